Background: an optimization exercise with open tools, aiming at small area. Do not read the settings as production practice.
RTL that was checked went through simulation tests only; none was proved equivalent to the original.
Runs are listed by start time; runs that overlapped did not see each other's results, and the first one shown may already differ from the original design.
The series may have gaps, and a smaller design here may also do less where the tests do not look.
No functional check of the RTL was part of runs 2 to 5, 7 and 8.

### run.sh
#!/bin/bash
# synth_recipe.tcl (not shown) runs the flow's synth.tcl, then flattens the netlist and writes it again
# the make line also repeats each setting of config.mk as NAME=value (left out here)
make -C /OpenROAD-flow-scripts/flow DESIGN_CONFIG=/design/flow/config.mk WORK_HOME=/design/flow/orfs CLKGATE_MAP_FILE= SYNTH_SCRIPT=/design/flow/synth_recipe.tcl finish
### design.v
module modbus_slave (
    input  wire        clk,
    input  wire        rst,            
    input  wire [7:0]  slave_addr,     
    input  wire [9:0]  t35_interval,   
    input  wire        time_unit,      
    input  wire        rx_valid,       
    input  wire [7:0]  rx_data,
    output reg         rx_en,
    output reg         tx_en,
    output wire        tx_valid,       
    output wire [7:0]  tx_data,
    input  wire        tx_ready,
    output wire        mem_req,        
    output wire        mem_we,
    output wire [15:0] mem_addr,
    output wire [31:0] mem_wdata,
    input  wire        mem_ack,
    input  wire [31:0] mem_rdata
);
    localparam [1:0] S_SIL  = 2'd0,
                     S_WAIT = 2'd1,
                     S_READ = 2'd2,
                     S_SEND = 2'd3;
    localparam [3:0] P_IDLE   = 4'd0,
                     P_DISP   = 4'd1,    
                     P_ALIGN  = 4'd2,    
                     P_HDR    = 4'd3,    
                     P_RREQ   = 4'd4,    
                     P_RSEND  = 4'd5,    
                     P_CRCL   = 4'd6,    
                     P_CRCH   = 4'd7,    
                     P_WSR    = 4'd8,    
                     P_WSEL   = 4'd9,    
                     P_WPAIR  = 4'd10,   
                     P_WSHIFT = 4'd11,   
                     P_TAILRD = 4'd12,   
                     P_TAILWR = 4'd13;   
    localparam [1:0] K_EXC = 2'd0, K_RD = 2'd1, K_WSR = 2'd2, K_WMR = 2'd3;
    localparam integer NB = 118;         
    reg [1:0]  state;
    reg [9:0]  sil_cnt;
    reg [7:0]  rx_cur;
    reg [7:0]  rx_len;
    reg        rx_ovf;
    reg        addr_ok;
    reg [7:0]  fc;
    reg [15:0] a_r;        
    reg [15:0] q_r;        
    reg [8*NB-1:0] dch;    
    reg [3:0]  ph;
    reg [1:0]  kind;
    reg [15:0] crc;
    reg [2:0]  pos;        
    reg [1:0]  bsel;       
    reg [1:0]  gcnt;       
    reg [7:0]  dreg;       
    wire busy = (ph != P_IDLE);
    wire        byte_acc = rx_valid && rx_en;       
    wire        tu       = time_unit && !busy && !byte_acc;
    wire        tick     = tu && ({1'b0, sil_cnt} + 11'd1 == {1'b0, t35_interval});
    wire        frame_b  = byte_acc && (state == S_WAIT) && (rx_cur != 8'd128);
    wire        fc_rd = (fc == 8'h03) || (fc == 8'h04);
    wire        fc_ws = (fc == 8'h06);
    wire        fc_wm = (fc == 8'h10);
    wire        fc_ok = fc_rd || fc_ws || fc_wm;
    wire [4:0]  ncell    = q_r[5:1] + {4'd0, q_r[0]};
    wire        range_ok = ({1'b0, a_r} + {12'd0, ncell}) <= 17'h08000;
    wire [7:0]  wmr_need = 8'd9 + {q_r[6:0], 1'b0};
    wire [7:0]  s117 = dch[8*117 +: 8];
    wire [7:0]  s116 = dch[8*116 +: 8];
    wire [7:0]  s115 = dch[8*115 +: 8];
    wire [7:0]  s114 = dch[8*114 +: 8];
    reg  [7:0]  hdr_byte;
    always @* begin
        case (pos)
            3'd0: hdr_byte = slave_addr;
            3'd1: hdr_byte = fc;
            3'd2: hdr_byte = (kind == K_EXC) ? {6'd0, fc_ok, !fc_ok} :
                             (kind == K_RD)  ? {q_r[6:0], 1'b0} : a_r[15:8];
            3'd3: hdr_byte = a_r[7:0];
            3'd4: hdr_byte = q_r[15:8];
            default: hdr_byte = q_r[7:0];
        endcase
    end
    assign tx_valid = (ph == P_HDR) || (ph == P_RSEND) || (ph == P_CRCL) || (ph == P_CRCH);
    assign tx_data  = (ph == P_HDR)   ? hdr_byte :
                      (ph == P_RSEND) ? dreg :
                      (ph == P_CRCL)  ? crc[7:0] : crc[15:8];
    wire [7:0]  crc_byte = busy ? tx_data : rx_data;
    reg  [15:0] crc_next;
    integer     b;
    always @* begin
        crc_next = crc ^ {8'h00, crc_byte};
        for (b = 0; b < 8; b = b + 1)
            crc_next = crc_next[0] ? ((crc_next >> 1) ^ 16'hA001) : (crc_next >> 1);
    end
    assign mem_req   = (ph == P_RREQ) || (ph == P_WSR) || (ph == P_WPAIR) ||
                       (ph == P_TAILRD) || (ph == P_TAILWR);
    assign mem_we    = (ph == P_WSR) || (ph == P_WPAIR) || (ph == P_TAILWR);
    assign mem_addr  = {1'b1, a_r[14:0]};
    assign mem_wdata = (kind == K_WSR) ? {16'h0000, q_r} : {s115, s114, s117, s116};
    reg  [7:0]  rd_byte;
    always @* begin
        case (bsel)
            2'd0: rd_byte = mem_rdata[15:8];
            2'd1: rd_byte = mem_rdata[7:0];
            2'd2: rd_byte = mem_rdata[31:24];
            default: rd_byte = mem_rdata[23:16];
        endcase
    end
    wire hdr_last = (kind == K_EXC || kind == K_RD) ? (pos == 3'd2) : (pos == 3'd5);
    wire dsh = (frame_b && rx_cur >= 8'd7 && rx_cur <= 8'd124) ||
               (ph == P_ALIGN && rx_len < 8'd125) || (ph == P_WSHIFT);
    wire tail_ld = (ph == P_TAILRD) && mem_ack;
    always @(posedge clk) begin
        if (dsh)
            dch <= {dch[8*NB-9:0], rx_data};
        else if (tail_ld)
            dch[8*114 +: 16] <= mem_rdata[31:16];
    end
    reg fin;
    always @(posedge clk) begin
        fin = 1'b0;
        if (rst) begin
            state   <= S_SIL;
            sil_cnt <= 10'd0;
            rx_cur  <= 8'd0;
            rx_ovf  <= 1'b0;
            rx_en   <= 1'b0;
            tx_en   <= 1'b0;
            ph      <= P_IDLE;
        end else begin
            if (byte_acc) begin
                sil_cnt <= 10'd0;
                if (rx_cur == 8'd128)
                    rx_ovf <= 1'b1;
                else
                    rx_cur <= rx_cur + 8'd1;
            end
            if (frame_b) begin
                crc <= crc_next;
                if (rx_cur == 8'd0) addr_ok <= (rx_data == slave_addr);
                if (rx_cur == 8'd1) fc <= rx_data;
                if (rx_cur == 8'd2 || rx_cur == 8'd3) a_r <= {a_r[7:0], rx_data};
                if (rx_cur == 8'd4 || rx_cur == 8'd5) q_r <= {q_r[7:0], rx_data};
            end
            if (tu) begin
                if (tick) sil_cnt <= 10'd0;
                else      sil_cnt <= sil_cnt + 10'd1;
            end
            if (tick) begin
                case (state)
                    S_SIL: begin
                        rx_en <= 1'b1;
                        tx_en <= 1'b0;
                        crc   <= 16'hFFFF;
                        state <= S_WAIT;
                    end
                    S_WAIT: begin
                        if (rx_cur != 8'd0) begin
                            rx_len <= rx_cur;
                            state  <= S_READ;
                        end
                    end
                    S_READ: begin
                        rx_cur <= 8'd0;
                        rx_en  <= 1'b0;
                        tx_en  <= 1'b1;
                        state  <= S_SEND;
                    end
                    S_SEND: begin
                        ph <= P_DISP;
                    end
                endcase
            end
            case (ph)
                P_DISP: begin
                    crc <= 16'hFFFF;
                    pos <= 3'd0;
                    ph  <= P_HDR;
                    if (rx_ovf || rx_len < 8'd4 || crc != 16'h0000 || !addr_ok)
                        fin = 1'b1;
                    else if (!fc_ok)
                        kind <= K_EXC;
                    else if (rx_len < (fc_wm ? 8'd9 : 8'd8))
                        fin = 1'b1;
                    else if (fc_rd) begin
                        if (q_r > 16'd61 || !range_ok) kind <= K_EXC;
                        else                           kind <= K_RD;
                    end else if (fc_ws) begin
                        if (a_r[15]) kind <= K_EXC;
                        else         kind <= K_WSR;
                    end else begin
                        if (q_r > 16'd59 || !range_ok) kind <= K_EXC;
                        else if (rx_len < wmr_need)    fin = 1'b1;
                        else begin
                            kind <= K_WMR;
                            ph   <= P_ALIGN;
                        end
                    end
                end
                P_ALIGN: begin
                    if (rx_len < 8'd125)
                        rx_len <= rx_len + 8'd1;
                    else
                        ph <= P_HDR;
                end
                P_HDR: begin
                    if (tx_ready) begin
                        crc <= crc_next;
                        pos <= pos + 3'd1;
                        if (hdr_last) begin
                            bsel <= 2'd0;
                            ph   <= (kind == K_RD && q_r != 16'd0) ? P_RREQ : P_CRCL;
                        end
                    end
                end
                P_RREQ: begin
                    if (mem_ack) begin
                        dreg <= rd_byte;
                        ph   <= P_RSEND;
                    end
                end
                P_RSEND: begin
                    if (tx_ready) begin
                        crc  <= crc_next;
                        bsel <= bsel + 2'd1;
                        if (bsel[0]) q_r <= q_r - 16'd1;
                        if (bsel == 2'd3) a_r <= a_r + 16'd1;
                        ph <= (bsel[0] && q_r == 16'd1) ? P_CRCL : P_RREQ;
                    end
                end
                P_CRCL: begin
                    if (tx_ready) ph <= P_CRCH;
                end
                P_CRCH: begin
                    if (tx_ready) begin
                        if (kind == K_WSR)      ph <= P_WSR;
                        else if (kind == K_WMR) ph <= P_WSEL;
                        else                    fin = 1'b1;
                    end
                end
                P_WSR: begin
                    if (mem_ack) fin = 1'b1;
                end
                P_WSEL: begin
                    if (q_r == 16'd0)      fin = 1'b1;
                    else if (q_r == 16'd1) ph <= P_TAILRD;
                    else                   ph <= P_WPAIR;
                end
                P_WPAIR: begin
                    if (mem_ack) begin
                        a_r  <= a_r + 16'd1;
                        q_r  <= q_r - 16'd2;
                        gcnt <= 2'd0;
                        ph   <= P_WSHIFT;
                    end
                end
                P_WSHIFT: begin
                    gcnt <= gcnt + 2'd1;
                    if (gcnt == 2'd3) ph <= P_WSEL;
                end
                P_TAILRD: begin
                    if (mem_ack) ph <= P_TAILWR;
                end
                P_TAILWR: begin
                    if (mem_ack) fin = 1'b1;
                end
                default: ;
            endcase
            if (fin) begin
                rx_en  <= 1'b0;
                tx_en  <= 1'b0;
                rx_ovf <= 1'b0;
                state  <= S_SIL;
                ph     <= P_IDLE;
            end
        end
    end
endmodule
### config.mk
export PLATFORM = sky130hd
export DESIGN_NAME = modbus_slave
export DESIGN_NICKNAME = modbus_slave
export VERILOG_FILES = /design/flow/design.v
export SDC_FILE = /design/flow/constraint.sdc
export NUM_CORES = 4
export LEC_CHECK = 0
export CAP_MARGIN = 40
export CORE_MARGIN = 2
export CORE_UTILIZATION = 40
export PLACE_DENSITY = 0.55
export SLEW_MARGIN = 40
### constraint.sdc
create_clock -name core_clock -period 10.0 [get_ports {clk}]
set_input_delay 2.0000 -clock core_clock [delete_from_list [all_inputs] [get_ports {clk}]]
set_output_delay 2.0000 -clock core_clock [all_outputs]
set_load 0.01 [all_outputs]
==> results.cfg, run 1 <==
[status]
status = no timing/DRC/antenna violations

[cells_and_area]
num_antenna_cells = 0
utilization = 0.4656
finalNetCount = 2401
syn2layout_area_growth_pct = 15.86
final_cell_area_um2 = 44110
final_layout_size_suffix_gt1_frac = 0.1005

[drt]
routedWlPerCell_um = 19.84
drtIter0Drc = 1820
vias = 18441
first_pass_iters = 5
drcViolationCount = 0
wirelength_mm = 72.26
ant_nets = 0
viasPerCell = 5.063

[yosys]
synthCells = 2127
synth_compound_area_frac = 0.04805
syn-num-nets = 2237
synth_xor_area_frac = 0.01725
synth_area_um2 = 38070
synthAdderAreaFrac = 0.01532
netlist_top_cells_area = edfxtp_1 (81%), ha_1 (1.5%), dfxtp_1 (1.4%)
yosys.area_share.simple = 0.06245
synth.mux.area_fraction = 0.01765
yosys_most_used_dff = edfxtp_1
async_flop_share = 0
ys_seq_area_frac = 0.8235
netlist.area_leader.share = 0.8093
synth_edf_count = 1026
syn_avg_cell_area_um2 = 17.90
yosys_register_bits = 1053
synth_warnings = 1
ys_types = 84
synth_comb_area_leader = simple AND/OR/NAND/NOR gates
synth_largest_area_cell = edfxtp_1

[grt]
track_usage = 0.1468
grt_pass1_wl_mm = 111.0
grt_max_degree = 185
antenna_found_initial = 5
grt_overflow = 0
grt_pass1_vias = 18008

[floorplan]
core_area_um2 = 94730
die_x_um = 312.5
die_y_um = 312.5
initial_utilization = 0.4019
fp-row-count = 113
fp.dieArea_um2 = 97660
pin_count = 125

[worst_setup_path]
cp.arrival_ns = 4.05
rrSetupSlack_ns = 5.38
required_ns = 8.00
worstPathMaxFanout = 2
cp-end-kind = output port
crit_type = in2out
crit_path_start_kind = primary input

[clock_network]
clk_path_buf_depth = 3
cts_tree = built
cts_resized = 0
post_cts_buffers = 0
clkTransAtPathRegs_ns = 0.06
htree_levels = 3
numCtsBuffers = 103
worstSkewPairLatency_ns = 0.67
hold_buffers = 0
cts-root-buf = clkbuf_16
clock_sinks = 1053

[placement]
io_buffer_count = 123
dp_hpwl_mm = 43.76
gp_congestion = 0.8647
place_area_um2 = 40750

[sta]
whs_ns = 0.3986
hold_violations = 0
worst_pin_slew_ns = 0.8354
setup_viol = 0
fin_setup_tns_ns = 0
relSlewSlack = 0.4431
rsz0062_at_grt = no
report.final.slew_viol_count = 0
post-route-period-util = 0.6054
finalCriticalPeriod_ns = 6.054
finClkSkew_ns = 0.02745
clock.fmax_ghz = 0.1652

[min_path]
worstHoldPathType = reg2reg

[run]
cap_viol_max_count = 0
## cells in the mapped netlist, types with 28 or more instances
cell      number
clkbuf_1      56
a21oi_1       69
xor2_1        28
xnor2_1       38
edfxtp_1    1026
nor2_1       129
mux2_2        32
nand3_1       48
o21ai_0       54
ha_1          45
mux2i_1       30
nand2_1      142
inv_1         43
## cells in the final DEF (no fill, tap or decap), types with 10 or more instances in the layout
cell type / netlist / routed
or4_1: 11 / 11
a222oi_1: 10 / 10
nor3_1: 26 / 25
a21oi_1: 69 / 69
xor2_1: 28 / 28
nand3_1: 48 / 47
mux2i_1: 30 / 30
a211oi_1: 14 / 14
buf_4: 17 / 18
o21ai_0: 54 / 53
ha_1: 45 / 45
and2_1: 26 / 25
clkinv_1: 0 / 20
dfxtp_1: 27 / 25
clkbuf_16: 0 / 103
clkinv_2: 0 / 20
a21o_1: 12 / 12
o211ai_1: 11 / 11
mux2_2: 32 / 32
nand2_1: 142 / 142
clkbuf_1: 56 / 23
nand4_1: 11 / 11
edfxtp_1: 1026 / 1026
clkdlybuf4s50_1: 0 / 123
o31ai_1: 11 / 11
a31oi_1: 18 / 18
inv_1: 43 / 41
nor2_1: 129 / 127
xnor2_1: 38 / 38
nor4_1: 14 / 13
nand2b_1: 13 / 13
## cell type report
class                   count  area [um2]
inverters                  43       165.2
flip-flops and latches   1053       31350
well taps                1265        1583
multi-input cells         939        6171
clock inverters            65       630.6
repair buffers            151        1540
clock buffers             126        2664
fillers                  8058       50620
## critical path, cell delays in order
cell and delay [ns]:
clkdlybuf4s50_1 0.45, mux2_1 0.32, a222oi_1 0.25, a31oi_1 0.19, or2_2 0.35, clkdlybuf4s50_1 0.50
## layer usage
layer / vias to the layer above / share of wire / GRT usage
li1: 8522 / - / -
met1: 9263 / 0.48 / 0.2227
met2: 515 / 0.43 / 0.2081
met3: 135 / 0.065 / 0.03537
met4: 6 / 0.027 / 0.04774
met5: - / 0.00043 / 0
## sequential cells by signal, summed over array words and instances (netlist names), 2 cells and up
register,flops
gcnt,2
rx_len,8
dreg,8
dch,944
pos,3
kind,2
sil_cnt,10
bsel,2
ph,4
state,2
a_r,16
rx_cur,8
crc,16
q_r,16
fc,8
## cells by family (layout without fill, tap and decap cells)
| logic type | after synthesis | after routing |
|---|---|---|
| muxes | 63 | 63 |
| buffers and inverters | 135 | 385 |
| DFF | 1053 | 1053 |
| xor gates and xnor gates | 70 | 70 |
| AOI/OAI and AO/OA | 274 | 274 |
| other | 1 | 1 |
| adders and majority gates | 46 | 46 |
| and+or+nand+nor | 485 | 485 |
## through the flow
step | setup slack, ns | instances
finish | 3.946 | 3642
floorplan | -7.148 | 2127
global route | 3.834 | 3642
global placement | 3.951 | 3446
detailed placement | 3.828 | 3448
CTS | 3.949 | 3639
## worst paths after layout
| kind | from | to | depth (start not counted) |
|---|---|---|---|
| max | slave_addr[2] | tx_data[2] | 6 |
| min | dch[725]$_DFFE_PN_ | dch[733]$_DFFE_PN_ | 0 |
| max reg2reg | q_r[0]$_DFFE_PP_ | ph[3]$_SDFF_PP0_ | 15 |
| min reg2reg | dch[725]$_DFFE_PN_ | dch[733]$_DFFE_PN_ | 0 |
Power of run 1 is not shown: the default activity estimate is doubtful for this run.
==> inputs of run 2 (changes only) <==
--- a/design.v
+++ b/design.v
@@ -30,10 +30,9 @@
                      P_RSEND  = 4'd5,    
-                     P_CRCL   = 4'd6,    
-                     P_CRCH   = 4'd7,    
-                     P_WSR    = 4'd8,    
-                     P_WSEL   = 4'd9,    
-                     P_WPAIR  = 4'd10,   
-                     P_WSHIFT = 4'd11,   
-                     P_TAILRD = 4'd12,   
-                     P_TAILWR = 4'd13;   
+                     P_CRC    = 4'd6,    
+                     P_WSR    = 4'd7,    
+                     P_WSEL   = 4'd8,    
+                     P_WPAIR  = 4'd9,    
+                     P_WSHIFT = 4'd10,   
+                     P_TAILRD = 4'd11,   
+                     P_TAILWR = 4'd12;   
     localparam [1:0] K_EXC = 2'd0, K_RD = 2'd1, K_WSR = 2'd2, K_WMR = 2'd3;
@@ -46,3 +45,3 @@
     reg        addr_ok;
-    reg [7:0]  fc;
+    reg [7:0]  fc;         
     reg [15:0] a_r;        
@@ -53,6 +52,3 @@
     reg [15:0] crc;
-    reg [2:0]  pos;        
-    reg [1:0]  bsel;       
-    reg [1:0]  gcnt;       
-    reg [7:0]  dreg;       
+    reg [2:0]  cnt;        
     wire busy = (ph != P_IDLE);
@@ -60,3 +56,4 @@
     wire        tu       = time_unit && !busy && !byte_acc;
-    wire        tick     = tu && ({1'b0, sil_cnt} + 11'd1 == {1'b0, t35_interval});
+    wire [9:0]  sil_inc  = sil_cnt + 10'd1;
+    wire        tick     = tu && (sil_inc == t35_interval) && (sil_cnt != 10'h3FF);
     wire        frame_b  = byte_acc && (state == S_WAIT) && (rx_cur != 8'd128);
@@ -66,5 +63,6 @@
     wire        fc_ok = fc_rd || fc_ws || fc_wm;
-    wire [4:0]  ncell    = q_r[5:1] + {4'd0, q_r[0]};
-    wire        range_ok = ({1'b0, a_r} + {12'd0, ncell}) <= 17'h08000;
-    wire [7:0]  wmr_need = 8'd9 + {q_r[6:0], 1'b0};
+    wire [5:0]  lo_sum   = {1'b0, a_r[4:0]} + {1'b0, q_r[5:1]} + {5'd0, q_r[0]};
+    wire        range_ok = a_r[15] ? (a_r[14:0] == 15'd0 && lo_sum == 6'd0)
+                                   : !(&a_r[14:5] && lo_sum[5] && lo_sum[4:0] != 5'd0);
+    wire [7:0]  wmr_need = {q_r[6:0], 1'b1} + 8'd8;       
     wire [7:0]  s117 = dch[8*117 +: 8];
@@ -75,3 +73,3 @@
     always @* begin
-        case (pos)
+        case (cnt)
             3'd0: hdr_byte = slave_addr;
@@ -85,7 +83,6 @@
     end
-    assign tx_valid = (ph == P_HDR) || (ph == P_RSEND) || (ph == P_CRCL) || (ph == P_CRCH);
+    assign tx_valid = (ph == P_HDR) || (ph == P_RSEND) || (ph == P_CRC);
     assign tx_data  = (ph == P_HDR)   ? hdr_byte :
-                      (ph == P_RSEND) ? dreg :
-                      (ph == P_CRCL)  ? crc[7:0] : crc[15:8];
-    wire [7:0]  crc_byte = busy ? tx_data : rx_data;
+                      (ph == P_RSEND) ? fc :
+                      (ph == P_CRC)   ? crc[7:0] : rx_data;
     reg  [15:0] crc_next;
@@ -93,3 +90,3 @@
     always @* begin
-        crc_next = crc ^ {8'h00, crc_byte};
+        crc_next = crc ^ {8'h00, tx_data};
         for (b = 0; b < 8; b = b + 1)
@@ -104,3 +101,3 @@
     always @* begin
-        case (bsel)
+        case (cnt[1:0])
             2'd0: rd_byte = mem_rdata[15:8];
@@ -111,3 +108,3 @@
     end
-    wire hdr_last = (kind == K_EXC || kind == K_RD) ? (pos == 3'd2) : (pos == 3'd5);
+    wire hdr_last = (kind == K_EXC || kind == K_RD) ? (cnt == 3'd2) : (cnt == 3'd5);
     wire dsh = (frame_b && rx_cur >= 8'd7 && rx_cur <= 8'd124) ||
@@ -149,3 +146,3 @@
                 if (tick) sil_cnt <= 10'd0;
-                else      sil_cnt <= sil_cnt + 10'd1;
+                else      sil_cnt <= sil_inc;
             end
@@ -179,3 +176,3 @@
                     crc <= 16'hFFFF;
-                    pos <= 3'd0;
+                    cnt <= 3'd0;
                     ph  <= P_HDR;
@@ -211,6 +208,6 @@
                         crc <= crc_next;
-                        pos <= pos + 3'd1;
+                        cnt <= cnt + 3'd1;
                         if (hdr_last) begin
-                            bsel <= 2'd0;
-                            ph   <= (kind == K_RD && q_r != 16'd0) ? P_RREQ : P_CRCL;
+                            cnt <= 3'd0;
+                            ph  <= (kind == K_RD && q_r[5:0] != 6'd0) ? P_RREQ : P_CRC;
                         end
@@ -220,4 +217,4 @@
                     if (mem_ack) begin
-                        dreg <= rd_byte;
-                        ph   <= P_RSEND;
+                        fc <= rd_byte;
+                        ph <= P_RSEND;
                     end
@@ -226,17 +223,18 @@
                     if (tx_ready) begin
-                        crc  <= crc_next;
-                        bsel <= bsel + 2'd1;
-                        if (bsel[0]) q_r <= q_r - 16'd1;
-                        if (bsel == 2'd3) a_r <= a_r + 16'd1;
-                        ph <= (bsel[0] && q_r == 16'd1) ? P_CRCL : P_RREQ;
-                    end
-                end
-                P_CRCL: begin
-                    if (tx_ready) ph <= P_CRCH;
-                end
-                P_CRCH: begin
+                        crc <= crc_next;
+                        cnt <= cnt + 3'd1;
+                        if (cnt[0]) q_r[5:0] <= q_r[5:0] - 6'd1;
+                        if (cnt[1:0] == 2'd3) a_r[14:0] <= a_r[14:0] + 15'd1;
+                        ph <= (cnt[0] && q_r[5:0] == 6'd1) ? P_CRC : P_RREQ;
+                    end
+                end
+                P_CRC: begin
                     if (tx_ready) begin
-                        if (kind == K_WSR)      ph <= P_WSR;
-                        else if (kind == K_WMR) ph <= P_WSEL;
-                        else                    fin = 1'b1;
+                        crc <= crc_next;
+                        cnt <= cnt + 3'd1;
+                        if (cnt[0]) begin
+                            if (kind == K_WSR)      ph <= P_WSR;
+                            else if (kind == K_WMR) ph <= P_WSEL;
+                            else                    fin = 1'b1;
+                        end
                     end
@@ -247,5 +245,6 @@
                 P_WSEL: begin
-                    if (q_r == 16'd0)      fin = 1'b1;
-                    else if (q_r == 16'd1) ph <= P_TAILRD;
-                    else                   ph <= P_WPAIR;
+                    cnt <= 3'd0;
+                    if (q_r[5:0] == 6'd0)      fin = 1'b1;
+                    else if (q_r[5:0] == 6'd1) ph <= P_TAILRD;
+                    else                       ph <= P_WPAIR;
                 end
@@ -253,6 +252,5 @@
                     if (mem_ack) begin
-                        a_r  <= a_r + 16'd1;
-                        q_r  <= q_r - 16'd2;
-                        gcnt <= 2'd0;
-                        ph   <= P_WSHIFT;
+                        a_r[14:0] <= a_r[14:0] + 15'd1;
+                        q_r[5:0]  <= q_r[5:0] - 6'd2;
+                        ph        <= P_WSHIFT;
                     end
@@ -260,4 +258,4 @@
                 P_WSHIFT: begin
-                    gcnt <= gcnt + 2'd1;
-                    if (gcnt == 2'd3) ph <= P_WSEL;
+                    cnt <= cnt + 3'd1;
+                    if (cnt[1:0] == 2'd3) ph <= P_WSEL;
                 end
--- a/config.mk
+++ b/config.mk
@@ -10,2 +10,5 @@
 export CORE_UTILIZATION = 40
+export CTS_BUF_LIST = sky130_fd_sc_hd__clkbuf_8
+export CTS_CLUSTER_DIAMETER = 50
+export CTS_CLUSTER_SIZE = 16
 export PLACE_DENSITY = 0.55
==> run 2 against run 1 <==
  * First-iteration DRC count up 8.8%
  * Flip-flop and latch count down 12
  * Largest cell class unchanged
  * Worst setup slack improved by 0.019 ns
  * Maximum frequency increased by 0.32%
==> results.cfg, run 2 <==
[floorplan]
initial_utilization = 0.4023
die_y_um = 307.2
die_x_um = 307.2
fp-row-count = 111
pin_count = 125
fp.dieArea_um2 = 94350
core_area_um2 = 91390

[clock_network]
numCtsBuffers = 97
cts_tree = built
post_cts_buffers = 0
htree_levels = 3
hold_buffers = 0
clock_sinks = 1041
cts-root-buf = clkbuf_8
worstSkewPairLatency_ns = 0.74
clkTransAtPathRegs_ns = 0.09
clk_path_buf_depth = 3
cts_resized = 0

[drt]
wirelength_mm = 68.53
routedWlPerCell_um = 20.40
drtIter0Drc = 1981
vias = 17338
viasPerCell = 5.160
first_pass_iters = 9
ant_nets = 0
drcViolationCount = 0

[yosys]
synth_comb_area_leader = simple AND/OR/NAND/NOR gates
ys_seq_area_frac = 0.8429
yosys_most_used_dff = edfxtp_1
ys_types = 81
synthCells = 1945
synth_area_um2 = 36770
syn-num-nets = 2049
yosys_register_bits = 1041
synth_warnings = 1
syn_avg_cell_area_um2 = 18.90
synth.mux.area_fraction = 0.01705
async_flop_share = 0
netlist.area_leader.share = 0.8282
ys_top_cells_by_count = edfxtp_1 (1014), nand2_1 (100), nor2_1 (84), a21oi_1 (67), clkbuf_1 (53)
synth_xor_area_frac = 0.01596
synthAdderAreaFrac = 0.01429
synth_compound_area_frac = 0.04717
synth_most_common_cell = edfxtp_1
yosys.area_share.simple = 0.04856
synth_largest_area_cell = edfxtp_1
synth_edf_count = 1014
netlist_top_cells_area = edfxtp_1 (83%), dfxtp_1 (1.5%), ha_1 (1.3%)

[grt]
gr-usage-met2 = 0.1986
grt_overflow = 0
grt_pass1_wl_mm = 103.4
top_usage_layer = met1
grt_max_degree = 169
grt_pass1_vias = 16860
track_usage = 0.1433
grtUsageMet3 = 0.03186
grt_use_met1 = 0.2224
antenna_found_initial = 7

[cells_and_area]
seq_area_um2 = 30990
num-fill-cells = 7758
most-common-layout-cells = edfxtp_1 (1014), clkdlybuf4s50_1 (122), nand2_1 (100), clkbuf_8 (100), nor2_1 (84)
final_layout_size_suffix_gt1_frac = 0.09530
stdcell_count = 3360
largest_reg_flops = 944
multi_input_area_um2 = 5290
syn2layout_area_growth_pct = 12.83
largest-register = dch
layout_commonest_cell = edfxtp_1
finalNetCount = 2213

[placement]
io_buffer_count = 123
dp_hpwl_mm = 41.34
dp_cells = 3194
gp_congestion = 0.8741

[sta]
setup_viol = 0
post-route-period-util = 0.6035
worst_pin_slew_ns = 0.8619
clock.fmax_ghz = 0.1657
finClkSkew_ns = 0.05442
report.final.slew_viol_count = 0
relSlewSlack = 0.4254
rsz0062_at_grt = no
fin_setup_tns_ns = 0
finalCriticalPeriod_ns = 6.035
whs_ns = 0.3932
hold_violations = 0

[worst_setup_path]
cp-endpoint = tx_data[1]
cp-end-kind = output port
rr_startpoint = rx_cur[0]$_SDFF_PP0_
timing.rr.end = dch[588]$_DFFE_PN_
required_ns = 8.00
cp.arrival_ns = 4.03
crit_type = in2out
reg2reg_depth = 12
worstPathMaxFanout = 2
setup.worst_path.start = slave_addr[1]
crit_path_start_kind = primary input
rrSetupSlack_ns = 5.53

[run]
cap_viol_max_count = 0

[min_path]
worstHoldPathType = reg2reg
min_from = dch[310]$_DFFE_PN_

[status]
status = no timing/DRC/antenna violations
[run 2: changes by cell type after synthesis, moves of 9 or more]
| cell | change |
|---|---|
| mux2_1 | +9 |
| mux2_2 | -13 |
| o21ai_1 | +31 |
| nor2_1 | -45 |
| o31ai_1 | -10 |
| nand2_1 | -42 |
| nand3_1 | -13 |
| o21ai_0 | -19 |
| edfxtp_1 | -12 |
[run 2: critical path: stages]
cell and delay (ns):
clkdlybuf4s50_1 0.44, mux2_1 0.31, a222oi_1 0.36, nand2_1 0.12
a211o_1 0.32, clkdlybuf4s50_1 0.50
[run 2: worst min path at each step]
stage | endpoint | slack, ns | cells after the start
after floorplan | dch[100]$_DFFE_PN_ | 0.40 | 0
after global placement | dch[45]$_DFFE_PN_ | 0.40 | 0
after detailed placement | dch[186]$_DFFE_PN_ | 0.40 | 0
after CTS | dch[23]$_DFFE_PN_ | 0.36 | 0
after global routing | dch[29]$_DFFE_PN_ | 0.37 | 0
final | dch[318]$_DFFE_PN_ | 0.39 | 0
[run 2: layout make-up]
cell class / count / share of cell area
Sequential cell: 1041 / 0.7471
Multi-Input combinational cell: 785 / 0.1275
Timing Repair Buffer: 142 / 0.03689
Tap cell: 1186 / 0.03577
Clock buffer: 99 / 0.03285
Clock inverter: 63 / 0.01590
Inverter: 42 / 0.003801
Antenna cell: 2 / 0.0001207
[run 2: cells by family after synthesis]
logic type               after synthesis
flip-flops                          1041
AND/OR/NAND/NOR                      358
AO/OA/AOI/OAI                        264
buffers and inverters                119
XOR/XNOR                              62
multiplexers                          59
adder cells (fa/ha/maj)               41
other                                  1
[run 2: through the flow]
stage	util	worst slack (ns)	instance area (um2)
3_5_place_dp	0.4312	3.636	39400
4_1_cts	0.4533	3.975	41420
2_1_floorplan	-	2.196	36780
3_3_place_gp	0.4301	3.807	39310
6_report	0.4539	3.965	41480
5_1_grt	0.4539	3.805	41480
[run 2: routing by layer]
layer	vias up	wire length, um
li1	7877	-
met1	8782	33450
met2	524	29060
met3	149	4091
met4	6	1887
met5	-	43
Power of run 2 is not shown: the default activity estimate is doubtful for this run.
==> inputs of run 3 (changes only) <==
--- a/config.mk
+++ b/config.mk
@@ -10,5 +10,5 @@
 export CORE_UTILIZATION = 40
-export CTS_BUF_LIST = sky130_fd_sc_hd__clkbuf_8
-export CTS_CLUSTER_DIAMETER = 50
-export CTS_CLUSTER_SIZE = 16
+export CTS_BUF_LIST = sky130_fd_sc_hd__clkbuf_16
+export CTS_CLUSTER_DIAMETER = 60
+export CTS_CLUSTER_SIZE = 30
 export PLACE_DENSITY = 0.55
==> run 3 against run 2 <==
  * Worst setup slack gained 0.022 ns
  * Still clean
  * Core utilization grew 0.76 points
  * Global-route usage about the same
  * Sequential share of layout area fell by 1.2 points
  * Via count is 0.89% lower
  * Synthesized cell count unchanged
==> results.cfg, run 3 <==
[grt]
track_usage = 0.1428
grt_pass1_vias = 16624
grt_max_degree = 169
grt_pass1_wl_mm = 102.8
antenna_found_initial = 4
grt_overflow = 0

[clock_network]
clkTransAtPathRegs_ns = 0.09
post_cts_buffers = 0
clk_path_buf_depth = 3
clock_sinks = 1041
cts-root-buf = clkbuf_16
worstSkewPairLatency_ns = 0.66
cts_tree = built
hold_buffers = 0
numCtsBuffers = 74
htree_levels = 3
cts_resized = 0

[worst_setup_path]
crit_path_start_kind = primary input
worstPathMaxFanout = 2
cp-end-kind = output port
crit_type = in2out
required_ns = 8.00
cp.arrival_ns = 4.01

[floorplan]
die_y_um = 307.2
fp.dieArea_um2 = 94350
fp-row-count = 111
die_x_um = 307.2
pin_count = 125
initial_utilization = 0.4023
core_area_um2 = 91390

[yosys]
netlist.area_leader.share = 0.8282
ys_types = 81
synthCells = 1945
syn_avg_cell_area_um2 = 18.90
synth_edf_count = 1014
synth_warnings = 1
async_flop_share = 0
synth_area_um2 = 36770
synth_most_common_cell = edfxtp_1
synth_largest_area_cell = edfxtp_1
ys_top_cells_by_count = edfxtp_1 (1014), nand2_1 (100), nor2_1 (84), a21oi_1 (67), clkbuf_1 (53)
syn-num-nets = 2049
yosys_most_used_dff = edfxtp_1
yosys_register_bits = 1041
ys_seq_area_frac = 0.8429
netlist_top_cells_area = edfxtp_1 (83%), dfxtp_1 (1.5%), ha_1 (1.3%)

[drt]
wl_met2_mm = 29.05
ant_nets = 0
wl_met1_mm = 33.38
first_pass_iters = 6
vias = 17184
drcViolationCount = 0
drtIter0Drc = 2045
routedWlPerCell_um = 20.44
viasPerCell = 5.154
wirelength_mm = 68.14
highest_layer = met5
met3_length_mm = 3.669

[cells_and_area]
finalNetCount = 2189
most-common-layout-cells = edfxtp_1 (1014), clkdlybuf4s50_1 (122), nand2_1 (100)
num-fill-cells = 7696
largest_reg_flops = 944
largest-register = dch
final_layout_size_suffix_gt1_frac = 0.08756
syn2layout_area_growth_pct = 14.72
layout_commonest_cell = edfxtp_1

[sta]
finalCriticalPeriod_ns = 6.013
hold_violations = 0
post-route-period-util = 0.6013
setup_viol = 0
worst_pin_slew_ns = 0.8669
rsz0062_at_grt = no
relSlewSlack = 0.4193
finClkSkew_ns = 0.03506
report.final.slew_viol_count = 0
fin_setup_tns_ns = 0
clock.fmax_ghz = 0.1663

[placement]
gp_congestion = 0.8741
dp_hpwl_mm = 41.34
io_buffer_count = 123

[status]
status = no timing/DRC/antenna violations

[min_path]
worstHoldPathType = reg2reg

[run]
cap_viol_max_count = 0
-- run 3: cell counts after synthesis --
Identical to the previous run, type by type.
-- run 3: cell families after synthesis --
family | count (synthesis) | synth area share
adder cells (fa/ha/maj) | 41 | 0.01429
AND/OR/NAND/NOR | 358 | 0.04856
other | 1 | 0.0001020
multiplexers | 59 | 0.01705
XOR/XNOR | 62 | 0.01596
flip-flops | 1041 | 0.8429
buffers and inverters | 119 | 0.01395
AO/OA/AOI/OAI | 264 | 0.04717
-- run 3: cell type report --
class                           instances  area [um2]  area share
Sequential cell                      1041       30990      0.7348
Multi-Input combinational cell        785        5290      0.1254
Clock buffer                           75        1877     0.04450
Timing Repair Buffer                  141        1510     0.03581
Tap cell                             1186        1484     0.03518
Clock inverter                         63       863.3     0.02047
Inverter                               42       157.7    0.003738
Antenna cell                            1       2.502  0.00005933
-- run 3: stage by stage --
stage,cells,hold slack (ns),utilization,setup WS (ns),area (um2)
after global routing,3333,0.3895,0.4615,3.878,42170
after global placement,3191,0.4001,0.4301,3.807,39310
after floorplan,1945,0.4003,-,2.196,36780
after CTS,3332,0.3900,0.4611,3.975,42140
final,3334,0.3895,0.4615,3.987,42180
after detailed placement,3194,0.4045,0.4312,3.636,39400
-- run 3: worst paths after layout --
kind | startpoint | to | slack (ns) | cells after the start
min | dch[756]$_DFFE_PN_ | dch[764]$_DFFE_PN_ | 0.39 | 0
max | slave_addr[1] | tx_data[1] | 3.99 | 6
min reg2reg | dch[756]$_DFFE_PN_ | dch[764]$_DFFE_PN_ | 0.39 | 0
max reg2reg | rx_cur[0]$_SDFF_PP0_ | dch[596]$_DFFE_PN_ | 5.55 | 12
-- run 3: metal layers --
layer  GRT usage  vias up
met5           0        -
met4     0.05184        6
met3     0.02705      129
met2      0.1980      462
met1      0.2229     8747
li1            -     7840
-- run 3: critical path, cell delays in order --
cell and delay [ns]:
clkdlybuf4s50_1 0.43, mux2_1 0.30, a222oi_1 0.35, nand2_1 0.12, a211o_1 0.32, clkdlybuf4s50_1 0.50
Power of run 3 is not shown: the default activity estimate is doubtful for this run.
==> inputs of run 4 (changes only) <==
==> flow/run.sh (new file) <==
#!/bin/bash
# Standard ORFS layout (standard.sh, standard synthesis unchanged) with two
# changes: port buffers use the smallest buffer cell, and clock tree synthesis uses
# larger sink clusters and inserts no dummy loads.
set -euo pipefail
export BUFFER_PORTS_ARGS="-buffer_cell sky130_fd_sc_hd__buf_1"
export CTS_ARGS="-sink_clustering_enable -repair_clock_nets -dont_use_dummy_load -buf_list sky130_fd_sc_hd__clkbuf_8 -sink_clustering_size 20 -sink_clustering_max_diameter 60"
bash standard.sh > standard_sh.log 2>&1
==> standard.sh (new file) <==
#!/bin/bash
# synth_recipe.tcl (not shown) runs the flow's synth.tcl, then flattens the netlist and writes it again
# the make line also repeats each setting of config.mk as NAME=value (left out here)
make -C /OpenROAD-flow-scripts/flow DESIGN_CONFIG=/design/flow/config.mk WORK_HOME=/design/flow/orfs CLKGATE_MAP_FILE= SYNTH_SCRIPT=/design/flow/synth_recipe.tcl "${@:-finish}"
--- a/config.mk
+++ b/config.mk
@@ -10,5 +10,2 @@
 export CORE_UTILIZATION = 40
-export CTS_BUF_LIST = sky130_fd_sc_hd__clkbuf_16
-export CTS_CLUSTER_DIAMETER = 60
-export CTS_CLUSTER_SIZE = 30
 export PLACE_DENSITY = 0.55
removed: run.sh
==> run 4 against run 3 <==
  * Worst setup slack improved by 0.45 ns
  * Still clean on timing, DRC and antenna
  * Global-route usage decreased by 0.39 points
  * Highest routed layer unchanged
  * Register-to-register slack got worse by 0.19 ns
  * Clock-buffer cell count decreased by 4
  * Sequential share of layout area increased by 4.6 points
  * Area after synthesis unchanged
  * Critical path depth increased by 1
==> results.cfg, run 4 <==
[yosys]
synthCells = 1945
synth_area_um2 = 36770
yosys_most_used_dff = edfxtp_1
synth_warnings = 1
netlist.area_leader.share = 0.8282
ys_seq_area_frac = 0.8429
synth_edf_count = 1014
ys_top_cells_by_count = edfxtp_1 (1014), nand2_1 (100), nor2_1 (84), a21oi_1 (67), clkbuf_1 (53)
synth_most_common_cell = edfxtp_1
yosys_register_bits = 1041
synth_largest_area_cell = edfxtp_1
async_flop_share = 0
syn_avg_cell_area_um2 = 18.90
ys_types = 81
netlist_top_cells_area = edfxtp_1 (83%), dfxtp_1 (1.5%), ha_1 (1.3%)
syn-num-nets = 2049

[drt]
routedWlPerCell_um = 20.27
first_pass_iters = 6
vias = 16935
drtIter0Drc = 1834
wirelength_mm = 66.41
drcViolationCount = 0
ant_nets = 0
viasPerCell = 5.169

[sta]
clock.fmax_ghz = 0.1797
post-route-period-util = 0.5564
finalCriticalPeriod_ns = 5.564
hold_violations = 0
relSlewSlack = 0.4366
finClkSkew_ns = 0.07953
worst_pin_slew_ns = 0.8439
report.final.slew_viol_count = 0
fin_setup_tns_ns = 0
setup_viol = 0
rsz0062_at_grt = no

[clock_network]
clkTransAtPathRegs_ns = 0.11
numCtsBuffers = 71
clk_path_buf_depth = 3
worstSkewPairLatency_ns = 0.66
cts_tree = built
clock_sinks = 1041
cts_resized = 0
cts-root-buf = clkbuf_8
htree_levels = 3
hold_buffers = 0
post_cts_buffers = 0

[grt]
grt_pass1_wl_mm = 101.0
grt_max_degree = 163
grt_pass1_vias = 16608
track_usage = 0.1389
antenna_found_initial = 3
grt_overflow = 0

[floorplan]
core_area_um2 = 91390
die_x_um = 307.2
initial_utilization = 0.4023
fp-row-count = 111
pin_count = 125
fp.dieArea_um2 = 94350
die_y_um = 307.2

[worst_setup_path]
cp.arrival_ns = 3.56
crit_path_start_kind = flop
setup.worst_path.start = cnt[0]$_DFFE_PP_
worstPathMaxFanout = 15
crit_type = reg2out
required_ns = 8.00
cp-end-kind = output port
rr_startpoint = rx_cur[0]$_SDFF_PP0_

[cells_and_area]
largest_reg_flops = 944
final_layout_size_suffix_gt1_frac = 0.06609
layout_commonest_cell = edfxtp_1
largest-register = dch
finalNetCount = 2194
syn2layout_area_growth_pct = 7.977
most-common-layout-cells = edfxtp_1 (1014), buf_1 (123), nand2_1 (100)

[min_path]
min_from = dch[403]$_DFFE_PN_
worstHoldPathType = reg2reg

[placement]
gp_congestion = 0.8580
io_buffer_count = 123
dp_hpwl_mm = 39.96

[status]
status = no timing/DRC/antenna violations

[run]
cap_viol_max_count = 0
## run 4: cell types whose count changed in the layout (fill, tap and decap cells not counted), moves of 8 or more
cell,previous run,this run
inv_6,10,0
clkbuf_8,1,71
clkinv_8,12,0
clkbuf_16,75,0
buf_4,8,16
buf_1,0,123
inv_16,9,0
inv_12,8,0
clkdlybuf4s50_1,122,0
## run 4: metrics by stage
stage | setup WS (ns) | hold WS, ns | util | instances | area, um2
after floorplan | 2.196 | 0.4003 | - | 1945 | 36780
after global placement | 4.155 | 0.4005 | 0.4221 | 3199 | 38570
after detailed placement | 3.975 | 0.4045 | 0.4232 | 3202 | 38670
after CTS | 4.374 | 0.3748 | 0.4339 | 3273 | 39650
after global routing | 4.270 | 0.3710 | 0.4344 | 3275 | 39700
final | 4.436 | 0.3726 | 0.4344 | 3276 | 39700
## run 4: final timing paths
check                        to  slack, ns  depth (start not counted)
max reg2reg  dch[765]$_DFFE_PN_       5.36                         11
max                  tx_data[0]       4.44                          7
min reg2reg  dch[411]$_DFFE_PN_       0.37                          0
min          dch[411]$_DFFE_PN_       0.37                          0
## run 4: logic make-up (layout without fill, tap and decap cells)
| kind of cell | count (synthesis) | in the layout | share of synthesized area |
|---|---|---|---|
| other | 1 | 3 | 0.0001020 |
| AOI/OAI and AO/OA | 264 | 264 | 0.04717 |
| buffers and inverters | 119 | 262 | 0.01395 |
| adders and majority gates | 41 | 41 | 0.01429 |
| DFF | 1041 | 1041 | 0.8429 |
| and+or+nand+nor | 358 | 358 | 0.04856 |
| xor gates and xnor gates | 62 | 62 | 0.01596 |
| muxes | 59 | 59 | 0.01705 |
## run 4: routing by layer
layer | wire [um] | vias to the layer above | part of all wire | track usage
met3 | 3153 | 130 | 0.047 | 0.02505
met2 | 29390 | 400 | 0.44 | 0.2023
met1 | 31950 | 8663 | 0.48 | 0.2116
met5 | 11 | - | 0.00017 | 0
met4 | 1913 | 2 | 0.029 | 0.04458
li1 | - | 7740 | - | -
## run 4: critical path: stages, from the launching register on
cell      delay, ns
edfxtp_1       0.52
inv_1          0.14
ha_1           0.71
nor3_1         0.16
o21ai_2        0.53
a41oi_1        0.29
a211o_1        0.43
buf_1          0.16
## run 4: area by class of cell
type                    count  area (um2)
flip-flops and latches   1041       30990
repair buffers            149       785.8
diodes                      2       5.005
multi-input cells         785        5296
clock buffers              71       977.2
inverters                  42       157.7
fillers                  7950       51690
well taps                1186        1484
Power of run 4 is not shown: the default activity estimate is doubtful for this run.
==> inputs of run 5 (changes only) <==
--- a/flow/run.sh
+++ b/flow/run.sh
@@ -6,3 +6,3 @@
 export BUFFER_PORTS_ARGS="-buffer_cell sky130_fd_sc_hd__buf_1"
-export CTS_ARGS="-sink_clustering_enable -repair_clock_nets -dont_use_dummy_load -buf_list sky130_fd_sc_hd__clkbuf_8 -sink_clustering_size 20 -sink_clustering_max_diameter 60"
+export CTS_ARGS="-sink_clustering_enable -repair_clock_nets -dont_use_dummy_load -buf_list {sky130_fd_sc_hd__clkbuf_8 sky130_fd_sc_hd__clkbuf_16} -sink_clustering_size 30 -sink_clustering_max_diameter 80"
 bash standard.sh > standard_sh.log 2>&1
==> run 5 against run 4 <==
  * Clock skew down 0.012 ns
  * Synthesized cell count stayed put
  * Sequential share of layout area down 0.29 points
  * Worst hold slack better by 0.024 ns
  * First-iteration DRC count up 7.9%
  * Worst setup slack improved by 0.067 ns
  * Global-route usage decreased by 0.22 points
  * Die area unchanged
  * Critical path depth did not move
  * Still clean
  * Register-to-register slack gained 0.05 ns
  * Routed wire length is 1.0% lower
  * Flip-flop and latch count did not move
==> results.cfg, run 5 <==
[floorplan]
die_y_um = 307.2
core_area_um2 = 91390
initial_utilization = 0.4023
fp-row-count = 111
die_x_um = 307.2
pin_count = 125
fp.dieArea_um2 = 94350

[yosys]
syn-num-nets = 2049
synth_xor_area_frac = 0.01596
synthCells = 1945
synth_most_common_cell = edfxtp_1
ys_top_cells_by_count = edfxtp_1 (1014), nand2_1 (100), nor2_1 (84), a21oi_1 (67), clkbuf_1 (53)
synth.mux.area_fraction = 0.01705
yosys_register_bits = 1041
yosys.area_share.simple = 0.04856
synth_edf_count = 1014
netlist_top_cells_area = edfxtp_1 (83%), dfxtp_1 (1.5%), ha_1 (1.3%)
synth_area_um2 = 36770
async_flop_share = 0
yosys_most_used_dff = edfxtp_1
synth_warnings = 1
synth_largest_area_cell = edfxtp_1
synth_comb_area_leader = simple AND/OR/NAND/NOR gates
synth_compound_area_frac = 0.04717
ys_seq_area_frac = 0.8429
syn_avg_cell_area_um2 = 18.90
synthAdderAreaFrac = 0.01429
ys_types = 81
netlist.area_leader.share = 0.8282

[worst_setup_path]
worstPathMaxFanout = 15
setup.worst_path.start = cnt[0]$_DFFE_PP_
crit_path_start_kind = flop
crit_type = reg2out
cp.arrival_ns = 3.50
required_ns = 8.00
rr_startpoint = rx_cur[1]$_SDFF_PP0_
cp-end-kind = output port

[clock_network]
worstSkewPairLatency_ns = 0.60
clkTransAtPathRegs_ns = 0.10
cts_resized = 0
cts-root-buf = clkbuf_16
cts_tree = built
clk_path_buf_depth = 3
post_cts_buffers = 0
hold_buffers = 0
numCtsBuffers = 45
clock_sinks = 1041
htree_levels = 2

[grt]
grt_pass1_wl_mm = 99.83
antenna_found_initial = 2
gr-usage-met2 = 0.2013
track_usage = 0.1367
top_usage_layer = met1
grt_max_degree = 163
grt_overflow = 0
grt_pass1_vias = 16342
grt_use_met1 = 0.2120
grtUsageMet3 = 0.01920

[placement]
dp_hpwl_mm = 39.96
gp_congestion = 0.8580
dp_slack_ns = 3.975
io_buffer_count = 123

[cells_and_area]
largest_reg_flops = 944
largest-register = dch
final_layout_size_suffix_gt1_frac = 0.05432
finalNetCount = 2168
syn2layout_area_growth_pct = 8.375
layout_commonest_cell = edfxtp_1
most-common-layout-cells = edfxtp_1 (1014), buf_1 (123), nand2_1 (100)
num-fill-cells = 7917

[drt]
ant_nets = 0
drcViolationCount = 0
wirelength_mm = 65.73
vias = 16874
first_pass_iters = 8
viasPerCell = 5.194
drtIter0Drc = 1979
routedWlPerCell_um = 20.23

[sta]
worst_pin_slew_ns = 0.8476
setup_viol = 0
finalCriticalPeriod_ns = 5.497
clock.fmax_ghz = 0.1819
finClkSkew_ns = 0.06783
rsz0062_at_grt = no
relSlewSlack = 0.4342
report.final.slew_viol_count = 0
post-route-period-util = 0.5497
fin_ws_ns = 4.503
fin_setup_tns_ns = 0
hold_violations = 0

[min_path]
worstHoldPathType = reg2reg
min_from = dch[79]$_DFFE_PN_

[status]
status = no timing/DRC/antenna violations

[run]
cap_viol_max_count = 0
## run 5: cell counts after synthesis
No cell type changed its count.
## run 5: cells by family after synthesis
kind of cell | Yosys count
buf+inv | 119
other cells | 1
flops | 1041
mux | 59
xor+xnor | 62
fa+ha+maj | 41
compound gates | 264
simple gates | 358
## run 5: cell type report
cell class | instances | area, um2 | share of cell area
Sequential cell | 1041 | 30990 | 0.7778
Tap cell | 1186 | 1484 | 0.03724
Clock buffer | 45 | 1126 | 0.02826
Inverter | 42 | 157.7 | 0.003957
Timing Repair Buffer | 149 | 785.8 | 0.01972
Multi-Input combinational cell | 785 | 5296 | 0.1329
Antenna cell | 1 | 2.502 | 0.00006280
## run 5: worst paths after layout
kind | to | slack, ns | depth (start not counted)
worst max-delay path | tx_data[0] | 4.50 | 7
worst min-delay path | dch[87]$_DFFE_PN_ | 0.40 | 0
worst min register to register | dch[87]$_DFFE_PN_ | 0.40 | 0
worst max register to register | dch[700]$_DFFE_PN_ | 5.41 | 11
## run 5: worst max-delay path: stages (launching register included)
cell and delay [ns]:
edfxtp_1 0.52, inv_1 0.14, ha_1 0.71, nor3_1 0.16
o21ai_2 0.54, a41oi_1 0.27, a211o_1 0.42, buf_1 0.16
## run 5: per-stage QoR
step           cells  area, um2    util  hold slack [ns]
2_1_floorplan   1945      36780       -           0.4003
3_3_place_gp    3199      38570  0.4221           0.4005
3_5_place_dp    3202      38670  0.4232           0.4045
4_1_cts         3247      39800  0.4355           0.3916
5_1_grt         3248      39840  0.4360           0.3922
6_report        3249      39840  0.4360           0.3970
## run 5: routing by layer
metal | wire length (um) | vias up
met5 | 11 | -
met4 | 1493 | 2
met3 | 2926 | 98
met2 | 29210 | 427
met1 | 32090 | 8642
li1 | - | 7705
Power of run 5 is not shown: the default activity estimate is doubtful for this run.
==> inputs of run 6 (changes only) <==
--- a/design.v
+++ b/design.v
@@ -8,4 +8,4 @@
     input  wire [7:0]  rx_data,
-    output reg         rx_en,
-    output reg         tx_en,
+    output wire        rx_en,
+    output wire        tx_en,
     output wire        tx_valid,       
@@ -24,15 +24,13 @@
                      S_SEND = 2'd3;
-    localparam [3:0] P_IDLE   = 4'd0,
-                     P_DISP   = 4'd1,    
-                     P_ALIGN  = 4'd2,    
-                     P_HDR    = 4'd3,    
-                     P_RREQ   = 4'd4,    
-                     P_RSEND  = 4'd5,    
-                     P_CRC    = 4'd6,    
-                     P_WSR    = 4'd7,    
-                     P_WSEL   = 4'd8,    
-                     P_WPAIR  = 4'd9,    
-                     P_WSHIFT = 4'd10,   
-                     P_TAILRD = 4'd11,   
-                     P_TAILWR = 4'd12;   
+    localparam [3:0] P_IDLE   = 4'b0000,
+                     P_DISP   = 4'b0001,    
+                     P_ALIGN  = 4'b0010,    
+                     P_HDR    = 4'b0100,    
+                     P_RSEND  = 4'b0101,    
+                     P_CRC    = 4'b0110,    
+                     P_RREQ   = 4'b1000,    
+                     P_WSR    = 4'b1001,    
+                     P_TAILRD = 4'b1010,    
+                     P_WPAIR  = 4'b1011,    
+                     P_TAILWR = 4'b1101;    
     localparam [1:0] K_EXC = 2'd0, K_RD = 2'd1, K_WSR = 2'd2, K_WMR = 2'd3;
@@ -54,2 +52,4 @@
     wire busy = (ph != P_IDLE);
+    assign rx_en = state[0] ^ state[1];
+    assign tx_en = state[0] & state[1];
     wire        byte_acc = rx_valid && rx_en;       
@@ -83,3 +83,3 @@
     end
-    assign tx_valid = (ph == P_HDR) || (ph == P_RSEND) || (ph == P_CRC);
+    assign tx_valid = ph[2] && !ph[3];
     assign tx_data  = (ph == P_HDR)   ? hdr_byte :
@@ -94,5 +94,4 @@
     end
-    assign mem_req   = (ph == P_RREQ) || (ph == P_WSR) || (ph == P_WPAIR) ||
-                       (ph == P_TAILRD) || (ph == P_TAILWR);
-    assign mem_we    = (ph == P_WSR) || (ph == P_WPAIR) || (ph == P_TAILWR);
+    assign mem_req   = ph[3];
+    assign mem_we    = ph[3] && ph[0];
     assign mem_addr  = {1'b1, a_r[14:0]};
@@ -110,3 +109,3 @@
     wire dsh = (frame_b && rx_cur >= 8'd7 && rx_cur <= 8'd124) ||
-               (ph == P_ALIGN && rx_len < 8'd125) || (ph == P_WSHIFT);
+               (ph == P_ALIGN && rx_len < 8'd125);
     wire tail_ld = (ph == P_TAILRD) && mem_ack;
@@ -126,4 +125,2 @@
             rx_ovf  <= 1'b0;
-            rx_en   <= 1'b0;
-            tx_en   <= 1'b0;
             ph      <= P_IDLE;
@@ -151,4 +148,2 @@
                     S_SIL: begin
-                        rx_en <= 1'b1;
-                        tx_en <= 1'b0;
                         crc   <= 16'hFFFF;
@@ -164,4 +159,2 @@
                         rx_cur <= 8'd0;
-                        rx_en  <= 1'b0;
-                        tx_en  <= 1'b1;
                         state  <= S_SEND;
@@ -193,6 +186,4 @@
                         else if (rx_len < wmr_need)    fin = 1'b1;
-                        else begin
+                        else
                             kind <= K_WMR;
-                            ph   <= P_ALIGN;
-                        end
                     end
@@ -202,4 +193,5 @@
                         rx_len <= rx_len + 8'd1;
-                    else
-                        ph <= P_HDR;
+                    else if (q_r[5:0] == 6'd0) fin = 1'b1;
+                    else if (q_r[5:0] == 6'd1) ph <= P_TAILRD;
+                    else                       ph <= P_WPAIR;
                 end
@@ -236,3 +228,3 @@
                             if (kind == K_WSR)      ph <= P_WSR;
-                            else if (kind == K_WMR) ph <= P_WSEL;
+                            else if (kind == K_WMR) ph <= P_ALIGN;
                             else                    fin = 1'b1;
@@ -243,8 +235,2 @@
                     if (mem_ack) fin = 1'b1;
-                end
-                P_WSEL: begin
-                    cnt <= 3'd0;
-                    if (q_r[5:0] == 6'd0)      fin = 1'b1;
-                    else if (q_r[5:0] == 6'd1) ph <= P_TAILRD;
-                    else                       ph <= P_WPAIR;
                 end
@@ -254,8 +240,5 @@
                         q_r[5:0]  <= q_r[5:0] - 6'd2;
-                        ph        <= P_WSHIFT;
-                    end
-                end
-                P_WSHIFT: begin
-                    cnt <= cnt + 3'd1;
-                    if (cnt[1:0] == 2'd3) ph <= P_WSEL;
+                        rx_len    <= 8'd121;
+                        ph        <= P_ALIGN;
+                    end
                 end
@@ -270,4 +253,2 @@
             if (fin) begin
-                rx_en  <= 1'b0;
-                tx_en  <= 1'b0;
                 rx_ovf <= 1'b0;
==> flow/run.sh (replaced) <==
#!/bin/bash
# Standard ORFS layout (standard.sh, standard synthesis unchanged) with two
# changes: port buffers use the smallest buffer cell, and clock tree synthesis uses
# larger sink clusters and inserts no dummy loads.
set -euo pipefail
export BUFFER_PORTS_ARGS="-buffer_cell sky130_fd_sc_hd__buf_1"
export CTS_ARGS="-sink_clustering_enable -repair_clock_nets -dont_use_dummy_load -buf_list sky130_fd_sc_hd__clkbuf_8 -sink_clustering_size 20 -sink_clustering_max_diameter 60"
bash standard.sh > standard_sh.log 2>&1
==> run 6 against run 5 <==
  * Final area fell by 0.35%
  * Critical path depth rose by 1
  * Critical path type unchanged
  * Synthesized cell count fell by 1.1%
  * Via count fell by 0.36%
  * Highest routed layer is now met4
  * Clock skew rose by 0.046 ns
  * Maximum frequency fell by 1.7%
  * Sequential share of layout area rose by 0.18 points
  * Register-to-register slack improved by 0.18 ns
  * Non-clock buffer count fell by 3
==> results.cfg, run 6 <==
[status]
status = no timing/DRC/antenna violations

[yosys]
ys_types = 91
synth_area_um2 = 36770
synth_warnings = 1
netlist_top_cells_area = edfxtp_1 (83%), dfxtp_1 (1.4%), ha_1 (1.3%)
yosys_register_bits = 1039
synth_largest_area_cell = edfxtp_1
ys_top_cells_by_count = edfxtp_1 (1014), nand2_1 (98), nor2_1 (98), o21ai_0 (52), a21oi_1 (50)
netlist.area_leader.share = 0.8281
synth_edf_count = 1014
async_flop_share = 0
syn_avg_cell_area_um2 = 19.12
ys_seq_area_frac = 0.8417
synthCells = 1923
syn-num-nets = 2027
synth_most_common_cell = edfxtp_1
yosys_most_used_dff = edfxtp_1

[worst_setup_path]
timing.rr.end = dch[601]$_DFFE_PN_
reg2reg_depth = 9
setup.worst_path.start = cnt[0]$_DFFE_PP_
required_ns = 8.00
worstPathMaxFanout = 16
crit_path_start_kind = flop
crit_type = reg2out
rr_startpoint = ph[1]$_SDFF_PP0_
cp.arrival_ns = 3.59
cp-end-kind = output port
rrSetupSlack_ns = 5.59

[cells_and_area]
largest_reg_flops = 944
seq_area_um2 = 30950
largest-register = dch
syn2layout_area_growth_pct = 7.972
num-fill-cells = 7953
finalNetCount = 2182
layout_commonest_cell = edfxtp_1
multi_input_area_um2 = 5328
most-common-layout-cells = edfxtp_1 (1014), buf_1 (123), nand2_1 (98)
final_layout_size_suffix_gt1_frac = 0.08189

[clock_network]
worstSkewPairLatency_ns = 0.71
clk_path_buf_depth = 3
cts_resized = 0
hold_buffers = 0
cts_tree = built
clkTransAtPathRegs_ns = 0.12
htree_levels = 3
numCtsBuffers = 76
clock_sinks = 1039
cts-root-buf = clkbuf_8
post_cts_buffers = 0

[floorplan]
fp.dieArea_um2 = 94370
initial_utilization = 0.4024
pin_count = 125
fp-row-count = 111
core_area_um2 = 91390
die_x_um = 307.2
die_y_um = 307.2

[min_path]
worstHoldPathType = reg2reg
whs_endpoint = dch[391]$_DFFE_PN_
holdPathStages = 0
min_from = dch[383]$_DFFE_PN_

[drt]
wirelength_mm = 64.29
drcViolationCount = 0
routedWlPerCell_um = 19.70
drtIter0Drc = 1708
first_pass_iters = 7
viasPerCell = 5.153
vias = 16814
ant_nets = 0

[sta]
post-route-period-util = 0.5594
hold_violations = 0
setup_viol = 0
report.final.slew_viol_count = 0
clock.fmax_ghz = 0.1788
worst_pin_slew_ns = 0.8526
fin_ws_ns = 4.406
rsz0062_at_grt = no
relSlewSlack = 0.4316
finClkSkew_ns = 0.1135
finalCriticalPeriod_ns = 5.594

[run]
cap_viol_max_count = 0

[grt]
grt_pass1_vias = 16286
antenna_found_initial = 2
grt_pass1_wl_mm = 98.01
grt_max_degree = 146
grt_overflow = 0
track_usage = 0.1339

[placement]
io_buffer_count = 123
dp_slack_ns = 4.372
dp_hpwl_mm = 38.73
gp_congestion = 0.8753
run 6: how the worst max path moves through the flow:
stage,to,depth (start not counted)
global route,tx_data[5],7
CTS,tx_data[4],9
finish,tx_data[1],8
global placement,dch[181]$_DFFE_PN_,8
floorplan,dch[0]$_DFFE_PN_,7
detailed placement,tx_data[1],7
run 6: logic make-up after synthesis:
family,after synthesis,share of synthesized area
muxes,62,0.01814
buffers and inverters,113,0.01439
other,1,0.0001020
DFF,1039,0.8417
xor gates and xnor gates,57,0.01592
adders and majority gates,41,0.01429
AOI/OAI and AO/OA,241,0.04546
and+or+nand+nor,369,0.05002
run 6: routing by layer:
metal / global-route usage / share of wire
met1: 0.2036 / 0.49
met2: 0.1909 / 0.43
met3: 0.03358 / 0.067
met4: 0.03766 / 0.017
met5: 0 / 0
run 6: critical path, stage by stage (launching register included):
cell      delay [ns]
edfxtp_1        0.54
inv_1           0.14
ha_1            0.69
nor3_4          0.12
o21ai_2         0.54
nand4_1         0.21
a21boi_1        0.49
inv_1           0.10
buf_1           0.15
run 6: cell type report:
| type | instances | area share |
|---|---|---|
| Sequential cell | 1039 | 0.7796 |
| Multi-Input combinational cell | 771 | 0.1342 |
| Tap cell | 1186 | 0.03738 |
| Clock buffer | 76 | 0.02635 |
| Timing Repair Buffer | 146 | 0.01818 |
| Inverter | 44 | 0.004254 |
| Antenna cell | 1 | 0.00006303 |
run 6: metrics by stage:
stage	hold slack, ns	TNS (ns)	utilization	std cells	cell area [um2]
finish	0.3623	0	0.4345	3263	39700
global route	0.3751	0	0.4345	3263	39700
CTS	0.3531	0	0.4344	3262	39690
detailed placement	0.4045	0	0.4229	3186	38650
global placement	0.4012	0	0.4221	3184	38570
floorplan	0.4003	-6779.26	-	1923	36810
Power of run 6 is not shown: the default activity estimate is doubtful for this run.
==> inputs of run 7 (changes only) <==
--- a/design.v
+++ b/design.v
@@ -35,3 +35,2 @@
                      P_TAILWR = 4'b1101;    
-    localparam [1:0] K_EXC = 2'd0, K_RD = 2'd1, K_WSR = 2'd2, K_WMR = 2'd3;
     localparam integer NB = 118;         
@@ -48,3 +47,3 @@
     reg [3:0]  ph;
-    reg [1:0]  kind;
+    reg        exc;        
     reg [15:0] crc;
@@ -57,3 +56,3 @@
     wire [9:0]  sil_inc  = sil_cnt + 10'd1;
-    wire        tick     = tu && (sil_inc == t35_interval) && (sil_cnt != 10'h3FF);
+    wire        tick     = tu && (sil_inc == t35_interval);
     wire        frame_b  = byte_acc && (state == S_WAIT) && (rx_cur != 8'd128);
@@ -63,2 +62,5 @@
     wire        fc_ok = fc_rd || fc_ws || fc_wm;
+    wire        k_rd  = !exc && fc_rd;
+    wire        k_ws  = !exc && fc_ws;
+    wire        k_wm  = !exc && fc_wm;
     wire [5:0]  lo_sum   = {1'b0, a_r[4:0]} + {1'b0, q_r[5:1]} + {5'd0, q_r[0]};
@@ -76,4 +78,4 @@
             3'd1: hdr_byte = fc;
-            3'd2: hdr_byte = (kind == K_EXC) ? {6'd0, fc_ok, !fc_ok} :
-                             (kind == K_RD)  ? {q_r[6:0], 1'b0} : a_r[15:8];
+            3'd2: hdr_byte = exc  ? {6'd0, fc_ok, !fc_ok} :
+                             fc_rd ? {q_r[6:0], 1'b0} : a_r[15:8];
             3'd3: hdr_byte = a_r[7:0];
@@ -85,11 +87,8 @@
     assign tx_data  = (ph == P_HDR)   ? hdr_byte :
-                      (ph == P_RSEND) ? fc :
+                      (ph == P_RSEND) ? dch[7:0] :
                       (ph == P_CRC)   ? crc[7:0] : rx_data;
-    reg  [15:0] crc_next;
-    integer     b;
-    always @* begin
-        crc_next = crc ^ {8'h00, tx_data};
-        for (b = 0; b < 8; b = b + 1)
-            crc_next = crc_next[0] ? ((crc_next >> 1) ^ 16'hA001) : (crc_next >> 1);
-    end
+    wire [7:0]  crc_x   = crc[7:0] ^ tx_data;
+    wire        crc_p   = ^crc_x;
+    wire [15:0] crc_next = {crc_p, crc_p ^ crc_x[7], crc_x[7:2] ^ crc_x[6:1], crc[15] ^ crc_x[1] ^ crc_x[0],
+                            crc[14] ^ crc_x[0], crc[13:9], crc[8] ^ crc_p};
     assign mem_req   = ph[3];
@@ -97,3 +96,3 @@
     assign mem_addr  = {1'b1, a_r[14:0]};
-    assign mem_wdata = (kind == K_WSR) ? {16'h0000, q_r} : {s115, s114, s117, s116};
+    assign mem_wdata = fc_ws ? {16'h0000, q_r} : {s115, s114, s117, s116};
     reg  [7:0]  rd_byte;
@@ -107,5 +106,6 @@
     end
-    wire hdr_last = (kind == K_EXC || kind == K_RD) ? (cnt == 3'd2) : (cnt == 3'd5);
-    wire dsh = (frame_b && rx_cur >= 8'd7 && rx_cur <= 8'd124) ||
-               (ph == P_ALIGN && rx_len < 8'd125);
+    wire hdr_last = (exc || fc_rd) ? (cnt == 3'd2) : (cnt == 3'd5);
+    wire rd_ld = (ph == P_RREQ) && mem_ack;
+    wire dsh = (frame_b && rx_cur < 8'd125) ||
+               (ph == P_ALIGN && rx_len < 8'd125) || rd_ld;
     wire tail_ld = (ph == P_TAILRD) && mem_ack;
@@ -113,3 +113,3 @@
         if (dsh)
-            dch <= {dch[8*NB-9:0], rx_data};
+            dch <= {dch[8*NB-9:0], busy ? rd_byte : rx_data};
         else if (tail_ld)
@@ -174,16 +174,13 @@
                     else if (!fc_ok)
-                        kind <= K_EXC;
+                        exc <= 1'b1;
                     else if (rx_len < (fc_wm ? 8'd9 : 8'd8))
                         fin = 1'b1;
-                    else if (fc_rd) begin
-                        if (q_r > 16'd61 || !range_ok) kind <= K_EXC;
-                        else                           kind <= K_RD;
-                    end else if (fc_ws) begin
-                        if (a_r[15]) kind <= K_EXC;
-                        else         kind <= K_WSR;
-                    end else begin
-                        if (q_r > 16'd59 || !range_ok) kind <= K_EXC;
-                        else if (rx_len < wmr_need)    fin = 1'b1;
-                        else
-                            kind <= K_WMR;
+                    else if (fc_rd)
+                        exc <= (q_r > 16'd61 || !range_ok);
+                    else if (fc_ws)
+                        exc <= a_r[15];
+                    else begin
+                        exc <= (q_r > 16'd59 || !range_ok);
+                        if (q_r <= 16'd59 && range_ok && rx_len < wmr_need)
+                            fin = 1'b1;
                     end
@@ -203,3 +200,3 @@
                             cnt <= 3'd0;
-                            ph  <= (kind == K_RD && q_r[5:0] != 6'd0) ? P_RREQ : P_CRC;
+                            ph  <= (k_rd && q_r[5:0] != 6'd0) ? P_RREQ : P_CRC;
                         end
@@ -208,6 +205,3 @@
                 P_RREQ: begin
-                    if (mem_ack) begin
-                        fc <= rd_byte;
-                        ph <= P_RSEND;
-                    end
+                    if (mem_ack) ph <= P_RSEND;
                 end
@@ -227,4 +221,4 @@
                         if (cnt[0]) begin
-                            if (kind == K_WSR)      ph <= P_WSR;
-                            else if (kind == K_WMR) ph <= P_ALIGN;
+                            if (k_ws)      ph <= P_WSR;
+                            else if (k_wm) ph <= P_ALIGN;
                             else                    fin = 1'b1;
--- a/flow/run.sh
+++ b/flow/run.sh
@@ -6,3 +6,3 @@
 export BUFFER_PORTS_ARGS="-buffer_cell sky130_fd_sc_hd__buf_1"
-export CTS_ARGS="-sink_clustering_enable -repair_clock_nets -dont_use_dummy_load -buf_list sky130_fd_sc_hd__clkbuf_8 -sink_clustering_size 20 -sink_clustering_max_diameter 60"
+export CTS_ARGS="-sink_clustering_enable -repair_clock_nets -dont_use_dummy_load -buf_list sky130_fd_sc_hd__clkbuf_4 -sink_clustering_size 10 -sink_clustering_max_diameter 40"
 bash standard.sh > standard_sh.log 2>&1
==> run 7 against run 6 <==
  * First-iteration DRC count fell by 5.7%
  * Cell count rose by 2.5%
  * Die area rose by 0.13%
  * Area after synthesis rose by 0.13%
  * Still clean on timing, DRC and antenna
  * Clock skew fell by 0.0031 ns
==> results.cfg, run 7 <==
[worst_setup_path]
cp.arrival_ns = 4.09
cp-end-kind = output port
setup.worst_path.start = cnt[0]$_DFFE_PP_
worstPathMaxFanout = 11
rrSetupSlack_ns = 5.53
cp_top_family = simple AND/OR/NAND/NOR gates
crit_path_start_kind = flop
cp_common_cell = nor2b_1
critPathBufInv = 1
crit_path_cell_trace = ha_1 > nor2b_1 > a222oi_1 > nor2b_1 > a211oi_2 > buf_1
required_ns = 8.00
rr_startpoint = cnt[0]$_DFFE_PP_
slowest_stage = nor2b_1
critPathMaxStageDelay_ns = 0.78
crit_type = reg2out

[min_path]
min_from = dch[639]$_DFFE_PN_
worstHoldPathType = reg2reg

[yosys]
ys_seq_area_frac = 0.8398
synth_xor_area_frac = 0.01349
netlist_top_cells_area = edfxtp_1 (83%), ha_1 (1.4%), dfxtp_1 (1.4%)
ys_top_cells_by_count = edfxtp_1 (1013), nand2_1 (101), nor2_1 (89), o21ai_0 (53), a21oi_1 (48)
synth_edf_count = 1013
synthCells = 1935
synth_comb_area_leader = simple AND/OR/NAND/NOR gates
yosys_most_used_dff = edfxtp_1
synth_largest_area_cell = edfxtp_1
yosys.area_share.simple = 0.05397
synth.mux.area_fraction = 0.01716
synth_compound_area_frac = 0.04683
async_flop_share = 0
yosys_register_bits = 1038
synth_most_common_cell = edfxtp_1
syn_avg_cell_area_um2 = 19.03
synthAdderAreaFrac = 0.01502
netlist.area_leader.share = 0.8262
syn-num-nets = 2042
synth_warnings = 1
ys_types = 91
synth_area_um2 = 36820

[cells_and_area]
largest_reg_flops = 944
final_layout_size_suffix_gt1_frac = 0.1184
syn2layout_area_growth_pct = 8.333
layout_commonest_cell = edfxtp_1
largest-register = dch
finalNetCount = 2262
most-common-layout-cells = edfxtp_1 (1013), clkbuf_4 (140), buf_1 (122)

[drt]
drtIter0Drc = 1611
first_pass_iters = 5
drcViolationCount = 0
ant_nets = 0
vias = 17335
routedWlPerCell_um = 19.99
wirelength_mm = 66.83
viasPerCell = 5.185

[sta]
post-route-period-util = 0.6090
whs_ns = 0.3530
worst_pin_slew_ns = 0.8788
rsz0062_at_grt = no
clock.fmax_ghz = 0.1642
report.final.slew_viol_count = 0
hold_violations = 0
setup_viol = 0
finalCriticalPeriod_ns = 6.090
finClkSkew_ns = 0.1104
relSlewSlack = 0.4129

[grt]
top_usage_layer = met1
grtUsageMet3 = 0.03840
antenna_found_initial = 3
grt_max_degree = 175
gr-usage-met2 = 0.1880
grt_pass1_wl_mm = 101.8
grt_use_met1 = 0.2187
grt_pass1_vias = 16745
track_usage = 0.1414
grt_overflow = 0

[placement]
dp_hpwl_mm = 40.13
gp_congestion = 0.8872
io_buffer_count = 123

[clock_network]
clock_sinks = 1038
worstSkewPairLatency_ns = 0.98
cts-root-buf = clkbuf_4
cts_resized = 0
clk_path_buf_depth = 3
clkTransAtPathRegs_ns = 0.10
numCtsBuffers = 140
hold_buffers = 0
htree_levels = 4
post_cts_buffers = 0
cts_tree = built

[floorplan]
fp-row-count = 111
die_x_um = 307.4
pin_count = 125
fp.dieArea_um2 = 94490
core_area_um2 = 91390
die_y_um = 307.4
initial_utilization = 0.4029

[run]
cap_viol_max_count = 0

[status]
status = no timing/DRC/antenna violations
-- run 7: cell type report --
type | instances | area [um2]
Multi-Input combinational cell | 784 | 5464
Antenna cell | 4 | 10.01
Sequential cell | 1038 | 30920
Clock buffer | 140 | 1051
Tap cell | 1186 | 1484
Timing Repair Buffer | 149 | 795.8
Fill cell | 7952 | 51500
Inverter | 42 | 161.4
-- run 7: through the flow --
step	setup TNS, ns	setup slack (ns)	area [um2]	instances	util
after floorplan	-6815.22	-7.344	36860	1935	-
after global placement	0	4.088	38660	3195	0.4231
after detailed placement	0	4.292	38790	3198	0.4244
after CTS	0	3.825	39840	3338	0.4359
after global routing	0	3.765	39880	3342	0.4364
final	0	3.910	39890	3343	0.4365
-- run 7: worst paths after layout --
| kind | end | cells after the start |
|---|---|---|
| hold reg to reg | dch[647]$_DFFE_PN_ | 0 |
| setup reg to reg | crc[0]$_DFFE_PN_ | 10 |
| hold / removal | dch[647]$_DFFE_PN_ | 0 |
| setup / recovery | tx_data[3] | 6 |
-- run 7: worst reg2reg max path: cells and delay by family (launching register included) --
family / cells / cell delay, ns
and+or+nand+nor: 2 / 1.00
xor gates and xnor gates: 4 / 1.21
DFF: 1 / 0.53
AOI/OAI and AO/OA: 3 / 0.93
adders and majority gates: 1 / 0.63
-- run 7: layer usage --
layer / wire (um) / vias up
li1: - / 7933
met1: 33030 / 8724
met2: 27420 / 540
met3: 4676 / 138
met4: 1707 / 0
met5: 0 / -
-- run 7: cells by family after synthesis --
| family | Yosys count |
|---|---|
| buffers and inverters | 113 |
| XOR/XNOR | 50 |
| other | 1 |
| AND/OR/NAND/NOR | 385 |
| flip-flops | 1038 |
| multiplexers | 57 |
| adder cells (fa/ha/maj) | 43 |
| AO/OA/AOI/OAI | 248 |
Power of run 7 is not shown: the default activity estimate is doubtful for this run.
==> inputs of run 8 (changes only) <==
--- a/flow/run.sh
+++ b/flow/run.sh
@@ -6,3 +6,3 @@
 export BUFFER_PORTS_ARGS="-buffer_cell sky130_fd_sc_hd__buf_1"
-export CTS_ARGS="-sink_clustering_enable -repair_clock_nets -dont_use_dummy_load -buf_list sky130_fd_sc_hd__clkbuf_4 -sink_clustering_size 10 -sink_clustering_max_diameter 40"
+export CTS_ARGS="-sink_clustering_enable -repair_clock_nets -dont_use_dummy_load -buf_list sky130_fd_sc_hd__clkbuf_8 -sink_clustering_size 20 -sink_clustering_max_diameter 60"
 bash standard.sh > standard_sh.log 2>&1
--- a/config.mk
+++ b/config.mk
@@ -9,4 +9,4 @@
 export CORE_MARGIN = 2
-export CORE_UTILIZATION = 40
-export PLACE_DENSITY = 0.55
+export CORE_UTILIZATION = 65
+export PLACE_DENSITY = 0.75
 export SLEW_MARGIN = 40
==> run 8 against run 7 <==
  * Still clean on timing, DRC and antenna
  * Core utilization rose by 26 points
  * Register-to-register slack worse by 0.02 ns
  * Via count decreased by 2.7%
  * First-iteration DRC count grew 13%
  * Non-clock buffer count shrank 5
  * Die area fell by 38%
  * Maximum frequency grew 8.3%
  * Final area decreased by 1.8%
  * Sequential share of layout area rose by 1.4 points
  * Synthesized cell count unchanged
  * Worst hold slack better by 0.027 ns
  * Clock-buffer cell count is 72 lower
  * Largest cell class unchanged
==> results.cfg, run 8 <==
[min_path]
worstHoldPathType = reg2reg
holdPathStages = 0
whs_endpoint = dch[19]$_DFFE_PN_
min_from = dch[11]$_DFFE_PN_

[sta]
finClkSkew_ns = 0.07593
hold_violations = 0
setup_viol = 0
finalCriticalPeriod_ns = 5.624
clock.fmax_ghz = 0.1778
report.final.slew_viol_count = 0
relSlewSlack = 0.4209
fin_setup_tns_ns = 0
rsz0062_at_grt = no
post-route-period-util = 0.5624
worst_pin_slew_ns = 0.8648
whs_ns = 0.3799

[yosys]
synth_edf_count = 1013
syn-num-nets = 2042
synth_most_common_cell = edfxtp_1
yosys_most_used_dff = edfxtp_1
ys_seq_area_frac = 0.8398
synth_largest_area_cell = edfxtp_1
yosys_register_bits = 1038
synthCells = 1935
netlist_top_cells_area = edfxtp_1 (83%), ha_1 (1.4%), dfxtp_1 (1.4%)
synth_warnings = 1
synth_area_um2 = 36820
syn_avg_cell_area_um2 = 19.03
async_flop_share = 0
netlist.area_leader.share = 0.8262
ys_top_cells_by_count = edfxtp_1 (1013), nand2_1 (101), nor2_1 (89), o21ai_0 (53), a21oi_1 (48)
ys_types = 91

[floorplan]
pin_count = 125
fp-row-count = 87
core_area_um2 = 56170
die_y_um = 242.0
die_x_um = 242.0
initial_utilization = 0.6555
fp.dieArea_um2 = 58560

[grt]
track_usage = 0.2102
grt_max_degree = 181
grt_pass1_vias = 16149
antenna_found_initial = 3
grt_pass1_wl_mm = 93.85
grt_overflow = 0

[drt]
first_pass_iters = 6
wirelength_mm = 61.28
ant_nets = 0
viasPerCell = 5.954
drtIter0Drc = 1820
routedWlPerCell_um = 21.63
vias = 16867
drcViolationCount = 0

[cells_and_area]
utilization = 0.6975
syn2layout_area_growth_pct = 6.406
final_layout_size_suffix_gt1_frac = 0.08574
finalNetCount = 2185
layout_commonest_cell = edfxtp_1
largest-register = dch
most-common-layout-cells = edfxtp_1 (1013), buf_1 (122), nand2_1 (101)
num-fill-cells = 3468
largest_reg_flops = 944

[clock_network]
post_cts_buffers = 0
clock_sinks = 1038
cts_resized = 0
htree_levels = 3
hold_buffers = 0
cts-root-buf = clkbuf_8
clk_path_buf_depth = 3
worstSkewPairLatency_ns = 0.65
cts_tree = built
clkTransAtPathRegs_ns = 0.12
numCtsBuffers = 68

[worst_setup_path]
crit_path_start_kind = flop
required_ns = 8.00
critPathMaxStageDelay_ns = 0.80
cp.arrival_ns = 3.62
cp-end-kind = output port
crit_type = reg2out
cp_top_family = simple AND/OR/NAND/NOR gates
timing.rr.end = dch[284]$_DFFE_PN_
rrSetupSlack_ns = 5.51
crit_path_cell_trace = inv_1 > ha_1 > nor3b_2 > nand2_1 > mux2_4 > a311oi_4 > buf_1
worstPathMaxFanout = 14
rr_startpoint = rx_cur[3]$_SDFF_PP0_
critPathBufInv = 2
slowest_stage = nor3b_2
reg2reg_depth = 10

[placement]
io_buffer_count = 123
gp_congestion = 0.9134
dp_hpwl_mm = 37.07

[status]
status = no timing/DRC/antenna violations

[run]
cap_viol_max_count = 0
run 8: cell count changes in the layout (fill, tap and decap cells not counted), sizes merged:
| cell | change |
|---|---|
| clkbuf | -72 |
| buf | -5 |
| diode | -3 |
run 8: logic make-up after synthesis:
kind of cell	synth area share
muxes	0.01716
adders and majority gates	0.01502
buffers and inverters	0.01363
DFF	0.8398
and+or+nand+nor	0.05397
other	0.0001019
AOI/OAI and AO/OA	0.04683
xor gates and xnor gates	0.01349
run 8: worst reg2reg max path, delay by kind of cell, from the launching register on:
kind	cells	cell delay, ns
buffers and inverters	4	1.76
AND/OR/NAND/NOR	4	1.21
flip-flops	1	0.39
AO/OA/AOI/OAI	2	0.70
run 8: per-stage QoR:
stage	setup slack [ns]	std cells	instance area (um2)
floorplan	-7.344	1935	36860
global placement	4.451	2760	38100
detailed placement	4.462	2762	38190
CTS	4.401	2830	39130
global route	4.264	2832	39170
finish	4.376	2833	39180
run 8: routing by layer:
| metal | global-route usage | up-vias | part of all wire |
|---|---|---|---|
| li1 | - | 7720 | - |
| met4 | 0.07190 | 0 | 0.026 |
| met2 | 0.2930 | 612 | 0.43 |
| met3 | 0.03877 | 113 | 0.072 |
| met1 | 0.3400 | 8422 | 0.47 |
| met5 | 0 | - | 0 |
run 8: worst max path at each step:
stage,startpoint,to,cells past startpoint
after floorplan,rx_valid,dch[0]$_DFFE_PN_,8
after global placement,rx_valid,dch[236]$_DFFE_PN_,8
after detailed placement,rx_data[0],tx_data[0],6
after CTS,cnt[0]$_DFFE_PP_,tx_data[1],7
after global routing,cnt[0]$_DFFE_PP_,tx_data[1],7
final,cnt[0]$_DFFE_PP_,tx_data[1],7
run 8: area by class of cell:
class | count | area, um2 | area share
Sequential cell | 1038 | 30920 | 0.7892
Multi-Input combinational cell | 784 | 5464 | 0.1395
Tap cell | 756 | 945.9 | 0.02414
Clock buffer | 68 | 935.9 | 0.02389
Timing Repair Buffer | 144 | 747.0 | 0.01907
Inverter | 42 | 161.4 | 0.004120
Antenna cell | 1 | 2.502 | 0.00006388
Power of run 8 is not shown: the default activity estimate is doubtful for this run.
==> inputs of run 9 (changes only) <==
--- a/design.v
+++ b/design.v
@@ -37,3 +37,3 @@
     reg [1:0]  state;
-    reg [9:0]  sil_cnt;
+    reg [9:0]  sil_cnt;    
     reg [7:0]  rx_cur;
@@ -55,4 +55,3 @@
     wire        tu       = time_unit && !busy && !byte_acc;
-    wire [9:0]  sil_inc  = sil_cnt + 10'd1;
-    wire        tick     = tu && (sil_inc == t35_interval);
+    wire        tick     = tu && (sil_cnt == 10'd1);
     wire        frame_b  = byte_acc && (state == S_WAIT) && (rx_cur != 8'd128);
@@ -122,3 +121,3 @@
             state   <= S_SIL;
-            sil_cnt <= 10'd0;
+            sil_cnt <= t35_interval;
             rx_cur  <= 8'd0;
@@ -128,3 +127,3 @@
             if (byte_acc) begin
-                sil_cnt <= 10'd0;
+                sil_cnt <= t35_interval;
                 if (rx_cur == 8'd128)
@@ -138,8 +137,7 @@
                 if (rx_cur == 8'd1) fc <= rx_data;
-                if (rx_cur == 8'd2 || rx_cur == 8'd3) a_r <= {a_r[7:0], rx_data};
-                if (rx_cur == 8'd4 || rx_cur == 8'd5) q_r <= {q_r[7:0], rx_data};
+                if (rx_cur < 8'd6) {a_r, q_r} <= {a_r[7:0], q_r, rx_data};
             end
             if (tu) begin
-                if (tick) sil_cnt <= 10'd0;
-                else      sil_cnt <= sil_inc;
+                if (tick) sil_cnt <= t35_interval;
+                else      sil_cnt <= sil_cnt - 10'd1;
             end
@@ -211,5 +209,7 @@
                         cnt <= cnt + 3'd1;
-                        if (cnt[0]) q_r[5:0] <= q_r[5:0] - 6'd1;
-                        if (cnt[1:0] == 2'd3) a_r[14:0] <= a_r[14:0] + 15'd1;
-                        ph <= (cnt[0] && q_r[5:0] == 6'd1) ? P_CRC : P_RREQ;
+                        if (cnt[1:0] == 2'd3) begin
+                            q_r[5:1]  <= q_r[5:1] - 5'd1;
+                            a_r[14:0] <= a_r[14:0] + 15'd1;
+                        end
+                        ph <= (cnt[0] && q_r[5:0] == {4'd0, cnt[1], !cnt[1]}) ? P_CRC : P_RREQ;
                     end
@@ -233,3 +233,3 @@
                         a_r[14:0] <= a_r[14:0] + 15'd1;
-                        q_r[5:0]  <= q_r[5:0] - 6'd2;
+                        q_r[5:1]  <= q_r[5:1] - 5'd1;
                         rx_len    <= 8'd121;
--- a/config.mk
+++ b/config.mk
@@ -9,4 +9,4 @@
 export CORE_MARGIN = 2
-export CORE_UTILIZATION = 65
-export PLACE_DENSITY = 0.75
+export CORE_UTILIZATION = 40
+export PLACE_DENSITY = 0.55
 export SLEW_MARGIN = 40
==> run 9 against run 8 <==
  * Sequential share of layout area is 0.056 points higher
  * Core utilization is 26 points lower
  * Final area is 0.25% higher
  * Area after synthesis is 1.6% lower
  * Flip-flop and latch count stayed put
  * Non-clock buffer count stayed put
  * Cell count is 11% higher
  * First-iteration DRC count is 3.0% higher
  * Clock-buffer cell count is 8 higher
  * Clock skew is 0.042 ns higher
  * Critical path type is now in2out
  * Critical endpoint unchanged
  * Largest cell class unchanged
==> results.cfg, run 9 <==
[status]
status = no timing/DRC/antenna violations

[drt]
routedWlPerCell_um = 19.30
wirelength_mm = 60.79
drcViolationCount = 0
ant_nets = 0
vias = 16081
first_pass_iters = 7
viasPerCell = 5.105
drtIter0Drc = 1874

[worst_setup_path]
crit_path_cell_trace = buf_1 > mux2_1 > a222oi_1 > nand2_1 > a21oi_1 > o21ai_0 > a21oi_1 > inv_1 > buf_1
cp.arrival_ns = 3.69
crit_path_start_kind = primary input
slowest_stage = a21oi_1
cp-end-kind = output port
required_ns = 8.00
worstPathMaxFanout = 3
crit_type = in2out
critPathMaxStageDelay_ns = 0.35

[yosys]
synth_compound_area_frac = 0.04377
syn-num-nets = 1918
ys_types = 86
synth.mux.area_fraction = 0.01823
ys_top_cells_by_count = edfxtp_1 (1023), nor2_1 (79), nand2_1 (75), a21oi_1 (45), clkbuf_1 (40)
syn_avg_cell_area_um2 = 19.96
netlist_top_cells_area = edfxtp_1 (85%), ha_1 (1.2%), mux2_2 (1.1%)
netlist.area_leader.share = 0.8476
yosys_register_bits = 1038
synthCells = 1816
synth_largest_area_cell = edfxtp_1
synthAdderAreaFrac = 0.01353
ys_seq_area_frac = 0.8558
synth_most_common_cell = edfxtp_1
synth_area_um2 = 36240
synth_edf_count = 1023
synth_xor_area_frac = 0.01360
yosys_most_used_dff = edfxtp_1
synth_warnings = 1
async_flop_share = 0
synth_comb_area_leader = compound AO/OA/AOI/OAI gates
yosys.area_share.simple = 0.04222

[cells_and_area]
layout_commonest_cell = edfxtp_1
final_layout_size_suffix_gt1_frac = 0.08671
syn2layout_area_growth_pct = 8.361
final_cell_area_um2 = 39280
largest_reg_flops = 944
most-common-layout-cells = edfxtp_1 (1023), buf_1 (123), nor2_1 (78)
stdcell_count = 3150
finalNetCount = 2076
largest-register = dch

[clock_network]
clk_path_buf_depth = 3
numCtsBuffers = 76
cts-root-buf = clkbuf_8
post_cts_buffers = 0
clock_sinks = 1038
cts_resized = 0
cts_tree = built
htree_levels = 3
clkTransAtPathRegs_ns = 0.11
hold_buffers = 0
worstSkewPairLatency_ns = 0.73

[sta]
hold_violations = 0
clock.fmax_ghz = 0.1757
relSlewSlack = 0.4548
worst_pin_slew_ns = 0.8157
report.final.slew_viol_count = 0
post-route-period-util = 0.5691
fin_setup_tns_ns = 0
finalCriticalPeriod_ns = 5.691
finClkSkew_ns = 0.1176
setup_viol = 0
rsz0062_at_grt = no

[floorplan]
fp.dieArea_um2 = 93040
die_y_um = 305.0
pin_count = 125
initial_utilization = 0.4033
core_area_um2 = 89870
fp-row-count = 110
die_x_um = 305.0

[grt]
grt_overflow = 0
track_usage = 0.1286
grt_pass1_vias = 15979
grt_max_degree = 163
grt_pass1_wl_mm = 94.12
antenna_found_initial = 3

[placement]
dp_cells = 3070
gp_congestion = 0.8530
place_area_um2 = 38170
dp_hpwl_mm = 35.44
io_buffer_count = 123

[min_path]
worstHoldPathType = reg2reg

[run]
cap_viol_max_count = 0
==> run 9: cell count changes in the layout (fill, tap and decap cells not counted), moves of 7 or more <==
cell | previous run | this run
dfxtp_1 | 25 | 15
nand2b_1 | 12 | 5
a211oi_1 | 12 | 20
nand3_1 | 35 | 22
clkbuf_8 | 68 | 76
mux2_2 | 43 | 34
mux2i_1 | 11 | 21
o31ai_1 | 11 | 2
nor2_1 | 89 | 78
o21ai_0 | 53 | 37
nand2_1 | 101 | 72
nor2b_1 | 31 | 23
edfxtp_1 | 1013 | 1023
==> run 9: through the flow <==
step           hold slack (ns)  setup slack (ns)  utilization
6_report                0.3583             4.309       0.4370
5_1_grt                 0.3450             4.130       0.4370
4_1_cts                 0.3455             4.310       0.4364
3_5_place_dp            0.4045             4.029       0.4247
3_3_place_gp            0.4006             3.958       0.4240
2_1_floorplan           0.4003            -7.209            -
==> run 9: final timing paths <==
path	startpoint	endpoint	slack [ns]	cells past startpoint
setup reg to reg	ph[1]$_SDFF_PP0_	dch[49]$_DFFE_PN_	5.19	9
hold / removal	dch[673]$_DFFE_PN_	dch[681]$_DFFE_PN_	0.36	0
hold reg to reg	dch[673]$_DFFE_PN_	dch[681]$_DFFE_PN_	0.36	0
setup / recovery	slave_addr[1]	tx_data[1]	4.31	9
==> run 9: kinds of logic (layout without fill, tap and decap cells) <==
group / count (synthesis) / after routing
AO/OA/AOI/OAI: 223 / 223
buffers and inverters: 103 / 259
AND/OR/NAND/NOR: 302 / 302
XOR/XNOR: 50 / 50
adder cells (fa/ha/maj): 38 / 38
other: 1 / 3
flip-flops: 1038 / 1038
multiplexers: 61 / 61
==> run 9: area by class of cell <==
class                   count  area, um2
repair buffers            144      716.9
flip-flops and latches   1038      31020
diodes                      2      5.005
fillers                  7720      50600
well taps                1176       1471
clock buffers              76       1046
multi-input cells         675       4866
inverters                  39      150.1
==> run 9: per-layer routing <==
layer  wire [um]  GRT usage
met1       30060     0.1978
met2       25560     0.1788
met3        3681    0.03080
met4        1486    0.04214
met5           0          0
==> run 9: worst max-delay path, delay by kind of cell <==
| kind | cells | cell delay, ns |
|---|---|---|
| buffers and inverters | 3 | 0.45 |
| AO/OA/AOI/OAI | 4 | 0.85 |
| multiplexers | 1 | 0.30 |
| AND/OR/NAND/NOR | 1 | 0.08 |
Power of run 9 is not shown: the default activity estimate is doubtful for this run.
==> inputs of run 10 (changes only) <==
--- a/design.v
+++ b/design.v
@@ -20,9 +20,6 @@
 );
-    localparam [1:0] S_SIL  = 2'd0,
-                     S_WAIT = 2'd1,
-                     S_READ = 2'd2,
-                     S_SEND = 2'd3;
-    localparam [3:0] P_IDLE   = 4'b0000,
-                     P_DISP   = 4'b0001,    
-                     P_ALIGN  = 4'b0010,    
+    localparam [3:0] S_SIL    = 4'b0000,    
+                     S_WAIT   = 4'b0001,    
+                     S_READ   = 4'b0011,    
+                     S_SEND   = 4'b0010,    
                      P_HDR    = 4'b0100,    
@@ -30,2 +27,3 @@
                      P_CRC    = 4'b0110,    
+                     P_ALIGN  = 4'b0111,    
                      P_RREQ   = 4'b1000,    
@@ -36,3 +34,3 @@
     localparam integer NB = 118;         
-    reg [1:0]  state;
+    reg [3:0]  st;
     reg [9:0]  sil_cnt;    
@@ -46,3 +44,2 @@
     reg [8*NB-1:0] dch;    
-    reg [3:0]  ph;
     reg        exc;        
@@ -50,5 +47,5 @@
     reg [2:0]  cnt;        
-    wire busy = (ph != P_IDLE);
-    assign rx_en = state[0] ^ state[1];
-    assign tx_en = state[0] & state[1];
+    wire busy = st[3] | st[2];               
+    assign rx_en = !busy && st[0];
+    assign tx_en = busy || (st[1] && !st[0]);
     wire        byte_acc = rx_valid && rx_en;       
@@ -56,3 +53,3 @@
     wire        tick     = tu && (sil_cnt == 10'd1);
-    wire        frame_b  = byte_acc && (state == S_WAIT) && (rx_cur != 8'd128);
+    wire        frame_b  = byte_acc && !st[1] && (rx_cur != 8'd128);
     wire        fc_rd = (fc == 8'h03) || (fc == 8'h04);
@@ -84,6 +81,6 @@
     end
-    assign tx_valid = ph[2] && !ph[3];
-    assign tx_data  = (ph == P_HDR)   ? hdr_byte :
-                      (ph == P_RSEND) ? dch[7:0] :
-                      (ph == P_CRC)   ? crc[7:0] : rx_data;
+    assign tx_valid = st[2] && !st[3] && !(st[1] && st[0]);
+    assign tx_data  = (st == P_HDR)   ? hdr_byte :
+                      (st == P_RSEND) ? dch[7:0] :
+                      (st == P_CRC)   ? crc[7:0] : rx_data;
     wire [7:0]  crc_x   = crc[7:0] ^ tx_data;
@@ -92,4 +89,4 @@
                             crc[14] ^ crc_x[0], crc[13:9], crc[8] ^ crc_p};
-    assign mem_req   = ph[3];
-    assign mem_we    = ph[3] && ph[0];
+    assign mem_req   = st[3];
+    assign mem_we    = st[3] && st[0];
     assign mem_addr  = {1'b1, a_r[14:0]};
@@ -106,6 +103,6 @@
     wire hdr_last = (exc || fc_rd) ? (cnt == 3'd2) : (cnt == 3'd5);
-    wire rd_ld = (ph == P_RREQ) && mem_ack;
+    wire rd_ld = (st == P_RREQ) && mem_ack;
     wire dsh = (frame_b && rx_cur < 8'd125) ||
-               (ph == P_ALIGN && rx_len < 8'd125) || rd_ld;
-    wire tail_ld = (ph == P_TAILRD) && mem_ack;
+               (st == P_ALIGN && rx_len < 8'd125) || rd_ld;
+    wire tail_ld = (st == P_TAILRD) && mem_ack;
     always @(posedge clk) begin
@@ -120,3 +117,3 @@
         if (rst) begin
-            state   <= S_SIL;
+            st      <= S_SIL;
             sil_cnt <= t35_interval;
@@ -124,3 +121,2 @@
             rx_ovf  <= 1'b0;
-            ph      <= P_IDLE;
         end else begin
@@ -143,28 +139,19 @@
             end
-            if (tick) begin
-                case (state)
-                    S_SIL: begin
-                        crc   <= 16'hFFFF;
-                        state <= S_WAIT;
-                    end
-                    S_WAIT: begin
-                        if (rx_cur != 8'd0) begin
-                            rx_len <= rx_cur;
-                            state  <= S_READ;
-                        end
-                    end
-                    S_READ: begin
-                        rx_cur <= 8'd0;
-                        state  <= S_SEND;
-                    end
-                    S_SEND: begin
-                        ph <= P_DISP;
-                    end
-                endcase
-            end
-            case (ph)
-                P_DISP: begin
+            case (st)
+                S_SIL: if (tick) begin
+                    crc <= 16'hFFFF;
+                    st  <= S_WAIT;
+                end
+                S_WAIT: if (tick && rx_cur != 8'd0) begin
+                    rx_len <= rx_cur;
+                    st     <= S_READ;
+                end
+                S_READ: if (tick) begin
+                    rx_cur <= 8'd0;
+                    st     <= S_SEND;
+                end
+                S_SEND: if (tick) begin
                     crc <= 16'hFFFF;
                     cnt <= 3'd0;
-                    ph  <= P_HDR;
+                    st  <= P_HDR;
                     if (rx_ovf || rx_len < 8'd4 || crc != 16'h0000 || !addr_ok)
@@ -189,4 +176,4 @@
                     else if (q_r[5:0] == 6'd0) fin = 1'b1;
-                    else if (q_r[5:0] == 6'd1) ph <= P_TAILRD;
-                    else                       ph <= P_WPAIR;
+                    else if (q_r[5:0] == 6'd1) st <= P_TAILRD;
+                    else                       st <= P_WPAIR;
                 end
@@ -198,3 +185,3 @@
                             cnt <= 3'd0;
-                            ph  <= (k_rd && q_r[5:0] != 6'd0) ? P_RREQ : P_CRC;
+                            st  <= (k_rd && q_r[5:0] != 6'd0) ? P_RREQ : P_CRC;
                         end
@@ -203,3 +190,3 @@
                 P_RREQ: begin
-                    if (mem_ack) ph <= P_RSEND;
+                    if (mem_ack) st <= P_RSEND;
                 end
@@ -213,3 +200,3 @@
                         end
-                        ph <= (cnt[0] && q_r[5:0] == {4'd0, cnt[1], !cnt[1]}) ? P_CRC : P_RREQ;
+                        st <= (cnt[0] && q_r[5:0] == {4'd0, cnt[1], !cnt[1]}) ? P_CRC : P_RREQ;
                     end
@@ -221,4 +208,4 @@
                         if (cnt[0]) begin
-                            if (k_ws)      ph <= P_WSR;
-                            else if (k_wm) ph <= P_ALIGN;
+                            if (k_ws)      st <= P_WSR;
+                            else if (k_wm) st <= P_ALIGN;
                             else                    fin = 1'b1;
@@ -235,3 +222,3 @@
                         rx_len    <= 8'd121;
-                        ph        <= P_ALIGN;
+                        st        <= P_ALIGN;
                     end
@@ -239,3 +226,3 @@
                 P_TAILRD: begin
-                    if (mem_ack) ph <= P_TAILWR;
+                    if (mem_ack) st <= P_TAILWR;
                 end
@@ -248,4 +235,3 @@
                 rx_ovf <= 1'b0;
-                state  <= S_SIL;
-                ph     <= P_IDLE;
+                st     <= S_SIL;
             end
==> run 10 against run 9 <==
  * Flip-flop and latch count shrank 2
  * Sequential share of layout area grew 0.37 points
  * Clock-buffer cell count shrank 1
  * Via count grew 0.18%
  * Critical endpoint is now tx_data[3]
==> results.cfg, run 10 <==
[clock_network]
numCtsBuffers = 75
post_cts_buffers = 0
hold_buffers = 0
cts_resized = 0
clk_path_buf_depth = 3
cts-root-buf = clkbuf_8
htree_levels = 3
worstSkewPairLatency_ns = 0.68
cts_tree = built
clkTransAtPathRegs_ns = 0.11
clock_sinks = 1036

[cells_and_area]
num-fill-cells = 7680
final_layout_size_suffix_gt1_frac = 0.07935
syn2layout_area_growth_pct = 8.299
largest_reg_flops = 944
finalNetCount = 2065
layout_commonest_cell = edfxtp_1
most-common-layout-cells = edfxtp_1 (1023), buf_1 (123), nand2_1 (89)
stdcell_count = 3145
final_cell_area_um2 = 39040
largest-register = dch

[drt]
routedWlPerCell_um = 20.69
vias = 16110
ant_nets = 0
wirelength_mm = 65.08
first_pass_iters = 5
drcViolationCount = 0
drtIter0Drc = 1937
viasPerCell = 5.122

[sta]
relSlewSlack = 0.3943
finalCriticalPeriod_ns = 5.758
hold_violations = 0
fin_setup_tns_ns = 0
worst_pin_slew_ns = 0.8964
rsz0062_at_grt = no
whs_ns = 0.3646
setup_viol = 0
post-route-period-util = 0.5758
finClkSkew_ns = 0.08757
clock.fmax_ghz = 0.1737
report.final.slew_viol_count = 0

[yosys]
netlist_top_cells_area = edfxtp_1 (85%), ha_1 (1.1%), mux2_2 (1.1%)
yosys_register_bits = 1036
synth_largest_area_cell = edfxtp_1
syn-num-nets = 1911
netlist.area_leader.share = 0.8522
ys_seq_area_frac = 0.8594
async_flop_share = 0
synth_most_common_cell = edfxtp_1
synth_warnings = 1
ys_types = 83
syn_avg_cell_area_um2 = 19.87
synthCells = 1814
yosys_most_used_dff = edfxtp_1
synth_area_um2 = 36050
ys_top_cells_by_count = edfxtp_1 (1023), nand2_1 (89), nor2_1 (69), o21ai_0 (57), clkbuf_1 (47)
synth_edf_count = 1023

[floorplan]
die_x_um = 304.2
fp-row-count = 110
initial_utilization = 0.4023
die_y_um = 304.2
core_area_um2 = 89600
fp.dieArea_um2 = 92540
pin_count = 125

[grt]
grt_pass1_vias = 15645
grt_pass1_wl_mm = 98.28
track_usage = 0.1384
antenna_found_initial = 5
grt_overflow = 0
grt_max_degree = 116

[placement]
dp_hpwl_mm = 39.24
place_area_um2 = 37960
dp_cells = 3065
io_buffer_count = 123
gp_congestion = 0.8880

[worst_setup_path]
worstPathMaxFanout = 15
cp_common_cell = inv_1
crit_path_start_kind = flop
required_ns = 8.00
slowest_stage = ha_1
cp.arrival_ns = 3.76
crit_type = reg2out
critPathMaxStageDelay_ns = 0.66
cp-end-kind = output port
crit_path_cell_trace = inv_1 > ha_1 > or3_1 > a21o_1 > o211ai_1 > a211oi_2 > inv_1 > buf_1

[run]
cap_viol_max_count = 0

[min_path]
worstHoldPathType = reg2reg

[status]
status = no timing/DRC/antenna violations
-- run 10: changes by cell type in the layout (fill, tap and decap cells not counted), moves of 7 or more --
cell,change
nor2b_1,-14
nand3_1,+18
a21oi_1,-14
and2_1,+22
nor3_1,-7
a211oi_1,-8
inv_1,-8
nor2_1,-10
mux2i_1,-15
o21ai_0,+20
nand2_1,+17
-- run 10: area by class of cell --
| class | count | area, um2 | share of cell area |
|---|---|---|---|
| Sequential cell | 1036 | 30980 | 0.7935 |
| Multi-Input combinational cell | 679 | 4682 | 0.1199 |
| Tap cell | 1176 | 1471 | 0.03769 |
| Clock buffer | 75 | 1032 | 0.02644 |
| Timing Repair Buffer | 146 | 752.0 | 0.01926 |
| Inverter | 30 | 115.1 | 0.002949 |
| Antenna cell | 3 | 7.507 | 0.0001923 |
-- run 10: path summary, 6_finish.rpt --
| check | start | to | slack, ns | cells past startpoint |
|---|---|---|---|---|
| max | cnt[0]$_DFFE_PP_ | tx_data[3] | 4.24 | 8 |
| min | dch[708]$_DFFE_PN_ | dch[716]$_DFFE_PN_ | 0.36 | 0 |
| max reg2reg | cnt[0]$_DFFE_PP_ | crc[15]$_DFFE_PN_ | 5.32 | 11 |
| min reg2reg | dch[708]$_DFFE_PN_ | dch[716]$_DFFE_PN_ | 0.36 | 0 |
-- run 10: kinds of logic (layout without fill, tap and decap cells) --
logic type,Yosys count,in the layout,share of synthesized area
other,1,4,0.0001040
XOR/XNOR,54,54,0.01520
adder cells (fa/ha/maj),34,34,0.01215
AO/OA/AOI/OAI,221,221,0.04224
multiplexers,42,42,0.01291
flip-flops,1036,1036,0.8594
AND/OR/NAND/NOR,327,327,0.04589
buffers and inverters,99,251,0.01211
-- run 10: worst max-delay path, delay by kind of cell (launching register included) --
family / cells / cell delay [ns]
AOI/OAI and AO/OA: 3 / 1.33
adders and majority gates: 1 / 0.66
buffers and inverters: 3 / 0.40
DFF: 1 / 0.51
and+or+nand+nor: 1 / 0.23
-- run 10: metrics by stage --
step | utilization | setup slack (ns)
detailed placement | 0.4236 | 4.416
floorplan | - | 2.291
global placement | 0.4224 | 4.479
CTS | 0.4351 | 4.134
global route | 0.4357 | 4.058
finish | 0.4357 | 4.242
-- run 10: per-layer routing --
metal / vias up / track usage / part of all wire
met5: - / 0 / 0.00052
met4: 6 / 0.04836 / 0.027
met3: 110 / 0.03357 / 0.069
li1: 7305 / - / -
met1: 8235 / 0.2155 / 0.49
met2: 454 / 0.1880 / 0.41
Power of run 10 is not shown: the default activity estimate is doubtful for this run.
==> inputs of run 11 (changes only) <==
--- a/flow/run.sh
+++ b/flow/run.sh
@@ -6,3 +6,3 @@
 export BUFFER_PORTS_ARGS="-buffer_cell sky130_fd_sc_hd__buf_1"
-export CTS_ARGS="-sink_clustering_enable -repair_clock_nets -dont_use_dummy_load -buf_list sky130_fd_sc_hd__clkbuf_8 -sink_clustering_size 20 -sink_clustering_max_diameter 60"
+export CTS_ARGS="-sink_clustering_enable -repair_clock_nets -dont_use_dummy_load -buf_list sky130_fd_sc_hd__clkbuf_8 -sink_clustering_size 22 -sink_clustering_max_diameter 60"
 bash standard.sh > standard_sh.log 2>&1
--- a/config.mk
+++ b/config.mk
@@ -7,3 +7,3 @@
 export LEC_CHECK = 0
-export CAP_MARGIN = 40
+export CAP_MARGIN = 10
 export CORE_MARGIN = 2
@@ -11,2 +11,2 @@
 export PLACE_DENSITY = 0.55
-export SLEW_MARGIN = 40
+export SLEW_MARGIN = 10
==> run 11 against run 10 <==
  * Clock-buffer cell count rose by 1
  * Register-to-register slack barely moved
  * Via count barely moved
  * Flip-flop and latch count did not move
  * Critical endpoint is now tx_data[1]
==> results.cfg, run 11 <==
[cells_and_area]
largest_reg_flops = 944
layout_commonest_cell = edfxtp_1
num-fill-cells = 7705
syn2layout_area_growth_pct = 7.941
most-common-layout-cells = edfxtp_1 (1023), buf_1 (123), nand2_1 (89)
utilization = 0.4343
seq_area_um2 = 30980
final_layout_size_suffix_gt1_frac = 0.07441
finalNetCount = 2061
multi_input_area_um2 = 4652
final_cell_area_um2 = 38910
largest-register = dch

[sta]
worst_pin_slew_ns = 1.243
finalCriticalPeriod_ns = 5.761
finClkSkew_ns = 0.09148
setup_viol = 0
post-route-period-util = 0.5761
report.final.slew_viol_count = 0
fin_setup_tns_ns = 0
rsz0062_at_grt = no
fin_ws_ns = 4.239
relSlewSlack = 0.1666
clock.fmax_ghz = 0.1736
hold_violations = 0

[floorplan]
die_x_um = 304.2
pin_count = 125
die_y_um = 304.2
core_area_um2 = 89600
fp.dieArea_um2 = 92540
initial_utilization = 0.4023
fp-row-count = 110

[yosys]
ys_types = 83
synthCells = 1814
synth_area_um2 = 36050
netlist_top_cells_area = edfxtp_1 (85%), ha_1 (1.1%), mux2_2 (1.1%)
ys_seq_area_frac = 0.8594
netlist.area_leader.share = 0.8522
synth_most_common_cell = edfxtp_1
synth_edf_count = 1023
syn_avg_cell_area_um2 = 19.87
yosys_most_used_dff = edfxtp_1
synth_largest_area_cell = edfxtp_1
async_flop_share = 0
ys_top_cells_by_count = edfxtp_1 (1023), nand2_1 (89), nor2_1 (69), o21ai_0 (57), clkbuf_1 (47)
synth_warnings = 1
syn-num-nets = 1911
yosys_register_bits = 1036

[clock_network]
cts_resized = 0
numCtsBuffers = 76
clkTransAtPathRegs_ns = 0.11
htree_levels = 3
clock_sinks = 1036
hold_buffers = 0
cts_tree = built
cts-root-buf = clkbuf_8
clk_path_buf_depth = 3
post_cts_buffers = 0
worstSkewPairLatency_ns = 0.69

[drt]
first_pass_iters = 6
wirelength_mm = 65.19
vias = 16113
drtIter0Drc = 1758
ant_nets = 0
viasPerCell = 5.125
drcViolationCount = 0
routedWlPerCell_um = 20.73

[grt]
grt_overflow = 0
grt_pass1_vias = 15753
grt_pass1_wl_mm = 98.47
grt_max_degree = 201
antenna_found_initial = 6
track_usage = 0.1387

[placement]
gp_congestion = 0.8880
dp_slack_ns = 4.464
dp_hpwl_mm = 38.80
place_area_um2 = 37850
io_buffer_count = 123

[worst_setup_path]
cp-end-kind = output port
required_ns = 8.00
worstPathMaxFanout = 13
crit_path_start_kind = flop
cp.arrival_ns = 3.76
reg2reg_depth = 10
crit_type = reg2out

[status]
status = no timing/DRC/antenna violations

[min_path]
worstHoldPathType = reg2reg
holdPathStages = 0

[run]
cap_viol_max_count = 0
==> run 11: cell counts after synthesis <==
Identical to the previous run, type by type.
==> run 11: cells by family after synthesis <==
logic type / Yosys count / synth area share
AO/OA/AOI/OAI: 221 / 0.04224
XOR/XNOR: 54 / 0.01520
adder cells (fa/ha/maj): 34 / 0.01215
buffers and inverters: 99 / 0.01211
flip-flops: 1036 / 0.8594
multiplexers: 42 / 0.01291
other: 1 / 0.0001040
AND/OR/NAND/NOR: 327 / 0.04589
==> run 11: area by class of cell <==
class                      count  area share
timing repair buffer         141     0.01630
tap                         1176     0.03781
clock buffer                  76     0.02688
sequential                  1036      0.7962
antenna                        6   0.0003859
multi-input combinational    679      0.1196
inverter                      30    0.002894
==> run 11: worst paths after layout <==
path,from,to,slack (ns)
max reg2reg,cnt[0]$_DFFE_PP_,crc[15]$_DFFE_PN_,5.33
min,dch[567]$_DFFE_PN_,dch[575]$_DFFE_PN_,0.36
max,fc[3]$_DFFE_PP_,tx_data[1],4.24
min reg2reg,dch[567]$_DFFE_PN_,dch[575]$_DFFE_PN_,0.36
==> run 11: per-layer routing <==
| metal | wire length, um | part of all wire | vias up | track usage |
|---|---|---|---|---|
| met5 | 34 | 0.00052 | - | 0 |
| met4 | 1864 | 0.029 | 6 | 0.05241 |
| met3 | 4885 | 0.075 | 127 | 0.03343 |
| met2 | 26870 | 0.41 | 495 | 0.1841 |
| met1 | 31540 | 0.48 | 8184 | 0.2183 |
| li1 | - | - | 7301 | - |
==> run 11: critical path, cell delays in order, from the launching register on <==
cell	delay [ns]
edfxtp_1	0.42
or4_4	0.59
a211oi_4	0.76
mux2_1	0.39
a221oi_1	0.40
o21a_1	0.36
inv_1	0.07
buf_1	0.13
==> run 11: stage by stage <==
stage                     std cells  hold slack, ns
after floorplan                1814          0.4003
after global placement         3062          0.4002
after detailed placement       3062          0.4045
after CTS                      3138          0.3534
after global routing           3139          0.3526
final                          3144          0.3586
Power of run 11 is not shown: the default activity estimate is doubtful for this run.
==> inputs of run 12 (changes only) <==
--- a/flow/run.sh
+++ b/flow/run.sh
@@ -6,3 +6,3 @@
 export BUFFER_PORTS_ARGS="-buffer_cell sky130_fd_sc_hd__buf_1"
-export CTS_ARGS="-sink_clustering_enable -repair_clock_nets -dont_use_dummy_load -buf_list sky130_fd_sc_hd__clkbuf_8 -sink_clustering_size 22 -sink_clustering_max_diameter 60"
+export CTS_ARGS="-sink_clustering_enable -repair_clock_nets -dont_use_dummy_load -buf_list sky130_fd_sc_hd__clkbuf_8 -sink_clustering_size 20 -sink_clustering_max_diameter 60"
 bash standard.sh > standard_sh.log 2>&1
--- a/config.mk
+++ b/config.mk
@@ -10,2 +10,3 @@
 export CORE_UTILIZATION = 40
+export GPL_TIMING_DRIVEN = 0
 export PLACE_DENSITY = 0.55
==> run 12 against run 11 <==
  * Register-to-register slack worse by 1.0 ns
  * Non-clock buffer count is 57 higher
  * Sequential share of layout area is 0.66 points lower
  * Routed wire length is 3.9% higher
  * Area after synthesis stayed put
  * Cell count is 1.7% higher
  * Core utilization is 0.36 points higher
  * Clock skew is 0.0082 ns higher
  * Critical path depth is 2 higher
  * Highest routed layer unchanged
==> results.cfg, run 12 <==
[placement]
gp_congestion = 0.8957
io_buffer_count = 122
dp_hpwl_mm = 41.72

[clock_network]
post_cts_buffers = 0
cts_tree = built
hold_buffers = 0
numCtsBuffers = 75
cts-root-buf = clkbuf_8
cts_resized = 0
worstSkewPairLatency_ns = 0.70
clock_sinks = 1036
htree_levels = 3
clkTransAtPathRegs_ns = 0.11
clk_path_buf_depth = 3

[cells_and_area]
largest-register = dch
num-fill-cells = 7664
layout_commonest_cell = edfxtp_1
final_layout_size_suffix_gt1_frac = 0.07532
finalNetCount = 2117
largest_reg_flops = 944
syn2layout_area_growth_pct = 8.837
most-common-layout-cells = edfxtp_1 (1023), buf_1 (126), nand2_1 (89)

[worst_setup_path]
cp-end-kind = flop
required_ns = 10.38
crit_type = in2reg
timing.rr.end = dch[921]$_DFFE_PP_
cp.arrival_ns = 6.38
reg2reg_depth = 10
crit_path_start_kind = primary input
worstPathMaxFanout = 183
rrSetupSlack_ns = 4.33
rr_startpoint = st[0]$_SDFFE_PP0P_

[yosys]
ys_seq_area_frac = 0.8594
synth_xor_area_frac = 0.01520
yosys_register_bits = 1036
synth.mux.area_fraction = 0.01291
ys_top_cells_by_count = edfxtp_1 (1023), nand2_1 (89), nor2_1 (69), o21ai_0 (57), clkbuf_1 (47)
netlist.area_leader.share = 0.8522
synthCells = 1814
synth_largest_area_cell = edfxtp_1
syn-num-nets = 1911
async_flop_share = 0
synth_compound_area_frac = 0.04224
synth_area_um2 = 36050
yosys.area_share.simple = 0.04589
synth_edf_count = 1023
netlist_top_cells_area = edfxtp_1 (85%), ha_1 (1.1%), mux2_2 (1.1%)
ys_types = 83
synthAdderAreaFrac = 0.01215
yosys_most_used_dff = edfxtp_1
synth_warnings = 1
syn_avg_cell_area_um2 = 19.87
synth_comb_area_leader = simple AND/OR/NAND/NOR gates
synth_most_common_cell = edfxtp_1

[sta]
report.final.slew_viol_count = 0
finalCriticalPeriod_ns = 6.009
hold_violations = 0
worst_pin_slew_ns = 1.191
clock.fmax_ghz = 0.1664
relSlewSlack = 0.2012
rsz0062_at_grt = no
setup_viol = 0
whs_ns = 0.3707
finClkSkew_ns = 0.09966
post-route-period-util = 0.6009

[drt]
wirelength_mm = 67.73
vias = 16455
ant_nets = 0
viasPerCell = 5.145
drtIter0Drc = 1951
drcViolationCount = 0
first_pass_iters = 7
routedWlPerCell_um = 21.18

[grt]
grt_pass1_vias = 15806
grtUsageMet3 = 0.03204
top_usage_layer = met1
grt_pass1_wl_mm = 100.6
antenna_found_initial = 10
grt_max_degree = 184
gr-usage-met2 = 0.1973
grt_overflow = 0
grt_use_met1 = 0.2245
track_usage = 0.1434

[run]
cap_viol_max_count = 0

[floorplan]
fp.dieArea_um2 = 92540
initial_utilization = 0.4023
die_x_um = 304.2
fp-row-count = 110
pin_count = 125
core_area_um2 = 89600
die_y_um = 304.2

[min_path]
min_from = dch[81]$_DFFE_PN_
worstHoldPathType = reg2reg
whs_endpoint = dch[89]$_DFFE_PN_
holdPathStages = 0

[status]
status = no timing/DRC/antenna violations
## run 12: changes by cell type in the layout (fill, tap and decap cells not counted)
cell	previous run	this run
buf_12	3	1
clkbuf_1	0	46
buf_1	123	126
clkbuf_2	0	1
diode_2	6	4
buf_16	0	6
buf_4	15	17
clkbuf_8	76	75
nand3_4	1	0
nand3_1	40	41
clkbuf_16	0	1
## run 12: worst max path at each step
stage,startpoint,end,slack [ns],cells after the start
global route,rx_valid,dch[925]$_DFFE_PP_,3.78,9
CTS,rx_valid,dch[921]$_DFFE_PP_,4.00,9
floorplan,rx_valid,dch[912]$_DFFE_PP_,2.29,6
finish,rx_valid,dch[921]$_DFFE_PP_,3.99,9
detailed placement,rx_valid,dch[921]$_DFFE_PP_,3.26,9
global placement,rx_valid,dch[918]$_DFFE_PP_,-0.35,7
## run 12: stage by stage
stage | area (um2) | instances | setup WS, ns | TNS (ns) | utilization
2_1_floorplan | 36060 | 1814 | 2.291 | 0 | -
3_3_place_gp | 37990 | 3112 | -0.3461 | -5.585 | 0.4240
3_5_place_dp | 38190 | 3119 | 3.265 | 0 | 0.4262
4_1_cts | 39220 | 3194 | 3.995 | 0 | 0.4377
5_1_grt | 39230 | 3195 | 3.781 | 0 | 0.4378
6_report | 39230 | 3198 | 3.991 | 0 | 0.4379
## run 12: metal layers
layer	wire length (um)	share of wire	vias to the layer above
li1	-	-	7418
met1	33300	0.49	8456
met2	28060	0.41	441
met3	4276	0.063	132
met4	2029	0.030	8
met5	60	0.00089	-
## run 12: logic make-up after synthesis
group | Yosys count
AOI/OAI and AO/OA | 221
xor gates and xnor gates | 54
adders and majority gates | 34
buffers and inverters | 99
DFF | 1036
muxes | 42
other | 1
and+or+nand+nor | 327
## run 12: worst max-delay path, cell delays in order
cell and delay [ns]:
buf_1 0.11, nand3_1 0.19, nor3_1 0.57, o21ai_0 0.22, nand3_1 0.82, clkbuf_16 0.62, buf_16 0.55, buf_16 0.60
mux2_2 0.46
## run 12: final cells by class
type                            count  area, um2  share of cell area
Tap cell                         1176       1471             0.03750
Multi-Input combinational cell    679       4639              0.1183
Timing Repair Buffer              129      643.1             0.01639
Buffer                             69      345.3            0.008802
Sequential cell                  1036      30980              0.7896
Antenna cell                        4      10.01           0.0002551
Clock buffer                       75       1032             0.02631
Inverter                           30      112.6            0.002870
Power of run 12 is not shown: the default activity estimate is doubtful for this run.
==> inputs of run 13 (changes only) <==
--- a/config.mk
+++ b/config.mk
@@ -10,3 +10,2 @@
 export CORE_UTILIZATION = 40
-export GPL_TIMING_DRIVEN = 0
 export PLACE_DENSITY = 0.55
==> run 13 against run 12 <==
  * Area after synthesis is the same
  * Critical path type is now reg2out
  * Register-to-register slack gained 1.0 ns
  * Flip-flop and latch count is the same
  * Global-route usage shrank 0.44 points
  * Sequential share of layout area grew 0.61 points
  * Via count shrank 2.0%
  * Still clean on timing, DRC and antenna
  * Final area shrank 0.77%
  * Routed wire length shrank 3.6%
  * Die area is the same
  * Clock-buffer cell count grew 3
  * Cell count shrank 1.7%
  * Highest routed layer unchanged
  * Worst setup slack gained 0.21 ns
==> results.cfg, run 13 <==
[sta]
post-route-period-util = 0.5797
rsz0062_at_grt = no
clock.fmax_ghz = 0.1725
finClkSkew_ns = 0.07452
relSlewSlack = 0.2244
finalCriticalPeriod_ns = 5.797
whs_ns = 0.3604
report.final.slew_viol_count = 0
worst_pin_slew_ns = 1.156
fin_setup_tns_ns = 0
hold_violations = 0
setup_viol = 0

[floorplan]
die_x_um = 304.2
fp.dieArea_um2 = 92540
pin_count = 125
die_y_um = 304.2
fp-row-count = 110
core_area_um2 = 89600
initial_utilization = 0.4023

[yosys]
yosys_register_bits = 1036
yosys_most_used_dff = edfxtp_1
synth_edf_count = 1023
synth_warnings = 1
synthCells = 1814
ys_types = 83
synth_area_um2 = 36050
synth_largest_area_cell = edfxtp_1
syn_avg_cell_area_um2 = 19.87
synth_most_common_cell = edfxtp_1
synth_comb_area_leader = simple AND/OR/NAND/NOR gates
synthAdderAreaFrac = 0.01215
netlist_top_cells_area = edfxtp_1 (85%), ha_1 (1.1%), mux2_2 (1.1%)
ys_top_cells_by_count = edfxtp_1 (1023), nand2_1 (89), nor2_1 (69), o21ai_0 (57), clkbuf_1 (47)
synth_compound_area_frac = 0.04224
syn-num-nets = 1911
ys_seq_area_frac = 0.8594
async_flop_share = 0
netlist.area_leader.share = 0.8522
synth.mux.area_fraction = 0.01291
yosys.area_share.simple = 0.04589
synth_xor_area_frac = 0.01520

[min_path]
worstHoldPathType = reg2reg
min_from = dch[119]$_DFFE_PN_
whs_endpoint = dch[127]$_DFFE_PN_
holdPathStages = 0

[drt]
vias = 16129
routedWlPerCell_um = 20.78
ant_nets = 0
viasPerCell = 5.132
first_pass_iters = 5
wirelength_mm = 65.31
drtIter0Drc = 1777
drcViolationCount = 0

[clock_network]
cts_tree = built
cts-root-buf = clkbuf_8
clkTransAtPathRegs_ns = 0.11
cts_resized = 0
numCtsBuffers = 78
hold_buffers = 0
clock_sinks = 1036
clk_path_buf_depth = 3
post_cts_buffers = 0
worstSkewPairLatency_ns = 0.67
htree_levels = 3

[placement]
io_buffer_count = 123
dp_cells = 3062
place_area_um2 = 37850
dp_hpwl_mm = 38.80
gp_congestion = 0.8880

[worst_setup_path]
rr_startpoint = cnt[0]$_DFFE_PP_
crit_path_cell_trace = or4_4 > a211oi_4 > mux2_1 > a221oi_1 > o21a_1 > inv_1 > buf_1
crit_type = reg2out
critPathMaxStageDelay_ns = 0.78
critPathBufInv = 2
worstPathMaxFanout = 13
cp_top_family = compound AO/OA/AOI/OAI gates
reg2reg_depth = 10
cp_num_cells = 7
required_ns = 8.00
slowest_stage = a211oi_4
cp-end-kind = output port
rrSetupSlack_ns = 5.33
timing.rr.end = crc[15]$_DFFE_PN_
crit_path_start_kind = flop
setup.worst_path.start = fc[3]$_DFFE_PP_
cp.arrival_ns = 3.80

[run]
cap_viol_max_count = 0

[cells_and_area]
largest_reg_flops = 944
stdcell_count = 3143
syn2layout_area_growth_pct = 7.997
final_cell_area_um2 = 38930
largest-register = dch
most-common-layout-cells = edfxtp_1 (1023), buf_1 (123), nand2_1 (89)
num-fill-cells = 7714
finalNetCount = 2063
layout_commonest_cell = edfxtp_1
final_layout_size_suffix_gt1_frac = 0.07536

[grt]
grt_max_degree = 201
track_usage = 0.1390
grt_pass1_wl_mm = 98.65
grt_overflow = 0
antenna_found_initial = 6
grt_pass1_vias = 15744

[status]
status = no timing/DRC/antenna violations
==> run 13: per-stage QoR <==
| step | utilization | setup slack, ns |
|---|---|---|
| 3_3_place_gp | 0.4224 | 4.479 |
| 2_1_floorplan | - | 2.291 |
| 4_1_cts | 0.4344 | 4.147 |
| 5_1_grt | 0.4345 | 4.075 |
| 6_report | 0.4345 | 4.203 |
| 3_5_place_dp | 0.4224 | 4.464 |
==> run 13: logic make-up after synthesis <==
logic type,after synthesis
other cells,1
fa+ha+maj,34
xor+xnor,54
buf+inv,99
flops,1036
compound gates,221
mux,42
simple gates,327
==> run 13: area by class of cell <==
type	count	area, um2	area share
repair buffers	141	634.4	0.01629
multi-input cells	679	4652	0.1195
clock buffers	78	1074	0.02758
inverters	30	112.6	0.002892
well taps	1176	1471	0.03780
diodes	3	7.507	0.0001928
flip-flops and latches	1036	30980	0.7958
==> run 13: worst max-delay path by stage <==
stage	endpoint
after floorplan	dch[912]$_DFFE_PP_
after global placement	tx_data[0]
after detailed placement	tx_data[0]
after CTS	tx_data[1]
after global routing	tx_data[3]
final	tx_data[1]
==> run 13: per-layer routing <==
layer,global-route usage,vias to the layer above,share of wire
met1,0.2178,8219,0.48
li1,-,7299,-
met3,0.03392,132,0.078
met2,0.1849,473,0.41
met5,0,-,0.00061
met4,0.05380,6,0.031
Power of run 13 is not shown: the default activity estimate is doubtful for this run.
==> inputs of run 14 (changes only) <==
--- a/flow/run.sh
+++ b/flow/run.sh
@@ -6,3 +6,3 @@
 export BUFFER_PORTS_ARGS="-buffer_cell sky130_fd_sc_hd__buf_1"
-export CTS_ARGS="-sink_clustering_enable -repair_clock_nets -dont_use_dummy_load -buf_list sky130_fd_sc_hd__clkbuf_8 -sink_clustering_size 20 -sink_clustering_max_diameter 60"
+export CTS_ARGS="-sink_clustering_enable -repair_clock_nets -dont_use_dummy_load -buf_list sky130_fd_sc_hd__clkbuf_8 -sink_clustering_size 18 -sink_clustering_max_diameter 50"
 bash standard.sh > standard_sh.log 2>&1
--- a/config.mk
+++ b/config.mk
@@ -9,4 +9,4 @@
 export CORE_MARGIN = 2
-export CORE_UTILIZATION = 40
-export PLACE_DENSITY = 0.55
+export CORE_UTILIZATION = 70
+export PLACE_DENSITY = 0.85
 export SLEW_MARGIN = 10
==> run 14 against run 13 <==
  * Sequential share of layout area up 1.3 points
  * Largest cell class unchanged
  * Clock skew up 0.0039 ns
  * Final area down 1.6%
  * Worst setup slack better by 0.12 ns
  * Non-clock buffer count down 2
  * Via count up 2.5%
  * Maximum frequency up 2.1%
==> results.cfg, run 14 <==
[status]
status = no timing/DRC/antenna violations

[cells_and_area]
final_layout_size_suffix_gt1_frac = 0.07398
layout_commonest_cell = edfxtp_1
most-common-layout-cells = edfxtp_1 (1023), buf_1 (123), nand2_1 (89)
syn2layout_area_growth_pct = 6.223
num_antenna_cells = 0
largest_reg_flops = 944
largest-register = dch
finalNetCount = 2059

[yosys]
netlist.area_leader.share = 0.8522
syn_avg_cell_area_um2 = 19.87
netlist_top_cells_area = edfxtp_1 (85%), ha_1 (1.1%), mux2_2 (1.1%)
ys_seq_area_frac = 0.8594
synthCells = 1814
ys_top_cells_by_count = edfxtp_1 (1023), nand2_1 (89), nor2_1 (69), o21ai_0 (57), clkbuf_1 (47)
syn-num-nets = 1911
synth_area_um2 = 36050
yosys_most_used_dff = edfxtp_1
synth_most_common_cell = edfxtp_1
ys_types = 83
synth_edf_count = 1023
synth_largest_area_cell = edfxtp_1
yosys_register_bits = 1036
async_flop_share = 0
synth_warnings = 1

[sta]
post-route-period-util = 0.5680
hold_violations = 0
clock.fmax_ghz = 0.1761
worst_pin_slew_ns = 1.146
finClkSkew_ns = 0.07847
setup_viol = 0
finalCriticalPeriod_ns = 5.680
relSlewSlack = 0.2361
report.final.slew_viol_count = 0
fin_setup_tns_ns = 0
rsz0062_at_grt = no

[clock_network]
numCtsBuffers = 76
clock_sinks = 1036
cts_resized = 0
post_cts_buffers = 0
clk_path_buf_depth = 3
hold_buffers = 0
cts_tree = built
worstSkewPairLatency_ns = 0.68
htree_levels = 3
clkTransAtPathRegs_ns = 0.11
cts-root-buf = clkbuf_8

[grt]
grt_pass1_wl_mm = 98.86
track_usage = 0.2534
grt_overflow = 0
grt_pass1_vias = 16117
grt_max_degree = 220
antenna_found_initial = 2

[placement]
gp_congestion = 0.9588
dp_hpwl_mm = 41.50
io_buffer_count = 123

[floorplan]
die_x_um = 230.9
pin_count = 125
core_area_um2 = 51090
die_y_um = 230.9
fp-row-count = 83
fp.dieArea_um2 = 53330
initial_utilization = 0.7055

[worst_setup_path]
cp-end-kind = output port
required_ns = 8.00
cp.arrival_ns = 3.68
crit_type = reg2out
worstPathMaxFanout = 13
crit_path_start_kind = flop

[run]
cap_viol_max_count = 0

[min_path]
worstHoldPathType = reg2reg

[drt]
viasPerCell = 6.263
ant_nets = 0
routedWlPerCell_um = 25.01
first_pass_iters = 6
vias = 16533
drtIter0Drc = 1968
wirelength_mm = 66.03
drcViolationCount = 0
==> run 14: metrics by stage <==
| stage | hold slack, ns | std cells | area (um2) | worst slack [ns] | util |
|---|---|---|---|---|---|
| 2_1_floorplan | 0.4003 | 1814 | 36060 | 2.291 | - |
| 3_3_place_gp | 0.4012 | 2564 | 37240 | 4.689 | 0.7289 |
| 3_5_place_dp | 0.4045 | 2564 | 37240 | 4.692 | 0.7289 |
| 4_1_cts | 0.3720 | 2640 | 38290 | 4.302 | 0.7494 |
| 5_1_grt | 0.3769 | 2640 | 38290 | 4.170 | 0.7494 |
| 6_report | 0.3903 | 2640 | 38290 | 4.320 | 0.7494 |
==> run 14: worst paths after layout <==
path / to / cells past startpoint / startpoint / slack, ns
worst min register to register: dch[907]$_DFFE_PN_ / 0 / dch[899]$_DFFE_PN_ / 0.39
worst max-delay path: tx_data[1] / 7 / fc[3]$_DFFE_PP_ / 4.32
worst min-delay path: dch[907]$_DFFE_PN_ / 0 / dch[899]$_DFFE_PN_ / 0.39
worst max register to register: crc[0]$_DFFE_PN_ / 11 / cnt[0]$_DFFE_PP_ / 5.44
==> run 14: logic make-up after synthesis <==
group | count (synthesis) | synth area share
adder cells (fa/ha/maj) | 34 | 0.01215
multiplexers | 42 | 0.01291
AND/OR/NAND/NOR | 327 | 0.04589
flip-flops | 1036 | 0.8594
buffers and inverters | 99 | 0.01211
XOR/XNOR | 54 | 0.01520
other | 1 | 0.0001040
AO/OA/AOI/OAI | 221 | 0.04224
==> run 14: metal layers <==
metal	wire length, um	track usage
met5	0	0
met4	1724	0.07319
met3	5092	0.05126
met2	31190	0.3911
met1	28030	0.3779
==> run 14: worst max-delay path, cell delays in order, from the launching register on <==
cell and delay [ns]:
edfxtp_1 0.44, or4_4 0.61, a211oi_4 0.73, mux2_1 0.40, a221oi_1 0.37, o21a_1 0.30
inv_1 0.07, buf_1 0.13
==> run 14: area by class of cell <==
class,instances,area [um2]
inverters,30,112.6
fillers,2728,12800
flip-flops and latches,1036,30980
multi-input cells,679,4671
clock buffers,76,1046
repair buffers,139,631.9
well taps,680,850.8
Power of run 14 is not shown: the default activity estimate is doubtful for this run.
==> inputs of run 15 (changes only) <==
--- a/flow/run.sh
+++ b/flow/run.sh
@@ -6,3 +6,3 @@
 export BUFFER_PORTS_ARGS="-buffer_cell sky130_fd_sc_hd__buf_1"
-export CTS_ARGS="-sink_clustering_enable -repair_clock_nets -dont_use_dummy_load -buf_list sky130_fd_sc_hd__clkbuf_8 -sink_clustering_size 18 -sink_clustering_max_diameter 50"
+export CTS_ARGS="-sink_clustering_enable -repair_clock_nets -dont_use_dummy_load -buf_list sky130_fd_sc_hd__clkbuf_8 -sink_clustering_size 20 -sink_clustering_max_diameter 60"
 bash standard.sh > standard_sh.log 2>&1
--- a/config.mk
+++ b/config.mk
@@ -9,4 +9,4 @@
 export CORE_MARGIN = 2
-export CORE_UTILIZATION = 70
-export PLACE_DENSITY = 0.85
+export CORE_UTILIZATION = 60
+export PLACE_DENSITY = 0.8
 export SLEW_MARGIN = 10
==> run 15 against run 14 <==
  * Still clean
  * Sequential share of layout area up 0.050 points
  * Via count down 1.5%
  * Worst setup slack worse by 0.043 ns
  * Worst hold slack worse by 0.025 ns
  * Die area up 16%
  * Register-to-register slack better by 0.06 ns
  * Routed wire length down 4.6%
  * Critical path type unchanged
  * Highest routed layer is now met5
==> results.cfg, run 15 <==
[status]
status = no timing/DRC/antenna violations

[worst_setup_path]
reg2reg_depth = 6
cp-end-kind = output port
crit_type = reg2out
worstPathMaxFanout = 13
rrSetupSlack_ns = 5.50
critPathMaxStageDelay_ns = 0.76
required_ns = 8.00
critPathBufInv = 2
cp.arrival_ns = 3.72
timing.rr.end = dch[754]$_DFFE_PN_
cp_top_family = compound AO/OA/AOI/OAI gates
rr_startpoint = st[2]$_SDFFE_PP0P_
slowest_stage = a211oi_4
crit_path_start_kind = flop
crit_path_cell_trace = or4_4 > a211oi_4 > mux2_1 > a221oi_1 > o21a_1 > inv_1 > buf_1

[yosys]
syn-num-nets = 1911
synthCells = 1814
netlist.area_leader.share = 0.8522
ys_seq_area_frac = 0.8594
synth_xor_area_frac = 0.01520
synth.mux.area_fraction = 0.01291
synth_edf_count = 1023
syn_avg_cell_area_um2 = 19.87
synth_area_um2 = 36050
synth_compound_area_frac = 0.04224
synth_most_common_cell = edfxtp_1
synth_comb_area_leader = simple AND/OR/NAND/NOR gates
ys_types = 83
synthAdderAreaFrac = 0.01215
synth_largest_area_cell = edfxtp_1
yosys_register_bits = 1036
async_flop_share = 0
yosys.area_share.simple = 0.04589
yosys_most_used_dff = edfxtp_1
netlist_top_cells_area = edfxtp_1 (85%), ha_1 (1.1%), mux2_2 (1.1%)
ys_top_cells_by_count = edfxtp_1 (1023), nand2_1 (89), nor2_1 (69), o21ai_0 (57), clkbuf_1 (47)
synth_warnings = 1

[placement]
dp_slack_ns = 4.400
dp_cells = 2659
dp_hpwl_mm = 38.32
gp_congestion = 0.9377
io_buffer_count = 123

[grt]
grt_pass1_vias = 15625
grt_max_degree = 212
grt_overflow = 0
antenna_found_initial = 4
track_usage = 0.2006
grt_pass1_wl_mm = 94.03

[sta]
worst_pin_slew_ns = 1.137
finClkSkew_ns = 0.07286
hold_violations = 0
finalCriticalPeriod_ns = 5.723
post-route-period-util = 0.5723
setup_viol = 0
whs_ns = 0.3656
clock.fmax_ghz = 0.1747
rsz0062_at_grt = no
relSlewSlack = 0.2369
fin_setup_tns_ns = 0
fin_ws_ns = 4.277
report.final.slew_viol_count = 0

[min_path]
worstHoldPathType = reg2reg
holdPathStages = 0
whs_endpoint = dch[411]$_DFFE_PN_
min_from = dch[403]$_DFFE_PN_

[floorplan]
initial_utilization = 0.6085
pin_count = 125
die_y_um = 249.1
core_area_um2 = 59240
die_x_um = 249.1
fp-row-count = 89
fp.dieArea_um2 = 62060

[drt]
wirelength_mm = 62.97
wl_met1_mm = 28.78
drcViolationCount = 0
highest_layer = met5
met3_length_mm = 4.749
drtIter0Drc = 2025
first_pass_iters = 6
routedWlPerCell_um = 23.09
wl_met2_mm = 27.65
viasPerCell = 5.971
vias = 16284
ant_nets = 0

[clock_network]
clk_path_buf_depth = 3
clock_sinks = 1036
post_cts_buffers = 0
cts_resized = 0
cts-root-buf = clkbuf_8
clkTransAtPathRegs_ns = 0.10
htree_levels = 3
hold_buffers = 0
cts_tree = built
numCtsBuffers = 67
worstSkewPairLatency_ns = 0.66

[cells_and_area]
final_layout_size_suffix_gt1_frac = 0.07015
stdcell_count = 2727
syn2layout_area_growth_pct = 6.158
largest_reg_flops = 944
seq_area_um2 = 30980
finalNetCount = 2052
num-fill-cells = 3794
most-common-layout-cells = edfxtp_1 (1023), buf_1 (123), nand2_1 (89)
layout_commonest_cell = edfxtp_1
largest-register = dch
multi_input_area_um2 = 4658

[run]
cap_viol_max_count = 0
## run 15: cell counts after synthesis
No cell type changed its count.
## run 15: cell type report
| cell class | instances | area share |
|---|---|---|
| Tap cell | 773 | 0.02527 |
| Sequential cell | 1036 | 0.8095 |
| Timing Repair Buffer | 141 | 0.01635 |
| Antenna cell | 1 | 0.00006539 |
| Clock buffer | 67 | 0.02410 |
| Inverter | 30 | 0.002943 |
| Multi-Input combinational cell | 679 | 0.1217 |
## run 15: worst max-delay path by stage
stage	depth (start not counted)	startpoint	slack [ns]	endpoint
detailed placement	7	rx_valid	4.40	dch[643]$_DFFE_PN_
floorplan	6	rx_valid	2.29	dch[912]$_DFFE_PP_
global placement	7	slave_addr[0]	4.45	tx_data[0]
CTS	7	fc[3]$_DFFE_PP_	4.29	tx_data[1]
global route	7	cnt[0]$_DFFE_PP_	4.20	tx_data[3]
finish	7	fc[3]$_DFFE_PP_	4.28	tx_data[1]
## run 15: kinds of logic after synthesis
group	count (synthesis)
adders and majority gates	34
xor gates and xnor gates	54
other	1
buffers and inverters	99
and+or+nand+nor	327
muxes	42
AOI/OAI and AO/OA	221
DFF	1036
## run 15: metrics by stage
step	util	instance area (um2)
after floorplan	-	36060
after global placement	0.6303	37340
after detailed placement	0.6303	37340
after CTS	0.6459	38260
after global routing	0.6460	38270
final	0.6460	38270
## run 15: worst reg2reg max path: stages, from the launching register on
cell and delay, ns:
dfxtp_1 0.68, nand2b_1 0.55, nor2_1 0.50, nand2_1 0.21, nand3_4 0.30, buf_4 0.84, buf_4 0.99
## run 15: metal layers
layer	vias up	global-route usage
li1	7277	-
met1	8207	0.3141
met2	674	0.2888
met3	124	0.03647
met4	2	0.06988
met5	-	0
Power of run 15 is not shown: the default activity estimate is doubtful for this run.
==> inputs of run 16 (changes only) <==
--- a/config.mk
+++ b/config.mk
@@ -7,3 +7,3 @@
 export LEC_CHECK = 0
-export CAP_MARGIN = 10
+export CAP_MARGIN = 0
 export CORE_MARGIN = 2
@@ -11,2 +11,2 @@
 export PLACE_DENSITY = 0.8
-export SLEW_MARGIN = 10
+export SLEW_MARGIN = 0
==> run 16 against run 15 <==
  * Highest routed layer unchanged
  * Clock skew about the same
  * Area after synthesis did not move
  * Still clean on timing, DRC and antenna
  * Global-route usage did not move
  * Core utilization barely moved
  * Sequential share of layout area is essentially flat
  * Non-clock buffer count is the same
  * Maximum frequency about the same
  * Routed wire length barely moved
  * Register-to-register slack barely moved
  * Critical endpoint unchanged
  * First-iteration DRC count hardly changed
  * Synthesized cell count stayed put
==> results.cfg, run 16 <==
[status]
status = no timing/DRC/antenna violations

[sta]
finClkSkew_ns = 0.07313
fin_setup_tns_ns = 0
relSlewSlack = 0.1701
clock.fmax_ghz = 0.1747
finalCriticalPeriod_ns = 5.724
hold_violations = 0
setup_viol = 0
report.final.slew_viol_count = 0
rsz0062_at_grt = no
post-route-period-util = 0.5724
worst_pin_slew_ns = 1.245

[worst_setup_path]
crit_path_start_kind = flop
worstPathMaxFanout = 13
cp.arrival_ns = 3.72
required_ns = 8.00
rrSetupSlack_ns = 5.50
cp-end-kind = output port
crit_type = reg2out

[grt]
grt_overflow = 0
grt_pass1_vias = 15625
track_usage = 0.2006
antenna_found_initial = 4
grt_pass1_wl_mm = 94.03
grt_max_degree = 212

[yosys]
ys_top_cells_by_count = edfxtp_1 (1023), nand2_1 (89), nor2_1 (69), o21ai_0 (57), clkbuf_1 (47)
synthCells = 1814
synth_area_um2 = 36050
ys_types = 83
synth_largest_area_cell = edfxtp_1
async_flop_share = 0
yosys_register_bits = 1036
synth_most_common_cell = edfxtp_1
synth_warnings = 1
netlist.area_leader.share = 0.8522
ys_seq_area_frac = 0.8594
syn_avg_cell_area_um2 = 19.87
netlist_top_cells_area = edfxtp_1 (85%), ha_1 (1.1%), mux2_2 (1.1%)
synth_edf_count = 1023
syn-num-nets = 1911
yosys_most_used_dff = edfxtp_1

[cells_and_area]
seq_area_um2 = 30980
num-fill-cells = 3794
layout_commonest_cell = edfxtp_1
finalNetCount = 2052
syn2layout_area_growth_pct = 6.154
largest-register = dch
most-common-layout-cells = edfxtp_1 (1023), buf_1 (123), nand2_1 (89)
largest_reg_flops = 944
final_layout_size_suffix_gt1_frac = 0.07015
multi_input_area_um2 = 4658

[drt]
viasPerCell = 5.962
wl_met2_mm = 27.65
wirelength_mm = 62.94
ant_nets = 0
first_pass_iters = 6
vias = 16265
drcViolationCount = 0
drtIter0Drc = 2027
routedWlPerCell_um = 23.07
met3_length_mm = 4.686
highest_layer = met5
wl_met1_mm = 28.79

[floorplan]
core_area_um2 = 59240
die_x_um = 249.1
initial_utilization = 0.6085
fp.dieArea_um2 = 62060
die_y_um = 249.1
fp-row-count = 89
pin_count = 125

[placement]
gp_congestion = 0.9377
dp_hpwl_mm = 38.32
io_buffer_count = 123

[clock_network]
cts_tree = built
clkTransAtPathRegs_ns = 0.10
worstSkewPairLatency_ns = 0.66
numCtsBuffers = 67
cts-root-buf = clkbuf_8
post_cts_buffers = 0
clk_path_buf_depth = 3
clock_sinks = 1036
hold_buffers = 0
cts_resized = 0
htree_levels = 3

[min_path]
worstHoldPathType = reg2reg

[run]
cap_viol_max_count = 0
-- run 16: cell counts after synthesis --
No cell type changed its count.
-- run 16: layout make-up --
type	instances	area share
antenna	2	0.0001308
clock buffer	67	0.02410
inverter	30	0.002943
multi-input combinational	679	0.1217
timing repair buffer	141	0.01625
sequential	1036	0.8096
tap	773	0.02527
-- run 16: cells by family after synthesis --
| group | Yosys count | synth area share |
|---|---|---|
| DFF | 1036 | 0.8594 |
| and+or+nand+nor | 327 | 0.04589 |
| AOI/OAI and AO/OA | 221 | 0.04224 |
| buffers and inverters | 99 | 0.01211 |
| xor gates and xnor gates | 54 | 0.01520 |
| muxes | 42 | 0.01291 |
| adders and majority gates | 34 | 0.01215 |
| other | 1 | 0.0001040 |
-- run 16: final timing paths --
check / start / endpoint / cells past startpoint
setup / recovery: fc[3]$_DFFE_PP_ / tx_data[1] / 7
hold / removal: dch[403]$_DFFE_PN_ / dch[411]$_DFFE_PN_ / 0
setup reg to reg: st[2]$_SDFFE_PP0P_ / dch[754]$_DFFE_PN_ / 6
hold reg to reg: dch[403]$_DFFE_PN_ / dch[411]$_DFFE_PN_ / 0
-- run 16: metrics by stage --
| stage | hold slack [ns] | util | worst slack, ns | cell area [um2] | std cells |
|---|---|---|---|---|---|
| global route | 0.3685 | 0.6459 | 4.202 | 38260 | 2727 |
| floorplan | 0.4003 | - | 2.291 | 36060 | 1814 |
| CTS | 0.3541 | 0.6459 | 4.290 | 38260 | 2726 |
| detailed placement | 0.4045 | 0.6303 | 4.400 | 37340 | 2659 |
| finish | 0.3658 | 0.6459 | 4.276 | 38270 | 2728 |
| global placement | 0.4029 | 0.6303 | 4.453 | 37340 | 2659 |
-- run 16: critical path, stage by stage, from the launching register on --
cell      delay [ns]
edfxtp_1        0.47
or4_4           0.60
a211oi_4        0.75
mux2_1          0.39
a221oi_1        0.28
o21a_1          0.31
inv_1           0.15
buf_1           0.16
-- run 16: routing by layer --
metal	GRT usage	vias to the layer above
met4	0.06988	2
met5	0	-
met2	0.2888	663
met1	0.3141	8198
li1	-	7277
met3	0.03647	125
Power of run 16 is not shown: the default activity estimate is doubtful for this run.

-- afterwards: timing with drivers on the ports --
The flow's constraints put no driver on any port. The routed layouts listed below were extracted and timed again, unchanged, in two steps. Step 1, drivers: a clkbuf_16 drives clk and a buf_2 each remaining input, both assumed. Step 2 adds t to the input delays and takes it off the output delays; t is the mean of the earliest and latest rising clock arrival at the registers after step 1. Input paths then give back, and output paths get back, about the clock's delay inside the block. a / b / c = no drivers / after step 1 / after step 2; a / b = the first two.
run | t (ns) | slack for setup (ns) | hold slack, ns | latest minus earliest clock arrival (ns) | worst data-port slew with drivers (ns)
run 1 | 0.725 | 3.946 / 3.825 / 3.825 | 0.399 / 0.399 / 0.399 | 0.027 / 0.028 | 0.18
run 2 | 0.768 | 3.965 / 3.914 / 3.672 | 0.393 / 0.393 / 0.393 | 0.054 / 0.055 | 0.09
run 3 | 0.706 | 3.987 / 3.911 / 3.671 | 0.389 / 0.389 / 0.389 | 0.043 / 0.043 | 0.09
run 4 | 0.700 | 4.436 / 4.371 / 3.897 | 0.373 / 0.373 / 0.373 | 0.101 / 0.100 | 0.09
run 5 | 0.643 | 4.503 / 4.434 / 3.931 | 0.397 / 0.397 / 0.397 | 0.074 / 0.074 | 0.10
run 6 | 0.708 | 4.406 / 4.345 / 4.367 | 0.362 / 0.362 / 0.362 | 0.139 / 0.139 | 0.09
run 7 | 0.972 | 3.910 / 3.850 / 4.279 | 0.353 / 0.353 / 0.353 | 0.128 / 0.128 | 0.06
run 8 | 0.680 | 4.376 / 4.323 / 4.424 | 0.380 / 0.380 / 0.380 | 0.105 / 0.105 | 0.06
run 9 | 0.721 | 4.309 / 4.280 / 4.052 | 0.358 / 0.358 / 0.358 | 0.127 / 0.127 | 0.07
run 10 | 0.700 | 4.242 / 4.184 / 4.361 | 0.365 / 0.365 / 0.365 | 0.097 / 0.097 | 0.15
run 11 | 0.701 | 4.239 / 4.181 / 4.322 | 0.359 / 0.359 / 0.359 | 0.095 / 0.094 | 0.15
run 12 | 0.707 | 3.991 / 4.019 / 3.313 | 0.371 / 0.371 / 0.371 | 0.100 / 0.099 | 0.19
run 13 | 0.698 | 4.203 / 4.144 / 4.334 | 0.360 / 0.360 / 0.360 | 0.097 / 0.097 | 0.15
run 14 | 0.705 | 4.320 / 4.261 / 4.643 | 0.390 / 0.390 / 0.390 | 0.079 / 0.079 | 0.07
run 15 | 0.689 | 4.277 / 4.218 / 4.379 | 0.366 / 0.366 / 0.366 | 0.088 / 0.088 | 0.07
run 16 | 0.689 | 4.276 / 4.217 / 4.386 | 0.366 / 0.366 / 0.366 | 0.089 / 0.088 | 0.07
After both steps setup and hold are still met in every run listed. For run 12, which loses most, drivers alone change the setup slack by +0.028 ns; drivers and shift together by -0.678 ns.
